From an optimization exercise on the open Yosys and OpenROAD flow, aimed at small area, a short achievable clock period and few clock cycles; shortcuts taken in it are not production practice. RTL that was checked went through simulation tests only; none was proved equivalent to the original. Runs are listed by start time; runs that overlapped did not see each other's results, and the first one shown may already differ from the original design. The series may have gaps, and a smaller design here may also do less where the tests do not look. No functional check of the RTL was part of runs 3 to 6 and 19. No activity file was given, so power comes from the tool's default toggle rates.

[flow/design.v]
module intlit_parse (
    input  wire        clk,
    input  wire        rst,
    input  wire        cmd_valid,
    output wire        cmd_ready,
    input  wire [31:0] cmd,
    input  wire [31:0] soft_code,
    input  wire [31:0] hard_code,
    input  wire        tok_empty,
    input  wire        ch_valid,
    output wire        ch_ready,
    input  wire [7:0]  ch_data,
    input  wire        ch_last,
    output wire        rsp_valid,
    input  wire        rsp_ready,
    output reg  [3:0]  rsp_status,
    output reg  [31:0] rsp_code,
    output reg  [31:0] rsp_word0,
    output reg  [31:0] rsp_word1
);
    localparam [3:0] ST_OK       = 4'h0;
    localparam [3:0] ST_NOMATCH  = 4'h1;
    localparam [3:0] ST_RANGE    = 4'h2;
    localparam [3:0] ST_REF_CMD  = 4'h8;
    localparam [3:0] ST_REF_TYPE = 4'h9;
    localparam [1:0] S_IDLE = 2'd0;
    localparam [1:0] S_TOK  = 2'd1;
    localparam [1:0] S_DONE = 2'd2;
    localparam [1:0] S_RESP = 2'd3;
    localparam [3:0] P_START  = 4'd0;   
    localparam [3:0] P_NEG    = 4'd1;   
    localparam [3:0] P_BANG   = 4'd2;   
    localparam [3:0] P_BANG0  = 4'd3;   
    localparam [3:0] P_ZERO   = 4'd4;   
    localparam [3:0] P_HEXPFX = 4'd5;   
    localparam [3:0] P_HEX    = 4'd6;   
    localparam [3:0] P_DEC    = 4'd7;   
    localparam [3:0] P_ERR    = 4'd8;   
    reg [1:0]  state;
    reg [3:0]  pstate;
    reg [31:0] cmd_q;
    reg [31:0] soft_q;
    reg [31:0] hard_q;
    reg        neg_q;
    reg        raw_q;
    reg [63:0] acc;
    reg        ovf;
    assign cmd_ready = (state == S_IDLE);
    assign ch_ready  = (state == S_TOK);
    assign rsp_valid = (state == S_RESP);
    wire       is_dec   = (ch_data >= "0") && (ch_data <= "9");
    wire       is_lhex  = (ch_data >= "a") && (ch_data <= "f");
    wire       is_uhex  = (ch_data >= "A") && (ch_data <= "F");
    wire       is_hex   = is_dec || is_lhex || is_uhex;
    wire [3:0] dig_val  = is_dec  ? ch_data[3:0] :
                          is_lhex ? (ch_data[3:0] + 4'd9) :
                                    (ch_data[3:0] + 4'd9);
    wire [67:0] dec_next = {4'b0, acc} * 68'd10 + {64'b0, dig_val};
    wire [63:0] hex_next = {acc[59:0], dig_val};
    wire [3:0] cmd_op   = cmd_q[3:0];
    wire       cmd_f    = cmd_q[4];
    wire       cmd_s    = cmd_q[5];
    wire [7:0] cmd_w    = cmd_q[15:8];
    wire cmd_illegal = (cmd_op == 4'h0) || (cmd_op > 4'h4) ||
                       (cmd_q[7:6] != 2'b00) || (cmd_q[31:16] != 16'h0000);
    wire cmd_not_parse_i = (cmd_op != 4'h1) || cmd_f;
    wire type_bad = (cmd_w == 8'd0) || (cmd_w > 8'd64);
    wire [6:0] w7 = cmd_w[6:0];
    wire [63:0] mask_w   = (w7 >= 7'd64) ? {64{1'b1}} : ((64'd1 << w7) - 64'd1);
    wire [63:0] mask_wm1 = (64'd1 << (w7 - 7'd1)) - 64'd1;
    wire [63:0] half     = 64'd1 << (w7 - 7'd1);
    wire fits_w   = !ovf && ((acc & ~mask_w) == 64'd0);
    wire fits_wm1 = !ovf && ((acc & ~mask_wm1) == 64'd0);
    wire is_half  = !ovf && (acc == half);
    wire is_zero  = !ovf && (acc == 64'd0);
    wire form_dec = (pstate == P_ZERO) || (pstate == P_DEC);
    wire form_hex = (pstate == P_HEX);
    reg in_range;
    always @(*) begin
        if (form_hex && (raw_q || !neg_q))
            in_range = fits_w;
        else if (neg_q)
            in_range = cmd_s ? (fits_wm1 || is_half) : is_zero;
        else
            in_range = cmd_s ? fits_wm1 : fits_w;
    end
    wire [63:0] value   = neg_q ? (64'd0 - acc) : acc;
    wire [63:0] low_w   = value & mask_w;
    wire        sign_w  = cmd_s && ((value & half) != 64'd0);
    wire [63:0] pattern = sign_w ? (low_w | ~mask_w) : low_w;
    reg [3:0]  res_status;
    reg [31:0] res_code;
    reg [31:0] res_word0;
    reg [31:0] res_word1;
    always @(*) begin
        res_status = ST_OK;
        res_code   = 32'd0;
        res_word0  = 32'd0;
        res_word1  = 32'd0;
        if (cmd_illegal || cmd_not_parse_i) begin
            res_status = ST_REF_CMD;
        end else if (type_bad) begin
            res_status = ST_REF_TYPE;
        end else if (!(form_dec || form_hex)) begin
            res_status = ST_NOMATCH;
            res_code   = soft_q;
        end else if (!in_range) begin
            res_status = ST_RANGE;
            res_code   = hard_q;
        end else begin
            res_word0 = pattern[31:0];
            res_word1 = (cmd_w > 8'd32) ? pattern[63:32] : 32'd0;
        end
    end
    always @(posedge clk) begin
        if (rst) begin
            state <= S_IDLE;
        end else begin
            case (state)
                S_IDLE: if (cmd_valid) state <= tok_empty ? S_DONE : S_TOK;
                S_TOK:  if (ch_valid && ch_last) state <= S_DONE;
                S_DONE: state <= S_RESP;
                S_RESP: if (rsp_ready) state <= S_IDLE;
                default: state <= S_IDLE;
            endcase
        end
    end
    always @(posedge clk) begin
        if (state == S_IDLE && cmd_valid) begin
            cmd_q  <= cmd;
            soft_q <= soft_code;
            hard_q <= hard_code;
            pstate <= P_START;
            neg_q  <= 1'b0;
            raw_q  <= 1'b0;
            acc    <= 64'd0;
            ovf    <= 1'b0;
        end else if (state == S_TOK && ch_valid) begin
            case (pstate)
                P_START: begin
                    if (ch_data == "-")      pstate <= P_NEG;
                    else if (ch_data == "!") pstate <= P_BANG;
                    else if (ch_data == "0") pstate <= P_ZERO;
                    else if (is_dec) begin
                        pstate <= P_DEC;
                        acc    <= {60'd0, dig_val};
                    end else                 pstate <= P_ERR;
                    if (ch_data == "-") neg_q <= 1'b1;
                    if (ch_data == "!") raw_q <= 1'b1;
                end
                P_NEG: begin
                    if (ch_data == "0") pstate <= P_ZERO;
                    else if (is_dec) begin
                        pstate <= P_DEC;
                        acc    <= {60'd0, dig_val};
                    end else            pstate <= P_ERR;
                end
                P_BANG:  pstate <= (ch_data == "0") ? P_BANG0  : P_ERR;
                P_BANG0: pstate <= (ch_data == "x") ? P_HEXPFX : P_ERR;
                P_ZERO: begin
                    if (ch_data == "x") pstate <= P_HEXPFX;
                    else if (is_dec) begin
                        pstate <= P_DEC;
                        acc    <= {60'd0, dig_val};
                    end else            pstate <= P_ERR;
                end
                P_HEXPFX: begin
                    if (is_hex) begin
                        pstate <= P_HEX;
                        acc    <= {60'd0, dig_val};
                    end else    pstate <= P_ERR;
                end
                P_HEX: begin
                    if (is_hex) begin
                        acc <= hex_next;
                        if (acc[63:60] != 4'd0) ovf <= 1'b1;
                    end else    pstate <= P_ERR;
                end
                P_DEC: begin
                    if (is_dec) begin
                        acc <= dec_next[63:0];
                        if (dec_next[67:64] != 4'd0) ovf <= 1'b1;
                    end else    pstate <= P_ERR;
                end
                default: pstate <= P_ERR;
            endcase
        end
    end
    always @(posedge clk) begin
        if (state == S_DONE) begin
            rsp_status <= res_status;
            rsp_code   <= res_code;
            rsp_word0  <= res_word0;
            rsp_word1  <= res_word1;
        end
    end
endmodule
[flow/run.sh]
#!/bin/bash
# synth_recipe.tcl (not shown) runs the flow's synth.tcl, then flattens the netlist and writes it again
# the make line also repeats each setting of config.mk as NAME=value (left out here)
make -C /OpenROAD-flow-scripts/flow DESIGN_CONFIG=/design/flow/config.mk WORK_HOME=/design/flow/orfs CLKGATE_MAP_FILE= SYNTH_SCRIPT=/design/flow/synth_recipe.tcl finish
[flow/config.mk]
export PLATFORM = sky130hd
export DESIGN_NAME = intlit_parse
export DESIGN_NICKNAME = intlit_parse
export VERILOG_FILES = /design/flow/design.v
export SDC_FILE = /design/flow/constraint.sdc
export NUM_CORES = 4
export LEC_CHECK = 0
export CAP_MARGIN = 20
export CORE_MARGIN = 2
export CORE_UTILIZATION = 40
export SLEW_MARGIN = 20
[flow/constraint.sdc]
create_clock -name core_clock -period 7.0 [get_ports {clk}]
set_input_delay 1.4000 -clock core_clock [delete_from_list [all_inputs] [get_ports {clk}]]
set_output_delay 1.4000 -clock core_clock [all_outputs]
set_load 0.01 [all_outputs]
==> run notes, run 1 <==
status=complete, no violations; die area=~0.066 sq mm; max-slew violations=0; Post-synth top flop=edfxtp_1; crit-path most repeated cell=inv_1; Worst Path Required=~7.6 ns; class of the worst hold path=reg2reg; Leakage=0.01075 uW; drt initial violations=about 4000; post-route cell area=0.03010 sq mm; nets=3606; post-cts resize count=0; CP Max Fanout=6; share of cells above drive strength 1=0.09182; CP Capture Type=register; Buffers & Inverters on Critical Path=5; setup TNS=0 ns; All-Layer GR Usage=0.3877; Crit path largest cell delay=0.58 ns; maximum VDD drop=0.2054 mV; Final Util=0.4763; first-pass GRT wire length=~190 mm; Root Buffer=clkbuf_16; number of synthesized register bits=approximately 270; Layout Skew=0.03294 ns; setup violators final=0; WL/cell=around 32 um; worst path cell trace=clkdlybuf4s50_1, inv_1, ha_1, o311a_1, nand3_1, buf_4, o21ai_0, ha_1, inv_1, fa_1, inv_1, a21oi_1, or2_2, nor4_1, nand2_1, or4_1, nor2_1, or4b_4, or3_1, a311o_1, a21oi_1; Critical Path Sink=acc[51]$_SDFFE_PP0P_; Critical R2R Capture=acc[61]$_SDFFE_PP0P_; R2R cell count=14; number of cells produced by synthesis=3199; Critical Path Source=ch_data[0]; Post-Place Cell Area=around 0.029 sq mm; FMAX=about 0.16 GHz; Post-CTS Setup Bufs=0; Vias=around 29000; Critical Setup Path Class=in2reg; RSZ-0062 raised after global routing=no; leading area contributor after synthesis=edfxtp_1; critical path's slowest cell=or4b_4; detailed placement HPWL=104.1 mm; most frequent cell after synthesis=nor2_1; routability cong.=1.057; flop2flop setup slack=~0.83 ns; commonest cells in the netlist=nor2_1 (361), nand2_1 (275), a21oi_1 (258), clkbuf_1 (195), edfxtp_1 (195); I/O pin total=~210; WP data arrival=6.94 ns; cell family with most CP delay=simple AND/OR/NAND/NOR gates; die width=~260 um; hold_ws=about 0.53 ns; largest net degree at the start of global routing=130; minimum clock period=~6.4 ns; # clock sinks=about 270; Core Rows=just over 90; count of warnings emitted by yosys=1; hold buffers post-CTS=0; Async SR Flop Fraction=0; Final Hold Fails=0; port bufs=between 200 and 250; dpl ws=just under 0.1 ns; chip height=around 260 um; Initial Utilization=0.4049; WP depth=21; initial antenna violation count=5; maxcap violations=0; vias in the first global route=26650; Routed WL=between 100 and 150 mm; CTS H-tree depth=1; origin of the critical flop-to-flop path=acc[7]$_SDFFE_PP0P_; cell area power density=approximately 210 mW/mm^2; Worst Tran Pin Value=around 1.2 ns; Yosys top cell area share=0.2288; Post-Syn Area=around 0.026 sq mm; final worst setup slack=about 0.63 ns; DRC=0; Area growth syn-to-layout=17.63%; Worst-path clk slew=about 0.060 ns; Rel. slew slack=0.1922; Clock Latency Late Sink=approximately 0.64 ns; router iterations before antenna repair=7; DR vias/cell=about 6.8; EDFF count, synth=195; CTS tree=built; register area share after synthesis=0.2860; CP Launch Type=input port; remaining antenna violation count after routing=0; largest cells by area after synthesis=edfxtp_1 (23%), ha_1 (6.8%), dfxtp_1 (5.7%), nor2_1 (5.3%), a21oi_1 (5.0%); Synth Area per Inst=7.999 sq um; period utilization=0.9105; Netlist cell types=110; grt ovf=0; Core ar.=approximately 0.063 sq mm; clock buffer depth=3; CTS buffer count=30
## power breakdown
group | switching [uW] | internal (uW) | leakage (uW)
combinational | 1740 | 861 | 0.00788
sequential | 145 | 2070 | 0.00244
clock | 693 | 821 | 0.000433
## stage by stage
stage | std cells | power, uW
after floorplan | 3199 | 3472
after global placement | 4166 | 4736
after detailed placement | 4168 | 4733
after CTS | 4222 | 6248
after global routing | 4223 | 6493
final | 4224 | 6333
## cells in the final DEF (no fill, tap or decap), types with 19 or more instances in the layout
cell             count
o21ai_0            181
or4_1               25
edfxtp_1           195
dfxtp_1             71
buf_4              160
a211oi_1            45
nor2b_1             24
a221oi_1            26
o2111ai_1           19
nand2b_1            22
clkbuf_16           30
a22o_1              44
a21oi_1            258
a22oi_1             35
clkdlybuf4s50_1    212
inv_1               61
o211ai_1            38
o31ai_1             27
nand2_1            275
and3_1              20
nand3_1            106
nor4_1              53
or3_1               33
nor3_1             105
xnor2_1            139
nor2_1             358
mux2i_1             44
ha_1               138
o22ai_1             24
a21o_1              30
xor2_1              71
a31oi_1             35
nand4_1             67
## worst min path at each step
stage | endpoint | slack, ns | depth (start not counted) | from
after floorplan | raw_q$_SDFFE_PP0P_ | 0.45 | 2 | raw_q$_SDFFE_PP0P_
after global placement | rsp_code[26]$_SDFFCE_PP0P_ | 0.52 | 1 | hard_q[26]$_DFFE_PP_
after detailed placement | rsp_code[24]$_SDFFCE_PP0P_ | 0.52 | 1 | hard_q[24]$_DFFE_PP_
after CTS | rsp_code[24]$_SDFFCE_PP0P_ | 0.53 | 1 | hard_q[24]$_DFFE_PP_
after global routing | rsp_code[6]$_SDFFCE_PP0P_ | 0.56 | 1 | hard_q[6]$_DFFE_PP_
final | rsp_code[24]$_SDFFCE_PP0P_ | 0.53 | 1 | hard_q[24]$_DFFE_PP_
## kinds of logic after synthesis
family                     count (synthesis)  share of synthesized area
AOI/OAI and AO/OA                        969                     0.2569
xor gates and xnor gates                 211                    0.07222
adders and majority gates                141                    0.06953
buffers and inverters                    322                    0.05051
DFF                                      268                     0.2860
muxes                                     57                    0.02293
other                                      1                  0.0001466
and+or+nand+nor                         1230                     0.2418
## layer usage
layer  share of wire  global-route usage  vias up
li1                -                   -    12420
met1            0.40              0.5071    13720
met2            0.42              0.5835     1936
met3            0.11             0.09604      447
met4           0.069              0.2180        2
met5        0.000098                   0        -
## registers in the layout, summed over array words and instances (netlist names)
register	count
rsp_word0	32
rsp_word1	32
acc	64
cmd_q	32
ovf	1
neg_q	1
raw_q	1
soft_q	32
pstate	4
state	2
rsp_code	32
hard_q	32
rsp_status	3
## area by class of cell
type | instances | area [sq um]
multi-input cells | 2609 | 17090
well taps | 846 | 1059
diodes | 2 | 5.005
fillers | 6238 | 33100
inverters | 66 | 252.7
repair buffers | 379 | 3448
clock buffers | 33 | 762.0
clock inverters | 21 | 162.7
flip-flops and latches | 268 | 7320
Testbench counts, summed over its fixed seeds: cycles 29,419.
==> inputs of run 2 (changes only) <==
==> flow/design.v (replaced) <==
module intlit_parse (
    input  wire        clk,
    input  wire        rst,
    input  wire        cmd_valid,
    output wire        cmd_ready,
    input  wire [31:0] cmd,
    input  wire [31:0] soft_code,
    input  wire [31:0] hard_code,
    input  wire        tok_empty,
    input  wire        ch_valid,
    output wire        ch_ready,
    input  wire [7:0]  ch_data,
    input  wire        ch_last,
    output wire        rsp_valid,
    input  wire        rsp_ready,
    output reg  [3:0]  rsp_status,
    output reg  [31:0] rsp_code,
    output reg  [31:0] rsp_word0,
    output reg  [31:0] rsp_word1
);
    localparam [3:0] ST_OK       = 4'h0;
    localparam [3:0] ST_NOMATCH  = 4'h1;
    localparam [3:0] ST_RANGE    = 4'h2;
    localparam [3:0] ST_REF_CMD  = 4'h8;
    localparam [3:0] ST_REF_TYPE = 4'h9;
    localparam [3:0] P_START  = 4'd0;   
    localparam [3:0] P_NEG    = 4'd1;   
    localparam [3:0] P_BANG   = 4'd2;   
    localparam [3:0] P_BANG0  = 4'd3;   
    localparam [3:0] P_ZERO   = 4'd4;   
    localparam [3:0] P_HEXPFX = 4'd5;   
    localparam [3:0] P_HEX    = 4'd6;   
    localparam [3:0] P_DEC    = 4'd7;   
    localparam [3:0] P_ERR    = 4'd8;   
    reg        s_tok;
    reg        s_rsp;
    reg        ref_cmd;     
    reg        ref_type;    
    reg        sgn;         
    reg  [5:0] wm1;         
    reg [31:0] soft_q;
    reg [31:0] hard_q;
    reg  [3:0] pstate;
    reg        neg_q;
    reg [63:0] acc;         
    reg        ovf;         
    wire cmd_fire = cmd_valid && cmd_ready;
    wire ch_fire  = ch_valid && s_tok;
    assign cmd_ready = !s_tok && (!s_rsp || rsp_ready);
    assign ch_ready  = s_tok;
    assign rsp_valid = s_rsp;
    always @(posedge clk) begin
        if (rst) begin
            s_tok <= 1'b0;
            s_rsp <= 1'b0;
        end else if (cmd_fire) begin
            s_tok <= !tok_empty;
            s_rsp <= tok_empty;
        end else if (ch_fire && ch_last) begin
            s_tok <= 1'b0;
            s_rsp <= 1'b1;
        end else if (s_rsp && rsp_ready) begin
            s_rsp <= 1'b0;
        end
    end
    always @(posedge clk) begin
        if (cmd_fire) begin
            ref_cmd  <= (cmd[3:0] != 4'h1) || cmd[4] || (cmd[7:6] != 2'b00) ||
                        (cmd[31:16] != 16'h0000);
            ref_type <= (cmd[15:8] == 8'd0) || (cmd[15:8] > 8'd64);
            sgn      <= cmd[5];
            wm1      <= cmd[13:8] - 6'd1;
            soft_q   <= soft_code;
            hard_q   <= hard_code;
        end
    end
    wire       is_dec   = (ch_data >= "0") && (ch_data <= "9");
    wire       is_alpha = ((ch_data >= "a") && (ch_data <= "f")) ||
                          ((ch_data >= "A") && (ch_data <= "F"));
    wire       is_hex   = is_dec || is_alpha;
    wire [3:0] dig_val  = is_alpha ? (ch_data[3:0] + 4'd9) : ch_data[3:0];
    wire hexmode = (pstate == P_HEXPFX) || (pstate == P_HEX);
    wire acc_en  = ch_fire && (hexmode ? is_hex : is_dec);
    wire [2:0]  e     = dig_val[3:1];
    wire [2:0]  lo    = {1'b0, acc[1:0]} + e;
    wire        c2    = lo[2];
    localparam integer N = 61;
    reg  [N-1:0] gg, pp;        
    reg  [N-1:0] p0;
    integer j, l, k;
    always @(*) begin
        for (j = 0; j < N; j = j + 1) begin
            gg[j] = acc[j] & acc[j + 2];
            pp[j] = acc[j] ^ acc[j + 2];
            p0[j] = pp[j];
        end
        for (l = 0; l < 6; l = l + 1)
            for (j = 0; j < N; j = j + 1)
                if ((j >> l) & 1) begin
                    k = ((j >> l) << l) - 1;
                    gg[j] = gg[j] | (pp[j] & gg[k]);
                    pp[j] = pp[j] & pp[k];
                end
    end
    wire [N:0]  cy    = {gg | (pp & {N{c2}}), c2};
    wire [62:0] t5    = {p0 ^ cy[N-1:0], lo[1:0]};
    wire [63:0] dec_next = {t5, dig_val[0]};
    wire        dec_ovf  = (acc[63:61] != 3'd0) || cy[N];
    wire [63:0] hex_next = {acc[59:0], dig_val};
    wire        hex_ovf  = acc[63:60] != 4'd0;
    always @(posedge clk) begin
        if (cmd_fire) begin
            acc <= 64'd0;
            ovf <= 1'b0;
        end else if (acc_en) begin
            acc <= hexmode ? hex_next : dec_next;
            ovf <= ovf || (hexmode ? hex_ovf : dec_ovf);
        end
    end
    always @(posedge clk) begin
        if (cmd_fire) begin
            pstate <= P_START;
            neg_q  <= 1'b0;
        end else if (ch_fire) begin
            case (pstate)
                P_START: begin
                    if (ch_data == "-")      pstate <= P_NEG;
                    else if (ch_data == "!") pstate <= P_BANG;
                    else if (ch_data == "0") pstate <= P_ZERO;
                    else if (is_dec)         pstate <= P_DEC;
                    else                     pstate <= P_ERR;
                    neg_q <= (ch_data == "-");
                end
                P_NEG: begin
                    if (ch_data == "0")      pstate <= P_ZERO;
                    else if (is_dec)         pstate <= P_DEC;
                    else                     pstate <= P_ERR;
                end
                P_BANG:  pstate <= (ch_data == "0") ? P_BANG0  : P_ERR;
                P_BANG0: pstate <= (ch_data == "x") ? P_HEXPFX : P_ERR;
                P_ZERO: begin
                    if (ch_data == "x")      pstate <= P_HEXPFX;
                    else if (is_dec)         pstate <= P_DEC;
                    else                     pstate <= P_ERR;
                end
                P_HEXPFX: pstate <= is_hex ? P_HEX : P_ERR;
                P_HEX:    pstate <= is_hex ? P_HEX : P_ERR;
                P_DEC:    pstate <= is_dec ? P_DEC : P_ERR;
                default:  pstate <= P_ERR;
            endcase
        end
    end
    reg  [63:0] ge_wm1;
    integer gi;
    always @(*) for (gi = 0; gi < 64; gi = gi + 1) ge_wm1[gi] = (gi >= wm1);
    wire [63:0] ge_w   = {ge_wm1[62:0], 1'b0};
    wire hi_w    = |(acc & ge_w);        
    wire hi_wm1  = |(acc & ge_wm1);      
    wire lo_wm1  = |(acc & ~ge_wm1);     
    wire nz      = |acc;
    wire fits_w   = !ovf && !hi_w;                     
    wire fits_wm1 = !ovf && !hi_wm1;                   
    wire le_half  = fits_w && !(hi_wm1 && lo_wm1);     
    wire is_zero  = !ovf && !nz;
    wire form_dec = (pstate == P_ZERO) || (pstate == P_DEC);
    wire form_hex = (pstate == P_HEX);
    reg in_range;
    always @(*) begin
        if (neg_q)
            in_range = sgn ? le_half : is_zero;
        else if (form_hex)
            in_range = fits_w;
        else
            in_range = sgn ? fits_wm1 : fits_w;
    end
    reg [63:0] lz;              
    integer m, n, q;
    always @(*) begin
        lz = acc;
        for (n = 0; n < 6; n = n + 1)
            for (m = 0; m < 64; m = m + 1)
                if ((m >> n) & 1) begin
                    q = ((m >> n) << n) - 1;
                    lz[m] = lz[m] | lz[q];
                end
    end
    wire [63:0] neg_acc = acc ^ {lz[62:0], 1'b0};
    wire        ext     = sgn && hi_wm1 && !neg_q;
    wire [63:0] pattern = neg_q ? neg_acc : (acc | ({64{ext}} & ge_w));
    always @(*) begin
        rsp_status = ST_OK;
        rsp_code   = 32'd0;
        rsp_word0  = 32'd0;
        rsp_word1  = 32'd0;
        if (ref_cmd) begin
            rsp_status = ST_REF_CMD;
        end else if (ref_type) begin
            rsp_status = ST_REF_TYPE;
        end else if (!(form_dec || form_hex)) begin
            rsp_status = ST_NOMATCH;
            rsp_code   = soft_q;
        end else if (!in_range) begin
            rsp_status = ST_RANGE;
            rsp_code   = hard_q;
        end else begin
            rsp_word0 = pattern[31:0];
            rsp_word1 = wm1[5] ? pattern[63:32] : 32'd0;
        end
    end
endmodule
==> run notes, run 2 <==
status=complete, no violations; grt ovf=0; first-pass GRT wire length=between 90 and 100 mm; chip height=between 150 and 200 um; port bufs=212; Core Rows=66; number of synthesized register bits=145; Post-Place Cell Area=0.01619 sq mm; maximum VDD drop=around 0.17 mV; Area growth syn-to-layout=28.07%; # clock sinks=roughly 150; hold buffers post-CTS=0; commonest cells in the netlist=a21oi_1 (150), nand2_1 (139), clkbuf_1 (126), o21ai_0 (118), nor2_1 (111); max-slew violations=0; Top Registers=acc x64, hard_q x32, soft_q x32; WL/cell=around 27 um; Critical Setup Path Class=reg2out; number of cells produced by synthesis=roughly 1700; Core ar.=about 0.033 sq mm; Power Total=roughly 2400 uW; Layout Skew=~0.010 ns; setup violators final=0; cell area power density=approximately 140 mW/mm^2; Worst Path Required=5.60 ns; Post-synth top flop=edfxtp_1; DRC=0; Yosys top cell area share=0.1660; register area share after synthesis=0.2751; I/O pin total=around 210; vias in the first global route=approximately 14000; worst path cell trace=inv_1, ha_1, or3b_4, nor4b_4, nand4_4, nor4_4, buf_4, nand4_4, or3_4, or3_4, o311a_1, or4b_4, buf_12, a2111oi_2, clkdlybuf4s50_1; CTS tree=built; register with the most flip-flops=acc; most common cell after layout, fill and taps aside=clkdlybuf4s50_1; Initial Utilization=0.4059; commonest non-fill, non-tap cells in the layout=clkdlybuf4s50_1 (202), a21oi_1 (148), nand2_1 (138), o21ai_0 (118), nor2_1 (111); antenna cells=0; HP Start=s_tok$_SDFFE_PP0P_; # fillers=3147; Netlist cell types=86; drt initial violations=~1700; remaining antenna violation count after routing=0; Vias=~15000; router iterations before antenna repair=9; Worst Tran Pin Value=about 1.1 ns; WP data arrival=around 5.5 ns; minimum clock period=a little under 7 ns; CP Max Fanout=18; origin of the critical flop-to-flop path=acc[13]$_SDFFE_PP0P_; count of warnings emitted by yosys=1; Root Buffer=clkbuf_16; FMAX=~0.15 GHz; largest cells by area after synthesis=edfxtp_1 (17%), dfxtp_1 (11%), ha_1 (7.0%), a21oi_1 (5.7%), o21ai_0 (4.5%); Leakage=around 0.0065 uW; detailed placement HPWL=between 40 and 50 mm; die width=roughly 190 um; leading area contributor after synthesis=edfxtp_1; period utilization=0.9824; All-Layer GR Usage=0.3563; Worst-path clk slew=0.08 ns; CTS H-tree depth=4; EDFF count, synth=73; CP Capture Type=primary output; initial antenna violation count=1; die area=~0.034 sq mm; most frequent cell after synthesis=a21oi_1; CP Launch Type=register; nets=a little over 2000; maxcap violations=0; Routed WL=roughly 62 mm; Async SR Flop Fraction=0; clock buffer depth=2; critical path's slowest cell=clkdlybuf4s50_1; share of cells above drive strength 1=0.1194; Rel. slew slack=0.2757; class of the worst hold path=reg2reg; Largest register FFs=between 60 and 70; CTS buffer count=17; DR vias/cell=6.534; post-route cell area=0.01692 sq mm; largest net degree at the start of global routing=62; Clock Latency Late Sink=0.46 ns; Critical Path Source=acc[0]$_SDFFE_PP0P_; Crit path largest cell delay=a little over 0.6 ns; RSZ-0062 raised after global routing=yes; Final Hold Fails=0; routability cong.=roughly 1.1; Synth Area per Inst=~8 sq um; Post-Syn Area=~0.013 sq mm
-- run 2: changes by cell type in the layout (fill, tap and decap cells not counted), moves of 104 or more --
| cell | delta |
|---|---|
| a21oi_1 | -110 |
| edfxtp_1 | -122 |
| nand2_1 | -137 |
| nor2_1 | -247 |
| xnor2_1 | -104 |
-- run 2: through the flow --
stage / setup TNS (ns) / std cells / utilization / worst slack, ns / hold slack (ns)
floorplan: 0 / 1664 / - / 1.195 / 0.5075
detailed placement: 0 / 2274 / 0.4975 / 0.2859 / 0.5554
global placement: 0 / 2274 / 0.4973 / 0.2269 / 0.5453
global route: -0.06571 / 2309 / 0.5199 / -0.01688 / 0.6217
CTS: 0 / 2308 / 0.5160 / 0.01069 / 0.5678
finish: 0 / 2309 / 0.5199 / 0.1233 / 0.5679
-- run 2: final timing paths --
| kind | endpoint | slack (ns) | cells past startpoint |
|---|---|---|---|
| max | rsp_word1[2] | 0.12 | 15 |
| min | s_tok$_SDFFE_PP0P_ | 0.57 | 2 |
| max reg2reg | acc[56]$_SDFFE_PP0P_ | 2.87 | 12 |
| min reg2reg | s_tok$_SDFFE_PP0P_ | 0.57 | 2 |
-- run 2: area by class of cell --
class	instances	area, sq um	area share
multi-input cells	1315	8901	0.5262
flip-flops and latches	145	3636	0.2150
repair buffers	327	3064	0.1812
well taps	442	553.0	0.03269
clock buffers	18	429.2	0.02537
inverters	48	182.7	0.01080
clock inverters	14	148.9	0.008802
-- run 2: logic make-up after synthesis --
kind of cell    share of synthesized area
compound gates                     0.3229
simple gates                       0.2024
buf+inv                           0.06139
flops                              0.2751
fa+ha+maj                         0.07313
xor+xnor                          0.04841
mux                               0.01629
other cells                     0.0002839
-- run 2: power by group --
group          leakage, uW  switching (uW)  internal, uW
sequential         0.00128            24.5           934
combinational      0.00494             290           172
clock             0.000270             448           502
-- run 2: layer usage --
metal / track usage / part of all wire / vias to the layer above
li1: - / - / 6746
met1: 0.4620 / 0.40 / 7171
met2: 0.5579 / 0.44 / 955
met3: 0.08198 / 0.10 / 212
met4: 0.1723 / 0.053 / 2
met5: 0 / 0.00018 / -
-- run 2: timing repair --
item / 4_1_cts / 5_1_grt
setup buffers: 2 / 1
setup endpoints to repair: 6 / 48
pin swaps: 1 / 1
gates resized for setup: 2 / 30
-- run 2: worst max-delay path, delay by kind of cell, from the launching register on --
kind,cells,cell delay (ns)
and+or+nand+nor,8,2.65
buffers and inverters,4,1.09
AOI/OAI and AO/OA,2,0.73
DFF,1,0.36
adders and majority gates,1,0.16
Testbench counts for the RTL of run 2, summed over its fixed seeds: cycles 23,027.
==> inputs of run 3 (changes only) <==
--- a/flow/design.v
+++ b/flow/design.v
@@ -15,12 +15,7 @@
     input  wire        rsp_ready,
-    output reg  [3:0]  rsp_status,
-    output reg  [31:0] rsp_code,
-    output reg  [31:0] rsp_word0,
-    output reg  [31:0] rsp_word1
-);
-    localparam [3:0] ST_OK       = 4'h0;
-    localparam [3:0] ST_NOMATCH  = 4'h1;
-    localparam [3:0] ST_RANGE    = 4'h2;
-    localparam [3:0] ST_REF_CMD  = 4'h8;
-    localparam [3:0] ST_REF_TYPE = 4'h9;
+    output wire [3:0]  rsp_status,
+    output wire [31:0] rsp_code,
+    output wire [31:0] rsp_word0,
+    output wire [31:0] rsp_word1
+);
     localparam [3:0] P_START  = 4'd0;   
@@ -39,3 +34,4 @@
     reg        sgn;         
-    reg  [5:0] wm1;         
+    reg  [7:0] age;         
+    reg  [7:0] bge;         
     reg [31:0] soft_q;
@@ -65,2 +61,4 @@
     end
+    wire [5:0] wm1_in = cmd[13:8] - 6'd1;     
+    integer gk;
     always @(posedge clk) begin
@@ -71,3 +69,6 @@
             sgn      <= cmd[5];
-            wm1      <= cmd[13:8] - 6'd1;
+            for (gk = 0; gk < 8; gk = gk + 1) begin
+                age[gk] <= (gk >= wm1_in[5:3]);
+                bge[gk] <= (gk >= wm1_in[2:0]);
+            end
             soft_q   <= soft_code;
@@ -80,31 +81,13 @@
     wire       is_hex   = is_dec || is_alpha;
-    wire [3:0] dig_val  = is_alpha ? (ch_data[3:0] + 4'd9) : ch_data[3:0];
+    wire [3:0] hex_val  = is_alpha ? (ch_data[3:0] + 4'd9) : ch_data[3:0];
     wire hexmode = (pstate == P_HEXPFX) || (pstate == P_HEX);
     wire acc_en  = ch_fire && (hexmode ? is_hex : is_dec);
-    wire [2:0]  e     = dig_val[3:1];
-    wire [2:0]  lo    = {1'b0, acc[1:0]} + e;
-    wire        c2    = lo[2];
-    localparam integer N = 61;
-    reg  [N-1:0] gg, pp;        
-    reg  [N-1:0] p0;
-    integer j, l, k;
-    always @(*) begin
-        for (j = 0; j < N; j = j + 1) begin
-            gg[j] = acc[j] & acc[j + 2];
-            pp[j] = acc[j] ^ acc[j + 2];
-            p0[j] = pp[j];
-        end
-        for (l = 0; l < 6; l = l + 1)
-            for (j = 0; j < N; j = j + 1)
-                if ((j >> l) & 1) begin
-                    k = ((j >> l) << l) - 1;
-                    gg[j] = gg[j] | (pp[j] & gg[k]);
-                    pp[j] = pp[j] & pp[k];
-                end
-    end
-    wire [N:0]  cy    = {gg | (pp & {N{c2}}), c2};
-    wire [62:0] t5    = {p0 ^ cy[N-1:0], lo[1:0]};
-    wire [63:0] dec_next = {t5, dig_val[0]};
-    wire        dec_ovf  = (acc[63:61] != 3'd0) || cy[N];
-    wire [63:0] hex_next = {acc[59:0], dig_val};
+    wire [2:0]  lo  = {1'b0, acc[1:0]} + {1'b0, ch_data[3:1]};
+    wire        c2  = lo[2];
+    wire [60:0] gg, pp, p0;
+    ilp_mul5_pg u_pg (.a(acc), .g(gg), .p(pp), .p0(p0));
+    wire [61:0] cy  = {gg | (pp & {61{c2}}), c2};      
+    wire [63:0] dec_next = {p0 ^ cy[60:0], lo[1:0], ch_data[0]};
+    wire        dec_ovf  = (acc[63:61] != 3'd0) || cy[61];
+    wire [63:0] hex_next = {acc[59:0], hex_val};
     wire        hex_ovf  = acc[63:60] != 4'd0;
@@ -152,29 +135,83 @@
     end
-    reg  [63:0] ge_wm1;
-    integer gi;
-    always @(*) for (gi = 0; gi < 64; gi = gi + 1) ge_wm1[gi] = (gi >= wm1);
-    wire [63:0] ge_w   = {ge_wm1[62:0], 1'b0};
-    wire hi_w    = |(acc & ge_w);        
-    wire hi_wm1  = |(acc & ge_wm1);      
-    wire lo_wm1  = |(acc & ~ge_wm1);     
-    wire nz      = |acc;
-    wire fits_w   = !ovf && !hi_w;                     
-    wire fits_wm1 = !ovf && !hi_wm1;                   
-    wire le_half  = fits_w && !(hi_wm1 && lo_wm1);     
-    wire is_zero  = !ovf && !nz;
+    wire [63:0] ge_wm1;
+    ilp_therm u_therm (.age(age), .bge(bge), .ge(ge_wm1));
+    wire [63:0] ge_w = {ge_wm1[62:0], 1'b0};
+    wire        w_gt32 = !age[3];
+    wire hi_w, hi_wm1, lo_wm1;
+    ilp_anyset u_hi_w   (.a(acc), .m(ge_w),    .y(hi_w));      
+    ilp_anyset u_hi_wm1 (.a(acc), .m(ge_wm1),  .y(hi_wm1));    
+    ilp_anyset u_lo_wm1 (.a(acc), .m(~ge_wm1), .y(lo_wm1));    
+    wire [63:0] lz;
+    ilp_prefix_or u_lz (.a(acc), .y(lz));
+    wire        nz = lz[63];
+    wire refused      = ref_cmd || ref_type;
     wire form_dec = (pstate == P_ZERO) || (pstate == P_DEC);
     wire form_hex = (pstate == P_HEX);
-    reg in_range;
+    wire nomatch  = !refused && !(form_dec || form_hex);
+    wire parsed   = !refused && (form_dec || form_hex);
+    wire m_w      = !neg_q && (form_hex || !sgn);    
+    wire m_wm1    = !neg_q && !form_hex && sgn;      
+    wire m_half   = neg_q && sgn;                    
+    wire m_zero   = neg_q && !sgn;                   
+    wire m_ext    = !neg_q && form_hex && sgn;       
+    wire bad   = ovf || (m_w && hi_w) || (m_wm1 && hi_wm1) ||
+                 (m_half && (hi_w || (hi_wm1 && lo_wm1))) || (m_zero && nz);
+    wire ok    = parsed && !bad;
+    wire oor = parsed && bad;
+    wire ext   = m_ext && hi_wm1;
+    wire [63:0] pattern = neg_q ? (acc ^ {lz[62:0], 1'b0}) : (acc | ({64{ext}} & ge_w));
+    assign rsp_status = ref_cmd  ? 4'h8 :
+                        ref_type ? 4'h9 :
+                        nomatch  ? 4'h1 :
+                        oor    ? 4'h2 : 4'h0;
+    assign rsp_code   = ({32{nomatch}} & soft_q) | ({32{oor}} & hard_q);
+    assign rsp_word0  = {32{ok}} & pattern[31:0];
+    assign rsp_word1  = {32{ok && w_gt32}} & pattern[63:32];
+endmodule
+module ilp_mul5_pg (
+    input  wire [63:0] a,
+    output reg  [60:0] g,
+    output reg  [60:0] p,
+    output reg  [60:0] p0
+);
+    integer j, l, k;
     always @(*) begin
-        if (neg_q)
-            in_range = sgn ? le_half : is_zero;
-        else if (form_hex)
-            in_range = fits_w;
-        else
-            in_range = sgn ? fits_wm1 : fits_w;
-    end
-    reg [63:0] lz;              
+        for (j = 0; j < 61; j = j + 1) begin
+            g[j]  = a[j] & a[j + 2];
+            p[j]  = a[j] ^ a[j + 2];
+            p0[j] = p[j];
+        end
+        for (l = 0; l < 6; l = l + 1)
+            for (j = 0; j < 61; j = j + 1)
+                if ((j >> l) & 1) begin
+                    k = ((j >> l) << l) - 1;
+                    g[j] = g[j] | (p[j] & g[k]);
+                    p[j] = p[j] & p[k];
+                end
+    end
+endmodule
+module ilp_therm (
+    input  wire [7:0]  age,
+    input  wire [7:0]  bge,
+    output reg  [63:0] ge
+);
+    integer i;
+    always @(*)
+        for (i = 0; i < 64; i = i + 1)
+            ge[i] = ((i >> 3) > 0 && age[(i >> 3) - 1]) || (age[i >> 3] && bge[i & 7]);
+endmodule
+module ilp_anyset (
+    input  wire [63:0] a,
+    input  wire [63:0] m,
+    output wire        y
+);
+    assign y = |(a & m);
+endmodule
+module ilp_prefix_or (
+    input  wire [63:0] a,
+    output reg  [63:0] y
+);
     integer m, n, q;
     always @(*) begin
-        lz = acc;
+        y = a;
         for (n = 0; n < 6; n = n + 1)
@@ -183,28 +220,5 @@
                     q = ((m >> n) << n) - 1;
-                    lz[m] = lz[m] | lz[q];
-                end
-    end
-    wire [63:0] neg_acc = acc ^ {lz[62:0], 1'b0};
-    wire        ext     = sgn && hi_wm1 && !neg_q;
-    wire [63:0] pattern = neg_q ? neg_acc : (acc | ({64{ext}} & ge_w));
-    always @(*) begin
-        rsp_status = ST_OK;
-        rsp_code   = 32'd0;
-        rsp_word0  = 32'd0;
-        rsp_word1  = 32'd0;
-        if (ref_cmd) begin
-            rsp_status = ST_REF_CMD;
-        end else if (ref_type) begin
-            rsp_status = ST_REF_TYPE;
-        end else if (!(form_dec || form_hex)) begin
-            rsp_status = ST_NOMATCH;
-            rsp_code   = soft_q;
-        end else if (!in_range) begin
-            rsp_status = ST_RANGE;
-            rsp_code   = hard_q;
-        end else begin
-            rsp_word0 = pattern[31:0];
-            rsp_word1 = wm1[5] ? pattern[63:32] : 32'd0;
-        end
-    end
-endmodule
+                    y[m] = y[m] | y[q];
+                end
+    end
+endmodule
--- a/flow/config.mk
+++ b/flow/config.mk
@@ -11 +11,2 @@
 export SLEW_MARGIN = 20
+export SYNTH_HIERARCHICAL = 1
==> run notes, run 3 <==
status=complete, no violations; number of synthesized register bits=about 150; WL/cell=around 24 um; class of the worst hold path=reg2reg; Core Rows=68; CTS H-tree depth=4; WP data arrival=roughly 5.0 ns; post-cts resize count=0; hold buffers post-CTS=0; remaining antenna violation count after routing=0; Worst Tran Pin Value=between 0.9 and 1 ns; routability cong.=around 1; RSZ-0062 raised after global routing=no; CP Max Fanout=32; Initial Utilization=0.4077; Post-synth top flop=edfxtp_1; register with the most flip-flops=acc; Routed WL=between 50 and 60 mm; initial antenna violation count=1; CTS buffer count=17; vias in the first global route=approximately 14000; register area share after synthesis=0.2737; power share of the clock group=0.409; most frequent cell after synthesis=a21oi_1; Post-Syn Area=approximately 0.014 sq mm; EDFF count, synth=between 80 and 90; grt ovf=0; Yosys top cell area share=0.1719; chip height=approximately 190 um; Final Hold Fails=0; Final Non-Filler Cells=between 2000 and 2500; Leakage=around 0.007 uW; minimum clock period=approximately 6.4 ns; FMAX=around 0.16 GHz; leading area contributor after synthesis=edfxtp_1; router iterations before antenna repair=7; setup violators final=0; first-pass GRT wire length=between 80 and 90 mm; maxcap violations=0; commonest non-fill, non-tap cells in the layout=clkdlybuf4s50_1 (212), a21oi_1 (163), nand2_1 (121), inv_1 (106), a311oi_1 (92); die area=0.03690 sq mm; Power Total=between 2000 and 2500 uW; # clock sinks=153; Top Registers=acc x64, hard_q x32, soft_q x32; port bufs=212; nets=between 1500 and 2000; All-Layer GR Usage=0.2870; I/O pin total=roughly 210; detailed placement HPWL=between 30 and 40 mm; Clock Latency Late Sink=~0.45 ns; Switch Pwr=736.2 uW; CP Launch Type=register; setup TNS=0 ns; CP Capture Type=primary output; Switching Share=0.3051; Rel. slew slack=0.3508; DRC=0; share of cells above drive strength 1=0.07016; clock buffer depth=2; commonest cells in the netlist=a21oi_1 (166), nand2_1 (122), inv_1 (107), a311oi_1 (92), a221oi_1 (88); die width=192.1 um; maximum VDD drop=around 0.15 mV; number of cells produced by synthesis=~1600; CTS tree=built; Root Buffer=clkbuf_16; count of warnings emitted by yosys=18; largest cells by area after synthesis=edfxtp_1 (17%), dfxtp_1 (10%), ha_1 (6.1%), a21oi_1 (5.9%), a311oi_1 (5.7%); Async SR Flop Fraction=0; largest net degree at the start of global routing=just over 80; Worst Path Required=about 5.6 ns; Seq pwr share=0.429; Critical Setup Path Class=reg2out; Post-CTS Setup Bufs=0; period utilization=0.9200; Core ar.=approximately 0.035 sq mm; cell area power density=about 140 mW/mm^2; Int Power=around 1700 uW; drt initial violations=roughly 1600; Area growth syn-to-layout=20.30%; Logic pwr share=0.163; Netlist cell types=91; most common cell after layout, fill and taps aside=clkdlybuf4s50_1; max-slew violations=0; antenna cells=0; Largest register FFs=64; Synth Area per Inst=roughly 8.6 sq um; Vias=approximately 15000; Layout Skew=roughly 0.015 ns; DP Cell Count=about 2200; Worst-path clk slew=approximately 0.08 ns; DR vias/cell=6.486
[run 3: per-layer routing]
layer,vias to the layer above,global-route usage,part of all wire
li1,6738,-,-
met1,7040,0.4051,0.44
met2,707,0.4320,0.45
met3,112,0.06486,0.090
met4,2,0.09190,0.027
met5,-,0,0.00022
[run 3: power groups by stage]
stage	logic [uW]	clock network [uW]	registers [uW]
floorplan	247	0	1030
global placement	379	0	1050
detailed placement	377	0	1050
CTS	380	1000	1030
global route	415	1030	1040
finish	392	986	1030
[run 3: cells by family (layout without fill, tap and decap cells)]
kind of cell,Yosys count,after routing,share of synthesized area
other cells,2,4,0.0005307
xor+xnor,68,68,0.04208
flops,153,153,0.2737
mux,35,35,0.02484
compound gates,665,665,0.3627
buf+inv,226,377,0.07453
simple gates,424,424,0.1592
fa+ha+maj,70,70,0.06242
[run 3: metrics by stage]
| stage | util | cell area (sq um) | hold WS (ns) | setup WS [ns] |
|---|---|---|---|---|
| final | 0.4904 | 17030 | 0.4953 | 0.5598 |
| after global routing | 0.4904 | 17030 | 0.5244 | 0.3419 |
| after CTS | 0.4904 | 17030 | 0.4990 | 0.6654 |
| after detailed placement | 0.4729 | 16420 | 0.4914 | 1.192 |
| after global placement | 0.4729 | 16420 | 0.4773 | 1.111 |
| after floorplan | - | 14160 | 0.4465 | 1.852 |
[run 3: worst paths after layout]
kind / startpoint / cells after the start / end / slack [ns]
setup / recovery: age[3]$_DFFE_PP_ / 11 / rsp_word1[24] / 0.56
hold / removal: ovf$_SDFFE_PP0P_ / 2 / ovf$_SDFFE_PP0P_ / 0.50
setup reg to reg: acc[19]$_SDFFE_PP0P_ / 13 / acc[45]$_SDFFE_PP0P_ / 2.99
hold reg to reg: ovf$_SDFFE_PP0P_ / 2 / ovf$_SDFFE_PP0P_ / 0.50
[run 3: cell type report]
| cell class | instances | area, sq um |
|---|---|---|
| Inverter | 111 | 421.7 |
| Clock inverter | 15 | 182.7 |
| Multi-Input combinational cell | 1266 | 9261 |
| Fill cell | 3333 | 17690 |
| Timing Repair Buffer | 234 | 2287 |
| Clock buffer | 17 | 425.4 |
| Sequential cell | 153 | 3877 |
| Tap cell | 455 | 569.3 |
[run 3: worst max-delay path, cell delays in order, from the launching register on]
cell and delay [ns]:
edfxtp_1 0.67, a21o_1 0.36, a22o_1 0.23, a221oi_1 0.30, nand4_1 0.16, or4_1 0.56
a21boi_0 0.16, o31ai_1 0.47, nand3b_1 0.13, buf_4 0.27, a311oi_1 0.57, clkdlybuf4s50_1 0.66
[run 3: per-module statistics from Yosys (local to each module, per instance)]
module	cells	times used
intlit_parse	998	1
ilp_mul5_pg	333	1
ilp_therm	86	1
ilp_prefix_or	115	1
ilp_anyset	37	3
==> inputs of run 4 (changes only) <==
==> flow/flow/run.sh (new file) <==
#!/bin/bash
# Standard ORFS layout, but with the port buffers built from the smallest
# plain buffer (buf_1) instead of the delay buffer buffer_ports picks by
# default; the resizer upsizes them where timing or fanout needs it.
set -euo pipefail
bash standard.sh synth > synth.log 2>&1
bash standard.sh "BUFFER_PORTS_ARGS=-buffer_cell sky130_fd_sc_hd__buf_1" finish > layout.log 2>&1
==> flow/standard.sh (new file) <==
#!/bin/bash
# synth_recipe.tcl (not shown) runs the flow's synth.tcl, then flattens the netlist and writes it again
# the make line also repeats each setting of config.mk as NAME=value (left out here)
make -C /OpenROAD-flow-scripts/flow DESIGN_CONFIG=/design/flow/config.mk WORK_HOME=/design/flow/orfs CLKGATE_MAP_FILE= SYNTH_SCRIPT=/design/flow/synth_recipe.tcl "${@:-finish}"
--- a/flow/config.mk
+++ b/flow/config.mk
@@ -10,2 +10,3 @@
 export CORE_UTILIZATION = 40
+export SETUP_SLACK_MARGIN = 0
 export SLEW_MARGIN = 20
removed: flow/run.sh
==> run notes, run 4 <==
most common cell after layout, fill and taps aside=buf_1; largest cells by area after synthesis=edfxtp_1 (17%), dfxtp_1 (10%), ha_1 (6.1%), a21oi_1 (5.9%), a311oi_1 (5.7%); Leakage=roughly 0.0063 uW; port bufs=around 210; hold buffers post-CTS=0; nets=roughly 2000; grt peak-use layer=met2; vias in the first global route=about 13000; number of synthesized register bits=between 150 and 200; commonest cells in the netlist=a21oi_1 (166), nand2_1 (122), inv_1 (107), a311oi_1 (92), a221oi_1 (88); dpl ws=between 1 and 1.5 ns; Top Registers=acc x64, hard_q x32, soft_q x32; Core ar.=about 0.035 sq mm; GR Layer Usage met1=0.3946; CP Launch Type=register; setup TNS=0 ns; Rel. slew slack=0.2582; router iterations before antenna repair=5; CTS H-tree depth=4; initial antenna violation count=0; most frequent cell after synthesis=a21oi_1; Root Buffer=clkbuf_16; antenna cells=0; class of the worst hold path=reg2reg; setup violators final=0; WL/cell=23.37 um; RSZ-0062 raised after global routing=no; Core Rows=between 60 and 70; FMAX=approximately 0.16 GHz; Async SR Flop Fraction=0; leading area contributor after synthesis=edfxtp_1; share of cells above drive strength 1=0.06912; routability cong.=just under 1; detailed placement HPWL=~38 mm; Worst-path clk slew=0.08 ns; Power Total=about 2400 uW; maxcap violations=0; Clock Latency Late Sink=roughly 0.45 ns; remaining antenna violation count after routing=0; grt ovf=0; Worst Tran Pin Value=about 1.1 ns; DR vias/cell=between 6 and 7; die width=between 150 and 200 um; drt initial violations=between 1500 and 2000; Layout Skew=between 0.01 and 0.015 ns; DRC=0; chip height=a little under 200 um; period utilization=0.8722; minimum clock period=a little over 6 ns; register area share after synthesis=0.2737; EDFF count, synth=81; I/O pin total=around 210; maximum VDD drop=about 0.12 mV; max-slew violations=0; Final Hold Fails=0; Critical Setup Path Class=reg2out; Largest register FFs=64; M2 GR Usage=0.4204; register with the most flip-flops=acc; Post-CTS Setup Bufs=0; Yosys top cell area share=0.1719; CTS tree=built; cell area power density=about 150 mW/mm^2; Synth Area per Inst=about 8.6 sq um; post-cts resize count=0; Worst Path Required=around 5.6 ns; Post-synth top flop=edfxtp_1; WP data arrival=approximately 4.7 ns; die area=about 0.037 sq mm; largest net degree at the start of global routing=slightly below 90; CP Capture Type=primary output; first-pass GRT wire length=78.63 mm; count of warnings emitted by yosys=18; All-Layer GR Usage=0.2748; number of cells produced by synthesis=roughly 1600; commonest non-fill, non-tap cells in the layout=buf_1 (212), a21oi_1 (163), nand2_1 (121), inv_1 (106), a311oi_1 (92); final worst setup slack=just under 0.9 ns; CP Max Fanout=32; Vias=~15000; met3 usage in global routing=0.04312; # clock sinks=approximately 150; CTS buffer count=17; status=complete, no violations; Post-Syn Area=between 0.01 and 0.015 sq mm; Area growth syn-to-layout=10.93%; Routed WL=52.57 mm; Initial Utilization=0.4077; Netlist cell types=slightly above 90; clock buffer depth=2
## run 4: cell counts after synthesis
No cell type changed its count.
## run 4: worst max-delay path, cell delays in order, from the launching register on
cell      delay (ns)
edfxtp_1        0.66
a21o_1          0.39
a22o_1          0.22
a221oi_1        0.26
nand4_1         0.24
or4_1           0.59
and3_1          0.21
o31ai_1         0.51
nand3b_1        0.14
buf_4           0.28
a311oi_1        0.54
buf_1           0.22
## run 4: modules after synthesis (local to each module, per instance)
module | cells | cell area [sq um] | flip-flops and latches | copies in the design
ilp_prefix_or | 115 | 658.1 | 0 | 1
ilp_mul5_pg | 333 | 2406 | 0 | 1
intlit_parse | 998 | 9321 | 153 | 1
ilp_therm | 86 | 678.2 | 0 | 1
ilp_anyset | 37 | 362.8 | 0 | 3
## run 4: cell families (layout without fill, tap and decap cells)
group / after synthesis / count (layout) / synth area share
and+or+nand+nor: 424 / 424 / 0.1592
muxes: 35 / 35 / 0.02484
buffers and inverters: 226 / 375 / 0.07453
other: 2 / 4 / 0.0005307
xor gates and xnor gates: 68 / 68 / 0.04208
adders and majority gates: 70 / 70 / 0.06242
DFF: 153 / 153 / 0.2737
AOI/OAI and AO/OA: 665 / 665 / 0.3627
## run 4: layout make-up
| class | instances | area [sq um] |
|---|---|---|
| fill | 3493 | 19010 |
| clock buffer | 17 | 425.4 |
| clock inverter | 15 | 190.2 |
| sequential | 153 | 3877 |
| timing repair buffer | 232 | 945.9 |
| inverter | 111 | 421.7 |
| multi-input combinational | 1266 | 9269 |
| tap | 455 | 569.3 |
## run 4: worst paths after layout
| check | to | cells past startpoint | start | slack [ns] |
|---|---|---|---|---|
| min reg2reg | ovf$_SDFFE_PP0P_ | 2 | ovf$_SDFFE_PP0P_ | 0.50 |
| max | rsp_word1[31] | 11 | age[3]$_DFFE_PP_ | 0.89 |
| min | ovf$_SDFFE_PP0P_ | 2 | ovf$_SDFFE_PP0P_ | 0.50 |
| max reg2reg | acc[45]$_SDFFE_PP0P_ | 13 | acc[19]$_SDFFE_PP0P_ | 2.92 |
## run 4: stage by stage
stage          hold WS (ns)  instances  utilization  area, sq um
3_5_place_dp         0.4876       2217       0.4345        15080
4_1_cts              0.4991       2249       0.4522        15700
3_3_place_gp         0.4827       2217       0.4345        15080
2_1_floorplan        0.4465       1645            -        14160
6_report             0.4991       2249       0.4522        15700
5_1_grt              0.5468       2249       0.4522        15700
## run 4: routing by layer
metal,vias to the layer above,part of all wire
li1,6748,-
met1,7057,0.44
met2,716,0.45
met3,101,0.081
met4,0,0.024
met5,-,0
## run 4: power breakdown
part	total, uW	switching (uW)	internal (uW)	leakage [uW]
Combinational	348	244	104	0.00467
Clock	990	473	517	0.000301
Sequential	1030	42.7	991	0.00135
==> inputs of run 5 (changes only) <==
--- a/flow/config.mk
+++ b/flow/config.mk
@@ -10,3 +10,3 @@
 export CORE_UTILIZATION = 40
-export SETUP_SLACK_MARGIN = 0
+export SETUP_SLACK_MARGIN = 2
 export SLEW_MARGIN = 20
==> run notes, run 5 <==
status=complete, no violations; DR vias/cell=approximately 6.6; Initial Utilization=0.4077; Core Rows=68; maxcap violations=0; most frequent cell after synthesis=a21oi_1; initial antenna violation count=0; die width=192.1 um; hold_ws=0.5415 ns; CTS tree=built; Layout Skew=between 0.01 and 0.015 ns; setup TNS=0 ns; largest net degree at the start of global routing=77; simple-gate share of the synthesized area=0.1592; RSZ-0062 raised after global routing=yes; Root Buffer=clkbuf_16; Leakage=0.006946 uW; FMAX=approximately 0.19 GHz; DRC=0; register area share after synthesis=0.2737; setup violators final=0; commonest cells in the netlist=a21oi_1 (166), nand2_1 (122), inv_1 (107), a311oi_1 (92), a221oi_1 (88); leading area contributor after synthesis=edfxtp_1; CP Max Fanout=15; antenna cells=0; Post-Syn Area=around 0.014 sq mm; count of warnings emitted by yosys=18; max-slew violations=0; router iterations before antenna repair=5; # fillers=between 3000 and 4000; CP Launch Type=register; WP data arrival=roughly 4.0 ns; Largest register FFs=64; clock buffer depth=2; I/O pin total=214; CP Capture Type=primary output; complex-gate fraction of the synthesized area=0.3627; Area growth syn-to-layout=20.24%; hold buffers post-CTS=0; power share of the clock group=0.405; Worst Tran Pin Value=approximately 1.2 ns; All-Layer GR Usage=0.2876; area share of fa/ha/maj cells after synthesis=0.06242; first-pass GRT wire length=roughly 80 mm; WL/cell=23.96 um; chip height=between 150 and 200 um; Worst Path Required=between 5 and 6 ns; Worst-path clk slew=around 0.08 ns; port bufs=roughly 210; Power Total=about 2400 uW; vias in the first global route=13830; register with the most flip-flops=acc; drt initial violations=between 1500 and 2000; Switching Share=0.3243; CTS H-tree depth=4; die area=about 0.037 sq mm; detailed placement HPWL=about 38 mm; largest cells by area after synthesis=edfxtp_1 (17%), dfxtp_1 (10%), ha_1 (6.1%), a21oi_1 (5.9%), a311oi_1 (5.7%); post-synthesis mux area share=0.02484; Vias=around 15000; Async SR Flop Fraction=0; number of cells produced by synthesis=about 1600; Yosys top cell area share=0.1719; number of synthesized register bits=153; Logic pwr share=0.177; Routed WL=54.74 mm; grt ovf=0; maximum VDD drop=between 0.15 and 0.2 mV; period utilization=0.7721; share of cells above drive strength 1=0.1716; Seq pwr share=0.418; Rel. slew slack=0.1901; Post-synth top flop=edfxtp_1; commonest non-fill, non-tap cells in the layout=a21oi_1 (162), buf_1 (144), nand2_1 (120), inv_1 (106), a22o_1 (82); largest family of logic cells by synthesized area=compound AO/OA/AOI/OAI gates; routability cong.=slightly above 1; minimum clock period=5.405 ns; Synth Area per Inst=roughly 8.6 sq um; remaining antenna violation count after routing=0; xor-xnor portion of the synthesized cell area=0.04208; CTS buffer count=17; nets=approximately 2000; class of the worst hold path=reg2reg; Critical Setup Path Class=reg2out; Top Registers=acc x64, hard_q x32, soft_q x32; Int Power=approximately 1600 uW; Core ar.=~0.035 sq mm; Clock Latency Late Sink=between 0.4 and 0.5 ns; EDFF count, synth=around 80; Netlist cell types=a little over 90; most common cell after layout, fill and taps aside=a21oi_1; # clock sinks=around 150; cell area power density=about 140 mW/mm^2; Final Hold Fails=0; Switch Pwr=around 790 uW
-- run 5: cell counts after synthesis --
Identical to the previous run, type by type.
-- run 5: final cells by class --
| cell class | count | area (sq um) | area share |
|---|---|---|---|
| multi-input combinational | 1266 | 10050 | 0.5904 |
| sequential | 153 | 3880 | 0.2280 |
| timing repair buffer | 268 | 1475 | 0.08669 |
| tap | 455 | 569.3 | 0.03346 |
| clock buffer | 17 | 425.4 | 0.02500 |
| inverter | 111 | 421.7 | 0.02478 |
| clock inverter | 15 | 197.7 | 0.01162 |
-- run 5: repair_timing --
action                     in CTS  in global routing
gates cloned                    3                  2
hold endpoints to repair        0                  0
setup endpoints to repair      97                 97
pin swaps                      33                 10
setup buffers                  30                  0
resized for setup             181                 23
-- run 5: path summary, 6_finish.rpt --
| check | start | endpoint | slack (ns) | cells after the start |
|---|---|---|---|---|
| hold / removal | ovf$_SDFFE_PP0P_ | ovf$_SDFFE_PP0P_ | 0.54 | 2 |
| setup reg to reg | acc[13]$_SDFFE_PP0P_ | ovf$_SDFFE_PP0P_ | 2.98 | 14 |
| hold reg to reg | ovf$_SDFFE_PP0P_ | ovf$_SDFFE_PP0P_ | 0.54 | 2 |
| setup / recovery | bge[1]$_DFFE_PP_ | rsp_word0[14] | 1.60 | 14 |
-- run 5: per-stage QoR --
stage	util	instance area [sq um]	std cells	setup slack [ns]
CTS	0.4838	16790	2283	1.743
global placement	0.4345	15080	2218	1.484
finish	0.4902	17020	2285	1.595
floorplan	-	14160	1645	2.398
global route	0.4902	17020	2285	1.569
detailed placement	0.4345	15080	2218	1.511
-- run 5: logic make-up after synthesis --
family	count (synthesis)
compound gates	665
xor+xnor	68
fa+ha+maj	70
buf+inv	226
flops	153
mux	35
other cells	2
simple gates	424
-- run 5: critical path, stage by stage, from the launching register on --
cell and delay (ns):
edfxtp_1 0.58, a21o_1 0.31, inv_1 0.07, a22o_1 0.21, a221oi_2 0.17, nand4_1 0.22, or4_1 0.59, a21oi_2 0.15
o211ai_1 0.14, o31ai_4 0.14, buf_4 0.17, nand2_4 0.10, clkbuf_16 0.22, a311oi_2 0.28, buf_2 0.20
-- run 5: metal layers --
layer	track usage	routed length, um	vias to the layer above
li1	-	-	6837
met1	0.3955	23480	7362
met2	0.4420	24680	780
met3	0.05335	4597	135
met4	0.1189	1987	0
met5	0	0	-
-- run 5: modules after synthesis, one instance, submodules excluded --
module,flip-flops and latches,cells inside,copies in the design,area (sq um)
ilp_mul5_pg,0,333,1,2406
ilp_anyset,0,37,3,362.8
intlit_parse,153,998,1,9321
ilp_therm,0,86,1,678.2
ilp_prefix_or,0,115,1,658.1
-- run 5: power by group through the flow --
stage                     clock [uW]  combinational, uW  sequential [uW]
after global placement             0                336             1050
final                            987                431             1020
after floorplan                    0                247             1030
after detailed placement           0                333             1050
after CTS                       1000                406             1020
after global routing            1030                456             1020
==> inputs of run 6 (changes only) <==
--- a/flow/design.v
+++ b/flow/design.v
@@ -93,9 +93,25 @@
     wire        hex_ovf  = acc[63:60] != 4'd0;
+    wire [63:0] acc_next = hexmode ? hex_next : dec_next;
+    wire        ovf_next = ovf || (hexmode ? hex_ovf : dec_ovf);
+    wire [63:0] ge_wm1;
+    ilp_therm u_therm (.age(age), .bge(bge), .ge(ge_wm1));
+    wire [63:0] ge_w = {ge_wm1[62:0], 1'b0};
+    wire hi_w_d, hi_wm1_d, lo_wm1_d;
+    ilp_anyset u_hi_w   (.a(acc_next), .m(ge_w),    .y(hi_w_d));      
+    ilp_anyset u_hi_wm1 (.a(acc_next), .m(ge_wm1),  .y(hi_wm1_d));    
+    ilp_anyset u_lo_wm1 (.a(acc_next), .m(~ge_wm1), .y(lo_wm1_d));    
+    reg hi_w, hi_wm1, lo_wm1;
     always @(posedge clk) begin
         if (cmd_fire) begin
-            acc <= 64'd0;
-            ovf <= 1'b0;
+            acc    <= 64'd0;
+            ovf    <= 1'b0;
+            hi_w   <= 1'b0;
+            hi_wm1 <= 1'b0;
+            lo_wm1 <= 1'b0;
         end else if (acc_en) begin
-            acc <= hexmode ? hex_next : dec_next;
-            ovf <= ovf || (hexmode ? hex_ovf : dec_ovf);
+            acc    <= acc_next;
+            ovf    <= ovf_next;
+            hi_w   <= hi_w_d;
+            hi_wm1 <= hi_wm1_d;
+            lo_wm1 <= lo_wm1_d;
         end
@@ -135,13 +151,6 @@
     end
-    wire [63:0] ge_wm1;
-    ilp_therm u_therm (.age(age), .bge(bge), .ge(ge_wm1));
-    wire [63:0] ge_w = {ge_wm1[62:0], 1'b0};
     wire        w_gt32 = !age[3];
-    wire hi_w, hi_wm1, lo_wm1;
-    ilp_anyset u_hi_w   (.a(acc), .m(ge_w),    .y(hi_w));      
-    ilp_anyset u_hi_wm1 (.a(acc), .m(ge_wm1),  .y(hi_wm1));    
-    ilp_anyset u_lo_wm1 (.a(acc), .m(~ge_wm1), .y(lo_wm1));    
     wire [63:0] lz;
     ilp_prefix_or u_lz (.a(acc), .y(lz));
-    wire        nz = lz[63];
+    wire        nz = hi_wm1 || lo_wm1;
     wire refused      = ref_cmd || ref_type;
--- a/flow/config.mk
+++ b/flow/config.mk
@@ -10,3 +10,3 @@
 export CORE_UTILIZATION = 40
-export SETUP_SLACK_MARGIN = 2
+export SETUP_SLACK_MARGIN = 0
 export SLEW_MARGIN = 20
==> run notes, run 6 <==
status=complete, no violations; flop2flop setup slack=a little over 2 ns; routability cong.=approximately 1; Final Hold Fails=0; period utilization=0.7873; drt initial violations=~1300; Buffers & Inverters on Critical Path=2; maximum VDD drop=about 0.17 mV; origin of the critical flop-to-flop path=acc[17]$_SDFFE_PP0P_; most common cell after layout, fill and taps aside=buf_1; Layout Skew=0.01183 ns; CTS buffer count=17; commonest non-fill, non-tap cells in the layout=buf_1 (212), a21o_1 (145), inv_1 (106), a21oi_1 (95), a221oi_1 (89); Rel. slew slack=0.3316; post-route cell area=0.01646 sq mm; number of cells produced by synthesis=about 1700; router iterations before antenna repair=5; Core ar.=around 0.037 sq mm; Routed WL=roughly 53 mm; grt ovf=0; share of cells above drive strength 1=0.1026; minimum clock period=~5.5 ns; vias in the first global route=approximately 14000; Worst-path clk slew=roughly 0.08 ns; die width=about 200 um; Final Non-Filler Cells=about 2300; DP Cell Count=between 2000 and 2500; FMAX=~0.18 GHz; CP Launch Type=register; Top Registers=acc x64, hard_q x32, soft_q x32; Synth Area per Inst=approximately 8.9 sq um; hold buffers post-CTS=0; hold path cells=2; Crit path largest cell delay=a little over 0.7 ns; clock buffer depth=2; port bufs=roughly 210; largest net degree at the start of global routing=130; RSZ-0062 raised after global routing=no; Critical Setup Path Class=reg2out; Worst Tran Pin Value=roughly 0.99 ns; DR vias/cell=roughly 6.4; chip height=just under 200 um; Clock Latency Late Sink=roughly 0.45 ns; initial antenna violation count=2; Worst Path Required=5.60 ns; All-Layer GR Usage=0.2702; cell family with most CP delay=simple AND/OR/NAND/NOR gates; class of the worst hold path=reg2reg; Core Rows=70; first-pass GRT wire length=between 80 and 90 mm; Post-Place Cell Area=0.01582 sq mm; I/O pin total=214; Largest register FFs=64; Area growth syn-to-layout=10.61%; CTS tree=built; max-slew violations=0; register with the most flip-flops=acc; detailed placement HPWL=a little under 40 mm; cell area power density=around 150 mW/mm^2; setup TNS=0 ns; nets=~2000; remaining antenna violation count after routing=0; Min-Delay Endpoint=lo_wm1$_SDFFE_PP0P_; count of warnings emitted by yosys=18; Post-Syn Area=between 0.01 and 0.015 sq mm; WP data arrival=around 4.1 ns; worst path cell trace=nand4bb_1, a21boi_0, o311ai_1, nand3_2, buf_4, nor4_1, buf_1; WL/cell=about 23 um; CTS H-tree depth=4; Root Buffer=clkbuf_16; post-cts resize count=0; Critical Path Source=pstate[0]$_SDFFE_PP0P_; Critical R2R Capture=hi_wm1$_SDFFE_PP0P_; R2R cell count=18; antenna cells=0; Initial Utilization=0.4065; die area=between 0.03 and 0.04 sq mm; Leakage=between 0.007 and 0.008 uW; setup violators final=0; # clock sinks=156; CP Capture Type=primary output; CP Max Fanout=33; maxcap violations=0; DRC=0; HP Start=lo_wm1$_SDFFE_PP0P_; critical path's slowest cell=nand3_2; Vias=approximately 15000; Post-CTS Setup Bufs=0; Power Total=between 2000 and 2500 uW
-- run 6: metal layers --
metal  up-vias  track usage  part of all wire
met5         -            0           0.00023
met4         2       0.1003             0.035
met3       107      0.04945             0.074
met2       643       0.4205              0.45
met1      7061       0.3729              0.44
li1       6822            -                 -
-- run 6: power breakdown --
group | internal, uW | switching, uW
clock | 495 | 495
combinational | 122 | 262
sequential | 1010 | 40.7
-- run 6: worst max path at each step --
stage / endpoint / slack, ns / cells past startpoint
after floorplan: age[0]$_DFFE_PP_ / 2.31 / 5
after global placement: hi_w$_SDFFE_PP0P_ / 1.70 / 14
after detailed placement: lo_wm1$_SDFFE_PP0P_ / 1.63 / 14
after CTS: rsp_word1[28] / 1.54 / 7
after global routing: rsp_word1[28] / 1.19 / 7
final: rsp_word1[27] / 1.49 / 7
-- run 6: area by class of cell --
class                   count  area (sq um)
repair buffers            233         985.9
flip-flops and latches    156          3938
multi-input cells        1281          9903
well taps                 468         585.6
inverters                 111         420.4
clock inverters            15         203.9
fillers                  3606         20150
clock buffers              17         425.4
-- run 6: tightest hold or removal path: stages, from the launching register on --
cell and delay, ns:
dfxtp_1 0.34, o21ai_0 0.08, a21oi_1 0.06
-- run 6: through the flow --
stage / utilization / setup WS (ns) / hold slack [ns]
5_1_grt: 0.4497 / 1.186 / 0.5593
3_5_place_dp: 0.4321 / 1.629 / 0.5078
2_1_floorplan: - / 2.310 / 0.4492
6_report: 0.4497 / 1.489 / 0.5259
4_1_cts: 0.4492 / 1.540 / 0.5232
3_3_place_gp: 0.4321 / 1.699 / 0.5057
==> inputs of run 7 (changes only) <==
--- a/flow/design.v
+++ b/flow/design.v
@@ -34,4 +34,3 @@
     reg        sgn;         
-    reg  [7:0] age;         
-    reg  [7:0] bge;         
+    reg  [5:0] wm1;         
     reg [31:0] soft_q;
@@ -61,4 +60,2 @@
     end
-    wire [5:0] wm1_in = cmd[13:8] - 6'd1;     
-    integer gk;
     always @(posedge clk) begin
@@ -69,6 +66,3 @@
             sgn      <= cmd[5];
-            for (gk = 0; gk < 8; gk = gk + 1) begin
-                age[gk] <= (gk >= wm1_in[5:3]);
-                bge[gk] <= (gk >= wm1_in[2:0]);
-            end
+            wm1      <= cmd[13:8] - 6'd1;
             soft_q   <= soft_code;
@@ -96,3 +90,3 @@
     wire [63:0] ge_wm1;
-    ilp_therm u_therm (.age(age), .bge(bge), .ge(ge_wm1));
+    ilp_therm u_therm (.t(wm1), .ge(ge_wm1));
     wire [63:0] ge_w = {ge_wm1[62:0], 1'b0};
@@ -151,3 +145,3 @@
     end
-    wire        w_gt32 = !age[3];
+    wire        w_gt32 = wm1[5];
     wire [63:0] lz;
@@ -202,4 +196,3 @@
 module ilp_therm (
-    input  wire [7:0]  age,
-    input  wire [7:0]  bge,
+    input  wire [5:0]  t,
     output reg  [63:0] ge
@@ -207,5 +200,3 @@
     integer i;
-    always @(*)
-        for (i = 0; i < 64; i = i + 1)
-            ge[i] = ((i >> 3) > 0 && age[(i >> 3) - 1]) || (age[i >> 3] && bge[i & 7]);
+    always @(*) for (i = 0; i < 64; i = i + 1) ge[i] = (i >= t);
 endmodule
--- a/flow/config.mk
+++ b/flow/config.mk
@@ -10,3 +10,3 @@
 export CORE_UTILIZATION = 40
-export SETUP_SLACK_MARGIN = 0
+export SETUP_SLACK_MARGIN = 3
 export SLEW_MARGIN = 20
==> run notes, run 7 <==
hold buffers post-CTS=0; post-route cell area=between 0.015 and 0.02 sq mm; Seq pwr share=0.387; setup TNS=0 ns; CTS H-tree depth=4; nets=between 2000 and 2500; maxcap violations=0; status=complete, no violations; Synth Area per Inst=roughly 8 sq um; final worst setup slack=2.706 ns; detailed placement HPWL=roughly 39 mm; Worst Tran Pin Value=roughly 1.1 ns; WL/cell=23.75 um; Post-Syn Area=~0.014 sq mm; Routed WL=between 50 and 60 mm; share of cells above drive strength 1=0.2912; router iterations before antenna repair=6; minimum clock period=roughly 4.3 ns; initial antenna violation count=1; Worst Path Required=roughly 5.6 ns; Switch Pwr=approximately 880 uW; dpl ws=1.696 ns; Critical Setup Path Class=reg2out; WP data arrival=2.89 ns; Switching Share=0.3501; Area growth syn-to-layout=30.23%; Core Rows=69; largest net degree at the start of global routing=between 100 and 150; Root Buffer=clkbuf_16; antenna cells=0; commonest non-fill, non-tap cells in the layout=nand2_1 (221), buf_1 (168), nor2_1 (127), inv_1 (110), a21oi_1 (90); Final Util=0.5261; DRC=0; power share of the clock group=0.382; number of cells produced by synthesis=between 1500 and 2000; FMAX=0.2329 GHz; Core ar.=0.03531 sq mm; max-slew violations=0; Largest register FFs=64; class of the worst hold path=reg2reg; CTS buffer count=17; Initial Utilization=0.4040; Layout Skew=0.01470 ns; die area=0.03719 sq mm; Int Power=between 1500 and 2000 uW; Final Hold Fails=0; vias in the first global route=about 14000; routability cong.=1.019; cell area power density=roughly 140 mW/mm^2; clock buffer depth=2; CP Capture Type=primary output; port bufs=about 210; grt ovf=0; Post-Place Cell Area=around 0.015 sq mm; CTS tree=built; RSZ-0062 raised after global routing=yes; chip height=between 150 and 200 um; Top Registers=acc x64, hard_q x32, soft_q x32; drt initial violations=around 1900; Clock Latency Late Sink=about 0.44 ns; period utilization=0.6134; register with the most flip-flops=acc; CP Max Fanout=7; Logic pwr share=0.232; CP Launch Type=register; I/O pin total=around 210; die width=just under 200 um; count of warnings emitted by yosys=10; Worst-path clk slew=around 0.08 ns; # clock sinks=148; Vias=between 15000 and 20000; first-pass GRT wire length=approximately 84 mm; Power Total=around 2500 uW; setup violators final=0; DR vias/cell=6.481; Leakage=about 0.0074 uW; remaining antenna violation count after routing=0; All-Layer GR Usage=0.2930; most common cell after layout, fill and taps aside=nand2_1; Rel. slew slack=0.2779; maximum VDD drop=0.1623 mV
run 7: cell type report:
class,instances,area (sq um)
clock inverters,15,177.7
well taps,461,576.8
multi-input cells,1356,11130
clock buffers,17,425.4
flip-flops and latches,148,3816
inverters,119,464.2
fillers,3227,16730
repair buffers,323,1984
run 7: critical path, cell delays in order (launching register included):
cell and delay (ns):
dfxtp_4 0.40, nor4_4 0.40, nand2_2 0.20, nor4_4 0.31, buf_6 0.18, buf_12 0.11
clkbuf_16 0.15, nand4b_1 0.15, a221oi_2 0.29, a311oi_1 0.07, buf_2 0.20
run 7: path summary, 6_finish.rpt:
check                  startpoint                  end  slack, ns  cells after the start
max reg2reg   acc[3]$_SDFFE_PP0P_  lo_wm1$_SDFFE_PP0P_       2.71                     21
max          acc[15]$_SDFFE_PP0P_        rsp_word1[23]       2.71                     10
min reg2reg   acc[3]$_SDFFE_PP0P_  acc[3]$_SDFFE_PP0P_       0.55                      2
min           acc[3]$_SDFFE_PP0P_  acc[3]$_SDFFE_PP0P_       0.55                      2
run 7: stage by stage:
step | hold slack [ns] | cells
2_1_floorplan | 0.4604 | 1733
3_3_place_gp | 0.5066 | 2319
3_5_place_dp | 0.5233 | 2320
4_1_cts | 0.5397 | 2414
5_1_grt | 0.5522 | 2439
6_report | 0.5476 | 2439
run 7: repair_timing:
item                       in CTS  in global routing
resized for setup             236                199
setup buffers                  58                 22
pin swaps                      55                 88
gates cloned                    4                  3
setup endpoints to repair     132                106
run 7: power by group through the flow:
stage / logic (uW) / registers (uW) / clock network (uW)
CTS: 488 / 972 / 971
global placement: 399 / 1010 / 0
floorplan: 284 / 987 / 0
finish: 583 / 972 / 960
global route: 608 / 977 / 1000
detailed placement: 404 / 1010 / 0
run 7: per-layer routing:
layer | track usage | up-vias | part of all wire
li1 | - | 7160 | -
met1 | 0.3862 | 7623 | 0.41
met2 | 0.4618 | 842 | 0.46
met3 | 0.06347 | 179 | 0.093
met4 | 0.1224 | 2 | 0.042
met5 | 0 | - | 0.00022
Testbench counts for the RTL of run 7, summed over its fixed seeds: cycles 23,027.
==> inputs of run 8 (changes only) <==
--- a/flow/config.mk
+++ b/flow/config.mk
@@ -10,3 +10,3 @@
 export CORE_UTILIZATION = 40
-export SETUP_SLACK_MARGIN = 3
+export SETUP_SLACK_MARGIN = 2
 export SLEW_MARGIN = 20
==> run notes, run 8 <==
status=complete, no violations; Rel. slew slack=0.2098; DR vias/cell=roughly 6.3; first-pass GRT wire length=79.16 mm; Vias=14860; initial antenna violation count=0; setup TNS=0 ns; maxcap violations=0; Max Used Layer=met4; # clock sinks=approximately 150; detailed placement HPWL=39.31 mm; # fillers=approximately 3500; max-slew violations=0; class of the worst hold path=reg2reg; count of warnings emitted by yosys=10; cell area power density=148.2 mW/mm^2; router iterations before antenna repair=8; number of cells produced by synthesis=between 1500 and 2000; largest net degree at the start of global routing=slightly above 80; I/O pin total=roughly 210; period utilization=0.6903; maximum VDD drop=0.1396 mV; most common cell after layout, fill and taps aside=nand2_1; DRC=0; register with the most flip-flops=acc; Routed WL=52.75 mm; CP Capture Type=register; met1 wire length=between 20 and 25 mm; grt ovf=0; Sequential cell area=0.003697 sq mm; CTS tree=built; hold buffers post-CTS=0; CTS H-tree depth=4; Synth Area per Inst=8.235 sq um; commonest non-fill, non-tap cells in the layout=nand2_1 (252), buf_1 (212), nor2_1 (136), inv_1 (114), a21oi_1 (108); drt initial violations=roughly 1500; CTS buffer count=17; Worst-path clk slew=0.07 ns; WP data arrival=5.13 ns; Clock Latency Late Sink=~0.45 ns; minimum clock period=approximately 4.8 ns; HP Start=ovf$_SDFFE_PP0P_; Leakage=around 0.0064 uW; Layout Skew=0.02192 ns; hold path cells=2; R2R cell count=19; routability cong.=slightly below 1; RSZ-0062 raised after global routing=no; share of cells above drive strength 1=0.1003; clock buffer depth=2; origin of the critical flop-to-flop path=acc[23]$_SDFFE_PP0P_; nets=between 2000 and 2500; Largest register FFs=64; Initial Utilization=0.4040; Core Rows=69; remaining antenna violation count after routing=0; Critical Setup Path Class=reg2reg; WL met3=3.509 mm; Core ar.=0.03531 sq mm; CP Launch Type=register; Area growth syn-to-layout=12.38%; DP Cell Count=around 2300; WL/cell=roughly 22 um; flop2flop setup slack=2.17 ns; Root Buffer=clkbuf_16; Min-Delay Endpoint=ovf$_SDFFE_PP0P_; antenna cells=0; Critical R2R Capture=hi_wm1$_SDFFE_PP0P_; Post-Syn Area=0.01426 sq mm; Worst Tran Pin Value=around 1.2 ns; CP Max Fanout=8; Final Non-Filler Cells=about 2400; chip height=around 190 um; setup violators final=0; die width=about 190 um; area of the multi-input gates=0.009637 sq mm; Worst Path Required=7.29 ns; met2 wire len=about 24 mm; Final Util=0.4540; All-Layer GR Usage=0.2758; Final Hold Fails=0; vias in the first global route=between 10000 and 15000; FMAX=just over 0.2 GHz; Top Registers=acc x64, hard_q x32, soft_q x32; die area=0.03719 sq mm; port bufs=212
## run 8: cell types whose count changed in the layout (fill, tap and decap cells not counted), moves of 23 or more
cell,previous run,this run
a221oi_1,25,88
a221oi_2,82,24
buf_1,168,212
buf_2,41,0
buf_4,81,25
dfxtp_1,29,74
dfxtp_4,26,1
ha_1,39,68
ha_4,25,0
nand2_1,221,252
nand2_2,25,2
## run 8: where the power goes
part | leakage, uW | internal, uW | switching, uW
Sequential | 0.00130 | 952 | 37.5
Clock | 0.000293 | 486 | 475
Combinational | 0.00477 | 130 | 296
## run 8: metal layers
metal / GRT usage / up-vias
met5: 0 / -
met1: 0.3851 / 7196
met2: 0.4351 / 613
met4: 0.09190 / 0
met3: 0.03855 / 86
li1: - / 6964
## run 8: critical path, stage by stage, from the launching register on
cell and delay (ns):
dfxtp_1 0.54, ha_1 0.37, nand3_1 0.22, nor2_1 0.07, a221o_1 0.39, a221o_1 0.39
a31oi_4 0.18, buf_12 0.16, o21ai_4 0.09, a311o_1 0.39, a21oi_1 0.15, xnor2_1 0.09
nand2_1 0.12, nand2_1 0.15, a22o_1 0.23, a221oi_2 0.18, nand4_1 0.21, or4_1 0.56
mux2i_1 0.14, nor2_1 0.05
## run 8: area by class of cell
type	count	area share
clock buffers	17	0.02654
clock inverters	15	0.01093
inverters	119	0.02834
multi-input cells	1355	0.6012
flip-flops and latches	148	0.2307
well taps	461	0.03598
repair buffers	241	0.06635
## run 8: repair_timing
action                     in CTS  in global routing
hold endpoints to repair        0                  0
pin swaps                       1                  3
gates resized for setup         1                  6
setup endpoints to repair      20                 23
cloned                          1                  0
setup buffers                   0                  7
## run 8: how the worst max path moves through the flow
stage,cells after the start,end,from
2_1_floorplan,15,hi_w$_SDFFE_PP0P_,ch_data[2]
3_5_place_dp,15,hi_w$_SDFFE_PP0P_,ch_data[2]
4_1_cts,6,rsp_word1[20],acc[32]$_SDFFE_PP0P_
5_1_grt,19,hi_w$_SDFFE_PP0P_,acc[17]$_SDFFE_PP0P_
3_3_place_gp,15,hi_w$_SDFFE_PP0P_,ch_data[2]
6_report,19,hi_wm1$_SDFFE_PP0P_,acc[23]$_SDFFE_PP0P_
## run 8: through the flow
stage / area, sq um / power [uW] / worst slack [ns] / hold WS (ns)
global placement: 15310 / 1399 / 1.681 / 0.5145
global route: 16030 / 2458 / 1.992 / 0.5795
CTS: 15930 / 2367 / 2.010 / 0.5407
floorplan: 14270 / 1265 / 2.308 / 0.4604
finish: 16030 / 2376 / 2.168 / 0.5303
detailed placement: 15310 / 1403 / 1.611 / 0.5245
==> inputs of run 9 (changes only) <==
--- a/flow/config.mk
+++ b/flow/config.mk
@@ -10,3 +10,3 @@
 export CORE_UTILIZATION = 40
-export SETUP_SLACK_MARGIN = 2
+export SETUP_SLACK_MARGIN = 2.5
 export SLEW_MARGIN = 20
==> run notes, run 9 <==
largest net degree at the start of global routing=85; register with the most flip-flops=acc; RSZ-0062 raised after global routing=yes; critical path's slowest cell=o21ai_0; antenna cells=0; nets=between 2000 and 2500; Rel. slew slack=0.07492; CTS tree=built; vias in the first global route=about 14000; detailed placement HPWL=between 40 and 50 mm; Crit path largest cell delay=1.05 ns; Worst-path clk slew=roughly 0.07 ns; CTS H-tree depth=4; chip height=a little under 200 um; All-Layer GR Usage=0.2865; count of warnings emitted by yosys=10; Critical Setup Path Class=reg2out; share of cells above drive strength 1=0.1678; Leakage=roughly 0.0065 uW; first-pass GRT wire length=81.52 mm; WL/cell=about 23 um; hold path cells=2; class of the worst hold path=reg2reg; setup TNS=0 ns; CP Launch Type=register; most common cell after layout, fill and taps aside=nand2_1; Post-Syn Area=0.01426 sq mm; GR Layer Usage met1=0.3989; Logic pwr share=0.191; Critical Path Source=wm1[3]$_DFFE_PP_; Largest register FFs=64; Switch Pwr=between 800 and 900 uW; die area=0.03719 sq mm; Final Hold Fails=0; Worst Tran Pin Value=around 1.4 ns; Switching Share=0.3414; Layout Skew=about 0.012 ns; status=complete, no violations; grt peak-use layer=met2; CP Max Fanout=24; DR vias/cell=approximately 6.3; Initial Utilization=0.4040; die width=~190 um; Core Rows=69; routability cong.=0.9967; cell area power density=142.7 mW/mm^2; I/O pin total=214; Final Util=0.4751; Vias=about 15000; maximum VDD drop=~0.14 mV; Top Registers=acc x64, hard_q x32, soft_q x32; Worst Path Required=~5.6 ns; Area growth syn-to-layout=17.60%; router iterations before antenna repair=5; Int Power=1576 uW; power share of the clock group=0.397; CP Capture Type=primary output; number of cells produced by synthesis=~1700; Seq pwr share=0.412; origin of the critical flop-to-flop path=acc[22]$_SDFFE_PP0P_; initial antenna violation count=1; drt initial violations=approximately 1500; maxcap violations=0; period utilization=0.6499; M2 GR Usage=0.4608; FMAX=about 0.22 GHz; remaining antenna violation count after routing=0; hold_ws=roughly 0.55 ns; commonest non-fill, non-tap cells in the layout=nand2_1 (235), buf_1 (210), nor2_1 (131), inv_1 (113), a21oi_1 (102); R2R cell count=20; HP Start=ovf$_SDFFE_PP0P_; Routed WL=55.53 mm; CTS buffer count=17; Clock Latency Late Sink=around 0.44 ns; port bufs=roughly 210; Synth Area per Inst=~8.2 sq um; minimum clock period=roughly 4.5 ns; DRC=0; # clock sinks=about 150; max-slew violations=0; setup violators final=0; worst path cell trace=o21a_1, o21ai_0, a221oi_1, a311oi_1, buf_1; WP data arrival=3.15 ns; Root Buffer=clkbuf_16; Core ar.=between 0.03 and 0.04 sq mm; clock buffer depth=2; grt ovf=0; met3 usage in global routing=0.03473
run 9: cell types whose count changed in the layout (fill, tap and decap cells not counted), sizes merged:
cell      previous run  this run
buf                241       263
clkbuf              17        18
xnor2               65        66
clkinv               5         4
inv                128       130
clkinvlp             1         0
run 9: through the flow:
| stage | worst slack (ns) | cell area, sq um | power (uW) | instances |
|---|---|---|---|---|
| final | 2.450 | 16770 | 2393 | 2380 |
| after global routing | 2.430 | 16770 | 2470 | 2380 |
| after CTS | 2.477 | 16320 | 2382 | 2370 |
| after detailed placement | 1.534 | 15360 | 1411 | 2322 |
| after global placement | 1.528 | 15360 | 1408 | 2322 |
| after floorplan | 2.551 | 14280 | 1265 | 1733 |
run 9: layout make-up:
| class | count | area, sq um |
|---|---|---|
| fillers | 3492 | 18540 |
| multi-input cells | 1356 | 10110 |
| flip-flops and latches | 148 | 3771 |
| repair buffers | 264 | 1266 |
| well taps | 461 | 576.8 |
| inverters | 119 | 456.7 |
| clock buffers | 17 | 425.4 |
| clock inverters | 15 | 168.9 |
run 9: final timing paths:
kind | end | slack (ns)
worst max-delay path | rsp_word1[10] | 2.45
worst max register to register | hi_wm1$_SDFFE_PP0P_ | 2.53
worst min register to register | ovf$_SDFFE_PP0P_ | 0.55
worst min-delay path | ovf$_SDFFE_PP0P_ | 0.55
run 9: repair_timing:
action	CTS	global route
setup buffers	14	10
gates resized for setup	51	91
pin swaps	9	27
setup endpoints to repair	29	84
cloned	2	0
hold buffers	0	0
run 9: metal layers:
| metal | vias up | routed length (um) |
|---|---|---|
| met5 | - | 13 |
| met4 | 2 | 1531 |
| met3 | 95 | 3285 |
| met2 | 568 | 25880 |
| met1 | 7415 | 24820 |
| li1 | 7020 | - |
run 9: worst max-delay path, delay by kind of cell, from the launching register on:
kind	cells	cell delay, ns
flops	1	0.77
buf+inv	1	0.18
compound gates	4	1.75
run 9: power by group through the flow:
stage                     Clock [uW]  Combinational (uW)  Sequential [uW]
final                            951                 456              986
after global routing             998                 482              990
after CTS                        966                 428              987
after detailed placement           0                 402             1010
after global placement             0                 400             1010
after floorplan                    0                 278              987
==> inputs of run 10 (changes only) <==
--- a/flow/config.mk
+++ b/flow/config.mk
@@ -9,3 +9,3 @@
 export CORE_MARGIN = 2
-export CORE_UTILIZATION = 40
+export CORE_UTILIZATION = 55
 export SETUP_SLACK_MARGIN = 2.5
==> run notes, run 10 <==
status=complete, no violations; Worst-path clk slew=approximately 0.080 ns; power share of the clock group=0.408; WP data arrival=3.04 ns; Sequential cell area=0.003784 sq mm; Clock Latency Late Sink=0.44 ns; nets=between 2000 and 2500; clock buffer depth=2; largest net degree at the start of global routing=74; RSZ-0062 raised after global routing=yes; Switching Share=0.3232; die width=roughly 170 um; setup violators final=0; All-Layer GR Usage=0.3626; Final Hold Fails=0; routability cong.=~1.0; Post-Syn Area=between 0.01 and 0.015 sq mm; Largest register FFs=64; most common cell after layout, fill and taps aside=nand2_1; maximum VDD drop=roughly 0.15 mV; maxcap violations=0; Initial Utilization=0.5632; flop2flop setup slack=~2.6 ns; Seq pwr share=0.411; Int Power=1615 uW; drt initial violations=~1700; Critical Setup Path Class=reg2out; # fillers=~2300; Switch Pwr=around 770 uW; DRC=0; Top Registers=acc x64, hard_q x32, soft_q x32; CP Capture Type=primary output; remaining antenna violation count after routing=0; Layout Skew=approximately 0.013 ns; area of the multi-input gates=0.01000 sq mm; hold_ws=roughly 0.53 ns; CP Launch Type=register; commonest non-fill, non-tap cells in the layout=nand2_1 (244), buf_1 (209), nor2_1 (135), inv_1 (114), a21oi_1 (105); Logic pwr share=0.181; Critical Path Source=wm1[3]$_DFFE_PP_; cell area power density=around 150 mW/mm^2; CP Max Fanout=24; FMAX=about 0.23 GHz; setup TNS=0 ns; CTS H-tree depth=4; router iterations before antenna repair=6; Core ar.=0.02533 sq mm; port bufs=~210; die area=around 0.027 sq mm; Root Buffer=clkbuf_16; # clock sinks=around 150; Core Rows=a little under 60; Synth Area per Inst=around 8.2 sq um; count of warnings emitted by yosys=10; Worst Tran Pin Value=0.9428 ns; I/O pin total=between 200 and 250; number of cells produced by synthesis=about 1700; CTS tree=built; first-pass GRT wire length=76.37 mm; DR vias/cell=6.808; class of the worst hold path=reg2reg; grt ovf=0; Area growth syn-to-layout=15.10%; Vias=around 15000; minimum clock period=approximately 4.4 ns; max-slew violations=0; share of cells above drive strength 1=0.1533; origin of the critical flop-to-flop path=acc[17]$_SDFFE_PP0P_; HP Start=acc[3]$_SDFFE_PP0P_; Worst Path Required=around 5.6 ns; vias in the first global route=13500; CTS buffer count=17; Leakage=~0.0065 uW; Routed WL=51.27 mm; Rel. slew slack=0.3685; antenna cells=0; initial antenna violation count=1; register with the most flip-flops=acc; detailed placement HPWL=between 30 and 40 mm; chip height=165.0 um; WL/cell=about 23 um; period utilization=0.6339
==> run 10: cell count changes in the layout (fill, tap and decap cells not counted), moves of 6 or more <==
cell	before	now
buf_4	43	30
nand2_2	18	9
inv_8	9	3
nand2_1	235	244
==> run 10: path summary, 6_finish.rpt <==
kind,end,cells after the start
max,rsp_word1[5],5
min,acc[3]$_SDFFE_PP0P_,2
min reg2reg,acc[3]$_SDFFE_PP0P_,2
max reg2reg,lo_wm1$_SDFFE_PP0P_,20
==> run 10: worst max-delay path, cell delays in order (launching register included) <==
cell and delay [ns]:
edfxtp_1 0.75, or2_0 0.52, o21ai_1 0.62, a221oi_1 0.16
a311oi_1 0.35, buf_1 0.19
==> run 10: power groups by stage <==
stage	clock network, uW	logic [uW]	registers, uW
2_1_floorplan	0	278	987
3_3_place_gp	0	386	1000
3_5_place_dp	0	391	1010
4_1_cts	980	402	987
5_1_grt	1020	458	986
6_report	973	432	982
==> run 10: routing by layer <==
| metal | track usage | share of wire | wire length [um] | up-vias |
|---|---|---|---|---|
| met5 | 0 | 0 | 0 | - |
| met2 | 0.5625 | 0.46 | 23400 | 810 |
| met4 | 0.1071 | 0.026 | 1355 | 0 |
| li1 | - | - | - | 6979 |
| met1 | 0.5042 | 0.42 | 21560 | 7315 |
| met3 | 0.08112 | 0.096 | 4946 | 111 |
==> run 10: final cells by class <==
type	instances	area share
tap	330	0.02515
inverter	119	0.02766
clock inverter	14	0.01029
sequential	148	0.2305
clock buffer	17	0.02591
timing repair buffer	252	0.07141
multi-input combinational	1355	0.6091
==> run 10: repair_timing <==
| action | in CTS | in global routing |
|---|---|---|
| endpoints found under the hold margin | 0 | 0 |
| gates cloned | 1 | 0 |
| hold buffers | 0 | 0 |
| endpoints found under the setup margin | 62 | 69 |
| resized for setup | 25 | 106 |
| pin swaps | 3 | 19 |
| setup buffers | 5 | 13 |
==> run 10: metrics by stage <==
stage,cells,total power [uW],util,area [sq um],worst slack (ns)
floorplan,1733,1265,-,14280,2.551
global placement,2185,1391,0.5978,15140,1.461
detailed placement,2185,1398,0.5978,15140,1.349
CTS,2222,2369,0.6281,15910,2.454
global route,2235,2460,0.6483,16420,2.438
finish,2235,2386,0.6483,16420,2.562
==> inputs of run 11 (changes only) <==
--- a/flow/design.v
+++ b/flow/design.v
@@ -92,3 +92,3 @@
     wire [63:0] ge_w = {ge_wm1[62:0], 1'b0};
-    wire hi_w_d, hi_wm1_d, lo_wm1_d;
+    wire [3:0] hi_w_d, hi_wm1_d, lo_wm1_d;
     ilp_anyset u_hi_w   (.a(acc_next), .m(ge_w),    .y(hi_w_d));      
@@ -96,3 +96,3 @@
     ilp_anyset u_lo_wm1 (.a(acc_next), .m(~ge_wm1), .y(lo_wm1_d));    
-    reg hi_w, hi_wm1, lo_wm1;
+    reg [3:0] hi_w_q, hi_wm1_q, lo_wm1_q;
     always @(posedge clk) begin
@@ -101,5 +101,5 @@
             ovf    <= 1'b0;
-            hi_w   <= 1'b0;
-            hi_wm1 <= 1'b0;
-            lo_wm1 <= 1'b0;
+            hi_w_q   <= 4'd0;
+            hi_wm1_q <= 4'd0;
+            lo_wm1_q <= 4'd0;
         end else if (acc_en) begin
@@ -107,5 +107,5 @@
             ovf    <= ovf_next;
-            hi_w   <= hi_w_d;
-            hi_wm1 <= hi_wm1_d;
-            lo_wm1 <= lo_wm1_d;
+            hi_w_q   <= hi_w_d;
+            hi_wm1_q <= hi_wm1_d;
+            lo_wm1_q <= lo_wm1_d;
         end
@@ -148,3 +148,6 @@
     ilp_prefix_or u_lz (.a(acc), .y(lz));
-    wire        nz = hi_wm1 || lo_wm1;
+    wire        hi_w   = |hi_w_q;
+    wire        hi_wm1 = |hi_wm1_q;
+    wire        lo_wm1 = |lo_wm1_q;
+    wire        nz     = hi_wm1 || lo_wm1;
     wire refused      = ref_cmd || ref_type;
@@ -205,5 +208,6 @@
     input  wire [63:0] m,
-    output wire        y
-);
-    assign y = |(a & m);
+    output wire [3:0]  y
+);
+    wire [63:0] am = a & m;
+    assign y = {|am[63:48], |am[47:32], |am[31:16], |am[15:0]};
 endmodule
--- a/flow/config.mk
+++ b/flow/config.mk
@@ -9,3 +9,3 @@
 export CORE_MARGIN = 2
-export CORE_UTILIZATION = 55
+export CORE_UTILIZATION = 40
 export SETUP_SLACK_MARGIN = 2.5
@@ -13 +13,2 @@
 export SYNTH_HIERARCHICAL = 1
+export TNS_END_PERCENT = 100
==> run notes, run 11 <==
CTS tree=built; largest net degree at the start of global routing=83; hold_ws=0.4565 ns; WL/cell=approximately 20 um; share of cells above drive strength 1=0.09969; final worst setup slack=between 2 and 3 ns; origin of the critical flop-to-flop path=acc[22]$_SDFFE_PP0P_; WP data arrival=slightly above 3 ns; most common cell after layout, fill and taps aside=buf_1; minimum clock period=~4.5 ns; maxcap violations=0; GR Layer Usage met1=0.3600; cell family with most CP delay=simple AND/OR/NAND/NOR gates; clock buffer depth=2; CTS buffer count=17; Logic pwr share=0.149; Vias=14540; port bufs=approximately 210; Worst Path Required=between 5 and 6 ns; Leakage=between 0.006 and 0.007 uW; die width=between 150 and 200 um; DP Cell Count=2326; met3 usage in global routing=0.03158; M2 GR Usage=0.3879; dpl ws=~2.3 ns; FMAX=between 0.2 and 0.25 GHz; setup violators final=0; RSZ-0062 raised after global routing=yes; count of warnings emitted by yosys=10; Rel. slew slack=0.3070; # clock sinks=157; Routed WL=47.94 mm; drt initial violations=~1300; Core ar.=0.03454 sq mm; Worst-path clk slew=0.07 ns; die area=between 0.03 and 0.04 sq mm; DR vias/cell=6.133; antenna cells=0; Switch Pwr=approximately 720 uW; Final Non-Filler Cells=between 2000 and 2500; Post-Syn Area=around 0.014 sq mm; Top Registers=acc x64, hard_q x32, soft_q x32; Critical Setup Path Class=reg2out; DRC=0; routability cong.=0.9362; CP Capture Type=primary output; All-Layer GR Usage=0.2504; Final Hold Fails=0; status=complete, no violations; Layout Skew=0.01077 ns; class of the worst hold path=reg2reg; Synth Area per Inst=7.999 sq um; Critical Path Source=acc[2]$_SDFFE_PP0P_; Switching Share=0.3033; Int Power=about 1600 uW; Area growth syn-to-layout=13.91%; Buffers & Inverters on Critical Path=2; Crit path largest cell delay=about 0.52 ns; max-slew violations=0; cell area power density=148.1 mW/mm^2; Core Rows=68; remaining antenna violation count after routing=0; power share of the clock group=0.417; detailed placement HPWL=34.25 mm; grt peak-use layer=met2; period utilization=0.6397; HP Start=hi_w_q[3]$_SDFFE_PP0P_; vias in the first global route=about 13000; Seq pwr share=0.434; number of cells produced by synthesis=roughly 1800; CP Launch Type=register; nets=about 2100; first-pass GRT wire length=roughly 73 mm; I/O pin total=~210; CP Max Fanout=11; setup TNS=0 ns; maximum VDD drop=~0.12 mV; worst path cell trace=nor4_4, nand4_1, buf_6, or4_4, or3_1, a221oi_1, a311oi_1, buf_2; Root Buffer=clkbuf_16; Worst Tran Pin Value=between 1 and 1.5 ns; router iterations before antenna repair=6; critical path's slowest cell=or4_4; register with the most flip-flops=acc; chip height=between 150 and 200 um; grt ovf=0; commonest non-fill, non-tap cells in the layout=buf_1 (211), nor2_1 (195), nand2_1 (156), a21oi_1 (118), inv_1 (108); CTS H-tree depth=4; Clock Latency Late Sink=about 0.44 ns; Initial Utilization=0.4062; Largest register FFs=64; initial antenna violation count=1
[run 11: final cells by class]
| class | count | area, sq um |
|---|---|---|
| clock buffers | 18 | 429.2 |
| clock inverters | 14 | 173.9 |
| fillers | 3491 | 18560 |
| inverters | 113 | 429.2 |
| multi-input cells | 1373 | 9447 |
| flip-flops and latches | 157 | 3890 |
| well taps | 455 | 569.3 |
| repair buffers | 241 | 1044 |
[run 11: stage by stage]
step / utilization / power (uW) / area (sq um)
2_1_floorplan: - / 1269 / 14030
3_3_place_gp: 0.4363 / 1368 / 15070
3_5_place_dp: 0.4365 / 1375 / 15080
4_1_cts: 0.4565 / 2373 / 15770
5_1_grt: 0.4627 / 2455 / 15980
6_report: 0.4627 / 2367 / 15980
[run 11: metal layers]
layer | wire length [um] | vias to the layer above | share of wire
li1 | - | 6955 | -
met1 | 21470 | 6930 | 0.45
met2 | 22150 | 582 | 0.46
met3 | 3288 | 74 | 0.069
met4 | 1028 | 0 | 0.021
met5 | 0 | - | 0
[run 11: path summary, 6_finish.rpt]
check / slack [ns] / end / depth (start not counted)
worst max-delay path: 2.52 / rsp_word0[30] / 8
worst max register to register: 2.72 / lo_wm1_q[3]$_SDFFE_PP0P_ / 17
worst min register to register: 0.46 / hi_w_q[3]$_SDFFE_PP0P_ / 2
worst min-delay path: 0.46 / hi_w_q[3]$_SDFFE_PP0P_ / 2
[run 11: repair_timing]
| item | 4_1_cts | 5_1_grt |
|---|---|---|
| hold buffers | 0 | 0 |
| setup endpoints to repair | 61 | 67 |
| setup buffers | 5 | 8 |
| resized for setup | 9 | 39 |
| pin swaps | 3 | 6 |
| hold endpoints to repair | 0 | 0 |
[run 11: tightest hold or removal path, cell delays in order (launching register included)]
cell and delay, ns:
dfxtp_1 0.31, nand2_1 0.05, a21oi_1 0.06
[run 11: power by group through the flow]
stage	logic [uW]	clock network, uW	registers (uW)
3_3_place_gp	321	0	1050
6_report	352	987	1030
5_1_grt	382	1040	1030
3_5_place_dp	327	0	1050
4_1_cts	338	1010	1030
2_1_floorplan	233	0	1040
Testbench counts for the RTL of run 11, summed over its fixed seeds: cycles 23,027.
==> inputs of run 12 (changes only) <==
--- a/flow/config.mk
+++ b/flow/config.mk
@@ -9,6 +9,5 @@
 export CORE_MARGIN = 2
-export CORE_UTILIZATION = 40
-export SETUP_SLACK_MARGIN = 2.5
+export CORE_UTILIZATION = 55
+export SETUP_SLACK_MARGIN = 3
 export SLEW_MARGIN = 20
 export SYNTH_HIERARCHICAL = 1
-export TNS_END_PERCENT = 100
==> run notes, run 12 <==
Leakage=roughly 0.0075 uW; Clock Latency Late Sink=about 0.44 ns; DRC=0; CP Capture Type=primary output; WP data arrival=approximately 2.9 ns; vias in the first global route=between 10000 and 15000; DP Cell Count=2204; Root Buffer=clkbuf_16; post-route cell area=between 0.015 and 0.02 sq mm; grt ovf=0; Final Non-Filler Cells=roughly 2300; setup TNS=0 ns; CTS H-tree depth=4; Worst-path clk slew=roughly 0.09 ns; CP Max Fanout=8; area of the multi-input gates=between 0.01 and 0.015 sq mm; Routed WL=49.76 mm; drt initial violations=between 1500 and 2000; # fillers=~2000; Vias=approximately 15000; router iterations before antenna repair=6; Sequential cell area=about 0.0040 sq mm; Post-Syn Area=approximately 0.014 sq mm; clock buffer depth=2; All-Layer GR Usage=0.3386; period utilization=0.6156; CP Launch Type=register; hold buffers post-CTS=0; I/O pin total=about 210; port bufs=approximately 210; maximum VDD drop=~0.15 mV; remaining antenna violation count after routing=0; RSZ-0062 raised after global routing=yes; initial antenna violation count=0; Worst Tran Pin Value=around 1.1 ns; nets=2144; Largest register FFs=64; max-slew violations=0; FMAX=about 0.23 GHz; Core Rows=58; chip height=around 160 um; status=complete, no violations; commonest non-fill, non-tap cells in the layout=nor2_1 (189), nand2_1 (149), buf_1 (118), a21oi_1 (111), inv_1 (107); CTS tree=built; Power Total=2408 uW; antenna cells=0; number of cells produced by synthesis=1754; Post-Place Cell Area=around 0.015 sq mm; Top Registers=acc x64, hard_q x32, soft_q x32; largest net degree at the start of global routing=82; Critical Setup Path Class=reg2out; Worst Path Required=5.60 ns; # clock sinks=between 150 and 200; minimum clock period=between 4 and 5 ns; Layout Skew=between 0.015 and 0.02 ns; maxcap violations=0; first-pass GRT wire length=roughly 72 mm; DR vias/cell=between 6 and 7; CTS buffer count=17; Final Util=0.7122; WL/cell=around 22 um; Final Hold Fails=0; die area=approximately 0.027 sq mm; Rel. slew slack=0.2532; detailed placement HPWL=approximately 32 mm; Synth Area per Inst=approximately 8 sq um; share of cells above drive strength 1=0.2549; cell area power density=134.7 mW/mm^2; Area growth syn-to-layout=27.47%; Initial Utilization=0.5588; class of the worst hold path=reg2reg; routability cong.=about 0.96; register with the most flip-flops=acc; setup violators final=0; most common cell after layout, fill and taps aside=nor2_1; Core ar.=0.02511 sq mm; count of warnings emitted by yosys=10; die width=about 160 um
-- run 12: where the power goes --
group,switching (uW),internal [uW]
sequential,23.8,996
combinational,286,139
clock,482,482
-- run 12: metrics by stage --
stage	setup slack [ns]	hold WS (ns)
3_3_place_gp	2.449	0.4443
5_1_grt	2.615	0.4859
6_report	2.691	0.4708
3_5_place_dp	2.547	0.4545
2_1_floorplan	3.050	0.4308
4_1_cts	2.728	0.4694
-- run 12: worst paths after layout --
check | start | slack (ns) | endpoint | cells after the start
worst max-delay path | lo_wm1_q[1]$_SDFFE_PP0P_ | 2.69 | rsp_word0[30] | 8
worst min register to register | hi_wm1_q[0]$_SDFFE_PP0P_ | 0.47 | hi_wm1_q[0]$_SDFFE_PP0P_ | 2
worst min-delay path | hi_wm1_q[0]$_SDFFE_PP0P_ | 0.47 | hi_wm1_q[0]$_SDFFE_PP0P_ | 2
worst max register to register | acc[21]$_SDFFE_PP0P_ | 3.06 | hi_wm1_q[3]$_SDFFE_PP0P_ | 19
-- run 12: area by class of cell --
cell class / instances / share of cell area
well taps: 330 / 0.02309
flip-flops and latches: 157 / 0.2212
repair buffers: 301 / 0.1118
clock buffers: 17 / 0.02379
inverters: 113 / 0.02428
clock inverters: 15 / 0.009165
multi-input cells: 1374 / 0.5867
-- run 12: worst max-delay path: stages (launching register included) --
cell,delay [ns]
dfxtp_2,0.34
or4b_4,0.57
o32a_1,0.35
o221ai_4,0.25
nand2_4,0.14
buf_12,0.17
buf_16,0.15
a311oi_2,0.30
buf_2,0.19
-- run 12: timing repair --
item / CTS / global route
resized for setup: 210 / 234
endpoints found under the setup margin: 112 / 154
setup buffers: 23 / 38
gates cloned: 8 / 2
pin swaps: 43 / 74
-- run 12: routing by layer --
layer  vias to the layer above  part of all wire  global-route usage
met5                         -                 0                   0
met4                         0             0.028              0.1096
met3                       125             0.092             0.05808
met2                       810              0.47              0.5311
met1                      7297              0.41              0.4744
li1                       7101                 -                   -
==> inputs of run 13 (changes only) <==
--- a/flow/config.mk
+++ b/flow/config.mk
@@ -9,5 +9,6 @@
 export CORE_MARGIN = 2
-export CORE_UTILIZATION = 55
-export SETUP_SLACK_MARGIN = 3
+export CORE_UTILIZATION = 65
+export SETUP_SLACK_MARGIN = 2.5
 export SLEW_MARGIN = 20
 export SYNTH_HIERARCHICAL = 1
+export TNS_END_PERCENT = 100
==> run notes, run 13 <==
Worst-path clk slew=roughly 0.060 ns; Buffers & Inverters on Critical Path=1; period utilization=0.6371; Top Registers=acc x64, hard_q x32, soft_q x32; DR vias/cell=approximately 6.9; clock buffer depth=2; CP Launch Type=register; Initial Utilization=0.6653; die area=about 0.023 sq mm; FMAX=about 0.22 GHz; I/O pin total=214; setup violators final=0; share of cells above drive strength 1=0.08934; CTS tree=built; WP data arrival=just over 3 ns; # clock sinks=approximately 160; CTS buffer count=17; chip height=150.9 um; cell family with most CP delay=compound AO/OA/AOI/OAI gates; Post-Syn Area=0.01403 sq mm; RSZ-0062 raised after global routing=yes; router iterations before antenna repair=7; Rel. slew slack=0.2372; Critical Setup Path Class=reg2out; Largest register FFs=64; number of cells produced by synthesis=1754; CP Capture Type=primary output; Layout Skew=around 0.018 ns; Core Rows=53; status=complete, no violations; # fillers=between 1500 and 2000; commonest non-fill, non-tap cells in the layout=buf_1 (211), nor2_1 (195), nand2_1 (155), a21oi_1 (119), inv_1 (108); setup TNS=0 ns; largest net degree at the start of global routing=approximately 110; Leakage=about 0.0064 uW; All-Layer GR Usage=0.3861; port bufs=around 210; Crit path largest cell delay=0.73 ns; grt ovf=0; minimum clock period=approximately 4.5 ns; Vias=15100; initial antenna violation count=0; Worst Tran Pin Value=approximately 1.1 ns; die width=roughly 150 um; drt initial violations=1891; class of the worst hold path=reg2reg; Final Hold Fails=0; Synth Area per Inst=roughly 8 sq um; maximum VDD drop=approximately 0.20 mV; Area growth syn-to-layout=11.69%; max-slew violations=0; most common cell after layout, fill and taps aside=buf_1; count of warnings emitted by yosys=10; Power Total=~2300 uW; WL/cell=between 20 and 25 um; detailed placement HPWL=~32 mm; CTS H-tree depth=4; Routed WL=around 46 mm; maxcap violations=0; cell area power density=around 150 mW/mm^2; routability cong.=roughly 1; worst path cell trace=or3_1, a21oi_1, a221oi_1, a311oi_1, buf_1; remaining antenna violation count after routing=0; vias in the first global route=approximately 13000; DRC=0; Clock Latency Late Sink=between 0.4 and 0.5 ns; Core ar.=between 0.02 and 0.025 sq mm; critical path's slowest cell=edfxtp_1; antenna cells=0; register with the most flip-flops=acc; Root Buffer=clkbuf_16; nets=about 2100; CP Max Fanout=25; Worst Path Required=approximately 5.6 ns; first-pass GRT wire length=roughly 70 mm
run 13: report_power, final:
group	leakage [uW]	internal [uW]	switching, uW
Sequential	0.00138	1000	29.3
Combinational	0.00470	110	250
Clock	0.000276	505	451
run 13: layout make-up:
| type | count | area (sq um) | area share |
|---|---|---|---|
| clock buffer | 18 | 429.2 | 0.02739 |
| clock inverter | 14 | 155.1 | 0.009901 |
| inverter | 113 | 429.2 | 0.02739 |
| multi-input combinational | 1374 | 9385 | 0.5989 |
| sequential | 157 | 3882 | 0.2478 |
| tap | 275 | 344.1 | 0.02196 |
| timing repair buffer | 238 | 1045 | 0.06667 |
run 13: what timing repair did:
action	CTS	global route
setup buffers	4	4
resized for setup	3	23
pin swaps	4	3
setup endpoints to repair	41	62
hold buffers	0	0
cloned	1	0
run 13: worst paths after layout:
path / startpoint / to / slack, ns / cells after the start
setup / recovery: wm1[2]$_DFFE_PP_ / rsp_word0[9] / 2.54 / 5
hold / removal: hi_w_q[0]$_SDFFE_PP0P_ / hi_w_q[0]$_SDFFE_PP0P_ / 0.46 / 2
setup reg to reg: acc[0]$_SDFFE_PP0P_ / hi_wm1_q[3]$_SDFFE_PP0P_ / 2.65 / 17
hold reg to reg: hi_w_q[0]$_SDFFE_PP0P_ / hi_w_q[0]$_SDFFE_PP0P_ / 0.46 / 2
run 13: worst min-delay path: stages, from the launching register on:
cell     delay [ns]
dfxtp_1        0.31
nand2_1        0.05
a21oi_1        0.05
run 13: layer usage:
layer	track usage	wire [um]	part of all wire	vias to the layer above
met2	0.6173	21720	0.47	935
li1	-	-	-	6945
met3	0.07861	5111	0.11	140
met1	0.5218	18010	0.39	7073
met4	0.1290	1318	0.029	2
met5	0.01818	54	0.0012	-
run 13: stage by stage:
step | utilization | setup WS, ns | hold slack, ns | cell area [sq um] | std cells
after floorplan | - | 3.050 | 0.4308 | 14030 | 1755
after global routing | 0.7431 | 2.469 | 0.4742 | 15670 | 2189
after CTS | 0.7357 | 2.389 | 0.4619 | 15510 | 2184
after global placement | 0.7040 | 2.455 | 0.4421 | 14850 | 2146
final | 0.7431 | 2.540 | 0.4646 | 15670 | 2189
after detailed placement | 0.7048 | 2.412 | 0.4523 | 14860 | 2147
==> inputs of run 14 (changes only) <==
--- a/flow/config.mk
+++ b/flow/config.mk
@@ -9,3 +9,3 @@
 export CORE_MARGIN = 2
-export CORE_UTILIZATION = 65
+export CORE_UTILIZATION = 55
 export SETUP_SLACK_MARGIN = 2.5
@@ -13,2 +13,2 @@
 export SYNTH_HIERARCHICAL = 1
-export TNS_END_PERCENT = 100
+export TNS_END_PERCENT = 10
==> run notes, run 14 <==
status=complete, no violations; CTS H-tree depth=4; chip height=between 150 and 200 um; Critical Path Source=neg_q$_SDFFE_PP0P_; # clock sinks=around 160; Post-Place Cell Area=approximately 0.015 sq mm; maximum VDD drop=between 0.1 and 0.15 mV; Vias=about 15000; CP Capture Type=primary output; maxcap violations=0; WL/cell=approximately 20 um; origin of the critical flop-to-flop path=acc[17]$_SDFFE_PP0P_; Switch Pwr=around 740 uW; Int Power=1585 uW; Worst Tran Pin Value=roughly 1.1 ns; antenna cells=0; Initial Utilization=0.5588; die area=0.02680 sq mm; R2R cell count=17; Area growth syn-to-layout=11.82%; Final Hold Fails=0; CP Max Fanout=32; Switching Share=0.3177; Worst-path clk slew=0.07 ns; DR vias/cell=6.505; Post-Syn Area=roughly 0.014 sq mm; most common cell after layout, fill and taps aside=buf_1; setup TNS=0 ns; RSZ-0062 raised after global routing=yes; I/O pin total=roughly 210; Synth Area per Inst=between 7 and 8 sq um; share of cells above drive strength 1=0.08782; setup violators final=0; class of the worst hold path=reg2reg; CP Launch Type=register; grt ovf=0; Logic pwr share=0.146; Layout Skew=0.01686 ns; Root Buffer=clkbuf_16; nets=approximately 2100; register with the most flip-flops=acc; Critical Path Sink=rsp_word0[2]; first-pass GRT wire length=roughly 69 mm; Worst Path Required=~5.6 ns; Routed WL=~44 mm; largest net degree at the start of global routing=82; post-route cell area=0.01569 sq mm; Critical Setup Path Class=reg2out; cell area power density=around 150 mW/mm^2; All-Layer GR Usage=0.3196; routability cong.=~0.96; die width=163.7 um; initial antenna violation count=0; # fillers=~2300; minimum clock period=between 4 and 5 ns; vias in the first global route=between 10000 and 15000; drt initial violations=between 1000 and 1500; clock buffer depth=2; period utilization=0.6460; router iterations before antenna repair=6; remaining antenna violation count after routing=0; Largest register FFs=between 60 and 70; Seq pwr share=0.442; commonest non-fill, non-tap cells in the layout=buf_1 (212), nor2_1 (195), nand2_1 (157), a21oi_1 (119), inv_1 (108); flop2flop setup slack=about 2.7 ns; Clock Latency Late Sink=between 0.4 and 0.5 ns; Core ar.=approximately 0.025 sq mm; Rel. slew slack=0.2863; WP data arrival=between 3 and 4 ns; Top Registers=acc x64, hard_q x32, soft_q x32; detailed placement HPWL=around 32 mm; hold buffers post-CTS=0; CTS tree=built; hold_ws=around 0.47 ns; max-slew violations=0; power share of the clock group=0.412; DRC=0; Leakage=0.006346 uW; number of cells produced by synthesis=about 1800; CTS buffer count=17; Core Rows=58; count of warnings emitted by yosys=10; Critical R2R Capture=hi_wm1_q[3]$_SDFFE_PP0P_; FMAX=around 0.22 GHz; port bufs=between 200 and 250
run 14: cell count changes in the layout (fill, tap and decap cells not counted), sizes merged:
cell,previous run,this run
nor4,23,22
clkinvlp,3,1
bufinv,1,0
clkbuf,18,17
inv,119,122
clkinv,4,5
run 14: metrics by stage:
step / std cells / power, uW / setup slack (ns) / utilization
finish: 2243 / 2323 / 2.478 / 0.6248
floorplan: 1755 / 1269 / 3.050 / -
global route: 2243 / 2400 / 2.415 / 0.6248
global placement: 2203 / 1361 / 2.449 / 0.5946
CTS: 2239 / 2324 / 2.480 / 0.6203
detailed placement: 2204 / 1369 / 2.547 / 0.5949
run 14: routing by layer:
metal,vias up,part of all wire,GRT usage
met1,6914,0.44,0.4611
met2,647,0.46,0.5008
met5,-,0,0
met3,80,0.078,0.04015
met4,0,0.021,0.09410
li1,6949,-,-
run 14: how the worst min path moves through the flow:
| stage | from | endpoint | depth (start not counted) |
|---|---|---|---|
| after detailed placement | hi_w_q[3]$_SDFFE_PP0P_ | hi_w_q[3]$_SDFFE_PP0P_ | 2 |
| after global routing | hi_w_q[1]$_SDFFE_PP0P_ | hi_w_q[1]$_SDFFE_PP0P_ | 2 |
| final | hi_w_q[3]$_SDFFE_PP0P_ | hi_w_q[3]$_SDFFE_PP0P_ | 2 |
| after global placement | hi_w_q[0]$_SDFFE_PP0P_ | hi_w_q[0]$_SDFFE_PP0P_ | 2 |
| after CTS | hi_w_q[3]$_SDFFE_PP0P_ | hi_w_q[3]$_SDFFE_PP0P_ | 2 |
| after floorplan | hi_w_q[3]$_SDFFE_PP0P_ | hi_w_q[3]$_SDFFE_PP0P_ | 2 |
run 14: power groups by stage:
stage	Clock, uW	Combinational (uW)	Sequential [uW]
after CTS	970	327	1030
after detailed placement	0	321	1050
after global placement	0	314	1050
after global routing	1000	366	1030
after floorplan	0	233	1040
final	957	338	1030
run 14: area by class of cell:
cell class / count / area, sq um / area share
tap: 330 / 412.9 / 0.02632
clock buffer: 17 / 425.4 / 0.02712
inverter: 113 / 429.2 / 0.02736
multi-input combinational: 1373 / 9351 / 0.5961
sequential: 157 / 3882 / 0.2475
timing repair buffer: 238 / 1022 / 0.06516
clock inverter: 15 / 163.9 / 0.01045
run 14: timing repair:
item	in CTS	in global routing
setup endpoints to repair	78	93
pin swaps	1	0
setup buffers	3	4
resized for setup	3	19
hold endpoints to repair	0	0
run 14: worst max-delay path, cell delays in order, from the launching register on:
cell and delay (ns):
dfxtp_4 0.52, or4b_1 0.53, o32a_1 0.34, o221ai_2 0.22
nand2_1 0.09, buf_4 0.25, a311oi_1 0.54, buf_1 0.20
==> inputs of run 15 (changes only) <==
==> flow/flow/run.sh (replaced) <==
#!/bin/bash
# Standard ORFS layout, but with the port buffers built from the smallest
# plain buffer (buf_1) instead of the delay buffer buffer_ports picks by
# default, and with power recovery (downsizing of gates off the critical
# paths) after global routing; the resizer upsizes port buffers where timing
# or fanout needs it.
set -euo pipefail
bash standard.sh synth > synth.log 2>&1
bash standard.sh "BUFFER_PORTS_ARGS=-buffer_cell sky130_fd_sc_hd__buf_1" "RECOVER_POWER=100" finish > layout.log 2>&1
--- a/flow/config.mk
+++ b/flow/config.mk
@@ -13,2 +13 @@
 export SYNTH_HIERARCHICAL = 1
-export TNS_END_PERCENT = 10
==> run notes, run 15 <==
status=complete, but fails checks; layout check faults=max-capacitance violations, max-slew violations; commonest non-fill, non-tap cells in the layout=buf_1 (212), nor2_1 (195), nand2_1 (157), a21oi_1 (121), inv_1 (108); clock buffer depth=2; maximum VDD drop=approximately 0.15 mV; Worst Tran Pin Value=between 2 and 3 ns; final worst setup slack=1.667 ns; Largest register FFs=64; DR vias/cell=around 6.5; max-slew violations=233; DP Cell Count=roughly 2200; RSZ-0062 raised after global routing=yes; critical path's slowest cell=clkbuf_1; port bufs=212; CP Launch Type=register; WP data arrival=roughly 3.9 ns; Sequential cell area=just under 0.004 sq mm; cell area power density=148.5 mW/mm^2; Synth Area per Inst=around 8 sq um; setup violators final=0; CTS tree=built; largest net degree at the start of global routing=slightly above 80; worst path cell trace=clkbuf_4, buf_6, o32a_1, o221ai_1, a21oi_1, clkbuf_1, a22o_1, buf_1; minimum clock period=approximately 5.3 ns; FMAX=0.1875 GHz; Critical Path Sink=rsp_code[1]; Top Registers=acc x64, hard_q x32, soft_q x32; Layout Skew=approximately 0.016 ns; Initial Utilization=0.5588; # clock sinks=157; die width=163.7 um; share of cells above drive strength 1=0.08338; router iterations before antenna repair=5; Core ar.=roughly 0.025 sq mm; Vias=between 10000 and 15000; Final Hold Fails=0; period utilization=0.7619; most common cell after layout, fill and taps aside=buf_1; dpl ws=2.547 ns; Worst-path clk slew=roughly 0.070 ns; detailed placement HPWL=around 32 mm; CP Capture Type=primary output; class of the worst hold path=reg2reg; register with the most flip-flops=acc; area of the multi-input gates=between 0.009 and 0.01 sq mm; Core Rows=between 50 and 60; I/O pin total=roughly 210; chip height=about 160 um; flop2flop setup slack=between 1.5 and 2 ns; nets=around 2100; post-route cell area=around 0.016 sq mm; Buffers & Inverters on Critical Path=4; # fillers=roughly 2300; maxcap violations=5; drt initial violations=1441; WP depth=8; Root Buffer=clkbuf_16; grt ovf=0; Clock Latency Late Sink=0.44 ns; first-pass GRT wire length=between 60 and 70 mm; number of cells produced by synthesis=1754; initial antenna violation count=0; Power Total=between 2000 and 2500 uW; Post-Syn Area=0.01403 sq mm; All-Layer GR Usage=0.3193; Routed WL=44.53 mm; die area=around 0.027 sq mm; Crit path largest cell delay=~1.2 ns; Rel. slew slack=-0.7441; CP Max Fanout=81; CTS buffer count=17; Leakage=about 0.0063 uW; remaining antenna violation count after routing=0; cell family with most CP delay=buffers and inverters; setup TNS=0 ns; WL/cell=a little under 20 um; Critical R2R Capture=lo_wm1_q[3]$_SDFFE_PP0P_; Post-Place Cell Area=between 0.01 and 0.015 sq mm; Critical Path Source=neg_q$_SDFFE_PP0P_; count of warnings emitted by yosys=10; DRC=0; Area growth syn-to-layout=11.50%; R2R cell count=17; antenna cells=0; vias in the first global route=approximately 13000; CTS H-tree depth=4; Worst Path Required=5.60 ns; Final Non-Filler Cells=between 2000 and 2500; routability cong.=about 0.96; origin of the critical flop-to-flop path=acc[17]$_SDFFE_PP0P_; Critical Setup Path Class=reg2out
run 15: through the flow:
step	hold slack, ns	util
2_1_floorplan	0.4308	-
3_3_place_gp	0.4443	0.5946
3_5_place_dp	0.4545	0.5949
4_1_cts	0.4716	0.6211
5_1_grt	0.4906	0.6230
6_report	0.4723	0.6230
run 15: worst min-delay path, cell delays in order (launching register included):
cell and delay, ns:
dfxtp_1 0.32, nand2_1 0.05, a21oi_1 0.06
run 15: what timing repair did:
item	4_1_cts	5_1_grt
endpoints found under the setup margin	78	93
pin swaps	2	0
gates resized for setup	7	17
setup buffers	3	10
hold buffers	0	0
run 15: worst min-delay path by stage:
stage | cells after the start | slack (ns) | from | endpoint
5_1_grt | 2 | 0.49 | hi_w_q[1]$_SDFFE_PP0P_ | hi_w_q[1]$_SDFFE_PP0P_
6_report | 2 | 0.47 | hi_w_q[0]$_SDFFE_PP0P_ | hi_w_q[0]$_SDFFE_PP0P_
3_5_place_dp | 2 | 0.45 | hi_w_q[3]$_SDFFE_PP0P_ | hi_w_q[3]$_SDFFE_PP0P_
3_3_place_gp | 2 | 0.44 | hi_w_q[0]$_SDFFE_PP0P_ | hi_w_q[0]$_SDFFE_PP0P_
4_1_cts | 2 | 0.47 | hi_w_q[3]$_SDFFE_PP0P_ | hi_w_q[3]$_SDFFE_PP0P_
2_1_floorplan | 2 | 0.43 | hi_w_q[3]$_SDFFE_PP0P_ | hi_w_q[3]$_SDFFE_PP0P_
run 15: metal layers:
metal  vias to the layer above  GRT usage  part of all wire
met1                      6922     0.4598              0.43
met4                         0    0.09330             0.023
li1                       6959          -                 -
met5                         -          0                 0
met2                       666     0.5017              0.46
met3                        89    0.04015             0.079
run 15: cell type report:
class / instances / area share
clock buffer: 17 / 0.02720
clock inverter: 15 / 0.01048
inverter: 113 / 0.02736
multi-input combinational: 1373 / 0.5937
sequential: 157 / 0.2480
tap: 330 / 0.02640
timing repair buffer: 244 / 0.06687
run 15: report_power, final:
group / leakage (uW) / internal, uW / switching (uW) / total [uW]
Sequential: 0.00138 / 1000 / 23.5 / 1030
Clock: 0.000288 / 482 / 473 / 955
Combinational: 0.00467 / 103 / 239 / 343
Total: 0.00634 / 1590 / 736 / 2320
==> inputs of run 16 (changes only) <==
==> flow/flow/run.sh (replaced) <==
#!/bin/bash
# Standard ORFS layout, but with the port buffers built from the smallest
# plain buffer (buf_1) instead of the delay buffer buffer_ports picks by
# default; the resizer upsizes them where timing or fanout needs it.
set -euo pipefail
bash standard.sh synth > synth.log 2>&1
bash standard.sh "BUFFER_PORTS_ARGS=-buffer_cell sky130_fd_sc_hd__buf_1" finish > layout.log 2>&1
==> run notes, run 16 <==
period utilization=0.6256; most common cell after layout, fill and taps aside=buf_1; Worst-path clk slew=0.08 ns; Critical Setup Path Class=reg2out; setup TNS=0 ns; Synth Area per Inst=~8 sq um; Initial Utilization=0.5588; minimum clock period=4.379 ns; setup violators final=0; status=complete, no violations; Post-Syn Area=~0.014 sq mm; Root Buffer=clkbuf_16; DR vias/cell=6.516; commonest non-fill, non-tap cells in the layout=buf_1 (212), nor2_1 (195), nand2_1 (157), a21oi_1 (119), inv_1 (108); dpl ws=roughly 2.5 ns; largest net degree at the start of global routing=82; Final Hold Fails=0; Crit path largest cell delay=approximately 0.52 ns; area of the multi-input gates=between 0.009 and 0.01 sq mm; Worst Tran Pin Value=1.087 ns; Top Registers=acc x64, hard_q x32, soft_q x32; maximum VDD drop=roughly 0.14 mV; Final Util=0.6276; WP data arrival=2.98 ns; CP Max Fanout=12; remaining antenna violation count after routing=0; die width=163.7 um; count of warnings emitted by yosys=10; Layout Skew=0.01555 ns; hold buffers post-CTS=0; Core Rows=a little under 60; Largest register FFs=between 60 and 70; detailed placement HPWL=between 30 and 40 mm; I/O pin total=~210; CP Capture Type=primary output; CTS H-tree depth=4; RSZ-0062 raised after global routing=yes; Clock Latency Late Sink=between 0.4 and 0.5 ns; drt initial violations=roughly 1500; CTS tree=built; Area growth syn-to-layout=12.32%; final worst setup slack=between 2 and 3 ns; critical path's slowest cell=or4_4; CP Launch Type=register; Core ar.=0.02511 sq mm; Routed WL=around 44 mm; Vias=14660; register with the most flip-flops=acc; All-Layer GR Usage=0.3193; chip height=around 160 um; grt ovf=0; cell area power density=roughly 150 mW/mm^2; die area=~0.027 sq mm; DRC=0; WL/cell=approximately 20 um; vias in the first global route=between 10000 and 15000; routability cong.=about 0.96; Buffers & Inverters on Critical Path=2; nets=~2100; clock buffer depth=2; initial antenna violation count=0; maxcap violations=0; port bufs=roughly 210; Leakage=about 0.0064 uW; max-slew violations=0; antenna cells=0; Sequential cell area=~0.0039 sq mm; # clock sinks=between 150 and 200; class of the worst hold path=reg2reg; FMAX=0.2284 GHz; router iterations before antenna repair=6; cell family with most CP delay=simple AND/OR/NAND/NOR gates; share of cells above drive strength 1=0.09171; # fillers=~2300; Worst Path Required=5.60 ns; first-pass GRT wire length=slightly below 70 mm; Rel. slew slack=0.2736; CTS buffer count=17; number of cells produced by synthesis=1754; worst path cell trace=nor4_4, nand4_1, buf_4, or4_4, or3_1, a221oi_1, a311oi_1, buf_1
==> run 16: cell types whose count changed in the layout (fill, tap and decap cells not counted), moves of 2 or more <==
cell      delta
buf_4        +6
clkbuf_1     -5
a221oi_1     -4
a221oi_2     +3
a311oi_1     -3
a311oi_2     +3
a21oi_1      -2
==> run 16: per-stage QoR <==
| stage | instances | hold WS [ns] | instance area [sq um] | total power (uW) |
|---|---|---|---|---|
| after floorplan | 1755 | 0.4308 | 14030 | 1269 |
| after global placement | 2203 | 0.4443 | 14930 | 1361 |
| after detailed placement | 2204 | 0.4545 | 14940 | 1369 |
| after CTS | 2239 | 0.4716 | 15600 | 2324 |
| after global routing | 2249 | 0.4906 | 15760 | 2403 |
| final | 2249 | 0.4701 | 15760 | 2323 |
==> run 16: final timing paths <==
kind | slack, ns | to | cells past startpoint | from
min reg2reg | 0.47 | hi_w_q[0]$_SDFFE_PP0P_ | 2 | hi_w_q[0]$_SDFFE_PP0P_
max | 2.62 | rsp_word0[30] | 8 | acc[3]$_SDFFE_PP0P_
min | 0.47 | hi_w_q[0]$_SDFFE_PP0P_ | 2 | hi_w_q[0]$_SDFFE_PP0P_
max reg2reg | 2.70 | hi_wm1_q[3]$_SDFFE_PP0P_ | 17 | acc[17]$_SDFFE_PP0P_
==> run 16: power breakdown <==
part | switching [uW] | total, uW | internal, uW
logic | 240 | 344 | 104
registers | 23.8 | 1020 | 1000
clock network | 472 | 954 | 482
total | 736 | 2320 | 1590
==> run 16: per-layer routing <==
metal	wire length, um	up-vias	track usage
met3	3653	82	0.04015
met4	1022	0	0.09330
met1	19310	6917	0.4598
li1	-	6961	-
met5	0	-	0
met2	20500	695	0.5017
==> run 16: timing repair <==
item / in CTS / in global routing
setup buffers: 3 / 10
gates cloned: 0 / 0
resized for setup: 7 / 17
endpoints found under the setup margin: 78 / 93
pin swaps: 2 / 0
hold endpoints to repair: 0 / 0
==> run 16: worst min-delay path, stage by stage (launching register included) <==
cell and delay (ns):
dfxtp_1 0.31, nand2_1 0.05, a21oi_1 0.06
==> run 16: layout make-up <==
type | count | share of cell area
clock buffers | 17 | 0.02700
clock inverters | 15 | 0.01040
inverters | 113 | 0.02724
multi-input cells | 1373 | 0.5943
flip-flops and latches | 157 | 0.2464
well taps | 330 | 0.02620
repair buffers | 244 | 0.06853
==> inputs of run 17 (changes only) <==
--- a/flow/config.mk
+++ b/flow/config.mk
@@ -10,3 +10,3 @@
 export CORE_UTILIZATION = 55
-export SETUP_SLACK_MARGIN = 2.5
+export SETUP_SLACK_MARGIN = 2.25
 export SLEW_MARGIN = 20
==> run notes, run 17 <==
detailed placement HPWL=~32 mm; status=complete, no violations; remaining antenna violation count after routing=0; first-pass GRT wire length=around 70 mm; R2R cell count=17; # fillers=2285; WP data arrival=3.19 ns; Area growth syn-to-layout=10.79%; Critical Path Sink=rsp_word1[26]; crit-path most repeated cell=buf_4; number of cells produced by synthesis=about 1800; largest net degree at the start of global routing=~100; cell family with most CP delay=simple AND/OR/NAND/NOR gates; Worst-path clk slew=0.07 ns; setup TNS=0 ns; Vias=about 14000; antenna cells=0; # clock sinks=roughly 160; Core ar.=0.02511 sq mm; most common cell after layout, fill and taps aside=buf_1; origin of the critical flop-to-flop path=acc[5]$_SDFFE_PP0P_; Post-Syn Area=about 0.014 sq mm; DRC=0; Worst Tran Pin Value=between 0.9 and 1 ns; Root Buffer=clkbuf_16; maximum VDD drop=~0.13 mV; Top Registers=acc x64, hard_q x32, soft_q x32; Clock Latency Late Sink=0.45 ns; Worst Path Required=roughly 5.6 ns; Routed WL=around 44 mm; CP Launch Type=register; WP depth=9; clock buffer depth=2; CTS H-tree depth=4; routability cong.=0.9687; Synth Area per Inst=7.999 sq um; HP Start=hi_w_q[0]$_SDFFE_PP0P_; Critical Path Source=acc[32]$_SDFFE_PP0P_; setup violators final=0; count of warnings emitted by yosys=10; Leakage=about 0.0063 uW; Final Non-Filler Cells=roughly 2200; drt initial violations=1545; Critical Setup Path Class=reg2out; cell area power density=between 100 and 150 mW/mm^2; RSZ-0062 raised after global routing=no; register with the most flip-flops=acc; CP Max Fanout=16; die width=~160 um; Final Hold Fails=0; die area=0.02680 sq mm; All-Layer GR Usage=0.3198; commonest non-fill, non-tap cells in the layout=buf_1 (212), nor2_1 (195), nand2_1 (157), a21oi_1 (119), inv_1 (108); chip height=163.7 um; critical path's slowest cell=nor4_1; worst path cell trace=nor4_1, nand4b_1, nor4_4, buf_4, buf_4, nand4_1, a221oi_1, a311oi_1, buf_1; flop2flop setup slack=2.58 ns; FMAX=about 0.22 GHz; DP Cell Count=2204; DR vias/cell=6.431; Initial Utilization=0.5588; port bufs=about 210; Core Rows=58; class of the worst hold path=reg2reg; hold buffers post-CTS=0; Final Util=0.6190; WL/cell=~20 um; maxcap violations=0; Layout Skew=roughly 0.016 ns; CTS tree=built; vias in the first global route=12610; router iterations before antenna repair=6; I/O pin total=about 210; initial antenna violation count=0; max-slew violations=0; Critical R2R Capture=hi_w_q[3]$_SDFFE_PP0P_; CP Capture Type=primary output; CTS buffer count=17; share of cells above drive strength 1=0.07862; period utilization=0.6557; Buffers & Inverters on Critical Path=3; grt ovf=0; Crit path largest cell delay=0.56 ns; Largest register FFs=64; minimum clock period=between 4 and 5 ns; Power Total=about 2300 uW; Rel. slew slack=0.3317; nets=slightly above 2000
[run 17: worst min-delay path by stage]
stage / endpoint / slack [ns] / cells past startpoint
4_1_cts: hi_w_q[0]$_SDFFE_PP0P_ / 0.46 / 2
6_report: hi_w_q[0]$_SDFFE_PP0P_ / 0.46 / 2
3_3_place_gp: hi_w_q[3]$_SDFFE_PP0P_ / 0.44 / 2
3_5_place_dp: hi_w_q[0]$_SDFFE_PP0P_ / 0.45 / 2
2_1_floorplan: hi_w_q[3]$_SDFFE_PP0P_ / 0.43 / 2
5_1_grt: hi_w_q[3]$_SDFFE_PP0P_ / 0.49 / 2
[run 17: timing repair]
| action | CTS | global route |
|---|---|---|
| endpoints found under the setup margin | 0 | 49 |
| setup buffers | 0 | 2 |
| gates resized for setup | 0 | 2 |
[run 17: power breakdown]
part	total (uW)	switching (uW)	internal [uW]	leakage [uW]
Clock	962	457	504	0.000271
Sequential	1030	26.5	1000	0.00138
Combinational	336	235	101	0.00462
Total	2320	719	1610	0.00627
[run 17: area by class of cell]
| type | count | area, sq um | area share |
|---|---|---|---|
| clock inverters | 14 | 148.9 | 0.009579 |
| clock buffers | 18 | 429.2 | 0.02761 |
| multi-input cells | 1373 | 9286 | 0.5974 |
| inverters | 113 | 431.7 | 0.02777 |
| well taps | 330 | 412.9 | 0.02656 |
| repair buffers | 233 | 957.2 | 0.06158 |
| flip-flops and latches | 157 | 3877 | 0.2495 |
[run 17: through the flow]
step | setup slack [ns] | hold slack (ns) | instance area [sq um]
after global placement | 2.480 | 0.4381 | 14920
after global routing | 2.286 | 0.4864 | 15540
after CTS | 2.259 | 0.4568 | 15520
after floorplan | 2.400 | 0.4308 | 14030
after detailed placement | 2.513 | 0.4479 | 14940
final | 2.410 | 0.4564 | 15540
[run 17: routing by layer]
layer / GRT usage / wire (um)
met5: 0 / 0
met4: 0.08612 / 729
met3: 0.03965 / 3201
met2: 0.4977 / 20370
met1: 0.4675 / 19790
[run 17: tightest hold or removal path, stage by stage (launching register included)]
cell,delay [ns]
dfxtp_1,0.31
nand2_1,0.05
a21oi_1,0.05
==> inputs of run 18 (changes only) <==
--- a/flow/design.v
+++ b/flow/design.v
@@ -152,3 +152,3 @@
     wire        nz     = hi_wm1 || lo_wm1;
-    wire refused      = ref_cmd || ref_type;
+    wire refused  = ref_cmd || ref_type;
     wire form_dec = (pstate == P_ZERO) || (pstate == P_DEC);
@@ -165,3 +165,3 @@
     wire ok    = parsed && !bad;
-    wire oor = parsed && bad;
+    wire oor   = parsed && bad;           
     wire ext   = m_ext && hi_wm1;
@@ -171,3 +171,3 @@
                         nomatch  ? 4'h1 :
-                        oor    ? 4'h2 : 4'h0;
+                        oor      ? 4'h2 : 4'h0;
     assign rsp_code   = ({32{nomatch}} & soft_q) | ({32{oor}} & hard_q);
--- a/flow/config.mk
+++ b/flow/config.mk
@@ -10,3 +10,3 @@
 export CORE_UTILIZATION = 55
-export SETUP_SLACK_MARGIN = 2.25
+export SETUP_SLACK_MARGIN = 2.75
 export SLEW_MARGIN = 20
==> run notes, run 18 <==
first-pass GRT wire length=about 70 mm; commonest non-fill, non-tap cells in the layout=nor2_1 (195), buf_1 (189), nand2_1 (150), a21oi_1 (118), inv_1 (108); Layout Skew=around 0.018 ns; Routed WL=approximately 46 mm; most common cell after layout, fill and taps aside=nor2_1; Buffers & Inverters on Critical Path=3; Top Registers=acc x64, hard_q x32, soft_q x32; cell area power density=between 100 and 150 mW/mm^2; CTS buffer count=17; clock buffer depth=2; Min-Delay Endpoint=hi_w_q[3]$_SDFFE_PP0P_; Post-Place Cell Area=approximately 0.015 sq mm; largest net degree at the start of global routing=between 80 and 90; Core Rows=58; chip height=about 160 um; CP Max Fanout=5; CTS tree=built; Logic pwr share=0.166; Leakage=just under 0.007 uW; DR vias/cell=about 6.6; post-route cell area=roughly 0.017 sq mm; die width=around 160 um; number of cells produced by synthesis=approximately 1800; remaining antenna violation count after routing=0; drt initial violations=roughly 1700; cell family with most CP delay=simple AND/OR/NAND/NOR gates; Worst-path clk slew=~0.07 ns; Int Power=about 1600 uW; Area growth syn-to-layout=17.99%; minimum clock period=about 4.3 ns; Vias=between 10000 and 15000; Synth Area per Inst=7.999 sq um; RSZ-0062 raised after global routing=yes; HP Start=hi_w_q[3]$_SDFFE_PP0P_; Switch Pwr=767.5 uW; detailed placement HPWL=around 32 mm; grt ovf=0; Power Total=between 2000 and 2500 uW; WL/cell=slightly above 20 um; DRC=0; nets=roughly 2100; FMAX=between 0.2 and 0.25 GHz; setup violators final=0; Critical R2R Capture=hi_wm1_q[3]$_SDFFE_PP0P_; Critical Setup Path Class=reg2out; initial antenna violation count=0; Core ar.=roughly 0.025 sq mm; CP Launch Type=register; Largest register FFs=between 60 and 70; critical path's slowest cell=dfxtp_4; share of cells above drive strength 1=0.1599; # clock sinks=about 160; R2R cell count=18; period utilization=0.6107; origin of the critical flop-to-flop path=acc[3]$_SDFFE_PP0P_; Crit path largest cell delay=approximately 0.37 ns; max-slew violations=0; Final Hold Fails=0; I/O pin total=around 210; router iterations before antenna repair=8; Seq pwr share=0.431; Post-Syn Area=between 0.01 and 0.015 sq mm; CTS H-tree depth=4; setup TNS=0 ns; Root Buffer=clkbuf_16; Worst Tran Pin Value=1.201 ns; status=complete, no violations; class of the worst hold path=reg2reg; routability cong.=between 0.9 and 1; maximum VDD drop=~0.14 mV; worst path cell trace=nor4_4, nand4_1, buf_6, buf_4, or3_4, or2_4, a221oi_2, a311oi_2, buf_2; Switching Share=0.3234; WP data arrival=2.87 ns; Worst Path Required=about 5.6 ns; vias in the first global route=12930; Rel. slew slack=0.1992; hold buffers post-CTS=0; Clock Latency Late Sink=approximately 0.44 ns; hold path cells=2; CP Capture Type=primary output; antenna cells=0; count of warnings emitted by yosys=10; Initial Utilization=0.5588; port bufs=212; flop2flop setup slack=2.94 ns; power share of the clock group=0.404; register with the most flip-flops=acc; maxcap violations=0; All-Layer GR Usage=0.3245; die area=about 0.027 sq mm
## run 18: worst min-delay path, delay by kind of cell, from the launching register on
kind,cells,cell delay [ns]
compound gates,1,0.05
flops,1,0.32
simple gates,1,0.05
## run 18: power by group through the flow
stage	Clock (uW)	Sequential [uW]	Combinational (uW)
floorplan	0	1040	233
CTS	970	1020	340
global placement	0	1050	314
global route	1000	1030	422
detailed placement	0	1050	321
finish	959	1020	393
## run 18: layout make-up
class | count | area (sq um)
clock buffers | 17 | 425.4
clock inverters | 15 | 163.9
fillers | 2212 | 8556
inverters | 113 | 429.2
multi-input cells | 1374 | 9927
flip-flops and latches | 157 | 3930
well taps | 330 | 412.9
repair buffers | 256 | 1265
## run 18: what timing repair did
| action | in CTS | in global routing |
|---|---|---|
| pin swaps | 9 | 28 |
| endpoints found under the setup margin | 103 | 109 |
| resized for setup | 55 | 153 |
| hold endpoints to repair | 0 | 0 |
| gates cloned | 0 | 2 |
| setup buffers | 17 | 7 |
## run 18: worst max path at each step
stage / from / to / slack, ns / depth (start not counted)
2_1_floorplan: ch_data[2] / hi_w_q[3]$_SDFFE_PP0P_ / 3.05 / 13
3_3_place_gp: acc[32]$_SDFFE_PP0P_ / rsp_word1[27] / 2.45 / 6
3_5_place_dp: ch_data[2] / hi_w_q[1]$_SDFFE_PP0P_ / 2.55 / 12
4_1_cts: acc[3]$_SDFFE_PP0P_ / rsp_word1[27] / 2.65 / 11
5_1_grt: acc[1]$_SDFFE_PP0P_ / rsp_word1[10] / 2.60 / 10
6_report: acc[1]$_SDFFE_PP0P_ / rsp_word0[15] / 2.73 / 9
## run 18: metal layers
layer,vias to the layer above,part of all wire,GRT usage
li1,6993,-,-
met1,7075,0.43,0.4618
met2,668,0.47,0.5111
met3,84,0.078,0.04722
met4,0,0.023,0.09569
met5,-,0,0
## run 18: metrics by stage
| stage | hold slack, ns | std cells | worst slack (ns) | utilization |
|---|---|---|---|---|
| finish | 0.4705 | 2262 | 2.725 | 0.6593 |
| global route | 0.4906 | 2262 | 2.602 | 0.6593 |
| CTS | 0.4716 | 2253 | 2.655 | 0.6353 |
| detailed placement | 0.4545 | 2204 | 2.547 | 0.5949 |
| global placement | 0.4443 | 2203 | 2.449 | 0.5946 |
| floorplan | 0.4308 | 1755 | 3.050 | - |
Testbench counts for the RTL of run 18, summed over its fixed seeds: cycles 23,027.
==> inputs of run 19 (changes only) <==
--- a/flow/design.v
+++ b/flow/design.v
@@ -92,3 +92,3 @@
     wire [63:0] ge_w = {ge_wm1[62:0], 1'b0};
-    wire [3:0] hi_w_d, hi_wm1_d, lo_wm1_d;
+    wire [7:0] hi_w_d, hi_wm1_d, lo_wm1_d;
     ilp_anyset u_hi_w   (.a(acc_next), .m(ge_w),    .y(hi_w_d));      
@@ -96,3 +96,9 @@
     ilp_anyset u_lo_wm1 (.a(acc_next), .m(~ge_wm1), .y(lo_wm1_d));    
-    reg [3:0] hi_w_q, hi_wm1_q, lo_wm1_q;
+    reg [7:0] hi_w_q, hi_wm1_q, lo_wm1_q;
+    wire [15:0] go_d;
+    genvar gq;
+    generate for (gq = 0; gq < 16; gq = gq + 1) begin : g_go
+        assign go_d[gq] = |acc_next[4*gq+3:4*gq];
+    end endgenerate
+    reg  [15:0] go_q;
     always @(posedge clk) begin
@@ -101,5 +107,6 @@
             ovf    <= 1'b0;
-            hi_w_q   <= 4'd0;
-            hi_wm1_q <= 4'd0;
-            lo_wm1_q <= 4'd0;
+            hi_w_q   <= 8'd0;
+            hi_wm1_q <= 8'd0;
+            lo_wm1_q <= 8'd0;
+            go_q     <= 16'd0;
         end else if (acc_en) begin
@@ -110,2 +117,3 @@
             lo_wm1_q <= lo_wm1_d;
+            go_q     <= go_d;
         end
@@ -147,3 +155,3 @@
     wire [63:0] lz;
-    ilp_prefix_or u_lz (.a(acc), .y(lz));
+    ilp_prefix_or u_lz (.a(acc), .go(go_q), .y(lz));
     wire        hi_w   = |hi_w_q;
@@ -152,3 +160,3 @@
     wire        nz     = hi_wm1 || lo_wm1;
-    wire refused  = ref_cmd || ref_type;
+    wire refused      = ref_cmd || ref_type;
     wire form_dec = (pstate == P_ZERO) || (pstate == P_DEC);
@@ -165,3 +173,3 @@
     wire ok    = parsed && !bad;
-    wire oor   = parsed && bad;           
+    wire oor = parsed && bad;
     wire ext   = m_ext && hi_wm1;
@@ -171,3 +179,3 @@
                         nomatch  ? 4'h1 :
-                        oor      ? 4'h2 : 4'h0;
+                        oor    ? 4'h2 : 4'h0;
     assign rsp_code   = ({32{nomatch}} & soft_q) | ({32{oor}} & hard_q);
@@ -208,6 +216,9 @@
     input  wire [63:0] m,
-    output wire [3:0]  y
+    output wire [7:0]  y
 );
     wire [63:0] am = a & m;
-    assign y = {|am[63:48], |am[47:32], |am[31:16], |am[15:0]};
+    genvar k;
+    generate for (k = 0; k < 8; k = k + 1) begin : g_k
+        assign y[k] = |am[8*k+7:8*k];
+    end endgenerate
 endmodule
@@ -215,14 +226,22 @@
     input  wire [63:0] a,
+    input  wire [15:0] go,
     output reg  [63:0] y
 );
+    reg [15:0] gp;              
     integer m, n, q;
     always @(*) begin
-        y = a;
-        for (n = 0; n < 6; n = n + 1)
-            for (m = 0; m < 64; m = m + 1)
+        gp = {go[14:0], 1'b0};
+        for (n = 0; n < 4; n = n + 1)
+            for (m = 0; m < 16; m = m + 1)
                 if ((m >> n) & 1) begin
                     q = ((m >> n) << n) - 1;
-                    y[m] = y[m] | y[q];
-                end
-    end
-endmodule
+                    gp[m] = gp[m] | gp[q];
+                end
+        for (m = 0; m < 64; m = m + 1) begin
+            y[m] = gp[m >> 2];
+            for (n = 0; n < 4; n = n + 1)
+                if (n <= (m & 3))
+                    y[m] = y[m] | a[(m & ~3) + n];
+        end
+    end
+endmodule
--- a/flow/config.mk
+++ b/flow/config.mk
@@ -10,3 +10,3 @@
 export CORE_UTILIZATION = 55
-export SETUP_SLACK_MARGIN = 2.75
+export SETUP_SLACK_MARGIN = 2.5
 export SLEW_MARGIN = 20
==> run notes, run 19 <==
status=complete, no violations; cell family with most CP delay=simple AND/OR/NAND/NOR gates; antenna cells=0; first-pass GRT wire length=~77 mm; # clock sinks=about 180; Seq pwr share=0.473; RSZ-0062 raised after global routing=yes; CP Launch Type=register; critical path's slowest cell=or4_1; Buffers & Inverters on Critical Path=2; CTS buffer count=17; setup violators final=0; Leakage=0.006533 uW; number of cells produced by synthesis=roughly 1900; clock buffer depth=2; class of the worst hold path=reg2reg; CP Max Fanout=18; Worst Path Required=5.60 ns; DRC=0; Critical Setup Path Class=reg2out; I/O pin total=roughly 210; WL/cell=20.70 um; Worst Tran Pin Value=1.030 ns; detailed placement HPWL=about 34 mm; commonest non-fill, non-tap cells in the layout=buf_1 (212), nor2_1 (191), nand2_1 (174), a21oi_1 (150), dfxtp_1 (109); count of warnings emitted by yosys=10; CTS H-tree depth=4; maximum VDD drop=0.1523 mV; nets=~2200; Final Hold Fails=0; maxcap violations=0; Area growth syn-to-layout=12.18%; routability cong.=0.9395; Logic pwr share=0.114; cell area power density=152.1 mW/mm^2; Largest register FFs=64; drt initial violations=approximately 1900; share of cells above drive strength 1=0.07182; FMAX=0.2236 GHz; die width=approximately 170 um; power share of the clock group=0.413; vias in the first global route=13960; DR vias/cell=~6.6; remaining antenna violation count after routing=0; setup TNS=0 ns; Int Power=1755 uW; CP Capture Type=primary output; All-Layer GR Usage=0.3353; final worst setup slack=2.528 ns; Initial Utilization=0.5620; Top Registers=acc x64, hard_q x32, soft_q x32; max-slew violations=0; register with the most flip-flops=acc; Layout Skew=0.02080 ns; port bufs=212; dpl ws=about 2.2 ns; largest net degree at the start of global routing=110; chip height=about 170 um; WP data arrival=roughly 3 ns; worst path cell trace=or4_1, nor2_4, o2111ai_1, a31oi_4, nand2_4, buf_6, a311oi_2, buf_1; Switching Share=0.2998; Worst-path clk slew=around 0.070 ns; hold buffers post-CTS=0; initial antenna violation count=0; Synth Area per Inst=about 7.8 sq um; Clock Latency Late Sink=0.46 ns; Post-Syn Area=0.01469 sq mm; grt ovf=0; most common cell after layout, fill and taps aside=buf_1; CTS tree=built; Root Buffer=clkbuf_16; die area=around 0.028 sq mm; Crit path largest cell delay=~0.62 ns; Rel. slew slack=0.3133; Routed WL=between 40 and 50 mm; minimum clock period=around 4.5 ns; Core ar.=between 0.02 and 0.03 sq mm; Vias=between 15000 and 20000; period utilization=0.6389; Switch Pwr=roughly 750 uW; router iterations before antenna repair=18; Core Rows=59
## run 19: power groups by stage
stage	combinational [uW]	clock, uW	sequential (uW)
final	287	1030	1190
after global routing	308	1080	1190
after CTS	275	1040	1180
after detailed placement	270	0	1210
after global placement	268	0	1210
after floorplan	187	0	1190
## run 19: final cells by class
class / count / area, sq um
Fill cell: 2393 / 9657
Multi-Input combinational cell: 1469 / 9567
Sequential cell: 184 / 4419
Timing Repair Buffer: 238 / 1040
Clock buffer: 17 / 425.4
Inverter: 110 / 420.4
Tap cell: 335 / 419.2
Clock inverter: 15 / 185.2
## run 19: metal layers
| metal | track usage | wire [um] | vias up |
|---|---|---|---|
| li1 | - | - | 7359 |
| met1 | 0.4767 | 21400 | 7412 |
| met2 | 0.5311 | 22380 | 809 |
| met3 | 0.03947 | 4108 | 77 |
| met4 | 0.1127 | 1116 | 0 |
| met5 | 0 | 0 | - |
## run 19: final timing paths
| path | cells past startpoint | end | from | slack, ns |
|---|---|---|---|---|
| setup / recovery | 8 | rsp_word0[17] | hi_wm1_q[0]$_SDFFE_PP0P_ | 2.53 |
| hold / removal | 2 | hi_wm1_q[3]$_SDFFE_PP0P_ | hi_wm1_q[3]$_SDFFE_PP0P_ | 0.45 |
| setup reg to reg | 16 | hi_wm1_q[6]$_SDFFE_PP0P_ | acc[3]$_SDFFE_PP0P_ | 2.78 |
| hold reg to reg | 2 | hi_wm1_q[3]$_SDFFE_PP0P_ | hi_wm1_q[3]$_SDFFE_PP0P_ | 0.45 |
## run 19: tightest hold or removal path: cells and delay by family (launching register included)
family	cells	cell delay (ns)
flops	1	0.31
simple gates	1	0.05
compound gates	1	0.05
## run 19: what timing repair did
| action | in CTS | in global routing |
|---|---|---|
| setup buffers | 5 | 4 |
| pin swaps | 3 | 1 |
| endpoints found under the setup margin | 64 | 101 |
| gates resized for setup | 11 | 26 |
| cloned | 2 | 2 |
## run 19: metrics by stage
step | total power (uW) | hold WS (ns) | std cells | util | instance area [sq um]
2_1_floorplan | 1379 | 0.4308 | 1878 | - | 14690
3_3_place_gp | 1475 | 0.4403 | 2322 | 0.5953 | 15560
3_5_place_dp | 1479 | 0.4422 | 2322 | 0.5953 | 15560
4_1_cts | 2502 | 0.4518 | 2361 | 0.6229 | 16280
5_1_grt | 2578 | 0.4678 | 2368 | 0.6305 | 16480
6_report | 2507 | 0.4505 | 2368 | 0.6305 | 16480
==> inputs of run 20 (changes only) <==
==> flow/design.v: back to that of run 18 <==
--- a/flow/config.mk
+++ b/flow/config.mk
@@ -10,2 +10,3 @@
 export CORE_UTILIZATION = 55
+export PLACE_DENSITY = 0.75
 export SETUP_SLACK_MARGIN = 2.5
==> run notes, run 20 <==
Root Buffer=clkbuf_16; first-pass GRT wire length=71.39 mm; port bufs=approximately 210; DP Cell Count=around 2200; count of warnings emitted by yosys=10; minimum clock period=4.418 ns; clock buffer depth=2; Final Non-Filler Cells=2252; CP Capture Type=primary output; CTS tree=built; Worst-path clk slew=roughly 0.080 ns; # fillers=roughly 2300; Final Hold Fails=0; register with the most flip-flops=acc; CTS H-tree depth=4; M2 GR Usage=0.5187; die area=roughly 0.027 sq mm; Core Rows=between 50 and 60; routability cong.=0.9858; hold buffers post-CTS=0; detailed placement HPWL=~32 mm; maximum VDD drop=about 0.15 mV; Routed WL=approximately 46 mm; CP Max Fanout=32; largest net degree at the start of global routing=83; All-Layer GR Usage=0.3320; max-slew violations=0; status=complete, no violations; # clock sinks=157; FMAX=about 0.23 GHz; grt ovf=0; dpl ws=between 2 and 2.5 ns; initial antenna violation count=0; maxcap violations=0; period utilization=0.6311; Largest register FFs=64; WP data arrival=between 3 and 4 ns; share of cells above drive strength 1=0.1004; DR vias/cell=6.560; commonest non-fill, non-tap cells in the layout=buf_1 (211), nor2_1 (195), nand2_1 (154), a21oi_1 (118), inv_1 (108); nets=between 2000 and 2500; met3 usage in global routing=0.06793; Vias=~15000; cell area power density=roughly 150 mW/mm^2; CP Launch Type=register; die width=between 150 and 200 um; grt peak-use layer=met2; Worst Path Required=~5.6 ns; drt initial violations=1667; Rel. slew slack=0.3423; Synth Area per Inst=7.999 sq um; setup TNS=0 ns; RSZ-0062 raised after global routing=yes; Worst Tran Pin Value=~1 ns; Initial Utilization=0.5588; number of cells produced by synthesis=1754; setup violators final=0; Top Registers=acc x64, hard_q x32, soft_q x32; Critical Setup Path Class=reg2out; Layout Skew=approximately 0.017 ns; Leakage=0.006415 uW; GR Layer Usage met1=0.4673; final worst setup slack=between 2 and 3 ns; remaining antenna violation count after routing=0; most common cell after layout, fill and taps aside=buf_1; router iterations before antenna repair=6; WL/cell=approximately 20 um; class of the worst hold path=reg2reg; DRC=0; Post-Syn Area=between 0.01 and 0.015 sq mm; CTS buffer count=17; I/O pin total=approximately 210; Core ar.=around 0.025 sq mm; Area growth syn-to-layout=13.24%; chip height=between 150 and 200 um; antenna cells=0; Clock Latency Late Sink=between 0.4 and 0.5 ns; Final Util=0.6327; vias in the first global route=13180
run 20: final timing paths:
check / endpoint / slack (ns) / cells after the start / from
hold reg to reg: hi_w_q[0]$_SDFFE_PP0P_ / 0.46 / 2 / hi_w_q[0]$_SDFFE_PP0P_
setup reg to reg: hi_wm1_q[3]$_SDFFE_PP0P_ / 2.74 / 16 / acc[18]$_SDFFE_PP0P_
hold / removal: hi_w_q[0]$_SDFFE_PP0P_ / 0.46 / 2 / hi_w_q[0]$_SDFFE_PP0P_
setup / recovery: rsp_word1[10] / 2.58 / 7 / hi_wm1_q[1]$_SDFFE_PP0P_
run 20: final cells by class:
type	count	area (sq um)	share of cell area
Tap cell	330	412.9	0.02599
Timing Repair Buffer	246	1112	0.07001
Clock buffer	17	425.4	0.02678
Clock inverter	15	162.7	0.01024
Inverter	113	429.2	0.02701
Sequential cell	157	3885	0.2445
Multi-Input combinational cell	1374	9460	0.5954
run 20: per-layer routing:
metal / vias up / routed length, um
li1: 6970 / -
met1: 6956 / 19300
met2: 746 / 21540
met3: 100 / 4194
met4: 0 / 1066
met5: - / 0
run 20: where the power goes:
group          switching [uW]  total [uW]  internal (uW)
clock network             469         949            480
logic                     246         357            111
registers                27.3        1030           1000
total                     742        2330           1590
run 20: through the flow:
stage / cell area (sq um) / total power, uW / hold slack [ns]
global route: 15890 / 2413 / 0.4757
CTS: 15620 / 2319 / 0.4567
finish: 15890 / 2334 / 0.4571
floorplan: 14030 / 1269 / 0.4308
global placement: 14910 / 1358 / 0.4434
detailed placement: 14910 / 1366 / 0.4432
run 20: worst max-delay path: stages, from the launching register on:
cell and delay, ns:
dfxtp_1 0.36, nor4_1 0.65, a31oi_1 0.28, o221ai_4 0.34, nand3_1 0.13, buf_4 0.26
a311oi_1 0.32, buf_1 0.22
run 20: timing repair:
item | in CTS | in global routing
pin swaps | 3 | 5
endpoints found under the setup margin | 53 | 73
gates resized for setup | 6 | 37
cloned | 1 | 0
endpoints found under the hold margin | 0 | 0
setup buffers | 6 | 14
Testbench counts for the RTL of run 20, summed over its fixed seeds: cycles 23,027.
==> inputs of run 21 (changes only) <==
--- a/flow/config.mk
+++ b/flow/config.mk
@@ -10,3 +10,3 @@
 export CORE_UTILIZATION = 55
-export PLACE_DENSITY = 0.75
+export CTS_BUF_LIST = sky130_fd_sc_hd__clkbuf_4 sky130_fd_sc_hd__clkbuf_8
 export SETUP_SLACK_MARGIN = 2.5
==> run notes, run 21 <==
CTS tree=built; CTS H-tree depth=4; commonest non-fill, non-tap cells in the layout=buf_1 (211), nor2_1 (195), nand2_1 (156), a21oi_1 (119), inv_1 (108); nets=2088; Post-Syn Area=0.01403 sq mm; Worst-path clk slew=between 0.1 and 0.15 ns; CP Capture Type=primary output; Core Rows=58; max-slew violations=0; CP Max Fanout=32; Clock Latency Late Sink=~0.5 ns; cell family with most CP delay=compound AO/OA/AOI/OAI gates; hold_ws=0.4741 ns; Critical Setup Path Class=reg2out; Switching Share=0.3433; Root Buffer=clkbuf_8; die width=between 150 and 200 um; vias in the first global route=around 13000; Vias=about 15000; Layout Skew=roughly 0.025 ns; maxcap violations=0; flop2flop setup slack=2.69 ns; clock buffer depth=2; setup violators final=0; met2 wire len=20.67 mm; share of cells above drive strength 1=0.09422; antenna cells=0; routability cong.=0.9552; Crit path largest cell delay=0.59 ns; All-Layer GR Usage=0.3207; final worst setup slack=around 2.6 ns; # fillers=around 2400; CP Launch Type=register; Seq pwr share=0.488; initial antenna violation count=0; status=complete, no violations; Largest register FFs=64; Leakage=about 0.0063 uW; count of warnings emitted by yosys=10; met1 wire length=approximately 19 mm; minimum clock period=4.445 ns; Post-Place Cell Area=~0.015 sq mm; Routed WL=44.52 mm; hold buffers post-CTS=0; Worst Tran Pin Value=1.042 ns; Final Hold Fails=0; Max Used Layer=met4; number of cells produced by synthesis=1754; Synth Area per Inst=roughly 8.0 sq um; chip height=163.7 um; Area growth syn-to-layout=11.06%; WL/cell=between 15 and 20 um; FMAX=0.2250 GHz; remaining antenna violation count after routing=0; router iterations before antenna repair=5; Top Registers=acc x64, hard_q x32, soft_q x32; die area=between 0.02 and 0.03 sq mm; Switch Pwr=a little over 700 uW; drt initial violations=between 1000 and 1500; critical path's slowest cell=or4b_1; first-pass GRT wire length=a little under 70 mm; power share of the clock group=0.347; Rel. slew slack=0.3038; WL met3=between 3 and 4 mm; class of the worst hold path=reg2reg; DRC=0; most common cell after layout, fill and taps aside=buf_1; Worst Path Required=between 5 and 6 ns; worst path cell trace=or4b_1, o32a_1, o221ai_2, nand2_1, buf_4, a311oi_1, buf_1; port bufs=212; Int Power=1377 uW; I/O pin total=between 200 and 250; Initial Utilization=0.5588; post-route cell area=roughly 0.016 sq mm; DP Cell Count=approximately 2200; register with the most flip-flops=acc; period utilization=0.6351; setup TNS=0 ns; RSZ-0062 raised after global routing=yes; WP data arrival=around 3.1 ns; maximum VDD drop=0.1232 mV; Core ar.=0.02511 sq mm; DR vias/cell=about 6.5; Buffers & Inverters on Critical Path=2; CTS buffer count=17; cell area power density=about 130 mW/mm^2; detailed placement HPWL=31.63 mm; largest net degree at the start of global routing=a little over 80; grt ovf=0; Final Non-Filler Cells=2251; dpl ws=around 2.5 ns; # clock sinks=around 160; Logic pwr share=0.165
-- run 21: path summary, 6_finish.rpt --
path | endpoint | start | cells after the start
worst max-delay path | rsp_word0[2] | lo_wm1_q[1]$_SDFFE_PP0P_ | 7
worst min-delay path | hi_w_q[3]$_SDFFE_PP0P_ | hi_w_q[3]$_SDFFE_PP0P_ | 2
worst max register to register | hi_wm1_q[3]$_SDFFE_PP0P_ | acc[17]$_SDFFE_PP0P_ | 17
worst min register to register | hi_w_q[3]$_SDFFE_PP0P_ | hi_w_q[3]$_SDFFE_PP0P_ | 2
-- run 21: worst min-delay path, stage by stage, from the launching register on --
cell     delay (ns)
dfxtp_1        0.33
nand2_1        0.05
a21oi_1        0.05
-- run 21: what timing repair did --
action	in CTS	in global routing
hold endpoints to repair	0	0
gates resized for setup	11	15
gates cloned	0	0
setup buffers	6	9
pin swaps	3	1
endpoints found under the setup margin	95	92
-- run 21: cell type report --
cell class,instances,area (sq um),share of cell area
inverter,113,429.2,0.02754
clock inverter,15,163.9,0.01052
multi-input combinational,1373,9366,0.6011
sequential,157,3886,0.2494
clock buffer,17,234.0,0.01502
timing repair buffer,246,1089,0.06986
tap,330,412.9,0.02650
-- run 21: per-layer routing --
metal	global-route usage	vias up
li1	-	6963
met1	0.4591	6950
met2	0.5080	679
met3	0.03182	73
met4	0.1053	0
met5	0	-
-- run 21: power groups by stage --
stage               Sequential (uW)  Combinational [uW]  Clock, uW
floorplan                      1040                 233          0
global placement               1050                 314          0
detailed placement             1050                 321          0
CTS                            1030                 329        731
global route                   1030                 373        763
finish                         1020                 345        728
-- run 21: stage by stage --
step / utilization / power (uW)
6_report: 0.6205 / 2097
5_1_grt: 0.6205 / 2164
4_1_cts: 0.6148 / 2087
3_5_place_dp: 0.5949 / 1369
3_3_place_gp: 0.5946 / 1361
2_1_floorplan: - / 1269
==> inputs of run 22 (changes only) <==
--- a/flow/config.mk
+++ b/flow/config.mk
@@ -10,3 +10,3 @@
 export CORE_UTILIZATION = 55
-export CTS_BUF_LIST = sky130_fd_sc_hd__clkbuf_4 sky130_fd_sc_hd__clkbuf_8
+export GPL_TIMING_DRIVEN = 0
 export SETUP_SLACK_MARGIN = 2.5
==> run notes, run 22 <==
detailed placement HPWL=about 37 mm; hold path cells=2; minimum clock period=roughly 4.5 ns; CTS H-tree depth=4; I/O pin total=roughly 210; final worst setup slack=2.524 ns; FMAX=around 0.22 GHz; Final Non-Filler Cells=~2300; clock buffer depth=2; Post-Syn Area=0.01403 sq mm; router iterations before antenna repair=9; Final Util=0.6491; Area growth syn-to-layout=16.18%; count of warnings emitted by yosys=10; grt ovf=0; status=complete, no violations; WP data arrival=around 3.1 ns; setup violators final=0; DRC=0; # clock sinks=157; Vias=around 15000; Final Hold Fails=0; drt initial violations=between 1500 and 2000; vias in the first global route=between 10000 and 15000; share of cells above drive strength 1=0.1248; first-pass GRT wire length=74.43 mm; # fillers=approximately 2300; routability cong.=approximately 0.99; die width=roughly 160 um; Clock Latency Late Sink=approximately 0.44 ns; critical path's slowest cell=or4_4; die area=around 0.027 sq mm; port bufs=210; Post-Place Cell Area=between 0.015 and 0.02 sq mm; largest net degree at the start of global routing=48; Routed WL=~50 mm; CP Max Fanout=7; R2R cell count=18; initial antenna violation count=0; Core Rows=58; chip height=approximately 160 um; RSZ-0062 raised after global routing=yes; commonest non-fill, non-tap cells in the layout=buf_1 (211), nor2_1 (196), nand2_1 (154), a21oi_1 (119), inv_1 (108); cell family with most CP delay=simple AND/OR/NAND/NOR gates; DP Cell Count=2297; All-Layer GR Usage=0.3505; CTS tree=built; number of cells produced by synthesis=between 1500 and 2000; setup TNS=0 ns; Worst Tran Pin Value=1.025 ns; WL/cell=~21 um; Worst-path clk slew=roughly 0.070 ns; dpl ws=between 2 and 2.5 ns; CTS buffer count=17; CP Launch Type=register; maximum VDD drop=0.1406 mV; max-slew violations=0; remaining antenna violation count after routing=0; Worst Path Required=5.60 ns; register with the most flip-flops=acc; CP Capture Type=primary output; worst path cell trace=nor4_4, nand4_1, buf_4, or4_4, or3_4, a221oi_2, a311oi_2, clkbuf_2; Buffers & Inverters on Critical Path=2; period utilization=0.6394; Critical Setup Path Class=reg2out; antenna cells=0; DR vias/cell=about 6.6; most common cell after layout, fill and taps aside=buf_1; Synth Area per Inst=around 8 sq um; Leakage=between 0.006 and 0.007 uW; Root Buffer=clkbuf_16; Initial Utilization=0.5588; cell area power density=~140 mW/mm^2; hold buffers post-CTS=0; WP depth=8; Crit path largest cell delay=roughly 0.5 ns; Top Registers=acc x64, hard_q x32, soft_q x32; Largest register FFs=between 60 and 70; nets=2179; Core ar.=0.02511 sq mm; post-route cell area=between 0.015 and 0.02 sq mm; Layout Skew=approximately 0.017 ns; Rel. slew slack=0.3096; class of the worst hold path=reg2reg; maxcap violations=0
==> run 22: path summary, 6_finish.rpt <==
| path | start | end | slack [ns] |
|---|---|---|---|
| setup / recovery | acc[3]$_SDFFE_PP0P_ | rsp_word0[30] | 2.52 |
| hold / removal | hi_w_q[2]$_SDFFE_PP0P_ | hi_w_q[2]$_SDFFE_PP0P_ | 0.45 |
| setup reg to reg | acc[27]$_SDFFE_PP0P_ | hi_w_q[2]$_SDFFE_PP0P_ | 2.64 |
| hold reg to reg | hi_w_q[2]$_SDFFE_PP0P_ | hi_w_q[2]$_SDFFE_PP0P_ | 0.45 |
==> run 22: worst reg2reg max path, cell delays in order (launching register included) <==
cell and delay (ns):
dfxtp_1 0.52, ha_1 0.37, a21o_1 0.24, a211oi_2 0.27, o31ai_1 0.13, a221o_1 0.40
a31oi_4 0.25, buf_4 0.19, inv_4 0.06, a221oi_4 0.31, o21bai_2 0.08, a21oi_1 0.17
xor2_1 0.21, o21ai_1 0.18, a22o_1 0.26, a221oi_2 0.17, nand4_1 0.20, nand2_1 0.13
a21oi_1 0.06
==> run 22: area by class of cell <==
class,count,area (sq um),share of cell area
Multi-Input combinational cell,1373,9558,0.5864
Clock buffer,17,425.4,0.02610
Tap cell,330,412.9,0.02533
Sequential cell,157,3891,0.2387
Inverter,113,426.7,0.02618
Buffer,112,519.2,0.03186
Timing Repair Buffer,225,915.9,0.05619
Clock inverter,15,150.1,0.009212
==> run 22: what timing repair did <==
item                                    4_1_cts  5_1_grt
setup buffers                                 4        8
pin swaps                                     4        6
endpoints found under the setup margin       66      104
resized for setup                            13      112
cloned                                        0        1
endpoints found under the hold margin         0        0
==> run 22: report_power, final <==
group	internal, uW	switching (uW)
sequential	1000	19.0
combinational	115	263
clock	479	477
==> run 22: routing by layer <==
metal  global-route usage  up-vias  share of wire
met5                    0        -              0
met4              0.09211        0          0.023
met2               0.5617      751           0.46
met3              0.05884       75          0.086
li1                     -     7149              -
met1               0.4903     7384           0.43
==> run 22: metrics by stage <==
| stage | power, uW | hold slack (ns) |
|---|---|---|
| 2_1_floorplan | 1269 | 0.4308 |
| 3_3_place_gp | 1375 | 0.4410 |
| 3_5_place_dp | 1385 | 0.4436 |
| 4_1_cts | 2326 | 0.4529 |
| 5_1_grt | 2424 | 0.4653 |
| 6_report | 2354 | 0.4518 |
==> inputs of run 23 (changes only) <==
--- a/flow/config.mk
+++ b/flow/config.mk
@@ -7,8 +7,7 @@
 export LEC_CHECK = 0
-export CAP_MARGIN = 20
+export CAP_MARGIN = 10
 export CORE_MARGIN = 2
 export CORE_UTILIZATION = 55
-export GPL_TIMING_DRIVEN = 0
 export SETUP_SLACK_MARGIN = 2.5
-export SLEW_MARGIN = 20
+export SLEW_MARGIN = 10
 export SYNTH_HIERARCHICAL = 1
==> run notes, run 23 <==
chip height=163.7 um; Layout Skew=about 0.015 ns; flop2flop setup slack=around 2.7 ns; period utilization=0.6253; grt ovf=0; power share of the clock group=0.413; setup violators final=0; routability cong.=roughly 0.96; DP Cell Count=between 2000 and 2500; most common cell after layout, fill and taps aside=buf_1; Switch Pwr=approximately 750 uW; cell area power density=148.1 mW/mm^2; Critical R2R Capture=lo_wm1_q[2]$_SDFFE_PP0P_; remaining antenna violation count after routing=0; Rel. slew slack=0.3043; All-Layer GR Usage=0.3260; share of cells above drive strength 1=0.09578; hold path cells=2; Logic pwr share=0.148; number of cells produced by synthesis=1754; Critical Setup Path Class=reg2out; class of the worst hold path=reg2reg; Worst Path Required=5.60 ns; Core ar.=0.02511 sq mm; router iterations before antenna repair=5; initial antenna violation count=0; CP Capture Type=primary output; die area=between 0.02 and 0.03 sq mm; clock buffer depth=2; maximum VDD drop=approximately 0.15 mV; Final Hold Fails=0; Routed WL=45.20 mm; maxcap violations=0; hold_ws=between 0.4 and 0.5 ns; vias in the first global route=around 13000; Worst Tran Pin Value=between 1 and 1.5 ns; port bufs=212; Switching Share=0.3215; Area growth syn-to-layout=12.65%; origin of the critical flop-to-flop path=acc[19]$_SDFFE_PP0P_; Seq pwr share=0.439; Synth Area per Inst=7.999 sq um; CTS buffer count=17; Core Rows=58; setup TNS=0 ns; Leakage=about 0.0064 uW; count of warnings emitted by yosys=10; CTS tree=built; # clock sinks=157; CP Max Fanout=24; die width=~160 um; Top Registers=acc x64, hard_q x32, soft_q x32; R2R cell count=18; Clock Latency Late Sink=between 0.4 and 0.5 ns; WP data arrival=2.98 ns; CP Launch Type=register; I/O pin total=about 210; CTS H-tree depth=4; minimum clock period=about 4.4 ns; detailed placement HPWL=31.70 mm; first-pass GRT wire length=69.90 mm; Int Power=roughly 1600 uW; Min-Delay Endpoint=hi_w_q[0]$_SDFFE_PP0P_; Root Buffer=clkbuf_16; Initial Utilization=0.5588; hold buffers post-CTS=0; largest net degree at the start of global routing=around 80; nets=between 2000 and 2500; HP Start=hi_w_q[0]$_SDFFE_PP0P_; DR vias/cell=about 6.5; Vias=~15000; antenna cells=0; status=complete, no violations; Largest register FFs=between 60 and 70; RSZ-0062 raised after global routing=no; WL/cell=roughly 20 um; Post-Syn Area=between 0.01 and 0.015 sq mm; drt initial violations=1488; Worst-path clk slew=0.07 ns; max-slew violations=0; FMAX=between 0.2 and 0.25 GHz; DRC=0; commonest non-fill, non-tap cells in the layout=buf_1 (212), nor2_1 (195), nand2_1 (156), a21oi_1 (119), inv_1 (108); register with the most flip-flops=acc; Final Non-Filler Cells=approximately 2300
run 23: cell types whose count changed in the layout (fill, tap and decap cells not counted), sizes merged:
cell / previous run / this run
clkinvlp: 0 / 1
buf: 264 / 245
inv: 125 / 121
clkbuf: 90 / 17
nor4: 22 / 23
clkinv: 3 / 6
run 23: power groups by stage:
stage	Sequential, uW	Clock, uW	Combinational, uW
2_1_floorplan	1040	0	233
3_3_place_gp	1050	0	314
3_5_place_dp	1050	0	319
4_1_cts	1030	979	337
5_1_grt	1030	1010	375
6_report	1030	967	346
run 23: area by class of cell:
| class | instances | area (sq um) |
|---|---|---|
| clock buffer | 17 | 425.4 |
| fill | 2307 | 9305 |
| clock inverter | 15 | 171.4 |
| sequential | 157 | 3886 |
| tap | 330 | 412.9 |
| multi-input combinational | 1374 | 9392 |
| timing repair buffer | 245 | 1087 |
| inverter | 113 | 429.2 |
run 23: per-layer routing:
metal  track usage  routed length (um)  vias to the layer above
met5             0                   0                        -
met4        0.1184                1175                        0
met3       0.05379                3691                       91
met2        0.5065               20830                      625
met1        0.4571               19500                     6911
li1              -                   -                     6982
run 23: worst max-delay path by stage:
stage                                     to  slack (ns)                  from
global route        hi_wm1_q[3]$_SDFFE_PP0P_        2.50  acc[19]$_SDFFE_PP0P_
global placement               rsp_word1[27]        2.45  acc[32]$_SDFFE_PP0P_
detailed placement             rsp_word1[25]        2.46  acc[12]$_SDFFE_PP0P_
finish                          rsp_word0[3]        2.62      wm1[3]$_DFFE_PP_
floorplan             hi_w_q[3]$_SDFFE_PP0P_        3.05            ch_data[2]
CTS                            rsp_word0[29]        2.48    neg_q$_SDFFE_PP0P_
run 23: worst max-delay path, stage by stage, from the launching register on:
cell	delay, ns
edfxtp_1	0.73
or3_1	0.62
nor3_2	0.45
a221oi_1	0.14
a311oi_1	0.39
buf_1	0.20
run 23: timing repair:
| item | in CTS | in global routing |
|---|---|---|
| pin swaps | 5 | 2 |
| gates cloned | 1 | 0 |
| setup endpoints to repair | 90 | 94 |
| resized for setup | 4 | 26 |
| setup buffers | 6 | 9 |
run 23: per-stage QoR:
stage	instance area (sq um)	setup WS, ns	util	total power (uW)
floorplan	14030	3.050	-	1269
global placement	14930	2.449	0.5946	1361
detailed placement	14930	2.463	0.5946	1367
CTS	15630	2.481	0.6224	2343
global route	15800	2.500	0.6294	2418
finish	15800	2.623	0.6294	2341
==> inputs of run 24 (changes only) <==
--- a/flow/config.mk
+++ b/flow/config.mk
@@ -7,7 +7,7 @@
 export LEC_CHECK = 0
-export CAP_MARGIN = 10
+export CAP_MARGIN = 20
 export CORE_MARGIN = 2
-export CORE_UTILIZATION = 55
+export CORE_UTILIZATION = 60
 export SETUP_SLACK_MARGIN = 2.5
-export SLEW_MARGIN = 10
+export SLEW_MARGIN = 20
 export SYNTH_HIERARCHICAL = 1
==> run notes, run 24 <==
share of cells above drive strength 1=0.08734; post-route cell area=around 0.016 sq mm; detailed placement HPWL=between 30 and 40 mm; DP Cell Count=2184; WP data arrival=between 2 and 3 ns; Sequential cell area=0.003881 sq mm; All-Layer GR Usage=0.3507; CTS buffer count=17; count of warnings emitted by yosys=10; Seq pwr share=0.442; Logic pwr share=0.146; grt ovf=0; CP Launch Type=register; I/O pin total=about 210; initial antenna violation count=0; hold buffers post-CTS=0; CP Max Fanout=12; Final Hold Fails=0; RSZ-0062 raised after global routing=no; nets=~2100; WL/cell=between 20 and 25 um; drt initial violations=roughly 1700; Routed WL=~45 mm; first-pass GRT wire length=just under 70 mm; Critical Setup Path Class=reg2out; routability cong.=about 1.0; Leakage=0.006335 uW; flop2flop setup slack=around 2.7 ns; clock buffer depth=2; most common cell after layout, fill and taps aside=buf_1; die width=156.9 um; Largest register FFs=64; DRC=0; Vias=around 15000; register with the most flip-flops=acc; Worst-path clk slew=around 0.080 ns; Rel. slew slack=0.3552; Core ar.=around 0.023 sq mm; Switching Share=0.3199; vias in the first global route=around 13000; port bufs=roughly 210; Switch Pwr=between 700 and 800 uW; Top Registers=acc x64, hard_q x32, soft_q x32; remaining antenna violation count after routing=0; Root Buffer=clkbuf_16; Initial Utilization=0.6159; Post-Syn Area=between 0.01 and 0.015 sq mm; setup TNS=0 ns; max-slew violations=0; maximum VDD drop=0.1409 mV; class of the worst hold path=reg2reg; Synth Area per Inst=roughly 8.0 sq um; Area growth syn-to-layout=11.64%; # fillers=approximately 2000; minimum clock period=between 4 and 5 ns; cell area power density=~150 mW/mm^2; # clock sinks=157; Int Power=1582 uW; router iterations before antenna repair=6; maxcap violations=0; area of the multi-input gates=between 0.009 and 0.01 sq mm; largest net degree at the start of global routing=78; commonest non-fill, non-tap cells in the layout=buf_1 (212), nor2_1 (195), nand2_1 (156), a21oi_1 (119), inv_1 (108); Core Rows=55; setup violators final=0; Final Non-Filler Cells=2225; Clock Latency Late Sink=0.45 ns; chip height=roughly 160 um; Layout Skew=between 0.02 and 0.025 ns; antenna cells=0; power share of the clock group=0.411; number of cells produced by synthesis=approximately 1800; status=complete, no violations; CTS tree=built; Worst Tran Pin Value=between 0.9 and 1 ns; DR vias/cell=6.602; period utilization=0.6275; FMAX=approximately 0.23 GHz; die area=around 0.025 sq mm; Post-Place Cell Area=roughly 0.015 sq mm; Worst Path Required=between 5 and 6 ns; CP Capture Type=primary output; CTS H-tree depth=4
[run 24: what timing repair did]
action                                  4_1_cts  5_1_grt
pin swaps                                     2        2
resized for setup                             3       15
setup buffers                                 5        4
endpoints found under the setup margin       84       36
[run 24: metrics by stage]
stage	setup WS, ns	power, uW	utilization	hold WS, ns
after CTS	2.528	2314	0.6831	0.4623
final	2.608	2326	0.6876	0.4629
after global placement	2.426	1364	0.6538	0.4426
after global routing	2.508	2392	0.6876	0.4886
after floorplan	3.050	1269	-	0.4308
after detailed placement	2.324	1372	0.6542	0.4528
[run 24: final cells by class]
cell class / count / area share
multi-input combinational: 1373 / 0.5974
sequential: 157 / 0.2478
timing repair buffer: 237 / 0.06463
inverter: 113 / 0.02740
clock buffer: 17 / 0.02716
tap: 313 / 0.02500
clock inverter: 15 / 0.01062
[run 24: final timing paths]
kind                           from                  endpoint  cells past startpoint
max             acc[9]$_SDFFE_PP0P_             rsp_word0[30]                      8
min          hi_w_q[0]$_SDFFE_PP0P_    hi_w_q[0]$_SDFFE_PP0P_                      2
max reg2reg    acc[21]$_SDFFE_PP0P_  lo_wm1_q[3]$_SDFFE_PP0P_                     18
min reg2reg  hi_w_q[0]$_SDFFE_PP0P_    hi_w_q[0]$_SDFFE_PP0P_                      2
[run 24: routing by layer]
layer	track usage	wire (um)
met4	0.1027	852
met1	0.4955	18930
met5	0	0
met3	0.04956	4076
met2	0.5591	21030
[run 24: power by group through the flow]
stage	sequential, uW	clock [uW]	combinational [uW]
after global placement	1050	0	317
after detailed placement	1050	0	323
after CTS	1030	958	329
after floorplan	1040	0	233
final	1030	957	340
after global routing	1030	995	364
[run 24: critical path: stages (launching register included)]
cell,delay (ns)
dfxtp_1,0.41
nor4_2,0.29
nand4_1,0.13
buf_4,0.22
or4_4,0.52
or3_1,0.38
a221oi_1,0.38
a311oi_1,0.08
buf_1,0.14

[static timing again, ports no longer ideal]
The results above use ideal ports. As a check the final layouts listed here were re-extracted and re-timed, cells and wires unchanged. Step 1 (the two cells are an assumption about what drives the block):
set clk [get_ports {clk}]
set_driving_cell -lib_cell sky130_fd_sc_hd__clkbuf_16 $clk
set_driving_cell -lib_cell sky130_fd_sc_hd__buf_2 [delete_from_list [all_inputs] $clk]
Step 2, shift: input delay + t, output delay - t, t = (earliest + latest rising clock arrival at the registers) / 2. This alone moves slack from input paths to output paths. a / b / c = ideal / step 1 / step 2; a / b = the first two.
| run | shift t [ns] | slack for setup (ns) | hold slack, ns |
|---|---|---|---|
| run 1 | 0.686 | 0.626 / 0.667 / -0.019 | 0.531 / 0.531 / 0.531 |
| run 2 | 0.504 | 0.123 / 0.070 / 0.190 | 0.568 / 0.568 / 0.568 |
| run 3 | 0.499 | 0.560 / 0.507 / 1.006 | 0.495 / 0.495 / 0.495 |
| run 4 | 0.495 | 0.895 / 0.843 / 1.338 | 0.499 / 0.499 / 0.499 |
| run 5 | 0.480 | 1.595 / 1.547 / 2.028 | 0.541 / 0.541 / 0.541 |
| run 6 | 0.484 | 1.489 / 1.447 / 1.546 | 0.526 / 0.526 / 0.526 |
| run 7 | 0.479 | 2.706 / 2.655 / 2.275 | 0.548 / 0.548 / 0.548 |
| run 8 | 0.493 | 2.168 / 2.168 / 1.849 | 0.530 / 0.530 / 0.530 |
| run 9 | 0.480 | 2.450 / 2.400 / 2.187 | 0.547 / 0.547 / 0.547 |
| run 10 | 0.471 | 2.562 / 2.521 / 2.160 | 0.533 / 0.533 / 0.533 |
| run 11 | 0.483 | 2.522 / 2.471 / 2.377 | 0.456 / 0.456 / 0.456 |
| run 12 | 0.482 | 2.691 / 2.642 / 2.678 | 0.471 / 0.471 / 0.471 |
| run 13 | 0.487 | 2.540 / 2.487 / 2.413 | 0.465 / 0.465 / 0.465 |
| run 14 | 0.477 | 2.478 / 2.428 / 2.414 | 0.473 / 0.473 / 0.473 |
| run 15 | 0.478 | 1.667 / 1.617 / 1.872 | 0.472 / 0.472 / 0.472 |
| run 16 | 0.476 | 2.621 / 2.572 / 2.426 | 0.470 / 0.470 / 0.470 |
| run 17 | 0.487 | 2.410 / 2.361 / 2.413 | 0.456 / 0.456 / 0.456 |
| run 18 | 0.481 | 2.725 / 2.676 / 2.462 | 0.470 / 0.470 / 0.470 |
| run 19 | 0.499 | 2.528 / 2.475 / 2.203 | 0.451 / 0.451 / 0.451 |
| run 20 | 0.482 | 2.582 / 2.536 / 2.348 | 0.457 / 0.457 / 0.457 |
| run 21 | 0.520 | 2.555 / 2.509 / 2.475 | 0.474 / 0.474 / 0.474 |
| run 22 | 0.478 | 2.524 / 2.477 / 2.131 | 0.452 / 0.452 / 0.452 |
| run 23 | 0.488 | 2.623 / 2.572 / 2.415 | 0.464 / 0.464 / 0.464 |
| run 24 | 0.486 | 2.608 / 2.558 / 2.315 | 0.463 / 0.463 / 0.463 |
With both steps, setup timing fails in run 1, where it was met with ideal ports. The setup slack of run 1, which loses most, moves by +0.041 ns with the drivers and by -0.645 ns with both steps.
